Context: an optimization exercise on an open-source flow, tuned for small area. The choices shown serve that exercise and are no tape-out recipe.
Where RTL was checked, it was by simulation tests only, not by an equivalence proof against the original.
The runs stand in the order in which they began. Some may have run side by side, so a run need not build on the results above it, and the first need not be the original design.
Not every run is shown, and edits may drop behaviour that the tests do not exercise.
The RTL of runs 10 to 13 and 22 was laid out without a check of its function.
No activity file was given, so power comes from the tool's default toggle rates.

--- config.mk ---
export PLATFORM = sky130hd
export DESIGN_NAME = via_block
export DESIGN_NICKNAME = via_block
export VERILOG_FILES = /design/flow/design.v
export SDC_FILE = /design/flow/constraint.sdc
export NUM_CORES = 4
export LEC_CHECK = 0
export CAP_MARGIN = 20
export CORE_MARGIN = 2
export CORE_UTILIZATION = 40
export PLACE_DENSITY = 0.6
export SLEW_MARGIN = 20
--- constraint.sdc ---
create_clock -name core_clock -period 10.0 [get_ports {clk}]
set_input_delay 2.0000 -clock core_clock [delete_from_list [all_inputs] [get_ports {clk}]]
set_output_delay 2.0000 -clock core_clock [all_outputs]
set_load 0.01 [all_outputs]
--- design.v ---
module via_block (
    input  wire        clk,
    input  wire        rst,
    input  wire        cmd_valid,
    output wire        cmd_ready,
    input  wire [2:0]  cmd_op,       
    input  wire        cmd_unit,     
    input  wire        cmd_debug,    
    input  wire [3:0]  cmd_reg,
    input  wire [31:0] cmd_data,     
    input  wire        i2c_sda_in,   
    input  wire        ser_atn,
    input  wire        ser_clk,
    input  wire        ser_data,
    input  wire [3:0]  joy_data,     
    output reg         rsp_valid,
    output reg  [7:0]  rsp_rdata,
    output reg         rsp_i2c_step,
    output wire        irq1,
    output wire        irq2,
    output wire        pb7_1,
    output wire        pb7_2,
    output reg         i2c_sda_out,
    output reg         i2c_scl_out,
    output reg         joy_latch,
    output reg         joy_clk
);
    reg  [4:0] ph;
    reg        clr;           
    reg        run;
    reg  [5:0] pc;            
    wire       u    = cmd_unit;
    wire [3:0] r    = cmd_reg;
    wire [4:0] rel  = {ph[4] ^ u, ph[3:0]};
    wire       lo   = ~rel[4];
    wire       rend = &rel;
    wire op_rd = ~cmd_op[2] & ~cmd_op[1] & ~cmd_op[0];
    wire op_wr = ~cmd_op[1] & cmd_op[0];
    wire op_st = cmd_op[1] & ~cmd_op[0];
    wire op_pu = cmd_op[1] & cmd_op[0];
    wire op_rs = cmd_op[2];
    wire st      = run & op_st;
    wire p_cap   = st & (pc == 6'd25);
    wire p_arith = st & (pc[5:3] == 3'b011) & pc[1];
    wire p_t2y   = st & (pc == 6'd28);
    wire p_t2fin = st & (pc == 6'd29);
    wire p_t1fin = st & (pc == 6'd0);
    wire p_div   = st & pc[5];
    wire p_fin   = p_t2y | p_t2fin | p_t1fin;
    wire p_pulse = run & op_pu;
    wire p_wr    = run & op_wr;
    wire p_rs    = run & op_rs;
    wire p_rd    = run & op_rd;
    wire a_hi    = pc[0];       
    wire a_t1    = pc[2];       
    wire first   = (pc[4:0] == 5'd0);
    wire hw = r[0] | (r[3] & r[2] & r[1]);
    wire rd_done = p_rd & pc[0] & (rel == {1'b0, hw, 3'b111});
    wire nr_done = run & ~op_rd & rend & (pc == {5'd0, op_pu});
    assign cmd_ready = rd_done | nr_done;
    wire accept = cmd_valid & cmd_ready;
    reg [31:0] rA, rB, rC, rD, rT1, rT1L, rT2, rT2L, rPL, rPH;
    wire oA = rA[0], oB = rB[0], oC = rC[0], oD = rD[0];
    wire oT1 = rT1[0], oT1L = rT1L[0], oT2 = rT2[0], oT2L = rT2L[0];
    wire oPL = rPL[0], oPH = rPH[0];
    reg  iA, iB, iC, iD, iT1, iT1L, iT2, iT2L, iPL, iPH;
    reg [1:0] ifr6, ifr5, ier6, ier5, pb7r, t1neg, t2neg;
    wire [1:0] irq = (ifr6 & ier6) | (ifr5 & ier5);
    assign irq1  = irq[0];
    assign irq2  = irq[1];
    assign pb7_1 = pb7r[0];
    assign pb7_2 = pb7r[1];
    reg c1, c2, dly, b, fb, x16, und, acrbit;
    wire kbit = cmd_data[{a_hi, rel[3:0]}];
    wire vbit = cmd_data[rel[2:0]];
    wire inc_t  = p_pulse ? (a_hi ? oPH : oPL)
                : a_hi ? (a_t1 ? t1neg[u] : t2neg[u])
                       : (a_t1 ? oT1 : oT2);
    wire inc_ci = (rel == 5'd0 && !a_hi) ? 1'b1 : c1;
    wire inc_s  = inc_t ^ inc_ci;
    wire inc_co = inc_t & inc_ci;
    wire sub_e  = (~a_t1 & acrbit) ? (a_hi ? oPH : oPL) : kbit;
    wire sub_ci = (rel == 5'd0 && !a_hi) ? 1'b0 : c2;
    wire sub_d  = sub_e ^ ~inc_s ^ sub_ci;
    wire sub_co = (sub_e & ~inc_s) | (sub_e & sub_ci) | (~inc_s & sub_ci);
    wire tl     = lo & oT1L;
    wire p_ci   = (rel == 5'd1) | (c1 & (rel != 5'd0));
    wire p_bit  = tl ^ p_ci;
    wire p_co   = tl & p_ci;
    wire sg     = ~first & fb;
    wire dv_a   = (rel == 5'd0) ? b : (~first & dly);
    wire dv_b   = sg ? p_bit : ~p_bit;
    wire dv_ci  = (rel == 5'd0) ? ~sg : c2;
    wire dv_s   = dv_a ^ dv_b ^ dv_ci;
    wire dv_co  = (dv_a & dv_b) | (dv_a & dv_ci) | (dv_b & dv_ci);
    wire f_src_t2 = p_t2fin & und;
    wire f_src_t1 = p_t1fin & und;
    wire f_inv    = ~f_src_t2;
    wire f_src    = f_src_t2 ? oT2 : f_src_t1 ? oT1 : oPL;
    wire f_a      = lo ? (f_src ^ f_inv) : (f_inv & ~x16);
    wire f_x      = p_t2y   ? oPH
                  : p_t2fin ? (~und | fb)
                  : ((und & ~fb) ? tl : 1'b1);
    wire f_cin    = p_t1fin & und & ~fb;
    wire f_ci     = (rel == 5'd0) ? f_cin : c2;
    wire f_s      = f_a ^ f_x ^ f_ci;
    wire f_co     = (f_a & f_x) | (f_a & f_ci) | (f_x & f_ci);
    wire wm    = p_wr & lo & (rel[3] == hw);
    wire w_A   = wm & ((r[3:1] == 3'd0) | (r == 4'd15));
    wire w_B   = wm & (r[3:1] == 3'd1);
    wire w_T1L = wm & (r[3:2] == 2'd1);
    wire w_T2L = wm & (r[3:1] == 3'd4);
    wire w_C   = wm & (r[3:1] == 3'd5);
    wire w_D   = wm & (r == 4'd12);
    wire w_ier = wm & (r == 4'd14) & (rel[2:0] < 3'd5);
    wire ld_T1 = p_wr & lo & (r == 4'd5);
    wire ld_T2 = p_wr & lo & (r == 4'd9);
    wire push  = p_wr & ~u & ((r[3:2] == 2'd0) | (r == 4'd15)) & (rel[4:2] == 3'b010);
    wire ora_n  = ((r == 4'd1) | (r == 4'd15)) ? vbit : oA;
    wire ddra_n = (r == 4'd3) ? vbit : oB;
    always @(*) begin
        iA = oA; iB = oB; iC = oC; iD = oD;
        iT1 = oT1; iT1L = oT1L; iT2 = oT2; iT2L = oT2L; iPL = oPL; iPH = oPH;
        if (w_A)   iA   = vbit;
        if (w_B)   iB   = vbit;
        if (w_T1L) iT1L = vbit;
        if (w_T2L) iT2L = vbit;
        if (w_C)   iC   = vbit;
        if (w_D)   iD   = vbit;
        if (w_ier) iD   = cmd_data[7] ? (oD | vbit) : (oD & ~vbit);
        if (ld_T1) begin
            iT1 = rel[3] ? vbit : oT1L;
            if (rel == 5'd14) iD = 1'b1;
        end
        if (ld_T2) begin
            iT2 = rel[3] ? vbit : oT2L;
            if (rel == 5'd13) iD = 1'b1;
        end
        if (p_pulse & lo) begin
            if (a_hi) iPH = inc_s; else iPL = inc_s;
        end
        if (p_arith & lo) begin
            if (a_hi) iPH = sub_d; else iPL = sub_d;
        end
        if (p_div & lo) iT1 = dv_s;
        if ((p_t2y | p_t2fin) & lo) iT2 = f_s;
        if (p_t2fin & (rel == 5'd13)) iD = oD & ~und;
        if (p_t1fin & lo) begin
            iT1 = f_s;
            iPL = 1'b0;
            iPH = 1'b0;
            if (rel == 5'd14) iD = oD & ~(und & ~oC);
        end
        if (p_rs) begin
            iA = 1'b0; iB = 1'b0; iD = 1'b0; iPL = 1'b0; iPH = 1'b0;
            if (rel[3]) iC = 1'b0;
        end
        if (clr) begin
            iA = 1'b0; iB = 1'b0; iC = 1'b0; iD = 1'b0;
            iT1 = 1'b0; iT1L = 1'b0; iT2 = 1'b0; iT2L = 1'b0; iPL = 1'b0; iPH = 1'b0;
        end
    end
    always @(posedge clk) begin
        rA   <= {iA,   rA[31:1]};
        rB   <= {iB,   rB[31:1]};
        rC   <= {iC,   rC[31:1]};
        rD   <= {iD,   rD[31:1]};
        rT1  <= {iT1,  rT1[31:1]};
        rT1L <= {iT1L, rT1L[31:1]};
        rT2  <= {iT2,  rT2[31:1]};
        rT2L <= {iT2L, rT2L[31:1]};
        rPL  <= {iPL,  rPL[31:1]};
        rPH  <= {iPH,  rPH[31:1]};
    end
    wire [4:0] bm = 5'd30 - pc[4:0];      
    always @(posedge clk) begin
        dly <= rel[4] ? x16 : oT1;
        if (lo && rel[3:0] == bm[3:0])
            b <= bm[4] ? iPH : iPL;
        if (lo | (p_div & (rel == 5'd16))) begin
            c1 <= p_div ? p_co : inc_co;
            c2 <= p_div ? dv_co : p_fin ? f_co : sub_co;
        end
        if (p_arith & a_hi & (rel == 5'd0))  x16 <= sub_d;
        if (p_div & (rel == 5'd16))          x16 <= dv_s;
        if (p_arith & a_hi & (rel == 5'd15)) und <= sub_co;
        if (p_t2y & (rel == 5'd15))          fb  <= f_co;
        if (p_div & (rel == 5'd17))          fb  <= dv_s;
        if ((p_cap & (rel == 5'd13)) | (p_rd & ~pc[0] & (rel == 5'd9)))
            acrbit <= oC;
    end
    wire [2:0] jb = rel[2:0];
    reg  pa_ext, pb_ext, sb;
    always @(*) begin
        case (jb)
            3'd0: pa_ext = i2c_sda_in;
            3'd1: pa_ext = i2c_scl_out;
            3'd4: pa_ext = joy_data[0];
            3'd5: pa_ext = joy_data[1];
            3'd6: pa_ext = joy_data[2];
            3'd7: pa_ext = joy_data[3];
            default: pa_ext = 1'b0;
        endcase
        case (jb)
            3'd5: pb_ext = ser_atn;
            3'd6: pb_ext = ser_clk;
            3'd7: pb_ext = ser_data;
            default: pb_ext = 1'b0;
        endcase
        case (r[3:1])
            3'd0: sb = oA;
            3'd1: sb = oB;
            3'd2: sb = oT1;
            3'd3: sb = oT1L;
            3'd4: sb = oT2;
            3'd5: sb = oC;
            3'd6: sb = r[0] ? ((jb == 3'd5) & ifr5[u] | (jb == 3'd6) & ifr6[u] | (jb == 3'd7) & irq[u])
                            : oD;
            default: sb = r[0] ? oA
                            : (jb == 3'd5) ? ier5[u] : (jb == 3'd6) ? ier6[u] : (jb == 3'd7) | oD;
        endcase
        if (!u && r == 4'd0)
            sb = ~acrbit & ((oA & oB) | (pb_ext & ~oB));
        if (!u && (r == 4'd1 || r == 4'd15))
            sb = (oA & oB) | (pa_ext & ~oB);
    end
    always @(posedge clk)
        rsp_rdata <= {sb, rsp_rdata[7:1]};
    wire acc_wr = accept & op_wr;
    wire acc_rd = accept & op_rd & ~cmd_debug;
    wire acc_rs = accept & op_rs;
    wire t2_und = p_t2fin & (rel == 5'd13) & und & oD;
    wire t1_und = p_t1fin & (rel == 5'd14) & und & oD;
    integer n;
    always @(posedge clk) begin
        ph  <= rst ? 5'd0 : ph + 5'd1;
        clr <= rst | (clr & ~&ph);
        if (rst) begin
            run <= 1'b0;
        end else if (!run) begin
            if (cmd_valid & ~clr & rend) begin
                run <= 1'b1;
                pc  <= op_st ? 6'd25 : 6'd0;
            end
        end else if (cmd_ready) begin
            run <= 1'b0;
        end else if (rend) begin
            pc <= (p_arith & (pc[4:0] == 5'd31) & ~und) ? 6'd0 : pc + 6'd1;
        end
        rsp_valid    <= ~rst & accept;
        rsp_i2c_step <= accept & ~u & ((r == 4'd1) | (r == 4'd15)) &
                        ((op_rd & ~cmd_debug) | op_wr);
        for (n = 0; n < 2; n = n + 1) begin
            if (rst) begin
                ifr6[n] <= 1'b0; ifr5[n] <= 1'b0; ier6[n] <= 1'b0; ier5[n] <= 1'b0;
                pb7r[n] <= 1'b0; t1neg[n] <= 1'b0; t2neg[n] <= 1'b0;
            end else if (acc_rs) begin
                ifr6[n] <= 1'b0; ifr5[n] <= 1'b0; ier6[n] <= 1'b0; ier5[n] <= 1'b0;
                pb7r[n] <= 1'b0;
            end else if (u == n) begin
                if (t2_und) ifr5[n] <= 1'b1;
                if (t1_und) begin
                    ifr6[n] <= 1'b1;
                    pb7r[n] <= oC ? (pb7r[n] ^ fb) : ~pb7r[n];
                end
                if (p_t2fin & (rel == 5'd16)) t2neg[n] <= f_s;
                if (p_t1fin & (rel == 5'd16)) t1neg[n] <= f_s;
                if (acc_rd & (r == 4'd4)) ifr6[n] <= 1'b0;
                if (acc_rd & (r == 4'd8)) ifr5[n] <= 1'b0;
                if (acc_wr) begin
                    case (r)
                        4'd5: begin ifr6[n] <= 1'b0; pb7r[n] <= 1'b0; t1neg[n] <= 1'b0; end
                        4'd7: ifr6[n] <= 1'b0;
                        4'd9: begin ifr5[n] <= 1'b0; t2neg[n] <= 1'b0; end
                        4'd13: begin
                            if (cmd_data[6]) ifr6[n] <= 1'b0;
                            if (cmd_data[5]) ifr5[n] <= 1'b0;
                        end
                        4'd14: begin
                            if (cmd_data[6]) ier6[n] <= cmd_data[7];
                            if (cmd_data[5]) ier5[n] <= cmd_data[7];
                        end
                        default: ;
                    endcase
                end
            end
        end
        if (rst) begin
            i2c_sda_out <= 1'b1;
            i2c_scl_out <= 1'b1;
            joy_latch   <= 1'b0;
            joy_clk     <= 1'b0;
        end else begin
            if (push & (rel[1:0] == 2'd0)) i2c_sda_out <= ~ddra_n | ora_n;
            if (push & (rel[1:0] == 2'd1)) i2c_scl_out <= ~ddra_n | ora_n;
            if (push & (rel[1:0] == 2'd2)) joy_latch   <= ora_n;
            if (push & (rel[1:0] == 2'd3)) joy_clk     <= ora_n;
            if (acc_wr & ~u & (r == 4'd12) & (cmd_data[7:6] == 2'b11))
                i2c_scl_out <= cmd_data[5];
        end
    end
endmodule
--- run.sh ---
#!/bin/bash
# synth_recipe.tcl (not shown) runs the flow's synth.tcl, then flattens the netlist and writes it again
# the make line also repeats each setting of config.mk as NAME=value (left out here)
make -C /OpenROAD-flow-scripts/flow DESIGN_CONFIG=/design/flow/config.mk WORK_HOME=/design/flow/orfs CLKGATE_MAP_FILE= SYNTH_SCRIPT=/design/flow/synth_recipe.tcl finish
==> results of run 1 <==
==> placed cells by master (no fill, tap or decap), types with 8 or more instances in the layout <==
cell type,count
nor3_1,25
ha_1,12
clkdlybuf4s50_1,70
edfxtp_1,13
inv_1,20
clkbuf_16,35
mux2_2,10
nor2b_1,12
nand3_1,26
or3_1,8
a21oi_1,28
nor2_1,36
mux2i_1,16
a31oi_1,8
mux4_2,10
o22ai_1,8
nand4_1,10
dfxtp_1,356
o21ai_0,20
nand2_1,39
xnor2_1,8
==> layer usage <==
| layer | part of all wire | track usage | vias to the layer above | wire length, um |
|---|---|---|---|---|
| met5 | 0 | 0 | - | 0 |
| met4 | 0.022 | 0.0533 | 0 | 417 |
| met3 | 0.063 | 0.0375 | 39 | 1210 |
| met2 | 0.43 | 0.213 | 155 | 8340 |
| met1 | 0.48 | 0.201 | 2883 | 9310 |
| li1 | - | - | 2967 | - |
==> area by class of cell <==
cell class,instances,area [um2]
inverter,20,75.1
timing repair buffer,74,731
multi-input combinational,382,2660
sequential,369,7520
clock inverter,15,163
tap,335,419
clock buffer,45,943
fill,2351,13300
==> power by group through the flow <==
stage | clock [mW] | sequential [mW] | combinational [mW]
2_1_floorplan | 0 | 1.52 | 0.0611
3_3_place_gp | 0 | 1.52 | 0.102
3_5_place_dp | 0 | 1.52 | 0.102
4_1_cts | 1.29 | 1.49 | 0.102
5_1_grt | 1.35 | 1.49 | 0.112
6_report | 1.25 | 1.49 | 0.103
==> per-stage QoR <==
stage / util / instance area, um2 / setup WS [ns] / total power, mW
detailed placement: 0.441 / 11400 / 2.97 / 1.62
finish: 0.484 / 12500 / 2.95 / 2.84
global route: 0.484 / 12500 / 2.76 / 2.95
CTS: 0.484 / 12500 / 2.99 / 2.88
floorplan: - / 10500 / 4.86 / 1.58
global placement: 0.441 / 11400 / 3.04 / 1.62
==> worst paths after layout <==
path	from	to	slack (ns)	depth (start not counted)
worst max-delay path	cmd_unit	cmd_ready	2.95	6
worst min register to register	rT1[11]$_DFF_P_	rT1[10]$_DFF_P_	0.31	0
worst max register to register	pc[0]$_DFFE_PP_	t2neg[1]$_SDFFE_PP0P_	5.81	13
worst min-delay path	rT1[11]$_DFF_P_	rT1[10]$_DFF_P_	0.31	0
==> kinds of logic after synthesis <==
group,share of synthesized area
flops,0.719
xor+xnor,0.0109
buf+inv,0.0263
mux,0.0476
fa+ha+maj,0.0201
compound gates,0.0738
simple gates,0.102
==> worst max-delay path, stage by stage <==
cell and delay, ns:
clkdlybuf4s50_1 0.89, xor2_1 0.99, o211ai_1 0.18, o32ai_1 0.17, buf_4 0.25, clkdlybuf4s50_1 0.56
==> impl_metrics.csv, run 1 <==
group,metric,value,unit
drt,wirelength,19300,um
drt,firstDrtPassIters,5,
layout,final_cells,1240,
clock_tree,clockBufferDepth,3,
synthesis,yosys_warnings,1,
sta,relSlewSlack,0.374,
global_routing,grt_max_degree,25,
sta,finalHoldViolCount,0,
pwr,pwr-share-clk,0.440,
drt,drc,0,
floorplanning,die_y,166,um
pwr,sw_frac_of_total,0.204,
outcome,status,"finished clean",
synthesis,yosysTopAreaCell,"dfxtp_1",
global_routing,grt_pass1_wl,32000,um
synthesis,async_flop_share,0,
setup_path,worst_ep_required_time,8.00,ns
clock_tree,cts_setup_buffers,0,
clock_tree,cts_hold_buffers,0,
drt,drt-wirelength-per-cell,15.5,um
sta,fin_crit,7.05,ns
synthesis,synth.yosys.seq_area_share,0.719,
sta,rsz0062_at_grt,"false",
synthesis,synth_nets,878,
synthesis,synth-edff-count,13,
clock_tree,clk_latency,0.52,ns
floorplanning,initial_core_util,0.405,
synthesis,synth_top_cell_area_share,0.682,
synthesis,synthCells,811,
floorplanning,die_x,166,um
drt,viasPerCell,4.87,
pwr,vdd_ir_drop_max,0.000171,V
sta,fmax,142,MHz
clock_tree,path_clk_slew,0.06,ns
synthesis,synth.most_common_cell,"dfxtp_1",
synthesis,yosys-top-cells-area,"dfxtp_1, edfxtp_1, mux4_2",
floorplanning,die_area,0.0274,mm2
clock_tree,numCtsBuffers,34,
pwr,p_seq_frac,0.524,
sta,setup-tns-final,0,ns
floorplanning,row_count,59,
sta,fin_skew,0.0305,ns
clock_tree,htreeDepth,2,
sta,finalSetupViolCount,0,
drt,ant_nets,0,
clock_tree,clk_root_buffer_cell,"clkbuf_16",
synthesis,syn_area,0.0105,mm2
global_routing,grt.overflow.total,0,
setup_path,start_kind,"input pin",
layout,nets,948,
min_path,hp-class,"flop to flop",
synthesis,synth_flop_cell,"dfxtp_1",
flow_run,drv_cap,0,
sta,worst_pin_slew,0.936,ns
clock_tree,cts_resized,0,
place,port_buffers,70,
pwr,power_switching,0.581,mW
sta,slew_viol_final,0,
pwr,p_leak,4.76,nW
global_routing,grt_pass1_vias,5951,
setup_path,arrival,5.05,ns
pwr,p_per_area,227,mW/mm2
pwr,p_comb_frac,0.036,
sta,period_share,0.705,
setup_path,endpoint_kind,"primary output",
place,gp_congestion,0.890,
place,hpwl,12800,um
floorplanning,ioPinCount,71,
sta,holdWs,0.313,ns
setup_path,critical_path_class,"input pin to primary output",
synthesis,ys_types,68,
synthesis,synth-seq-cells,369,
floorplanning,coreArea,0.0258,mm2
drt,drtIter0Drc,417,
global_routing,grt_use_total,0.143,
layout,n_antenna_cell,0,
layout,drive_above_1_share,0.102,
drt,vias,6044,
setup_path,crit_fanout,22,
clock_tree,cts_tree,"done",
synthesis,yosys-top-cells-count,"dfxtp_1, nand2_1, nor2_1",
pwr,p_int,2.26,mW
global_routing,antenna_found_initial,0,
clock_tree,clock_sinks,369,
synthesis,synth.avg_cell_area,12.9,um2
place,dpl.cell_count,1180,
layout,area_delta_synth_final,19.7,%
==> run 2: changes to the inputs <==
--- a/config.mk
+++ b/config.mk
@@ -10,2 +10,3 @@
 export CORE_UTILIZATION = 40
+export CTS_BUF_LIST = sky130_fd_sc_hd__clkbuf_2
 export PLACE_DENSITY = 0.6
==> run 2 against run 1 <==
Against the previous run:
- sequential share of layout area up 1.8 points
- clock-buffer cell count rose by 74
- setup slack got worse by 0.011 ns
- clock skew grew 0.087 ns
- wire length grew 2.0%
- via count rose by 5.0%
- largest power group unchanged
- utilization shrank 1.4 points
- global-route usage grew 0.35 points
- synthesized area unchanged
- critical endpoint unchanged
- sequential power is essentially flat
- cell count rose by 6.6%
==> impl_metrics.csv, run 2 <==
group,metric,value,unit
floorplanning,die_y,166,um
clock_tree,cts_tree,"done",
sta,fin_skew,0.118,ns
synthesis,synth-seq-cells,369,
floorplanning,die_area,0.0274,mm2
floorplanning,initial_core_util,0.405,
clock_tree,clockBufferDepth,3,
synthesis,synth_nets,878,
global_routing,grt_pass1_wl,32800,um
place,gp_congestion,0.890,
synthesis,synth.avg_cell_area,12.9,um2
pwr,p_per_area,204,mW/mm2
sta,rsz0062_at_grt,"false",
synthesis,synth-edff-count,13,
clock_tree,clk_root_buffer_cell,"clkbuf_2",
floorplanning,die_x,166,um
setup_path,arrival,5.07,ns
layout,area_delta_synth_final,16.2,%
layout,design_area,0.0121,mm2
drt,viasPerCell,4.80,
synthesis,async_flop_share,0,
clock_tree,htreeDepth,3,
setup_path,start_kind,"input pin",
place,hpwl,12800,um
drt,drc,0,
pwr,p_seq_frac,0.602,
drt,vias,6346,
pwr,p_int,1.88,mW
drt,wirelength,19700,um
layout,fillers,2452,
global_routing,grt_use_total,0.147,
clock_tree,cts_setup_buffers,0,
sta,worst_pin_slew,0.966,ns
sta,slew_viol_final,0,
sta,fmax,142,MHz
sta,relSlewSlack,0.354,
global_routing,grt_max_degree,25,
layout,final_cell_mix,"dfxtp_1, clkbuf_2, clkdlybuf4s50_1",
setup_path,endpoint_kind,"primary output",
place,port_buffers,70,
layout,drive_above_1_share,0.171,
synthesis,yosys-top-cells-count,"dfxtp_1, nand2_1, nor2_1",
global_routing,grt.overflow.total,0,
setup_path,cpPeakStageDelay,1.01,ns
synthesis,synth.yosys.seq_area_share,0.719,
flow_run,drv_cap,0,
global_routing,antenna_found_initial,1,
drt,drt-wirelength-per-cell,14.9,um
synthesis,syn_area,0.0105,mm2
sta,finalSetupViolCount,0,
floorplanning,coreArea,0.0258,mm2
clock_tree,cts_resized,0,
setup_path,path_cells,"clkdlybuf4s50_1 -> xor2_1 -> o211ai_1 -> o32ai_1 -> buf_4 -> clkdlybuf4s50_1",
synthesis,yosys_warnings,1,
synthesis,synth_top_cell_area_share,0.682,
layout,layout_commonest_cell,"dfxtp_1",
min_path,hp-class,"flop to flop",
setup_path,critical_path_class,"input pin to primary output",
layout,nets,996,
sta,fin_crit,7.07,ns
sta,period_share,0.707,
synthesis,synth.most_common_cell,"dfxtp_1",
pwr,p_leak,4.78,nW
outcome,status,"finished clean",
setup_path,crit_fanout,22,
setup_path,worst_ep_required_time,8.00,ns
place,placed_area,0.0114,mm2
pwr,power_switching,0.588,mW
clock_tree,clk_latency,0.87,ns
drt,firstDrtPassIters,4,
clock_tree,numCtsBuffers,82,
setup_path,crit_top_cell,"clkdlybuf4s50_1",
global_routing,grt_pass1_vias,6385,
pwr,vdd_ir_drop_max,0.000112,V
synthesis,synth_flop_cell,"dfxtp_1",
synthesis,ys_types,68,
pwr,sw_frac_of_total,0.238,
sta,setup-tns-final,0,ns
clock_tree,cts_hold_buffers,0,
clock_tree,clock_sinks,369,
pwr,pwr-share-clk,0.356,
synthesis,yosys-top-cells-area,"dfxtp_1, edfxtp_1, mux4_2",
floorplanning,ioPinCount,71,
pwr,total_power,2.47,mW
setup_path,cp_slowest_cell,"xor2_1",
floorplanning,row_count,59,
pwr,p_comb_frac,0.042,
drt,ant_nets,0,
clock_tree,path_clk_slew,0.11,ns
drt,drtIter0Drc,302,
synthesis,yosysTopAreaCell,"dfxtp_1",
sta,finalHoldViolCount,0,
synthesis,synthCells,811,
==> run 2: cell counts after synthesis <==
Identical to the previous run, type by type.
==> run 2: routing by layer <==
metal,vias up,part of all wire,wire [um],GRT usage
met5,-,0,0,0
met4,0,0.025,492,0.0726
met3,49,0.061,1200,0.0444
met2,168,0.44,8610,0.218
met1,3024,0.48,9360,0.196
li1,3105,-,-,-
==> run 2: cell type report <==
cell class | instances | area [um2] | share of cell area
diodes | 1 | 2.50 | 0.000206
clock buffers | 119 | 596 | 0.0490
clock inverters | 22 | 144 | 0.0118
inverters | 20 | 75.1 | 0.00618
multi-input cells | 382 | 2660 | 0.219
flip-flops and latches | 369 | 7520 | 0.619
well taps | 335 | 419 | 0.0345
repair buffers | 74 | 731 | 0.0602
==> run 2: power by group through the flow <==
| stage | sequential [mW] | combinational, mW | clock, mW |
|---|---|---|---|
| CTS | 1.49 | 0.102 | 0.932 |
| detailed placement | 1.52 | 0.102 | 0 |
| finish | 1.49 | 0.103 | 0.881 |
| global route | 1.49 | 0.112 | 1.01 |
| floorplan | 1.52 | 0.0611 | 0 |
| global placement | 1.52 | 0.102 | 0 |
==> run 2: final timing paths <==
kind,from,end,slack [ns],depth (start not counted)
max,cmd_unit,cmd_ready,2.93,6
min,rPL[24]$_DFF_P_,rPL[23]$_DFF_P_,0.22,0
max reg2reg,pc[0]$_DFFE_PP_,t2neg[1]$_SDFFE_PP0P_,5.89,13
min reg2reg,rPL[24]$_DFF_P_,rPL[23]$_DFF_P_,0.22,0
==> run 2: stage by stage <==
step / hold slack (ns) / instances / setup WS, ns / util
finish: 0.218 / 1322 / 2.93 / 0.470
global route: 0.215 / 1322 / 2.75 / 0.470
CTS: 0.200 / 1321 / 2.98 / 0.470
detailed placement: 0.312 / 1180 / 2.97 / 0.441
global placement: 0.311 / 1180 / 3.04 / 0.441
floorplan: 0.310 / 811 / 4.86 / -
==> run 2: critical path, delay by kind of cell <==
kind	cells	cell delay, ns
xor+xnor	1	1.01
compound gates	2	0.35
buf+inv	3	1.69
==> run 2: cell families after synthesis <==
| group | share of synthesized area |
|---|---|
| AO/OA/AOI/OAI | 0.0738 |
| XOR/XNOR | 0.0109 |
| adder cells (fa/ha/maj) | 0.0201 |
| buffers and inverters | 0.0263 |
| flip-flops | 0.719 |
| multiplexers | 0.0476 |
| AND/OR/NAND/NOR | 0.102 |
==> run 3: changes to the inputs <==
--- a/config.mk
+++ b/config.mk
@@ -10,3 +10,3 @@
 export CORE_UTILIZATION = 40
-export CTS_BUF_LIST = sky130_fd_sc_hd__clkbuf_2
+export CTS_BUF_LIST = sky130_fd_sc_hd__clkbuf_4
 export PLACE_DENSITY = 0.6
==> run 3 against run 2 <==
Against the previous run:
- highest routed layer unchanged
- sequential power about the same
- sequential share of layout area shrank 1.8 points
- combinational power is essentially flat
- utilization rose by 1.4 points
- global-route usage grew 0.16 points
- critical endpoint unchanged
- largest cell class unchanged
- synthesized cell count did not move
==> impl_metrics.csv, run 3 <==
group,metric,value,unit
floorplanning,coreArea,0.0258,mm2
clock_tree,clock_sinks,369,
synthesis,yosys_warnings,1,
synthesis,syn_area,0.0105,mm2
sta,fmax,142,MHz
pwr,p_comb_frac,0.037,
clock_tree,clk_root_buffer_cell,"clkbuf_4",
clock_tree,clk_latency,0.72,ns
synthesis,synth_xor_area_frac,0.0109,
clock_tree,cts_resized,0,
pwr,p_per_area,221,mW/mm2
sta,period_share,0.707,
drt,firstDrtPassIters,5,
layout,seqCellArea,0.00752,mm2
layout,design_area,0.0125,mm2
pwr,p_int,2.17,mW
setup_path,critical_path_class,"input pin to primary output",
pwr,sw_frac_of_total,0.215,
synthesis,synth_fa_ha_area_frac,0.0201,
synthesis,synth.avg_cell_area,12.9,um2
setup_path,start_kind,"input pin",
layout,fin_util,0.485,
pwr,total_power,2.76,mW
setup_path,rr_startpoint,"pc[0]$_DFFE_PP_",
clock_tree,cts_setup_buffers,0,
setup_path,crit_top_cell,"clkdlybuf4s50_1",
layout,area_delta_synth_final,19.8,%
synthesis,synth.most_common_cell,"dfxtp_1",
pwr,pwr-share-clk,0.424,
drt,drt-wirelength-per-cell,14.9,um
synthesis,synth_nets,878,
pwr,vdd_ir_drop_max,0.000117,V
setup_path,timing.rr.end,"t2neg[1]$_SDFFE_PP0P_",
floorplanning,row_count,59,
global_routing,grt_use_total,0.148,
min_path,hold_end,"rPL[21]$_DFF_P_",
clock_tree,htreeDepth,3,
layout,final_cell_mix,"dfxtp_1, clkbuf_4, clkdlybuf4s50_1",
floorplanning,die_area,0.0274,mm2
setup_path,reg2reg_slack,5.81,ns
global_routing,grt_pass1_vias,6430,
setup_path,cpPeakStageDelay,1.02,ns
global_routing,antenna_found_initial,1,
global_routing,grt.overflow.total,0,
drt,viasPerCell,4.81,
pwr,p_leak,4.88,nW
place,hpwl,12800,um
synthesis,synthSimpleGateAreaFrac,0.102,
synthesis,yosys-top-cells-area,"dfxtp_1, edfxtp_1, mux4_2",
clock_tree,path_clk_slew,0.07,ns
synthesis,yosys-top-cells-count,"dfxtp_1, nand2_1, nor2_1",
synthesis,synth_flop_cell,"dfxtp_1",
setup_path,cp_slowest_cell,"xor2_1",
global_routing,grt_pass1_wl,33100,um
setup_path,path_cells,"clkdlybuf4s50_1 -> xor2_1 -> o211ai_1 -> o32ai_1 -> buf_4 -> clkdlybuf4s50_1",
pwr,power_switching,0.594,mW
layout,multi_input_comb_area,0.00266,mm2
clock_tree,clockBufferDepth,3,
floorplanning,initial_core_util,0.405,
synthesis,synth-edff-count,13,
sta,finalSetupViolCount,0,
sta,fin_crit,7.07,ns
sta,worst_pin_slew,0.991,ns
layout,drive_above_1_share,0.178,
flow_run,drv_cap,0,
drt,drtIter0Drc,315,
place,dpl.cell_count,1180,
global_routing,grt_max_degree,25,
setup_path,endpoint_kind,"primary output",
clock_tree,numCtsBuffers,83,
drt,drc,0,
min_path,holdCritStartpoint,"rPL[22]$_DFF_P_",
sta,slew_viol_final,0,
floorplanning,die_x,166,um
sta,holdWs,0.273,ns
place,preCtsSetupSlack,2.97,ns
sta,finalHoldViolCount,0,
layout,fillers,2414,
synthesis,synth.yosys.seq_area_share,0.719,
setup_path,r2r_cells,13,
place,gp_congestion,0.890,
sta,fin_skew,0.0714,ns
setup_path,arrival,5.07,ns
floorplanning,ioPinCount,71,
sta,relSlewSlack,0.337,
floorplanning,die_y,166,um
setup_path,worst_ep_required_time,8.00,ns
layout,layout_commonest_cell,"dfxtp_1",
synthesis,synth_comb_area_leader,"simple AND/OR/NAND/NOR gates",
min_path,hp-class,"flop to flop",
synthesis,synth-compound-area-share,0.0738,
place,placed_area,0.0114,mm2
layout,final_cells,1330,
drt,vias,6403,
min_path,hold_depth,0,
outcome,status,"finished clean",
sta,setup-tns-final,0,ns
clock_tree,cts_hold_buffers,0,
setup_path,crit_fanout,22,
synthesis,yosysTopAreaCell,"dfxtp_1",
synthesis,synth-seq-cells,369,
sta,rsz0062_at_grt,"false",
synthesis,async_flop_share,0,
sta,worst_slack,2.93,ns
place,port_buffers,70,
pwr,p_seq_frac,0.538,
synthesis,synthMuxAreaShare,0.0476,
drt,wirelength,19800,um
synthesis,synth_top_cell_area_share,0.682,
synthesis,synthCells,811,
synthesis,ys_types,68,
layout,nets,997,
clock_tree,cts_tree,"done",
drt,ant_nets,0,
## run 3: cell counts after synthesis
Identical to the previous run, type by type.
## run 3: layer usage
metal / routed length (um) / vias to the layer above / share of wire / GRT usage
li1: - / 3125 / - / -
met2: 8690 / 183 / 0.44 / 0.218
met4: 420 / 0 / 0.021 / 0.0692
met1: 9500 / 3061 / 0.48 / 0.198
met5: 0 / - / 0 / 0
met3: 1210 / 34 / 0.061 / 0.0499
## run 3: cell families after synthesis
family          after synthesis
simple gates                203
xor+xnor                     13
compound gates              115
mux                          36
flops                       369
buf+inv                      60
fa+ha+maj                    15
## run 3: final cells by class
type	instances	share of cell area
tap	335	0.0335
sequential	369	0.600
timing repair buffer	74	0.0584
inverter	20	0.00600
multi-input combinational	382	0.213
clock inverter	22	0.0128
clock buffer	127	0.0761
antenna	1	0.000200
## run 3: power groups by stage
stage | combinational (mW) | sequential, mW | clock, mW
after floorplan | 0.0611 | 1.52 | 0
after global placement | 0.102 | 1.52 | 0
after detailed placement | 0.102 | 1.52 | 0
after CTS | 0.103 | 1.49 | 1.22
after global routing | 0.112 | 1.49 | 1.30
final | 0.103 | 1.49 | 1.17
## run 3: worst max-delay path by stage
stage	startpoint	end	slack, ns
global route	cmd_unit	cmd_ready	2.75
global placement	cmd_unit	cmd_ready	3.04
floorplan	cmd_reg[1]	cmd_ready	4.86
detailed placement	cmd_unit	cmd_ready	2.97
finish	cmd_unit	cmd_ready	2.93
CTS	cmd_unit	cmd_ready	2.98
## run 3: critical path: cells and delay by family
family          cells  cell delay, ns
xor+xnor            1            1.02
buf+inv             3            1.68
compound gates      2            0.35
==> run 4: changes to the inputs <==
--- a/design.v
+++ b/design.v
@@ -73,4 +73,4 @@
     reg c1, c2, dly, b, fb, x16, und, acrbit;
-    wire kbit = cmd_data[{a_hi, rel[3:0]}];
-    wire vbit = cmd_data[rel[2:0]];
+    wire kbit = cmd_data[{a_hi, rel[3] & ~op_wr, rel[2:0]}];
+    wire vbit = kbit;
     wire inc_t  = p_pulse ? (a_hi ? oPH : oPL)
--- a/config.mk
+++ b/config.mk
@@ -10,3 +10,5 @@
 export CORE_UTILIZATION = 40
-export CTS_BUF_LIST = sky130_fd_sc_hd__clkbuf_4
+export CTS_BUF_LIST = sky130_fd_sc_hd__clkbuf_8
+export CTS_CLUSTER_DIAMETER = 50
+export CTS_CLUSTER_SIZE = 20
 export PLACE_DENSITY = 0.6
==> run 4 against run 3 <==
Against the previous run:
- power is 14% lower
- setup slack better by 0.58 ns
- synthesized cell count is 1.7% higher
- sequential cell count stayed put
- sequential share of layout area is 2.2 points higher
- die area is 0.47% higher
- utilization is 1.9 points lower
- combinational power is 6% higher
- clock skew is 0.044 ns lower
- largest cell class unchanged
==> impl_metrics.csv, run 4 <==
group,metric,value,unit
synthesis,yosys-top-cells-area,"dfxtp_1, edfxtp_1, mux2i_1",
drt,firstDrtPassIters,5,
setup_path,r2r_cells,14,
synthesis,synthSimpleGateAreaFrac,0.104,
sta,fmax,154,MHz
synthesis,yosysTopAreaCell,"dfxtp_1",
clock_tree,htreeDepth,1,
synthesis,synthMuxAreaShare,0.0367,
synthesis,synth-compound-area-share,0.0877,
drt,drt-wirelength-per-cell,15.7,um
clock_tree,numCtsBuffers,28,
layout,layout_commonest_cell,"dfxtp_1",
sta,finalSetupViolCount,0,
synthesis,synth-edff-count,13,
setup_path,path_cells,"clkdlybuf4s50_1 -> buf_4 -> xor2_2 -> nand4_1 -> o22ai_2 -> clkdlybuf4s50_1",
drt,drc,0,
clock_tree,cts_tree,"done",
setup_path,endpoint_kind,"primary output",
clock_tree,cts_resized,0,
drt,ant_nets,0,
setup_path,crit_top_cell,"clkdlybuf4s50_1",
floorplanning,die_area,0.0276,mm2
setup_path,reg2reg_slack,6.08,ns
sta,slew_viol_final,0,
setup_path,cp_num_cells,6,
global_routing,grt_pass1_vias,5906,
synthesis,synth.most_common_cell,"dfxtp_1",
synthesis,yosys-top-cells-count,"dfxtp_1, nor2_1, nand2_1",
clock_tree,clockBufferDepth,3,
floorplanning,ioPinCount,71,
sta,period_share,0.649,
synthesis,synth_top_cell_area_share,0.678,
synthesis,synth.yosys.seq_area_share,0.716,
layout,n_antenna_cell,0,
setup_path,cpPeakStageDelay,0.60,ns
synthesis,synth_comb_area_leader,"simple AND/OR/NAND/NOR gates",
setup_path,worst_ep_required_time,8.00,ns
pwr,p_leak,4.56,nW
clock_tree,clock_sinks,369,
setup_path,critPathTopFamily,"buffers and inverters",
global_routing,antenna_found_initial,0,
pwr,p_per_area,197,mW/mm2
synthesis,async_flop_share,0,
place,hpwl,13200,um
clock_tree,clk_root_buffer_cell,"clkbuf_8",
layout,final_cell_mix,"dfxtp_1, clkdlybuf4s50_1, nor2_1",
place,gp_congestion,0.835,
layout,drive_above_1_share,0.0832,
layout,fillers,2370,
setup_path,critical_path_class,"input pin to primary output",
setup_path,arrival,4.49,ns
floorplanning,die_y,166,um
pwr,vdd_ir_drop_max,0.000117,V
setup_path,startpoint,"cmd_unit",
clock_tree,path_clk_slew,0.11,ns
sta,fin_crit,6.49,ns
global_routing,grt_pass1_wl,31500,um
synthesis,synth.avg_cell_area,12.7,um2
setup_path,timing.rr.end,"t2neg[0]$_SDFFE_PP0P_",
sta,worst_pin_slew,0.771,ns
layout,area_delta_synth_final,14.9,%
drt,vias,6119,
drt,wirelength,19600,um
synthesis,yosys_warnings,1,
floorplanning,initial_core_util,0.405,
synthesis,synth_nets,892,
sta,worst_slack,3.51,ns
place,preCtsSetupSlack,3.56,ns
sta,fin_skew,0.0272,ns
setup_path,worst-path-buf-inv,3,
floorplanning,row_count,59,
synthesis,synth-seq-cells,369,
clock_tree,cts_setup_buffers,0,
setup_path,rr_startpoint,"pc[0]$_DFFE_PP_",
sta,relSlewSlack,0.485,
outcome,status,"finished clean",
synthesis,synthCells,825,
clock_tree,clk_latency,0.58,ns
flow_run,drv_cap,0,
sta,setup-tns-final,0,ns
min_path,holdCritStartpoint,"rT2[4]$_DFF_P_",
synthesis,synth_flop_cell,"dfxtp_1",
global_routing,grt.overflow.total,0,
sta,rsz0062_at_grt,"false",
place,port_buffers,70,
global_routing,grt_max_degree,25,
synthesis,ys_types,76,
min_path,hp-class,"flop to flop",
setup_path,cp_slowest_cell,"clkdlybuf4s50_1",
setup_path,start_kind,"input pin",
global_routing,grt_use_total,0.140,
floorplanning,coreArea,0.0259,mm2
layout,nets,966,
floorplanning,die_x,166,um
sta,finalHoldViolCount,0,
synthesis,syn_area,0.0105,mm2
setup_path,endpoint,"cmd_ready",
synthesis,synth_xor_area_frac,0.0141,
drt,viasPerCell,4.90,
setup_path,crit_fanout,24,
clock_tree,cts_hold_buffers,0,
drt,drtIter0Drc,407,
synthesis,synth_fa_ha_area_frac,0.0200,
==> run 4: final cells by class <==
| cell class | instances | area [um2] | area share |
|---|---|---|---|
| sequential | 369 | 7520 | 0.623 |
| multi-input combinational | 408 | 2760 | 0.229 |
| timing repair buffer | 76 | 746 | 0.0618 |
| tap | 335 | 419 | 0.0347 |
| clock buffer | 29 | 399 | 0.0331 |
| clock inverter | 15 | 166 | 0.0138 |
| inverter | 16 | 60.1 | 0.00498 |
==> run 4: worst min path at each step <==
stage / endpoint / slack, ns / depth (start not counted)
floorplan: rA[0]$_DFF_P_ / 0.31 / 0
global placement: rB[0]$_DFF_P_ / 0.31 / 0
detailed placement: rB[27]$_DFF_P_ / 0.31 / 0
CTS: rPL[23]$_DFF_P_ / 0.33 / 0
global route: rT2[3]$_DFF_P_ / 0.32 / 0
finish: rT2[3]$_DFF_P_ / 0.32 / 0
==> run 4: report_power, final <==
part / total (mW) / switching [mW] / internal [mW]
combinational: 0.109 / 0.0597 / 0.0491
sequential: 1.48 / 0.00384 / 1.48
clock: 0.787 / 0.489 / 0.298
==> run 4: metal layers <==
metal  wire length, um  GRT usage  share of wire  vias up
li1                  -          -              -     3001
met1              9590      0.202           0.49     2902
met2              8400      0.211           0.43      175
met3              1120     0.0303          0.057       41
met4               477     0.0469          0.024        0
met5                 0          0              0        -
==> run 4: logic make-up (layout without fill, tap and decap cells) <==
| kind of cell | after synthesis | in the layout |
|---|---|---|
| xor gates and xnor gates | 13 | 13 |
| AOI/OAI and AO/OA | 132 | 132 |
| muxes | 35 | 35 |
| buffers and inverters | 48 | 136 |
| adders and majority gates | 15 | 15 |
| and+or+nand+nor | 213 | 213 |
| DFF | 369 | 369 |
==> run 4: through the flow <==
stage | utilization | instance area [um2] | hold slack (ns) | power [mW] | std cells
3_3_place_gp | 0.444 | 11500 | 0.311 | 1.63 | 1204
2_1_floorplan | - | 10500 | 0.310 | 1.58 | 825
5_1_grt | 0.466 | 12100 | 0.324 | 2.48 | 1248
3_5_place_dp | 0.444 | 11500 | 0.312 | 1.63 | 1204
6_report | 0.466 | 12100 | 0.317 | 2.38 | 1248
4_1_cts | 0.466 | 12100 | 0.326 | 2.41 | 1248
==> run 4: worst reg2reg max path, cell delays in order (launching register included) <==
cell      delay [ns]
edfxtp_1        0.85
inv_1           0.31
ha_1            0.33
and3_1          0.25
nand2_1         0.11
mux2i_1         0.17
o21ai_0         0.09
a21oi_1         0.14
nor2_1          0.08
fa_1            0.72
nand3_1         0.13
nor2_1          0.20
a41oi_2         0.05
a21oi_1         0.25
a211oi_1        0.11
==> run 5: changes to the inputs <==
--- a/config.mk
+++ b/config.mk
@@ -10,5 +10,5 @@
 export CORE_UTILIZATION = 40
-export CTS_BUF_LIST = sky130_fd_sc_hd__clkbuf_8
-export CTS_CLUSTER_DIAMETER = 50
-export CTS_CLUSTER_SIZE = 20
+export CTS_BUF_LIST = sky130_fd_sc_hd__clkbuf_16
+export CTS_CLUSTER_DIAMETER = 60
+export CTS_CLUSTER_SIZE = 30
 export PLACE_DENSITY = 0.6
==> run 5 against run 4 <==
Against the previous run:
- clock-buffer cell count decreased by 6
- first-iteration DRC count fell by 5.2%
- register-to-register slack hardly changed
- largest power group unchanged
==> impl_metrics.csv, run 5 <==
group,metric,value,unit
synthesis,synth.most_common_cell,"dfxtp_1",
layout,final_cell_mix,"dfxtp_1, clkdlybuf4s50_1, nor2_1",
layout,drive_above_1_share,0.0812,
synthesis,ys_types,76,
floorplanning,die_y,166,um
drt,wirelength,19600,um
setup_path,critical_path_class,"input pin to primary output",
global_routing,grt_pass1_wl,31500,um
clock_tree,cts_hold_buffers,0,
setup_path,path_cells,"clkdlybuf4s50_1 -> buf_4 -> xor2_2 -> nand4_1 -> o22ai_2 -> clkdlybuf4s50_1",
sta,worst_pin_slew,0.791,ns
global_routing,grt_use_total,0.141,
place,port_buffers,70,
synthesis,syn_area,0.0105,mm2
clock_tree,clockBufferDepth,3,
setup_path,endpoint_kind,"primary output",
layout,n_antenna_cell,0,
sta,fin_crit,6.46,ns
drt,drc,0,
global_routing,antenna_found_initial,0,
setup_path,start_kind,"input pin",
sta,slew_viol_final,0,
synthesis,yosys_warnings,1,
synthesis,yosys-top-cells-area,"dfxtp_1, edfxtp_1, mux2i_1",
drt,firstDrtPassIters,4,
min_path,hp-class,"flop to flop",
setup_path,crit_top_cell,"clkdlybuf4s50_1",
synthesis,synth.avg_cell_area,12.7,um2
floorplanning,row_count,59,
pwr,p_per_area,216,mW/mm2
synthesis,synthCells,825,
synthesis,async_flop_share,0,
setup_path,crit_fanout,24,
clock_tree,path_clk_slew,0.10,ns
clock_tree,clock_sinks,369,
sta,finalSetupViolCount,0,
sta,period_share,0.646,
sta,relSlewSlack,0.471,
sta,worst_slack,3.54,ns
sta,fin_skew,0.0301,ns
sta,fmax,155,MHz
global_routing,grt_max_degree,31,
sta,rsz0062_at_grt,"false",
setup_path,cpPeakStageDelay,0.60,ns
global_routing,grt_pass1_vias,5860,
synthesis,synth-seq-cells,369,
clock_tree,cts_setup_buffers,0,
layout,area_delta_synth_final,18.0,%
drt,vias,6135,
place,placed_area,0.0115,mm2
layout,nets,961,
clock_tree,htreeDepth,1,
global_routing,grt.overflow.total,0,
floorplanning,coreArea,0.0259,mm2
flow_run,drv_cap,0,
clock_tree,cts_tree,"done",
pwr,vdd_ir_drop_max,0.000200,V
place,dpl.cell_count,1204,
place,gp_congestion,0.835,
setup_path,cp_slowest_cell,"clkdlybuf4s50_1",
setup_path,worst_ep_required_time,8.00,ns
synthesis,synth_flop_cell,"dfxtp_1",
floorplanning,die_x,166,um
synthesis,yosysTopAreaCell,"dfxtp_1",
outcome,status,"finished clean",
layout,final_cells,1246,
drt,drt-wirelength-per-cell,15.7,um
layout,design_area,0.0124,mm2
synthesis,synth_nets,892,
clock_tree,cts_resized,0,
clock_tree,clk_root_buffer_cell,"clkbuf_16",
drt,drtIter0Drc,386,
synthesis,synth.yosys.seq_area_share,0.716,
setup_path,arrival,4.46,ns
floorplanning,initial_core_util,0.405,
synthesis,synth_top_cell_area_share,0.678,
synthesis,yosys-top-cells-count,"dfxtp_1, nor2_1, nand2_1",
sta,finalHoldViolCount,0,
place,hpwl,13200,um
pwr,p_leak,4.70,nW
sta,setup-tns-final,0,ns
drt,ant_nets,0,
clock_tree,numCtsBuffers,23,
synthesis,synth-edff-count,13,
floorplanning,ioPinCount,71,
drt,viasPerCell,4.92,
place,preCtsSetupSlack,3.56,ns
clock_tree,clk_latency,0.56,ns
layout,layout_commonest_cell,"dfxtp_1",
floorplanning,die_area,0.0276,mm2
## run 5: changes by cell type in the layout (fill, tap and decap cells not counted), sizes merged
| cell | before | now |
|---|---|---|
| bufinv | 0 | 1 |
| clkinvlp | 2 | 1 |
| clkbuf | 29 | 23 |
| clkinv | 4 | 5 |
| inv | 25 | 28 |
## run 5: stage by stage
step / hold slack [ns] / util / total power, mW
floorplan: 0.310 / - / 1.58
global placement: 0.311 / 0.444 / 1.63
detailed placement: 0.312 / 0.444 / 1.63
CTS: 0.325 / 0.479 / 2.71
global route: 0.325 / 0.479 / 2.78
finish: 0.323 / 0.479 / 2.68
## run 5: path summary, 6_finish.rpt
path	startpoint	end	slack, ns	depth (start not counted)
worst min register to register	rPL[15]$_DFF_P_	rPL[14]$_DFF_P_	0.32	0
worst max register to register	pc[0]$_DFFE_PP_	t2neg[0]$_SDFFE_PP0P_	6.07	14
worst min-delay path	rPL[15]$_DFF_P_	rPL[14]$_DFF_P_	0.32	0
worst max-delay path	cmd_unit	cmd_ready	3.54	6
## run 5: area by class of cell
cell class | instances | area [um2]
fill | 2339 | 13500
sequential | 369 | 7520
multi-input combinational | 408 | 2760
timing repair buffer | 76 | 746
clock buffer | 23 | 576
tap | 335 | 419
clock inverter | 19 | 320
inverter | 16 | 60.1
## run 5: critical path, delay by kind of cell
| family | cells | cell delay (ns) |
|---|---|---|
| AOI/OAI and AO/OA | 1 | 0.31 |
| buffers and inverters | 3 | 1.37 |
| and+or+nand+nor | 1 | 0.28 |
| xor gates and xnor gates | 1 | 0.50 |
## run 5: kinds of logic (layout without fill, tap and decap cells)
group                    after synthesis  after routing  synth area share
XOR/XNOR                              13             13            0.0141
AND/OR/NAND/NOR                      213            213             0.104
flip-flops                           369            369             0.716
AO/OA/AOI/OAI                        132            132            0.0877
multiplexers                          35             35            0.0367
adder cells (fa/ha/maj)               15             15            0.0200
buffers and inverters                 48            134            0.0216
## run 5: routing by layer
layer	up-vias	routed length (um)	global-route usage
met5	-	0	0
met1	2942	9630	0.205
li1	3002	-	-
met4	0	560	0.0461
met2	156	8360	0.211
met3	35	1000	0.0296
## run 5: where the power goes
part | total [mW] | switching (mW) | internal, mW | leakage [nW]
Combinational | 0.108 | 0.0593 | 0.0491 | 1.28
Clock | 1.08 | 0.574 | 0.509 | 0.426
Sequential | 1.48 | 0.00387 | 1.48 | 3.00
Total | 2.68 | 0.637 | 2.04 | 4.70
==> run 6: changes to the inputs <==
--- a/config.mk
+++ b/config.mk
@@ -9,7 +9,7 @@
 export CORE_MARGIN = 2
-export CORE_UTILIZATION = 40
-export CTS_BUF_LIST = sky130_fd_sc_hd__clkbuf_16
-export CTS_CLUSTER_DIAMETER = 60
-export CTS_CLUSTER_SIZE = 30
-export PLACE_DENSITY = 0.6
+export CORE_UTILIZATION = 65
+export CTS_BUF_LIST = sky130_fd_sc_hd__clkbuf_8
+export CTS_CLUSTER_DIAMETER = 50
+export CTS_CLUSTER_SIZE = 20
+export PLACE_DENSITY = 0.8
 export SLEW_MARGIN = 20
==> run 6 against run 5 <==
Against the previous run:
- global-route usage rose by 10 points
- sequential power about the same
- non-clock buffer count shrank 2
- die area down 38%
- maximum frequency fell by 0.58%
- sequential share of layout area is 2.6 points higher
- largest power group unchanged
==> impl_metrics.csv, run 6 <==
group,metric,value,unit
outcome,status,"finished clean",
synthesis,syn_area,0.0105,mm2
synthesis,synth_top_cell_area_share,0.678,
drt,drc,0,
pwr,p_leak,4.55,nW
drt,vias,6211,
sta,rsz0062_at_grt,"false",
synthesis,ys_types,76,
global_routing,grt_max_degree,25,
global_routing,grt.overflow.total,0,
clock_tree,htreeDepth,1,
synthesis,async_flop_share,0,
synthesis,synth-seq-cells,369,
sta,worst_pin_slew,0.813,ns
global_routing,grt_pass1_wl,33400,um
synthesis,yosys_warnings,1,
floorplanning,initial_core_util,0.664,
floorplanning,row_count,46,
drt,wirelength,20400,um
place,gp_congestion,0.939,
synthesis,synth-edff-count,13,
synthesis,synth.most_common_cell,"dfxtp_1",
setup_path,critical_path_class,"input pin to primary output",
clock_tree,path_clk_slew,0.11,ns
clock_tree,cts_setup_buffers,0,
layout,fin_util,0.751,
setup_path,start_kind,"input pin",
synthesis,synth.avg_cell_area,12.7,um2
pwr,vdd_ir_drop_max,0.000184,V
floorplanning,die_x,131,um
layout,fillers,962,
global_routing,grt_pass1_vias,6355,
setup_path,endpoint_kind,"primary output",
layout,final_cells,1122,
clock_tree,clock_sinks,369,
layout,area_delta_synth_final,13.2,%
drt,drt-wirelength-per-cell,18.2,um
sta,setup-tns-final,0,ns
global_routing,antenna_found_initial,0,
synthesis,yosysTopAreaCell,"dfxtp_1",
flow_run,drv_cap,0,
setup_path,worst_ep_required_time,8.00,ns
sta,holdWs,0.329,ns
clock_tree,clk_latency,0.58,ns
floorplanning,ioPinCount,71,
floorplanning,coreArea,0.0158,mm2
sta,finalHoldViolCount,0,
synthesis,synth_flop_cell,"dfxtp_1",
min_path,hp-class,"flop to flop",
place,port_buffers,70,
layout,drive_above_1_share,0.0784,
sta,slew_viol_final,0,
synthesis,yosys-top-cells-area,"dfxtp_1, edfxtp_1, mux2i_1",
sta,finalSetupViolCount,0,
clock_tree,cts_resized,0,
synthesis,synth.yosys.seq_area_share,0.716,
layout,final_cell_mix,"dfxtp_1, clkdlybuf4s50_1, nor2_1",
floorplanning,die_area,0.0172,mm2
sta,fin_crit,6.50,ns
layout,layout_commonest_cell,"dfxtp_1",
setup_path,arrival,4.50,ns
synthesis,synth_nets,892,
synthesis,synthCells,825,
sta,fmax,154,MHz
clock_tree,cts_hold_buffers,0,
floorplanning,die_y,131,um
drt,viasPerCell,5.54,
layout,n_antenna_cell,0,
clock_tree,numCtsBuffers,27,
clock_tree,clk_root_buffer_cell,"clkbuf_8",
sta,period_share,0.650,
clock_tree,cts_tree,"done",
global_routing,grt_use_total,0.242,
drt,drtIter0Drc,472,
place,dpl.cell_count,1083,
sta,relSlewSlack,0.457,
drt,ant_nets,0,
place,hpwl,14000,um
drt,firstDrtPassIters,5,
pwr,p_per_area,199,mW/mm2
sta,fin_skew,0.0180,ns
synthesis,yosys-top-cells-count,"dfxtp_1, nor2_1, nand2_1",
clock_tree,clockBufferDepth,3,
layout,nets,963,
setup_path,crit_fanout,24,
## run 6: final timing paths
path                                 startpoint                     to  slack [ns]  cells past startpoint
worst max-delay path                   cmd_unit              cmd_ready        3.50                      6
worst min-delay path              rB[9]$_DFF_P_          rB[8]$_DFF_P_        0.33                      0
worst max register to register  pc[0]$_DFFE_PP_  t2neg[1]$_SDFFE_PP0P_        6.14                     14
worst min register to register    rB[9]$_DFF_P_          rB[8]$_DFF_P_        0.33                      0
## run 6: cells by family after synthesis
kind of cell               count (synthesis)  synth area share
xor gates and xnor gates                  13            0.0141
buffers and inverters                     48            0.0216
adders and majority gates                 15            0.0200
and+or+nand+nor                          213             0.104
DFF                                      369             0.716
muxes                                     35            0.0367
AOI/OAI and AO/OA                        132            0.0877
## run 6: final cells by class
class | count | area (um2) | area share
Inverter | 16 | 60.1 | 0.00505
Timing Repair Buffer | 74 | 731 | 0.0615
Multi-Input combinational cell | 408 | 2770 | 0.233
Clock inverter | 10 | 141 | 0.0119
Sequential cell | 369 | 7520 | 0.632
Tap cell | 216 | 270 | 0.0227
Clock buffer | 29 | 399 | 0.0336
## run 6: routing by layer
layer  up-vias  part of all wire  GRT usage
li1       2999                 -          -
met1      2892              0.45      0.335
met2       261              0.46      0.392
met3        59             0.060     0.0347
met4         0             0.035     0.0906
met5         -                 0          0
## run 6: worst max-delay path: stages
cell	delay, ns
clkdlybuf4s50_1	0.45
buf_4	0.34
xor2_2	0.51
nand4_1	0.28
o22ai_2	0.31
clkdlybuf4s50_1	0.59
## run 6: per-stage QoR
step / cell area [um2] / total power, mW / setup slack [ns]
after floorplan: 10500 / 1.58 / 5.14
after global placement: 11300 / 1.62 / 3.59
after detailed placement: 11300 / 1.63 / 3.57
after CTS: 11900 / 2.38 / 3.56
after global routing: 11900 / 2.44 / 3.40
final: 11900 / 2.37 / 3.50
## run 6: power by group
group | switching [mW] | internal, mW | total (mW)
clock | 0.479 | 0.295 | 0.774
sequential | 0.00598 | 1.48 | 1.49
combinational | 0.0571 | 0.0489 | 0.106
==> run 7: changes to the inputs <==
==> flow/run.sh (new file) <==
#!/bin/bash
# The standard layout (standard.sh, unchanged synthesis, floorplan, power grid and
# routing) with two placement/CTS settings changed:
#  - the port buffers that global placement inserts are the smallest buffer, buf_1
#    (repair_design still resizes any of them that needs more drive);
#  - CTS without dummy loads, with larger sink clusters.
# Each tool's full output is in ORFS's own logs under orfs/logs; make's output is in
# flow_make.log.
set -euo pipefail
bash standard.sh \
  "BUFFER_PORTS_ARGS=-buffer_cell sky130_fd_sc_hd__buf_1" \
  "CTS_ARGS=-sink_clustering_enable -repair_clock_nets -dont_use_dummy_load -buf_list sky130_fd_sc_hd__clkbuf_8 -sink_clustering_size 20 -sink_clustering_max_diameter 50" \
  finish > flow_make.log 2>&1
==> standard.sh (new file) <==
#!/bin/bash
# synth_recipe.tcl (not shown) runs the flow's synth.tcl, then flattens the netlist and writes it again
# the make line also repeats each setting of config.mk as NAME=value (left out here)
make -C /OpenROAD-flow-scripts/flow DESIGN_CONFIG=/design/flow/config.mk WORK_HOME=/design/flow/orfs CLKGATE_MAP_FILE= SYNTH_SCRIPT=/design/flow/synth_recipe.tcl "${@:-finish}"
--- a/config.mk
+++ b/config.mk
@@ -9,7 +9,4 @@
 export CORE_MARGIN = 2
-export CORE_UTILIZATION = 65
-export CTS_BUF_LIST = sky130_fd_sc_hd__clkbuf_8
-export CTS_CLUSTER_DIAMETER = 50
-export CTS_CLUSTER_SIZE = 20
-export PLACE_DENSITY = 0.8
+export CORE_UTILIZATION = 40
+export PLACE_DENSITY = 0.6
 export SLEW_MARGIN = 20
removed: run.sh
==> run 7 against run 6 <==
Against the previous run:
- still clean on timing, DRC and antenna
- power shrank 5.7%
- clock power shrank 15%
- setup slack gained 0.79 ns
- hold slack lost 0.051 ns
- first-iteration DRC count shrank 14%
- die area grew 60%
- critical path type unchanged
- largest cell class unchanged
- largest power group unchanged
==> impl_metrics.csv, run 7 <==
group,metric,value,unit
setup_path,critical_path_class,"input pin to primary output",
pwr,p_per_area,195,mW/mm2
synthesis,synth_fa_ha_area_frac,0.0200,
min_path,hp-class,"flop to flop",
synthesis,async_flop_share,0,
layout,drive_above_1_share,0.0680,
synthesis,yosys-top-cells-count,"dfxtp_1, nor2_1, nand2_1",
synthesis,synthSimpleGateAreaFrac,0.104,
drt,ant_nets,0,
pwr,pwr-share-clk,0.294,
pwr,p_seq_frac,0.665,
floorplanning,ioPinCount,71,
floorplanning,die_area,0.0276,mm2
floorplanning,die_x,166,um
clock_tree,clock_sinks,369,
layout,fillers,2397,
synthesis,synthCells,825,
synthesis,synth_nets,892,
layout,n_antenna_cell,0,
clock_tree,clockBufferDepth,3,
clock_tree,path_clk_slew,0.09,ns
clock_tree,numCtsBuffers,28,
synthesis,synth_comb_area_leader,"simple AND/OR/NAND/NOR gates",
floorplanning,initial_core_util,0.405,
clock_tree,cts_resized,0,
drt,vias,6089,
synthesis,synth.most_common_cell,"dfxtp_1",
sta,slew_viol_final,0,
synthesis,syn_area,0.0105,mm2
global_routing,grt_pass1_wl,30900,um
global_routing,grt_pass1_vias,5831,
floorplanning,coreArea,0.0259,mm2
pwr,power_switching,0.469,mW
drt,viasPerCell,4.94,
synthesis,yosysTopAreaCell,"dfxtp_1",
flow_run,drv_cap,0,
drt,drc,0,
floorplanning,row_count,59,
sta,fmax,175,MHz
synthesis,synth.avg_cell_area,12.7,um2
setup_path,endpoint_kind,"primary output",
pwr,p_int,1.76,mW
synthesis,synth_top_cell_area_share,0.678,
outcome,status,"finished clean",
place,placed_area,0.0111,mm2
floorplanning,die_y,166,um
sta,worst_pin_slew,0.880,ns
synthesis,synth_flop_cell,"dfxtp_1",
drt,wirelength,19400,um
place,gp_congestion,0.937,
clock_tree,cts_setup_buffers,0,
synthesis,synth-edff-count,13,
clock_tree,htreeDepth,1,
synthesis,synth_xor_area_frac,0.0141,
global_routing,grt.overflow.total,0,
setup_path,crit_fanout,24,
sta,fin_crit,5.71,ns
place,hpwl,13100,um
sta,relSlewSlack,0.413,
sta,period_share,0.571,
sta,fin_skew,0.0510,ns
sta,finalHoldViolCount,0,
sta,finalSetupViolCount,0,
setup_path,worst_ep_required_time,8.00,ns
clock_tree,clk_root_buffer_cell,"clkbuf_8",
layout,layout_commonest_cell,"dfxtp_1",
clock_tree,cts_hold_buffers,0,
pwr,p_comb_frac,0.041,
synthesis,yosys_warnings,1,
setup_path,start_kind,"input pin",
global_routing,grt_use_total,0.138,
layout,final_cell_mix,"dfxtp_1, buf_1, nor2_1",
global_routing,grt_max_degree,25,
drt,drt-wirelength-per-cell,15.7,um
synthesis,synthMuxAreaShare,0.0367,
synthesis,synth-compound-area-share,0.0877,
setup_path,arrival,3.71,ns
sta,setup-tns-final,0,ns
clock_tree,clk_latency,0.58,ns
clock_tree,cts_tree,"done",
place,port_buffers,70,
layout,nets,966,
synthesis,yosys-top-cells-area,"dfxtp_1, edfxtp_1, mux2i_1",
synthesis,synth-seq-cells,369,
pwr,sw_frac_of_total,0.210,
synthesis,synth.yosys.seq_area_share,0.716,
drt,firstDrtPassIters,5,
sta,rsz0062_at_grt,"false",
synthesis,ys_types,76,
layout,design_area,0.0115,mm2
drt,drtIter0Drc,408,
pwr,p_leak,4.29,nW
layout,area_delta_synth_final,9.02,%
global_routing,antenna_found_initial,0,
pwr,vdd_ir_drop_max,0.000136,V
run 7: logic make-up after synthesis:
| kind of cell | after synthesis |
|---|---|
| flip-flops | 369 |
| AND/OR/NAND/NOR | 213 |
| AO/OA/AOI/OAI | 132 |
| buffers and inverters | 48 |
| multiplexers | 35 |
| adder cells (fa/ha/maj) | 15 |
| XOR/XNOR | 13 |
run 7: worst paths after layout:
| check | from | cells after the start | slack [ns] | end |
|---|---|---|---|---|
| worst min register to register | rT2[8]$_DFF_P_ | 0 | 0.28 | rT2[7]$_DFF_P_ |
| worst max-delay path | cmd_unit | 6 | 4.29 | cmd_ready |
| worst max register to register | pc[0]$_DFFE_PP_ | 12 | 6.13 | t1neg[0]$_SDFFE_PP0P_ |
| worst min-delay path | rT2[8]$_DFF_P_ | 0 | 0.28 | rT2[7]$_DFF_P_ |
run 7: critical path, stage by stage:
cell     delay, ns
buf_1         0.06
buf_4         0.33
xor2_2        0.54
nand4_1       0.27
o22ai_2       0.30
buf_1         0.19
run 7: layout make-up:
class                      instances  area (um2)  area share
tap                              335         419      0.0366
sequential                       369        7520       0.656
clock buffer                      28         385      0.0337
multi-input combinational        408        2760       0.241
inverter                          16        60.1     0.00524
timing repair buffer              76         308      0.0269
run 7: power by group through the flow:
stage | clock, mW | sequential (mW) | combinational (mW)
final | 0.655 | 1.48 | 0.0925
after CTS | 0.692 | 1.49 | 0.0915
after global routing | 0.741 | 1.49 | 0.100
after floorplan | 0 | 1.52 | 0.0621
after detailed placement | 0 | 1.52 | 0.0911
after global placement | 0 | 1.52 | 0.0910
run 7: metrics by stage:
stage | hold slack [ns] | util | setup slack (ns) | cells | power [mW]
floorplan | 0.310 | - | 5.14 | 825 | 1.58
global placement | 0.310 | 0.427 | 4.34 | 1204 | 1.61
CTS | 0.283 | 0.442 | 4.32 | 1232 | 2.27
global route | 0.283 | 0.442 | 4.16 | 1232 | 2.33
detailed placement | 0.312 | 0.427 | 4.33 | 1204 | 1.61
finish | 0.278 | 0.442 | 4.29 | 1232 | 2.23
run 7: layer usage:
layer  global-route usage  wire [um]
met5                    0          0
met4               0.0446        539
met3               0.0272       1120
met2                0.209       8240
met1                0.199       9450
==> run 8: changes to the inputs <==
==> flow/run.sh (replaced) <==
#!/bin/bash
set -euo pipefail
export FLOW_WORK="$PWD"
export FLOW_ABC_SCRIPT="$PWD/flow/abc_area_deep.script"
bash standard.sh \
  "SYNTH_SCRIPT=$PWD/flow/synth_deep.tcl" \
  "BUFFER_PORTS_ARGS=-buffer_cell sky130_fd_sc_hd__buf_1" \
  "CTS_ARGS=-sink_clustering_enable -repair_clock_nets -dont_use_dummy_load -buf_list sky130_fd_sc_hd__clkbuf_4 -sink_clustering_size 12 -sink_clustering_max_diameter 35" \
  finish > flow_make.log 2>&1
==> flow/abc_area_deep.script (new file) <==
strash
&get -n
&deepsyn -T 20
&put
dch -f
&get -n
&nf -R 1000
&put
topo
dnsize -c
==> flow/synth_deep.tcl (new file) <==
# The standard synthesis script (synth_recipe.tcl, sourced unchanged), with only the ABC
# script of its technology-mapping call replaced by an area-oriented one (abc_area_deep.script).
# The flip-flops are mapped by dfflibmap before ABC runs, so the registers, their names and
# their cells are those of the standard synthesis.
proc abc {args} {
  set i [lsearch -exact $args -script]
  if {$i >= 0} { lset args [expr {$i + 1}] $::env(FLOW_ABC_SCRIPT) }
  yosys abc {*}$args
}
source $::env(FLOW_WORK)/synth_recipe.tcl
==> run 8 against run 7 <==
Against the previous run:
- combinational power is 13% lower
- maximum frequency is 0.36% higher
- synthesized area is 5.9% lower
- hold slack better by 0.0057 ns
- largest cell class unchanged
- cell count is 1.9% lower
- setup slack better by 0.020 ns
==> impl_metrics.csv, run 8 <==
group,metric,value,unit
outcome,status,"finished clean",
clock_tree,clk_latency,0.64,ns
layout,design_area,0.0109,mm2
layout,nets,952,
setup_path,crit_fanout,19,
synthesis,yosysTopAreaCell,"dfxtp_1",
floorplanning,die_x,161,um
drt,firstDrtPassIters,8,
floorplanning,die_area,0.0260,mm2
sta,period_share,0.569,
place,dpl.cell_count,1165,
synthesis,ys_types,51,
global_routing,antenna_found_initial,2,
layout,drive_above_1_share,0.0532,
sta,fmax,176,MHz
clock_tree,clock_sinks,369,
place,gp_congestion,0.950,
synthesis,synth-seq-cells,369,
sta,worst_slack,4.31,ns
layout,layout_commonest_cell,"dfxtp_1",
place,port_buffers,70,
global_routing,grt.overflow.total,0,
drt,drt-wirelength-per-cell,15.6,um
drt,ant_nets,0,
min_path,hp-class,"flop to flop",
synthesis,syn_area,0.00989,mm2
clock_tree,clk_root_buffer_cell,"clkbuf_4",
setup_path,start_kind,"input pin",
floorplanning,die_y,161,um
synthesis,synth.most_common_cell,"dfxtp_1",
clock_tree,cts_resized,0,
sta,holdWs,0.284,ns
synthesis,synth_nets,834,
setup_path,worst_ep_required_time,8.00,ns
floorplanning,ioPinCount,71,
place,hpwl,13100,um
sta,slew_viol_final,0,
clock_tree,numCtsBuffers,42,
sta,finalHoldViolCount,0,
clock_tree,htreeDepth,2,
setup_path,critical_path_class,"input pin to primary output",
sta,rsz0062_at_grt,"false",
drt,drc,0,
sta,setup-tns-final,0,ns
floorplanning,coreArea,0.0243,mm2
sta,finalSetupViolCount,0,
clock_tree,cts_hold_buffers,0,
synthesis,async_flop_share,0,
layout,final_cells,1208,
flow_run,drv_cap,0,
synthesis,yosys_warnings,1,
global_routing,grt_pass1_wl,30100,um
drt,drtIter0Drc,827,
synthesis,synth-edff-count,13,
sta,fin_skew,0.0485,ns
global_routing,grt_pass1_vias,5620,
layout,area_delta_synth_final,10.3,%
clock_tree,path_clk_slew,0.11,ns
global_routing,grt_use_total,0.147,
place,preCtsSetupSlack,4.32,ns
synthesis,synth.yosys.seq_area_share,0.760,
synthesis,yosys-top-cells-count,"dfxtp_1, nand2_1, nor2_1",
place,placed_area,0.0106,mm2
pwr,p_per_area,199,mW/mm2
synthesis,synth_flop_cell,"dfxtp_1",
sta,relSlewSlack,0.334,
clock_tree,cts_tree,"done",
pwr,p_leak,4.09,nW
clock_tree,cts_setup_buffers,0,
synthesis,synth_top_cell_area_share,0.721,
synthesis,synthCells,767,
sta,worst_pin_slew,0.986,ns
clock_tree,clockBufferDepth,3,
global_routing,grt_max_degree,20,
setup_path,endpoint_kind,"primary output",
floorplanning,initial_core_util,0.407,
drt,viasPerCell,4.93,
layout,final_cell_mix,"dfxtp_1, buf_1, nand2_1",
drt,wirelength,18800,um
setup_path,arrival,3.69,ns
synthesis,synth.avg_cell_area,12.9,um2
drt,vias,5955,
floorplanning,row_count,57,
synthesis,yosys-top-cells-area,"dfxtp_1, edfxtp_1, nand2_1",
sta,fin_crit,5.69,ns
layout,fillers,2265,
pwr,vdd_ir_drop_max,0.000123,V
==> run 8: changes by cell type after synthesis, moves of 6 or more <==
cell	delta
clkbuf_1	-15
and3_1	-6
o21ai_0	+9
a211oi_1	-8
or3_1	-7
clkinv_1	+21
and2_0	+7
a21oi_1	-8
mux2i_1	-16
a222oi_1	+9
buf_2	-9
nand2_1	+28
inv_1	-16
==> run 8: logic make-up (layout without fill, tap and decap cells) <==
kind of cell	Yosys count	after routing	synth area share
adder cells (fa/ha/maj)	15	15	0.0213
buffers and inverters	21	137	0.00797
other	0	1	0
AO/OA/AOI/OAI	124	124	0.0843
multiplexers	15	15	0.0171
AND/OR/NAND/NOR	212	212	0.0996
flip-flops	369	369	0.760
XOR/XNOR	11	11	0.00974
==> run 8: cell type report <==
class                   instances  area (um2)  share of cell area
diodes                          1        2.50            0.000229
clock buffers                  42         315              0.0289
inverters                      21        78.8             0.00723
multi-input cells             377        2290               0.210
flip-flops and latches        369        7520               0.689
well taps                     324         405              0.0372
repair buffers                 74         293              0.0268
==> run 8: report_power, final <==
group          total [mW]  internal [mW]  switching [mW]
clock               0.598          0.195           0.404
sequential           1.49           1.48         0.00609
combinational      0.0802         0.0278          0.0524
==> run 8: path summary, 6_finish.rpt <==
kind	to	start	slack, ns	cells after the start
max	cmd_ready	cmd_unit	4.31	9
min	rB[13]$_DFF_P_	rB[14]$_DFF_P_	0.28	0
max reg2reg	b$_DFFE_PP_	ph[0]$_SDFF_PP0_	5.23	13
min reg2reg	rB[13]$_DFF_P_	rB[14]$_DFF_P_	0.28	0
==> run 8: metal layers <==
layer | part of all wire | global-route usage
met1 | 0.48 | 0.222
met2 | 0.39 | 0.198
met3 | 0.10 | 0.0470
met4 | 0.020 | 0.0499
met5 | 0.00064 | 0
==> run 8: worst max-delay path, cell delays in order <==
cell and delay [ns]:
buf_1 0.07, buf_4 0.26, xnor2_1 0.11, buf_4 0.21, nor2_1 0.18, and4_1 0.25
o21a_1 0.18, o21bai_1 0.20, buf_1 0.24
==> run 8: metrics by stage <==
step            util  power, mW
5_1_grt        0.448       2.28
4_1_cts        0.448       2.20
3_3_place_gp   0.435       1.60
2_1_floorplan      -       1.57
3_5_place_dp   0.435       1.60
6_report       0.448       2.17
==> run 9: changes to the inputs <==
==> flow/run.sh (replaced) <==
#!/bin/bash
set -euo pipefail
export FLOW_WORK="$PWD"
export FLOW_ABC_SCRIPT="$PWD/flow/abc_area_deep.script"
bash standard.sh \
  "SYNTH_SCRIPT=$PWD/flow/synth_deep.tcl" \
  "BUFFER_PORTS_ARGS=-buffer_cell sky130_fd_sc_hd__buf_1" \
  "CTS_ARGS=-sink_clustering_enable -repair_clock_nets -dont_use_dummy_load -buf_list sky130_fd_sc_hd__clkbuf_8 -sink_clustering_size 20 -sink_clustering_max_diameter 50" \
  finish > flow_make.log 2>&1
==> run 9 against run 8 <==
Against the previous run:
- first-iteration DRC count shrank 9.9%
- largest cell class unchanged
- global-route usage is 0.36 points lower
- hold slack worse by 0.00070 ns
- sequential cell count stayed put
- maximum frequency down 0.33%
- synthesized area stayed put
- die area stayed put
- setup slack worse by 0.019 ns
- non-clock buffer count unchanged
- register-to-register slack about the same
- wire length is 0.71% lower
- clock-buffer cell count shrank 18
==> impl_metrics.csv, run 9 <==
group,metric,value,unit
outcome,status,"finished clean",
setup_path,start_kind,"input pin",
pwr,vdd_ir_drop_max,0.000121,V
floorplanning,ioPinCount,71,
layout,drive_above_1_share,0.0335,
setup_path,r2r_cells,13,
layout,fin_util,0.449,
layout,final_cell_mix,"dfxtp_1, buf_1, nand2_1",
synthesis,synth-edff-count,13,
floorplanning,die_area,0.0260,mm2
global_routing,grt_use_total,0.144,
synthesis,yosys_warnings,1,
layout,n_antenna_cell,0,
setup_path,timing.rr.end,"b$_DFFE_PP_",
pwr,p_per_area,200,mW/mm2
setup_path,endpoint_kind,"primary output",
clock_tree,clk_root_buffer_cell,"clkbuf_8",
floorplanning,coreArea,0.0243,mm2
synthesis,synth-seq-cells,369,
clock_tree,cts_tree,"done",
drt,drt-wirelength-per-cell,15.7,um
setup_path,path_cells,"buf_1 -> buf_4 -> xnor2_1 -> buf_4 -> nor2_1 -> and4_1 -> o21a_1 -> o21bai_1 -> buf_1",
sta,finalSetupViolCount,0,
synthesis,synth_nets,834,
setup_path,reg2reg_slack,5.23,ns
sta,slew_viol_final,0,
sta,finalHoldViolCount,0,
floorplanning,die_x,161,um
setup_path,worst_ep_required_time,8.00,ns
synthesis,yosysTopAreaCell,"dfxtp_1",
setup_path,crit_fanout,19,
clock_tree,cts_setup_buffers,0,
min_path,hp-class,"flop to flop",
drt,ant_nets,0,
global_routing,use_met3,0.0388,
global_routing,grt_pass1_wl,29600,um
clock_tree,cts_hold_buffers,0,
floorplanning,die_y,161,um
sta,holdWs,0.283,ns
layout,nets,934,
synthesis,synth_flop_cell,"dfxtp_1",
synthesis,yosys-top-cells-count,"dfxtp_1, nand2_1, nor2_1",
synthesis,synthCells,767,
synthesis,synthMuxAreaShare,0.0171,
layout,final_cells,1189,
min_path,hold_depth,0,
setup_path,cp_slowest_cell,"buf_4",
flow_run,drv_cap,0,
min_path,hold_end,"rPL[27]$_DFF_P_",
layout,area_delta_synth_final,10.4,%
clock_tree,clk_latency,0.56,ns
place,hpwl,13100,um
global_routing,grt.overflow.total,0,
drt,viasPerCell,4.92,
synthesis,synth.avg_cell_area,12.9,um2
clock_tree,clock_sinks,369,
global_routing,antenna_found_initial,1,
sta,period_share,0.571,
synthesis,synth.most_common_cell,"dfxtp_1",
synthesis,yosys-top-cells-area,"dfxtp_1, edfxtp_1, nand2_1",
global_routing,gr-usage-met1,0.221,
synthesis,synthSimpleGateAreaFrac,0.0996,
sta,relSlewSlack,0.323,
floorplanning,row_count,57,
clock_tree,clockBufferDepth,3,
synthesis,synth_fa_ha_area_frac,0.0213,
drt,wirelength,18700,um
layout,fillers,2245,
place,dpl.cell_count,1165,
min_path,holdCritStartpoint,"rPL[28]$_DFF_P_",
drt,drc,0,
global_routing,grt_max_degree,21,
place,port_buffers,70,
synthesis,synth_top_cell_area_share,0.721,
clock_tree,cts_resized,0,
global_routing,grt_pass1_vias,5418,
drt,firstDrtPassIters,5,
sta,fin_skew,0.0470,ns
synthesis,syn_area,0.00989,mm2
drt,vias,5845,
clock_tree,path_clk_slew,0.11,ns
global_routing,use_met2,0.197,
global_routing,top_usage_layer,"met1",
setup_path,rr_startpoint,"ph[0]$_SDFF_PP0_",
synthesis,synth_comb_area_leader,"simple AND/OR/NAND/NOR gates",
clock_tree,htreeDepth,1,
sta,fmax,175,MHz
setup_path,arrival,3.71,ns
synthesis,async_flop_share,0,
setup_path,cpPeakStageDelay,0.26,ns
clock_tree,numCtsBuffers,24,
sta,fin_crit,5.71,ns
drt,drtIter0Drc,745,
sta,setup-tns-final,0,ns
layout,layout_commonest_cell,"dfxtp_1",
floorplanning,initial_core_util,0.407,
place,gp_congestion,0.950,
setup_path,critical_path_class,"input pin to primary output",
sta,worst_pin_slew,1.00,ns
synthesis,synth-compound-area-share,0.0843,
synthesis,synth_xor_area_frac,0.00974,
sta,rsz0062_at_grt,"false",
synthesis,synth.yosys.seq_area_share,0.760,
pwr,p_leak,4.07,nW
synthesis,ys_types,51,
## run 9: cell counts after synthesis
No cell type changed its count.
## run 9: logic make-up after synthesis
logic type / Yosys count
AO/OA/AOI/OAI: 124
multiplexers: 15
XOR/XNOR: 11
buffers and inverters: 21
adder cells (fa/ha/maj): 15
flip-flops: 369
AND/OR/NAND/NOR: 212
## run 9: layout make-up
| cell class | instances | area [um2] | area share |
|---|---|---|---|
| clock buffers | 24 | 330 | 0.0303 |
| multi-input cells | 377 | 2290 | 0.210 |
| flip-flops and latches | 369 | 7520 | 0.689 |
| well taps | 324 | 405 | 0.0371 |
| inverters | 21 | 78.8 | 0.00722 |
| repair buffers | 74 | 293 | 0.0268 |
## run 9: power by group
part | total (mW) | switching [mW] | leakage (nW) | internal [mW]
Combinational | 0.0803 | 0.0525 | 0.901 | 0.0278
Sequential | 1.49 | 0.00603 | 3.00 | 1.48
Clock | 0.615 | 0.399 | 0.173 | 0.216
Total | 2.18 | 0.457 | 4.07 | 1.73
## run 9: worst max path at each step
stage,from,endpoint,cells after the start
after floorplan,cmd_unit,cmd_ready,5
after global placement,cmd_unit,cmd_ready,9
after detailed placement,cmd_unit,cmd_ready,9
after CTS,cmd_unit,cmd_ready,9
after global routing,cmd_unit,cmd_ready,9
final,cmd_unit,cmd_ready,9
## run 9: metal layers
metal	share of wire	vias to the layer above	wire length (um)
met5	0.00059	-	11
li1	-	2844	-
met3	0.094	40	1750
met2	0.39	248	7230
met4	0.026	2	489
met1	0.49	2711	9180
## run 9: through the flow
step / total power, mW / setup slack, ns / area [um2]
3_3_place_gp: 1.60 / 4.37 / 10600
5_1_grt: 2.28 / 4.14 / 10900
6_report: 2.18 / 4.29 / 10900
3_5_place_dp: 1.60 / 4.32 / 10600
2_1_floorplan: 1.57 / 4.56 / 9890
4_1_cts: 2.21 / 4.31 / 10900
## run 9: critical path, delay by kind of cell
| family | cells | cell delay [ns] |
|---|---|---|
| buffers and inverters | 4 | 0.80 |
| and+or+nand+nor | 2 | 0.41 |
| AOI/OAI and AO/OA | 2 | 0.39 |
| xor gates and xnor gates | 1 | 0.11 |
==> run 10: changes to the inputs <==
--- a/design.v
+++ b/design.v
@@ -72,3 +72,3 @@
     assign pb7_2 = pb7r[1];
-    reg c1, c2, dly, b, fb, x16, und, acrbit;
+    reg c1, c2, dly, b, fb, x16, und;    
     wire kbit = cmd_data[{a_hi, rel[3] & ~op_wr, rel[2:0]}];
@@ -81,3 +81,3 @@
     wire inc_co = inc_t & inc_ci;
-    wire sub_e  = (~a_t1 & acrbit) ? (a_hi ? oPH : oPL) : kbit;
+    wire sub_e  = (~a_t1 & und) ? (a_hi ? oPH : oPL) : kbit;
     wire sub_ci = (rel == 5'd0 && !a_hi) ? 1'b0 : c2;
@@ -118,4 +118,4 @@
     wire push  = p_wr & ~u & ((r[3:2] == 2'd0) | (r == 4'd15)) & (rel[4:2] == 3'b010);
-    wire ora_n  = ((r == 4'd1) | (r == 4'd15)) ? vbit : oA;
-    wire ddra_n = (r == 4'd3) ? vbit : oB;
+    wire ora_n  = iA;
+    wire ddra_n = iB;
     always @(*) begin
@@ -186,24 +186,18 @@
         if (p_arith & a_hi & (rel == 5'd15)) und <= sub_co;
+        if ((p_cap & (rel == 5'd13)) | (p_rd & ~pc[0] & (rel == 5'd9)))
+            und <= oC;
         if (p_t2y & (rel == 5'd15))          fb  <= f_co;
         if (p_div & (rel == 5'd17))          fb  <= dv_s;
-        if ((p_cap & (rel == 5'd13)) | (p_rd & ~pc[0] & (rel == 5'd9)))
-            acrbit <= oC;
     end
     wire [2:0] jb = rel[2:0];
-    reg  pa_ext, pb_ext, sb;
+    reg  ext, sb;
     always @(*) begin
         case (jb)
-            3'd0: pa_ext = i2c_sda_in;
-            3'd1: pa_ext = i2c_scl_out;
-            3'd4: pa_ext = joy_data[0];
-            3'd5: pa_ext = joy_data[1];
-            3'd6: pa_ext = joy_data[2];
-            3'd7: pa_ext = joy_data[3];
-            default: pa_ext = 1'b0;
-        endcase
-        case (jb)
-            3'd5: pb_ext = ser_atn;
-            3'd6: pb_ext = ser_clk;
-            3'd7: pb_ext = ser_data;
-            default: pb_ext = 1'b0;
+            3'd0: ext = r[0] & i2c_sda_in;
+            3'd1: ext = r[0] & i2c_scl_out;
+            3'd4: ext = r[0] & joy_data[0];
+            3'd5: ext = r[0] ? joy_data[1] : ser_atn;
+            3'd6: ext = r[0] ? joy_data[2] : ser_clk;
+            3'd7: ext = r[0] ? joy_data[3] : ser_data;
+            default: ext = 1'b0;
         endcase
@@ -221,6 +215,4 @@
         endcase
-        if (!u && r == 4'd0)
-            sb = ~acrbit & ((oA & oB) | (pb_ext & ~oB));
-        if (!u && (r == 4'd1 || r == 4'd15))
-            sb = (oA & oB) | (pa_ext & ~oB);
+        if (!u && (r[3:1] == 3'd0 || r == 4'd15))
+            sb = (oB ? oA : ext) & ~(~r[0] & und);
     end
==> run 10 against run 9 <==
Against the previous run:
- highest routed layer is now met4
- clock skew shrank 0.0022 ns
- still clean on timing, DRC and antenna
- critical path type unchanged
- sequential cell count shrank 1
- combinational power shrank 5.5%
- non-clock buffer count is the same
- setup slack gained 0.14 ns
- power grew 0.66%
- via count shrank 1.5%
- maximum frequency grew 2.5%
- die area shrank 0.18%
==> impl_metrics.csv, run 10 <==
group,metric,value,unit
outcome,status,"finished clean",
clock_tree,clockBufferDepth,3,
pwr,p_comb_frac,0.035,
global_routing,grt_max_degree,21,
layout,area_delta_synth_final,10.8,%
setup_path,worst_ep_required_time,8.00,ns
sta,slew_viol_final,0,
clock_tree,htreeDepth,1,
setup_path,worst-path-buf-inv,2,
clock_tree,cts_hold_buffers,0,
clock_tree,cts_tree,"done",
pwr,sw_frac_of_total,0.206,
setup_path,endpoint_kind,"primary output",
synthesis,synth-compound-area-share,0.0868,
synthesis,synthSimpleGateAreaFrac,0.101,
synthesis,yosys_warnings,1,
layout,n_antenna_cell,0,
setup_path,cpPeakStageDelay,0.52,ns
global_routing,grt_use_total,0.137,
synthesis,yosys-top-cells-area,"dfxtp_1, edfxtp_1, nand2_1",
floorplanning,initial_core_util,0.407,
place,port_buffers,70,
setup_path,crit_top_cell,"buf_1",
synthesis,yosysTopAreaCell,"dfxtp_1",
synthesis,synth.avg_cell_area,13.0,um2
floorplanning,ioPinCount,71,
layout,multi_input_comb_area,0.00232,mm2
layout,nets,932,
setup_path,crit_fanout,12,
sta,finalSetupViolCount,0,
setup_path,arrival,3.57,ns
flow_run,drv_cap,0,
sta,rsz0062_at_grt,"false",
layout,drive_above_1_share,0.0371,
synthesis,synth_flop_cell,"dfxtp_1",
clock_tree,cts_resized,0,
floorplanning,die_x,161,um
setup_path,reg2reg_slack,5.87,ns
pwr,p_int,1.74,mW
drt,drt-wirelength-per-cell,14.9,um
global_routing,antenna_found_initial,0,
synthesis,synth.most_common_cell,"dfxtp_1",
layout,layout_commonest_cell,"dfxtp_1",
drt,ant_nets,0,
synthesis,synthCells,762,
synthesis,yosys-top-cells-count,"dfxtp_1, nand2_1, nor2_1",
synthesis,syn_area,0.00987,mm2
clock_tree,clk_latency,0.55,ns
synthesis,async_flop_share,0,
clock_tree,path_clk_slew,0.11,ns
setup_path,critical_path_class,"input pin to primary output",
synthesis,synth-seq-cells,368,
synthesis,synth_fa_ha_area_frac,0.0213,
clock_tree,clk_root_buffer_cell,"clkbuf_8",
synthesis,synth.yosys.seq_area_share,0.759,
layout,fin_util,0.451,
global_routing,grt_pass1_vias,5462,
sta,finalHoldViolCount,0,
synthesis,synth_nets,829,
synthesis,ys_types,50,
sta,setup-tns-final,0,ns
sta,period_share,0.557,
floorplanning,die_area,0.0260,mm2
min_path,hp-class,"flop to flop",
drt,vias,5755,
min_path,hold_depth,0,
pwr,p_per_area,201,mW/mm2
drt,drtIter0Drc,507,
pwr,power_switching,0.453,mW
place,gp_congestion,0.882,
place,hpwl,12300,um
layout,final_cell_mix,"dfxtp_1, buf_1, nand2_1",
floorplanning,coreArea,0.0242,mm2
sta,holdWs,0.278,ns
setup_path,rr_startpoint,"ph[0]$_SDFF_PP0_",
layout,seqCellArea,0.00749,mm2
pwr,p_leak,4.11,nW
sta,relSlewSlack,0.444,
clock_tree,clock_sinks,368,
synthesis,synth_comb_area_leader,"simple AND/OR/NAND/NOR gates",
setup_path,timing.rr.end,"b$_DFFE_PP_",
synthesis,synthMuxAreaShare,0.0169,
drt,firstDrtPassIters,5,
setup_path,path_cells,"buf_1 -> a31oi_1 -> xnor2_1 -> o32ai_1 -> buf_1",
floorplanning,die_y,161,um
layout,fillers,2250,
min_path,holdCritStartpoint,"rC[19]$_DFF_P_",
drt,viasPerCell,4.85,
setup_path,cp_slowest_cell,"o32ai_1",
sta,fin_crit,5.57,ns
pwr,vdd_ir_drop_max,0.000124,V
floorplanning,row_count,57,
setup_path,critPathTopFamily,"buffers and inverters",
setup_path,start_kind,"input pin",
setup_path,r2r_cells,12,
drt,wirelength,17700,um
sta,fin_skew,0.0448,ns
drt,drc,0,
pwr,p_seq_frac,0.673,
synthesis,synth_top_cell_area_share,0.722,
clock_tree,numCtsBuffers,27,
synthesis,synth-edff-count,12,
sta,fmax,179,MHz
clock_tree,cts_setup_buffers,0,
synthesis,synth_xor_area_frac,0.00976,
global_routing,grt_pass1_wl,28700,um
min_path,hold_end,"rC[18]$_DFF_P_",
sta,worst_pin_slew,0.834,ns
pwr,pwr-share-clk,0.292,
global_routing,grt.overflow.total,0,
[run 10: changes by cell type in the layout (fill, tap and decap cells not counted), moves of 4 or more]
cell / previous run / this run
o211ai_1: 6 / 2
o311ai_0: 5 / 0
nor3_1: 27 / 19
a31oi_1: 2 / 8
o22ai_1: 6 / 2
o21ai_0: 32 / 41
clkinv_1: 21 / 16
nand2_1: 68 / 55
and3_1: 8 / 14
nor2b_1: 8 / 12
a222oi_1: 11 / 6
nor3b_1: 0 / 4
[run 10: per-layer routing]
metal,up-vias,routed length (um),global-route usage
li1,2842,-,-
met1,2720,8730,0.197
met2,150,7390,0.203
met3,43,1030,0.0311
met4,0,590,0.0519
met5,-,0,0
[run 10: how the worst max path moves through the flow]
stage               startpoint         to  slack, ns  cells after the start
finish              cmd_reg[0]  cmd_ready       4.43                      5
floorplan             cmd_unit  cmd_ready       4.62                      3
CTS                 cmd_reg[0]  cmd_ready       4.49                      5
global route        cmd_reg[0]  cmd_ready       4.35                      5
detailed placement  cmd_reg[0]  cmd_ready       4.50                      5
global placement    cmd_reg[0]  cmd_ready       4.53                      5
[run 10: through the flow]
step,area (um2),instances,power (mW),setup slack [ns]
after global routing,10900,1187,2.29,4.35
after CTS,10900,1187,2.23,4.49
after floorplan,9870,762,1.56,4.62
after detailed placement,10600,1160,1.59,4.50
after global placement,10600,1160,1.59,4.53
final,10900,1187,2.20,4.43
[run 10: worst register-to-register path, stage by stage (launching register included)]
cell and delay, ns:
dfxtp_1 0.62, clkinv_1 0.36, nor2_1 0.47, a222oi_1 0.21, a221o_1 0.37, nand2_1 0.07, a221o_1 0.34, mux2i_1 0.17
fa_1 0.58, a21oi_1 0.09, nor3b_1 0.21, nor3_1 0.10, mux2_1 0.31
[run 10: power groups by stage]
stage / registers [mW] / logic [mW] / clock network (mW)
global placement: 1.51 / 0.0748 / 0
global route: 1.48 / 0.0845 / 0.724
detailed placement: 1.51 / 0.0748 / 0
CTS: 1.48 / 0.0751 / 0.673
floorplan: 1.51 / 0.0425 / 0
finish: 1.48 / 0.0759 / 0.642
[run 10: layout make-up]
| type | count | share of cell area |
|---|---|---|
| multi-input cells | 378 | 0.212 |
| well taps | 324 | 0.0371 |
| inverters | 16 | 0.00549 |
| flip-flops and latches | 368 | 0.684 |
| clock buffers | 27 | 0.0340 |
| repair buffers | 74 | 0.0268 |
[run 10: logic make-up (layout without fill, tap and decap cells)]
group,after synthesis,in the layout
xor+xnor,11,11
mux,15,15
flops,368,368
compound gates,131,131
simple gates,206,206
buf+inv,16,117
fa+ha+maj,15,15
==> run 11: changes to the inputs <==
==> flow/run.sh (replaced) <==
#!/bin/bash
set -euo pipefail
export FLOW_WORK="$PWD"
export FLOW_ABC_SCRIPT="$PWD/flow/abc_area_deep.script"
bash standard.sh \
  "SYNTH_SCRIPT=$PWD/flow/synth_deep.tcl" \
  "BUFFER_PORTS_ARGS=-buffer_cell sky130_fd_sc_hd__buf_1" \
  "CTS_ARGS=-sink_clustering_enable -repair_clock_nets -dont_use_dummy_load -buf_list {sky130_fd_sc_hd__clkbuf_2 sky130_fd_sc_hd__clkbuf_4 sky130_fd_sc_hd__clkbuf_8} -sink_clustering_size 16 -sink_clustering_max_diameter 40" \
  finish > flow_make.log 2>&1
==> run 11 against run 10 <==
Against the previous run:
- still clean
- clock power is 17% higher
- sequential share of layout area decreased by 0.85 points
- non-clock buffer count is the same
- maximum frequency grew 0.37%
- power up 5.0%
- clock skew about the same
- hold slack got worse by 0.0046 ns
- highest routed layer unchanged
==> impl_metrics.csv, run 11 <==
group,metric,value,unit
synthesis,synth.yosys.seq_area_share,0.759,
outcome,status,"finished clean",
synthesis,synthCells,762,
clock_tree,numCtsBuffers,37,
pwr,p_per_area,208,mW/mm2
global_routing,grt_use_total,0.140,
synthesis,synth.avg_cell_area,13.0,um2
place,hpwl,12300,um
flow_run,drv_cap,0,
sta,slew_viol_final,0,
min_path,hold_end,"rC[17]$_DFF_P_",
floorplanning,die_y,161,um
layout,drive_above_1_share,0.0481,
setup_path,worst_ep_required_time,8.00,ns
sta,fmax,180,MHz
pwr,vdd_ir_drop_max,0.000160,V
synthesis,yosysTopAreaCell,"dfxtp_1",
global_routing,antenna_found_initial,0,
setup_path,critical_path_class,"input pin to primary output",
setup_path,r2r_cells,12,
drt,vias,5824,
drt,viasPerCell,4.87,
sta,rsz0062_at_grt,"false",
floorplanning,coreArea,0.0242,mm2
sta,setup-tns-final,0,ns
synthesis,synth.most_common_cell,"dfxtp_1",
drt,drtIter0Drc,422,
clock_tree,cts_setup_buffers,0,
floorplanning,row_count,57,
sta,finalHoldViolCount,0,
floorplanning,initial_core_util,0.407,
setup_path,reg2reg_slack,5.82,ns
place,port_buffers,70,
clock_tree,clk_root_buffer_cell,"clkbuf_8",
drt,drc,0,
synthesis,syn_area,0.00987,mm2
drt,firstDrtPassIters,5,
setup_path,arrival,3.55,ns
layout,layout_commonest_cell,"dfxtp_1",
floorplanning,die_area,0.0260,mm2
clock_tree,htreeDepth,2,
place,gp_congestion,0.882,
sta,worst_slack,4.45,ns
floorplanning,die_x,161,um
synthesis,ys_types,50,
global_routing,grt_pass1_wl,29000,um
min_path,hp-class,"flop to flop",
sta,fin_skew,0.0452,ns
synthesis,synth-edff-count,12,
synthesis,yosys-top-cells-area,"dfxtp_1, edfxtp_1, nand2_1",
clock_tree,cts_resized,0,
global_routing,grt_max_degree,20,
sta,fin_crit,5.55,ns
setup_path,timing.rr.end,"b$_DFFE_PP_",
clock_tree,cts_tree,"done",
layout,multi_input_comb_area,0.00232,mm2
synthesis,synth_nets,829,
min_path,holdCritStartpoint,"rC[18]$_DFF_P_",
min_path,hold_depth,0,
clock_tree,clock_sinks,368,
global_routing,grt.overflow.total,0,
sta,period_share,0.555,
setup_path,endpoint_kind,"primary output",
sta,relSlewSlack,0.440,
drt,wirelength,18000,um
layout,n_antenna_cell,0,
sta,worst_pin_slew,0.840,ns
drt,drt-wirelength-per-cell,15.0,um
drt,ant_nets,0,
setup_path,rr_startpoint,"ph[0]$_SDFF_PP0_",
clock_tree,clk_latency,0.53,ns
place,preCtsSetupSlack,4.50,ns
synthesis,synth-seq-cells,368,
synthesis,synth_top_cell_area_share,0.722,
clock_tree,path_clk_slew,0.08,ns
synthesis,yosys-top-cells-count,"dfxtp_1, nand2_1, nor2_1",
layout,nets,942,
synthesis,async_flop_share,0,
synthesis,synth_flop_cell,"dfxtp_1",
layout,seqCellArea,0.00749,mm2
layout,final_cell_mix,"dfxtp_1, buf_1, nand2_1",
clock_tree,cts_hold_buffers,0,
clock_tree,clockBufferDepth,3,
layout,area_delta_synth_final,12.2,%
layout,fillers,2238,
setup_path,start_kind,"input pin",
pwr,p_leak,4.18,nW
global_routing,grt_pass1_vias,5611,
setup_path,crit_fanout,12,
synthesis,yosys_warnings,1,
sta,finalSetupViolCount,0,
floorplanning,ioPinCount,71,
run 11: cell counts after synthesis:
Identical to the previous run, type by type.
run 11: logic make-up (layout without fill, tap and decap cells):
family / Yosys count / after routing / synth area share
DFF: 368 / 368 / 0.759
and+or+nand+nor: 206 / 206 / 0.101
AOI/OAI and AO/OA: 131 / 131 / 0.0868
buffers and inverters: 16 / 127 / 0.00608
adders and majority gates: 15 / 15 / 0.0213
muxes: 15 / 15 / 0.0169
xor gates and xnor gates: 11 / 11 / 0.00976
run 11: worst max-delay path by stage:
stage | cells past startpoint | from | endpoint | slack [ns]
final | 5 | cmd_reg[0] | cmd_ready | 4.45
after floorplan | 3 | cmd_unit | cmd_ready | 4.62
after detailed placement | 5 | cmd_reg[0] | cmd_ready | 4.50
after global routing | 5 | cmd_reg[0] | cmd_ready | 4.35
after CTS | 5 | cmd_reg[0] | cmd_ready | 4.49
after global placement | 5 | cmd_reg[0] | cmd_ready | 4.53
run 11: cell type report:
| type | count | share of cell area |
|---|---|---|
| flip-flops and latches | 368 | 0.676 |
| multi-input cells | 378 | 0.210 |
| clock buffers | 37 | 0.0460 |
| well taps | 324 | 0.0366 |
| repair buffers | 74 | 0.0264 |
| inverters | 16 | 0.00542 |
run 11: layer usage:
metal | share of wire | vias up | global-route usage
met5 | 0 | - | 0
met1 | 0.48 | 2728 | 0.195
met4 | 0.040 | 0 | 0.0678
li1 | - | 2861 | -
met3 | 0.068 | 57 | 0.0370
met2 | 0.41 | 178 | 0.202
run 11: per-stage QoR:
stage               hold WS, ns  std cells  power, mW  utilization  area [um2]
CTS                       0.275       1197       2.34        0.457       11100
floorplan                 0.310        762       1.56            -        9870
detailed placement        0.312       1160       1.59        0.436       10600
global placement          0.310       1160       1.59        0.436       10600
finish                    0.273       1197       2.31        0.457       11100
global route              0.285       1197       2.41        0.457       11100
run 11: critical path, stage by stage:
cell and delay, ns:
buf_1 0.43, a31oi_1 0.13, xnor2_1 0.26, o32ai_1 0.52, buf_1 0.22
run 11: where the power goes:
| part | switching [mW] | leakage, nW | internal [mW] |
|---|---|---|---|
| clock network | 0.422 | 0.266 | 0.329 |
| logic | 0.0487 | 0.925 | 0.0275 |
| registers | 0.00421 | 2.99 | 1.48 |
==> run 12: changes to the inputs <==
==> flow/run.sh (replaced) <==
#!/bin/bash
set -euo pipefail
export FLOW_WORK="$PWD"
export FLOW_ABC_SCRIPT="$PWD/flow/abc_area_deep.script"
bash standard.sh \
  "SYNTH_SCRIPT=$PWD/flow/synth_deep.tcl" \
  "BUFFER_PORTS_ARGS=-buffer_cell sky130_fd_sc_hd__buf_1" \
  "CTS_ARGS=-sink_clustering_enable -repair_clock_nets -dont_use_dummy_load -buf_list sky130_fd_sc_hd__clkbuf_8 -sink_clustering_size 24 -sink_clustering_max_diameter 45" \
  finish > flow_make.log 2>&1
==> flow/abc_area_deep.script (replaced) <==
strash
&get -n
&deepsyn -J 200 -T 0
&put
dch -f
&get -n
&nf -R 1000
&put
topo
dnsize -c
==> run 12 against run 11 <==
Against the previous run:
- cell count decreased by 0.50%
- setup slack improved by 0.0019 ns
- utilization decreased by 0.34 points
- global-route usage decreased by 0.22 points
- still clean
- highest routed layer unchanged
- largest cell class unchanged
==> impl_metrics.csv, run 12 <==
group,metric,value,unit
outcome,status,"finished clean",
synthesis,synth-edff-count,12,
layout,drive_above_1_share,0.0415,
clock_tree,cts_setup_buffers,0,
layout,final_cell_mix,"dfxtp_1, buf_1, nand2_1",
place,port_buffers,70,
synthesis,synth.most_common_cell,"dfxtp_1",
sta,period_share,0.555,
drt,wirelength,18000,um
floorplanning,die_x,161,um
drt,routed-wl-met3,1120,um
clock_tree,cts_hold_buffers,0,
drt,wl_met2,7410,um
setup_path,arrival,3.55,ns
drt,dr.max_layer_used,"met4",
clock_tree,cts_tree,"done",
floorplanning,initial_core_util,0.407,
layout,n_antenna_cell,0,
clock_tree,cts_resized,0,
drt,drt-wirelength-per-cell,15.1,um
setup_path,worst_ep_required_time,8.00,ns
clock_tree,clk_latency,0.63,ns
drt,drc,0,
pwr,vdd_ir_drop_max,0.000119,V
sta,fin_crit,5.55,ns
sta,setup-tns-final,0,ns
drt,vias,5769,
floorplanning,ioPinCount,71,
sta,slew_viol_final,0,
place,hpwl,12300,um
drt,viasPerCell,4.84,
synthesis,synthCells,762,
min_path,hp-class,"flop to flop",
clock_tree,clock_sinks,368,
synthesis,yosys-top-cells-area,"dfxtp_1, edfxtp_1, nand2_1",
setup_path,timing.rr.end,"b$_DFFE_PP_",
synthesis,ys_types,50,
global_routing,antenna_found_initial,0,
synthesis,synth.yosys.seq_area_share,0.759,
setup_path,endpoint_kind,"primary output",
drt,m1WireLength,8880,um
global_routing,grt.overflow.total,0,
layout,layout_commonest_cell,"dfxtp_1",
synthesis,synth_nets,829,
floorplanning,row_count,57,
setup_path,start_kind,"input pin",
floorplanning,die_y,161,um
sta,finalHoldViolCount,0,
synthesis,yosys_warnings,1,
clock_tree,numCtsBuffers,31,
synthesis,synth_flop_cell,"dfxtp_1",
layout,seqCellArea,0.00749,mm2
min_path,hold_depth,0,
setup_path,crit_fanout,12,
clock_tree,path_clk_slew,0.12,ns
synthesis,synth_top_cell_area_share,0.722,
sta,rsz0062_at_grt,"false",
synthesis,synth-seq-cells,368,
synthesis,async_flop_share,0,
sta,fin_skew,0.0975,ns
synthesis,syn_area,0.00987,mm2
sta,fmax,180,MHz
pwr,p_leak,4.14,nW
global_routing,grt_max_degree,25,
floorplanning,coreArea,0.0242,mm2
layout,fin_util,0.453,
floorplanning,die_area,0.0260,mm2
pwr,p_per_area,204,mW/mm2
setup_path,critical_path_class,"input pin to primary output",
setup_path,startpoint,"cmd_reg[0]",
layout,area_delta_synth_final,11.4,%
layout,multi_input_comb_area,0.00232,mm2
flow_run,drv_cap,0,
clock_tree,clk_root_buffer_cell,"clkbuf_8",
global_routing,grt_pass1_vias,5506,
global_routing,grt_use_total,0.138,
sta,worst_pin_slew,0.876,ns
layout,nets,936,
clock_tree,htreeDepth,1,
drt,firstDrtPassIters,5,
setup_path,r2r_cells,12,
global_routing,grt_pass1_wl,28800,um
synthesis,synth.avg_cell_area,13.0,um2
setup_path,reg2reg_slack,5.77,ns
place,gp_congestion,0.882,
setup_path,rr_startpoint,"ph[0]$_SDFF_PP0_",
setup_path,endpoint,"cmd_ready",
sta,finalSetupViolCount,0,
clock_tree,clockBufferDepth,3,
sta,relSlewSlack,0.416,
drt,ant_nets,0,
drt,drtIter0Drc,478,
layout,fillers,2240,
synthesis,yosys-top-cells-count,"dfxtp_1, nand2_1, nor2_1",
synthesis,yosysTopAreaCell,"dfxtp_1",
run 12: how the worst min path moves through the flow:
stage / startpoint / endpoint
5_1_grt: rPH[15]$_DFF_P_ / rPH[14]$_DFF_P_
3_5_place_dp: rA[19]$_DFF_P_ / rA[18]$_DFF_P_
3_3_place_gp: rT1L[13]$_DFF_P_ / rT1L[12]$_DFF_P_
2_1_floorplan: rA[1]$_DFF_P_ / rA[0]$_DFF_P_
6_report: rA[26]$_DFF_P_ / rA[25]$_DFF_P_
4_1_cts: rA[26]$_DFF_P_ / rA[25]$_DFF_P_
run 12: power breakdown:
group	leakage (nW)	total, mW	internal [mW]	switching, mW
Clock	0.223	0.691	0.274	0.417
Sequential	2.99	1.48	1.48	0.00422
Combinational	0.925	0.0761	0.0274	0.0486
Total	4.14	2.25	1.78	0.470
run 12: area by class of cell:
type                       count  share of cell area
sequential                   368               0.681
timing repair buffer          74              0.0266
tap                          324              0.0369
inverter                      16             0.00546
multi-input combinational    378               0.211
clock buffer                  31              0.0388
run 12: worst max-delay path, stage by stage:
cell and delay, ns:
buf_1 0.44, a31oi_1 0.13, xnor2_1 0.25, o32ai_1 0.51
buf_1 0.22
run 12: logic make-up after synthesis:
kind of cell	after synthesis	synth area share
fa+ha+maj	15	0.0213
flops	368	0.759
buf+inv	16	0.00608
compound gates	131	0.0868
mux	15	0.0169
xor+xnor	11	0.00976
simple gates	206	0.101
run 12: per-stage QoR:
step	cells	power, mW	setup WS (ns)	area, um2	hold WS (ns)
after floorplan	762	1.56	4.62	9870	0.310
after global placement	1160	1.59	4.53	10600	0.310
after detailed placement	1160	1.59	4.50	10600	0.312
after CTS	1191	2.27	4.49	11000	0.250
after global routing	1191	2.34	4.35	11000	0.248
final	1191	2.25	4.45	11000	0.236
run 12: layer usage:
| metal | global-route usage | up-vias |
|---|---|---|
| met4 | 0.0511 | 0 |
| met1 | 0.196 | 2726 |
| met5 | 0 | - |
| met3 | 0.0352 | 44 |
| met2 | 0.202 | 157 |
| li1 | - | 2842 |
==> run 13: changes to the inputs <==
==> flow/run.sh (replaced) <==
#!/bin/bash
set -euo pipefail
export FLOW_WORK="$PWD"
export FLOW_ABC_SCRIPT="$PWD/flow/abc_area_deep.script"
bash standard.sh \
  "SYNTH_SCRIPT=$PWD/flow/synth_deep.tcl" \
  "BUFFER_PORTS_ARGS=-buffer_cell sky130_fd_sc_hd__buf_1" \
  "CTS_ARGS=-sink_clustering_enable -repair_clock_nets -dont_use_dummy_load -buf_list sky130_fd_sc_hd__clkbuf_4 -sink_clustering_size 10 -sink_clustering_max_diameter 30" \
  finish > flow_make.log 2>&1
==> run 13 against run 12 <==
Against the previous run:
- still clean
- critical path depth unchanged
- hold slack improved by 0.029 ns
- clock skew decreased by 0.028 ns
- maximum frequency decreased by 0.19%
==> impl_metrics.csv, run 13 <==
group,metric,value,unit
synthesis,async_flop_share,0,
drt,firstDrtPassIters,8,
pwr,p_comb_frac,0.034,
synthesis,yosysTopAreaCell,"dfxtp_1",
floorplanning,initial_core_util,0.407,
setup_path,worst-path-buf-inv,2,
sta,holdWs,0.266,ns
layout,nets,959,
setup_path,critical_path_class,"input pin to primary output",
floorplanning,coreArea,0.0242,mm2
setup_path,worst_ep_required_time,8.00,ns
layout,drive_above_1_share,0.0663,
synthesis,yosys-top-cells-area,"dfxtp_1, edfxtp_1, nand2_1",
sta,slew_viol_final,0,
outcome,status,"finished clean",
global_routing,grt_use_total,0.141,
floorplanning,die_area,0.0260,mm2
sta,worst_pin_slew,0.830,ns
drt,drt-wirelength-per-cell,14.9,um
pwr,p_int,1.75,mW
clock_tree,path_clk_slew,0.10,ns
layout,final_cell_mix,"dfxtp_1, buf_1, nand2_1",
setup_path,crit_top_cell,"buf_1",
synthesis,synth-edff-count,12,
sta,relSlewSlack,0.447,
clock_tree,clockBufferDepth,3,
clock_tree,cts_resized,0,
sta,period_share,0.556,
sta,finalHoldViolCount,0,
sta,fin_skew,0.0698,ns
floorplanning,ioPinCount,71,
layout,layout_commonest_cell,"dfxtp_1",
clock_tree,cts_tree,"done",
global_routing,grt_pass1_wl,29200,um
synthesis,synth-seq-cells,368,
setup_path,endpoint_kind,"primary output",
pwr,power_switching,0.469,mW
pwr,p_leak,4.16,nW
clock_tree,cts_hold_buffers,0,
place,gp_congestion,0.882,
drt,vias,5924,
sta,fmax,180,MHz
clock_tree,cts_setup_buffers,0,
setup_path,path_cells,"buf_1 -> a31oi_1 -> xnor2_1 -> o32ai_1 -> buf_1",
drt,ant_nets,0,
sta,rsz0062_at_grt,"false",
pwr,p_seq_frac,0.667,
layout,fillers,2263,
clock_tree,clk_root_buffer_cell,"clkbuf_4",
setup_path,arrival,3.56,ns
drt,wirelength,18100,um
floorplanning,die_x,161,um
place,port_buffers,70,
place,hpwl,12300,um
setup_path,cp_slowest_cell,"o32ai_1",
layout,multi_input_comb_area,0.00232,mm2
global_routing,grt.overflow.total,0,
setup_path,critPathTopFamily,"buffers and inverters",
setup_path,cpPeakStageDelay,0.50,ns
drt,drtIter0Drc,463,
pwr,p_per_area,202,mW/mm2
sta,finalSetupViolCount,0,
synthesis,yosys_warnings,1,
pwr,vdd_ir_drop_max,0.0000973,V
clock_tree,clk_latency,0.67,ns
setup_path,start_kind,"input pin",
synthesis,synth.most_common_cell,"dfxtp_1",
floorplanning,row_count,57,
pwr,pwr-share-clk,0.299,
global_routing,grt_max_degree,20,
synthesis,synth_flop_cell,"dfxtp_1",
sta,setup-tns-final,0,ns
floorplanning,die_y,161,um
synthesis,synth.yosys.seq_area_share,0.759,
min_path,hp-class,"flop to flop",
synthesis,synth_nets,829,
global_routing,antenna_found_initial,1,
clock_tree,htreeDepth,2,
pwr,sw_frac_of_total,0.211,
sta,fin_crit,5.56,ns
synthesis,synth_top_cell_area_share,0.722,
drt,viasPerCell,4.88,
layout,area_delta_synth_final,11.2,%
setup_path,crit_fanout,12,
synthesis,ys_types,50,
layout,seqCellArea,0.00749,mm2
global_routing,grt_pass1_vias,5719,
drt,drc,0,
synthesis,synth.avg_cell_area,13.0,um2
synthesis,synthCells,762,
synthesis,yosys-top-cells-count,"dfxtp_1, nand2_1, nor2_1",
flow_run,drv_cap,0,
synthesis,syn_area,0.00987,mm2
clock_tree,numCtsBuffers,54,
clock_tree,clock_sinks,368,
-- run 13: through the flow --
step           std cells  power (mW)  worst slack, ns  area [um2]   util
6_report            1215        2.22             4.44       11000  0.453
5_1_grt             1215        2.33             4.35       11000  0.453
4_1_cts             1214        2.26             4.49       11000  0.453
3_5_place_dp        1160        1.59             4.50       10600  0.436
3_3_place_gp        1160        1.59             4.53       10600  0.436
2_1_floorplan        762        1.56             4.62        9870      -
-- run 13: power groups by stage --
stage,combinational [mW],sequential [mW],clock [mW]
detailed placement,0.0748,1.51,0
global route,0.0844,1.48,0.763
global placement,0.0748,1.51,0
floorplan,0.0425,1.51,0
CTS,0.0751,1.48,0.704
finish,0.0760,1.48,0.662
-- run 13: cell type report --
class                      instances  share of cell area
antenna                            1            0.000228
clock buffer                      54              0.0369
inverter                          16             0.00547
multi-input combinational        378               0.212
sequential                       368               0.682
tap                              324              0.0369
timing repair buffer              74              0.0267
-- run 13: kinds of logic after synthesis --
logic type / share of synthesized area
compound gates: 0.0868
xor+xnor: 0.00976
fa+ha+maj: 0.0213
buf+inv: 0.00608
flops: 0.759
mux: 0.0169
simple gates: 0.101
-- run 13: worst register-to-register path, delay by kind of cell (launching register included) --
| kind | cells | cell delay [ns] |
|---|---|---|
| compound gates | 4 | 1.01 |
| buf+inv | 1 | 0.36 |
| flops | 1 | 0.62 |
| fa+ha+maj | 1 | 0.57 |
| mux | 2 | 0.48 |
| simple gates | 4 | 0.85 |
-- run 13: worst paths after layout --
check                                       from  slack, ns                to  cells after the start
worst max register to register  ph[0]$_SDFF_PP0_       5.86       b$_DFFE_PP_                     12
worst min register to register  rT1L[17]$_DFF_P_       0.27  rT1L[16]$_DFF_P_                      0
worst max-delay path                  cmd_reg[0]       4.44         cmd_ready                      5
worst min-delay path            rT1L[17]$_DFF_P_       0.27  rT1L[16]$_DFF_P_                      0
-- run 13: per-layer routing --
layer / GRT usage / routed length (um) / vias to the layer above
met4: 0.0662 / 581 / 0
met2: 0.204 / 7580 / 174
met1: 0.192 / 8730 / 2787
met5: 0 / 0 / -
met3: 0.0442 / 1190 / 46
li1: - / - / 2917
==> run 14: changes to the inputs <==
--- a/design.v
+++ b/design.v
@@ -31,7 +31,2 @@
     reg  [5:0] pc;            
-    wire       u    = cmd_unit;
-    wire [3:0] r    = cmd_reg;
-    wire [4:0] rel  = {ph[4] ^ u, ph[3:0]};
-    wire       lo   = ~rel[4];
-    wire       rend = &rel;
     wire op_rd = ~cmd_op[2] & ~cmd_op[1] & ~cmd_op[0];
@@ -41,2 +36,7 @@
     wire op_rs = cmd_op[2];
+    wire       u    = cmd_unit & ~op_rs;    
+    wire [3:0] r    = cmd_reg;
+    wire [4:0] rel  = {ph[4] ^ u, ph[3:0]};
+    wire       lo   = ~rel[4];
+    wire       rend = &rel;
     wire st      = run & op_st;
==> flow/run.sh (replaced) <==
#!/bin/bash
set -euo pipefail
export FLOW_WORK="$PWD"
export FLOW_ABC_SCRIPT="$PWD/flow/abc_area_deep.script"
bash standard.sh \
  "SYNTH_SCRIPT=$PWD/flow/synth_deep.tcl" \
  "BUFFER_PORTS_ARGS=-buffer_cell sky130_fd_sc_hd__buf_1" \
  "CTS_ARGS=-sink_clustering_enable -repair_clock_nets -dont_use_dummy_load -buf_list sky130_fd_sc_hd__clkbuf_8 -sink_clustering_size 20 -sink_clustering_max_diameter 50" \
  finish > flow_make.log 2>&1
==> run 14 against run 13 <==
Against the previous run:
- still clean on timing, DRC and antenna
- synthesized cell count is 0.26% higher
- setup slack worse by 0.81 ns
- first-iteration DRC count is 22% higher
- maximum frequency is 13% lower
- sequential cell count stayed put
- critical path type unchanged
- critical endpoint unchanged
==> impl_metrics.csv, run 14 <==
group,metric,value,unit
sta,worst_pin_slew,0.908,ns
global_routing,grt.overflow.total,0,
drt,viasPerCell,4.89,
setup_path,endpoint_kind,"primary output",
outcome,status,"finished clean",
synthesis,synth-edff-count,12,
synthesis,ys_types,52,
sta,fmax,157,MHz
synthesis,async_flop_share,0,
synthesis,synth.yosys.seq_area_share,0.762,
synthesis,yosysTopAreaCell,"dfxtp_1",
global_routing,grt_pass1_wl,29500,um
min_path,hp-class,"flop to flop",
synthesis,synth_top_cell_area_share,0.725,
sta,finalSetupViolCount,0,
clock_tree,clockBufferDepth,3,
layout,final_cells,1188,
sta,relSlewSlack,0.394,
clock_tree,path_clk_slew,0.10,ns
sta,setup-tns-final,0,ns
drt,ant_nets,0,
clock_tree,clock_sinks,368,
floorplanning,die_x,161,um
synthesis,synth_flop_cell,"dfxtp_1",
setup_path,start_kind,"input pin",
clock_tree,cts_tree,"done",
drt,wirelength,18600,um
layout,area_delta_synth_final,10.7,%
setup_path,worst_ep_required_time,8.00,ns
clock_tree,clk_root_buffer_cell,"clkbuf_8",
layout,nets,933,
drt,drtIter0Drc,564,
floorplanning,coreArea,0.0242,mm2
place,hpwl,13000,um
drt,firstDrtPassIters,5,
clock_tree,clk_latency,0.58,ns
setup_path,arrival,4.37,ns
sta,period_share,0.637,
sta,fin_crit,6.37,ns
synthesis,synth-seq-cells,368,
synthesis,syn_area,0.00983,mm2
clock_tree,htreeDepth,1,
sta,fin_skew,0.0854,ns
pwr,p_leak,4.06,nW
global_routing,grt_use_total,0.143,
drt,drc,0,
place,dpl.cell_count,1163,
flow_run,drv_cap,0,
clock_tree,cts_setup_buffers,0,
synthesis,synth.avg_cell_area,12.9,um2
synthesis,synthCells,764,
global_routing,grt_pass1_vias,5409,
clock_tree,cts_resized,0,
global_routing,antenna_found_initial,0,
floorplanning,ioPinCount,71,
floorplanning,row_count,57,
pwr,p_per_area,202,mW/mm2
layout,n_antenna_cell,0,
synthesis,yosys-top-cells-count,"dfxtp_1, nand2_1, nor2_1",
floorplanning,die_area,0.0258,mm2
global_routing,grt_max_degree,24,
sta,slew_viol_final,0,
synthesis,synth_nets,831,
synthesis,synth.most_common_cell,"dfxtp_1",
place,port_buffers,70,
layout,fillers,2266,
synthesis,yosys_warnings,1,
synthesis,yosys-top-cells-area,"dfxtp_1, edfxtp_1, nand2_1",
drt,drt-wirelength-per-cell,15.6,um
setup_path,crit_fanout,12,
place,gp_congestion,0.917,
setup_path,critical_path_class,"input pin to primary output",
layout,layout_commonest_cell,"dfxtp_1",
floorplanning,initial_core_util,0.405,
clock_tree,numCtsBuffers,25,
sta,rsz0062_at_grt,"false",
layout,final_cell_mix,"dfxtp_1, buf_1, nand2_1",
drt,vias,5807,
pwr,vdd_ir_drop_max,0.000109,V
clock_tree,cts_hold_buffers,0,
layout,drive_above_1_share,0.0359,
floorplanning,die_y,161,um
sta,finalHoldViolCount,0,
## run 14: cell types whose count changed after synthesis, moves of 4 or more
cell | before | now
clkinv_1 | 16 | 20
nor2_1 | 46 | 54
o21ai_0 | 41 | 34
nor2b_1 | 12 | 8
o22ai_1 | 2 | 19
and3_1 | 14 | 3
nand3_1 | 22 | 12
a32o_1 | 3 | 7
nand2_1 | 55 | 69
mux2i_1 | 11 | 7
## run 14: power by group
part	switching, mW	total (mW)	internal [mW]
sequential	0.00421	1.48	1.48
clock	0.401	0.626	0.224
combinational	0.0582	0.0888	0.0305
total	0.464	2.20	1.73
## run 14: path summary, 6_finish.rpt
check	endpoint	slack, ns	from	cells after the start
max	cmd_ready	3.63	cmd_op[2]	7
min	rD[24]$_DFF_P_	0.28	rD[25]$_DFF_P_	0
min reg2reg	rD[24]$_DFF_P_	0.28	rD[25]$_DFF_P_	0
max reg2reg	b$_DFFE_PP_	5.57	ph[0]$_SDFF_PP0_	14
## run 14: cell families (layout without fill, tap and decap cells)
| kind of cell | count (synthesis) | in the layout | synth area share |
|---|---|---|---|
| compound gates | 140 | 140 | 0.0933 |
| flops | 368 | 368 | 0.762 |
| buf+inv | 20 | 120 | 0.00764 |
| simple gates | 198 | 198 | 0.0922 |
| xor+xnor | 12 | 12 | 0.0107 |
| mux | 11 | 11 | 0.0129 |
| fa+ha+maj | 15 | 15 | 0.0214 |
## run 14: cell type report
type,count,area (um2),area share
clock buffers,25,344,0.0316
inverters,20,75.1,0.00690
multi-input cells,376,2260,0.208
flip-flops and latches,368,7490,0.688
well taps,324,405,0.0373
repair buffers,75,300,0.0276
## run 14: layer usage
layer,GRT usage,up-vias,wire [um]
met5,0,-,0
met3,0.0341,35,1660
li1,-,2835,-
met4,0.0361,0,468
met1,0.229,2713,9390
met2,0.192,224,7040
## run 14: worst max-delay path, cell delays in order
cell and delay, ns:
buf_1 0.39, nand2b_1 0.48, xnor2_1 0.11, buf_4 0.20, or3_1 0.39, o32ai_1 0.55, buf_1 0.25
## run 14: through the flow
stage          hold WS, ns   util  cell area [um2]  setup slack, ns  total power, mW
5_1_grt              0.287  0.449            10900             3.49             2.28
2_1_floorplan        0.310      -             9830             4.47             1.57
3_3_place_gp         0.310  0.434            10500             3.74             1.60
6_report             0.282  0.449            10900             3.63             2.20
4_1_cts              0.281  0.449            10900             3.69             2.22
3_5_place_dp         0.312  0.434            10500             3.71             1.60
==> run 15: changes to the inputs <==
==> flow/run.sh (replaced) <==
#!/bin/bash
set -euo pipefail
export FLOW_WORK="$PWD"
export FLOW_ABC_SCRIPT="$PWD/flow/abc_area_deep.script"
bash standard.sh \
  "SYNTH_SCRIPT=$PWD/flow/synth_deep.tcl" \
  "BUFFER_PORTS_ARGS=-buffer_cell sky130_fd_sc_hd__buf_1" \
  "CTS_ARGS=-sink_clustering_enable -repair_clock_nets -dont_use_dummy_load -buf_list sky130_fd_sc_hd__clkbuf_8 -sink_clustering_size 24 -sink_clustering_max_diameter 40" \
  finish > flow_make.log 2>&1
--- a/config.mk
+++ b/config.mk
@@ -9,4 +9,4 @@
 export CORE_MARGIN = 2
-export CORE_UTILIZATION = 40
-export PLACE_DENSITY = 0.6
+export CORE_UTILIZATION = 70
+export PLACE_DENSITY = 0.85
 export SLEW_MARGIN = 20
==> run 15 against run 14 <==
Against the previous run:
- setup slack worse by 0.067 ns
- clock skew down 0.015 ns
- still clean on timing, DRC and antenna
- maximum frequency shrank 1.0%
- critical path type unchanged
- critical endpoint unchanged
- power increased by 5.1%
- clock-buffer cell count rose by 9
- global-route usage grew 18 points
- sequential share of layout area is 0.44 points higher
- critical path depth stayed put
==> impl_metrics.csv, run 15 <==
group,metric,value,unit
setup_path,endpoint_kind,"primary output",
clock_tree,clockBufferDepth,3,
drt,viasPerCell,6.20,
min_path,hold_end,"rA[12]$_DFF_P_",
clock_tree,cts_setup_buffers,0,
setup_path,timing.rr.end,"b$_DFFE_PP_",
setup_path,cpPeakStageDelay,0.63,ns
drt,drt-wirelength-per-cell,22.4,um
clock_tree,clock_sinks,368,
place,hpwl,16500,um
synthesis,synth_top_cell_area_share,0.725,
synthesis,yosys_warnings,1,
setup_path,path_cells,"buf_1 -> nand2b_1 -> xnor2_1 -> buf_4 -> or3_1 -> o32ai_1 -> buf_1",
layout,nets,940,
synthesis,synth-edff-count,12,
drt,ant_nets,0,
floorplanning,coreArea,0.0138,mm2
synthesis,ys_types,52,
pwr,p_leak,4.11,nW
global_routing,grt_use_total,0.326,
synthesis,synth_nets,831,
pwr,vdd_ir_drop_max,0.000186,V
synthesis,synth_flop_cell,"dfxtp_1",
synthesis,async_flop_share,0,
setup_path,rr_startpoint,"ph[0]$_SDFF_PP0_",
setup_path,arrival,4.44,ns
pwr,total_power,2.31,mW
sta,worst_slack,3.56,ns
sta,setup-tns-final,0,ns
pwr,p_per_area,214,mW/mm2
layout,layout_commonest_cell,"dfxtp_1",
clock_tree,cts_hold_buffers,0,
layout,final_cell_mix,"dfxtp_1, buf_1, nand2_1",
drt,drc,0,
setup_path,worst_ep_required_time,8.00,ns
drt,drtIter0Drc,867,
layout,drive_above_1_share,0.0436,
sta,holdWs,0.258,ns
floorplanning,ioPinCount,71,
synthesis,synth.yosys.seq_area_share,0.762,
setup_path,cp_slowest_cell,"o32ai_1",
clock_tree,clk_root_buffer_cell,"clkbuf_8",
clock_tree,cts_resized,0,
clock_tree,path_clk_slew,0.12,ns
outcome,status,"finished clean",
sta,period_share,0.644,
place,port_buffers,70,
floorplanning,die_x,122,um
clock_tree,numCtsBuffers,34,
global_routing,antenna_found_initial,1,
place,gp_congestion,0.947,
sta,fin_skew,0.0701,ns
global_routing,grt_max_degree,25,
setup_path,critical_path_class,"input pin to primary output",
global_routing,grt_pass1_wl,35800,um
sta,slew_viol_final,0,
synthesis,synthCells,764,
floorplanning,die_area,0.0150,mm2
setup_path,r2r_cells,14,
synthesis,yosys-top-cells-area,"dfxtp_1, edfxtp_1, nand2_1",
floorplanning,initial_core_util,0.713,
min_path,holdCritStartpoint,"rA[13]$_DFF_P_",
synthesis,synth-seq-cells,368,
synthesis,yosysTopAreaCell,"dfxtp_1",
global_routing,grt_pass1_vias,6472,
sta,fmax,155,MHz
drt,firstDrtPassIters,5,
layout,area_delta_synth_final,9.98,%
clock_tree,clk_latency,0.56,ns
min_path,hp-class,"flop to flop",
clock_tree,cts_tree,"done",
setup_path,reg2reg_slack,5.35,ns
synthesis,yosys-top-cells-count,"dfxtp_1, nand2_1, nor2_1",
sta,worst_pin_slew,1.05,ns
flow_run,drv_cap,0,
synthesis,syn_area,0.00983,mm2
clock_tree,htreeDepth,2,
setup_path,crit_top_cell,"buf_1",
floorplanning,row_count,43,
sta,relSlewSlack,0.296,
synthesis,synth.avg_cell_area,12.9,um2
place,preCtsSetupSlack,3.72,ns
floorplanning,die_y,122,um
sta,rsz0062_at_grt,"false",
synthesis,synth.most_common_cell,"dfxtp_1",
min_path,hold_depth,0,
global_routing,grt.overflow.total,0,
setup_path,crit_fanout,12,
drt,wirelength,23600,um
sta,finalHoldViolCount,0,
sta,fin_crit,6.44,ns
drt,vias,6520,
sta,finalSetupViolCount,0,
setup_path,start_kind,"input pin",
==> run 15: cell types whose count changed in the layout (fill, tap and decap cells not counted) <==
cell | previous run | this run
diode_2 | 0 | 1
buf_4 | 5 | 3
clkbuf_8 | 25 | 34
==> run 15: kinds of logic after synthesis <==
logic type                 share of synthesized area
AOI/OAI and AO/OA                             0.0933
xor gates and xnor gates                      0.0107
adders and majority gates                     0.0214
buffers and inverters                        0.00764
DFF                                            0.762
muxes                                         0.0129
and+or+nand+nor                               0.0922
==> run 15: worst max path at each step <==
stage | slack, ns | cells past startpoint | start | to
after floorplan | 4.47 | 4 | cmd_op[2] | cmd_ready
after global placement | 3.87 | 7 | cmd_op[2] | cmd_ready
after CTS | 3.71 | 7 | cmd_op[2] | cmd_ready
after detailed placement | 3.72 | 7 | cmd_op[2] | cmd_ready
after global routing | 3.48 | 7 | cmd_op[2] | cmd_ready
final | 3.56 | 7 | cmd_op[2] | cmd_ready
==> run 15: through the flow <==
step / cells / area, um2 / util
after global routing: 1051 / 10800 / 0.785
after CTS: 1051 / 10800 / 0.785
after detailed placement: 1017 / 10300 / 0.751
final: 1052 / 10800 / 0.785
after global placement: 1017 / 10300 / 0.751
after floorplan: 764 / 9830 / -
==> run 15: cell type report <==
type | count | area [um2]
Antenna cell | 1 | 2.50
Clock buffer | 34 | 468
Fill cell | 761 | 2970
Inverter | 20 | 75.1
Multi-Input combinational cell | 376 | 2260
Sequential cell | 368 | 7490
Tap cell | 180 | 225
Timing Repair Buffer | 73 | 285
==> run 15: worst max-delay path, delay by kind of cell <==
family | cells | cell delay [ns]
AND/OR/NAND/NOR | 2 | 0.86
XOR/XNOR | 1 | 0.14
AO/OA/AOI/OAI | 1 | 0.63
buffers and inverters | 3 | 0.81
==> run 15: per-layer routing <==
metal	routed length, um	GRT usage	part of all wire	vias up
li1	-	-	-	2843
met1	8300	0.380	0.35	3010
met2	11300	0.529	0.48	513
met3	2360	0.0901	0.10	154
met4	1670	0.216	0.071	0
met5	0	0	0	-
==> run 15: power breakdown <==
part / switching (mW) / internal [mW]
sequential: 0.00642 / 1.48
combinational: 0.0633 / 0.0309
clock: 0.426 / 0.305
total: 0.496 / 1.81
==> run 16: changes to the inputs <==
==> flow/run.sh (replaced) <==
#!/bin/bash
set -euo pipefail
export FLOW_WORK="$PWD"
export FLOW_ABC_SCRIPT="$PWD/flow/abc_area_deep.script"
bash standard.sh \
  "SYNTH_SCRIPT=$PWD/flow/synth_deep.tcl" \
  "BUFFER_PORTS_ARGS=-buffer_cell sky130_fd_sc_hd__buf_1" \
  "CTS_ARGS=-sink_clustering_enable -repair_clock_nets -dont_use_dummy_load -buf_list sky130_fd_sc_hd__clkbuf_8 -sink_clustering_size 20 -sink_clustering_max_diameter 50" \
  finish > flow_make.log 2>&1
--- a/config.mk
+++ b/config.mk
@@ -7,6 +7,6 @@
 export LEC_CHECK = 0
-export CAP_MARGIN = 20
+export CAP_MARGIN = 0
 export CORE_MARGIN = 2
-export CORE_UTILIZATION = 70
-export PLACE_DENSITY = 0.85
-export SLEW_MARGIN = 20
+export CORE_UTILIZATION = 40
+export PLACE_DENSITY = 0.6
+export SLEW_MARGIN = 0
==> run 16 against run 15 <==
Against the previous run:
- still clean on timing, DRC and antenna
- clock skew grew 0.015 ns
- sequential power hardly changed
- hold slack improved by 0.023 ns
- sequential share of layout area shrank 0.44 points
- power down 4.9%
- synthesized area is the same
- critical path depth unchanged
- clock power decreased by 14%
- combinational power fell by 5.7%
- largest cell class unchanged
- highest routed layer unchanged
==> impl_metrics.csv, run 16 <==
group,metric,value,unit
sta,fin_skew,0.0854,ns
global_routing,grt_pass1_vias,5409,
clock_tree,cts_resized,0,
layout,n_antenna_cell,0,
sta,relSlewSlack,0.394,
global_routing,grt_pass1_wl,29500,um
pwr,p_int,1.73,mW
pwr,sw_frac_of_total,0.211,
sta,rsz0062_at_grt,"false",
setup_path,critical_path_class,"input pin to primary output",
layout,drive_above_1_share,0.0359,
layout,area_delta_synth_final,10.7,%
clock_tree,htreeDepth,1,
layout,final_cell_mix,"dfxtp_1, buf_1, nand2_1",
setup_path,path_cells,"buf_1 -> nand2b_1 -> xnor2_1 -> buf_4 -> or3_1 -> o32ai_1 -> buf_1",
drt,drtIter0Drc,564,
drt,vias,5807,
sta,slew_viol_final,0,
synthesis,synthCells,764,
clock_tree,path_clk_slew,0.10,ns
synthesis,synth.yosys.seq_area_share,0.762,
sta,setup-tns-final,0,ns
sta,finalSetupViolCount,0,
synthesis,syn_area,0.00983,mm2
floorplanning,row_count,57,
pwr,pwr-share-clk,0.285,
outcome,status,"finished clean",
synthesis,synth-edff-count,12,
global_routing,grt_max_degree,24,
sta,worst_slack,3.63,ns
synthesis,synth.avg_cell_area,12.9,um2
drt,wirelength,18600,um
sta,holdWs,0.282,ns
global_routing,grt.overflow.total,0,
min_path,hp-class,"flop to flop",
setup_path,start_kind,"input pin",
place,gp_congestion,0.917,
global_routing,grt_use_total,0.143,
synthesis,synth_top_cell_area_share,0.725,
floorplanning,die_x,161,um
synthesis,yosys-top-cells-area,"dfxtp_1, edfxtp_1, nand2_1",
setup_path,worst_ep_required_time,8.00,ns
synthesis,ys_types,52,
setup_path,reg2reg_slack,5.57,ns
clock_tree,cts_tree,"done",
layout,nets,933,
pwr,p_comb_frac,0.040,
setup_path,crit_top_cell,"buf_1",
floorplanning,initial_core_util,0.405,
clock_tree,clock_sinks,368,
sta,finalHoldViolCount,0,
setup_path,cpPeakStageDelay,0.55,ns
synthesis,synth-seq-cells,368,
setup_path,arrival,4.37,ns
sta,fmax,157,MHz
drt,ant_nets,0,
floorplanning,ioPinCount,71,
sta,fin_crit,6.37,ns
drt,firstDrtPassIters,5,
clock_tree,numCtsBuffers,25,
pwr,p_per_area,202,mW/mm2
clock_tree,cts_hold_buffers,0,
setup_path,endpoint_kind,"primary output",
place,preCtsSetupSlack,3.71,ns
floorplanning,die_area,0.0258,mm2
synthesis,yosysTopAreaCell,"dfxtp_1",
clock_tree,clk_latency,0.58,ns
clock_tree,cts_setup_buffers,0,
sta,period_share,0.637,
synthesis,yosys-top-cells-count,"dfxtp_1, nand2_1, nor2_1",
setup_path,crit_fanout,12,
synthesis,synth.most_common_cell,"dfxtp_1",
pwr,total_power,2.20,mW
pwr,p_leak,4.06,nW
drt,viasPerCell,4.89,
synthesis,synth_nets,831,
clock_tree,clockBufferDepth,3,
pwr,power_switching,0.464,mW
global_routing,antenna_found_initial,0,
floorplanning,coreArea,0.0242,mm2
pwr,vdd_ir_drop_max,0.000109,V
layout,layout_commonest_cell,"dfxtp_1",
pwr,p_seq_frac,0.675,
place,port_buffers,70,
synthesis,async_flop_share,0,
drt,drc,0,
synthesis,synth_flop_cell,"dfxtp_1",
floorplanning,die_y,161,um
flow_run,drv_cap,0,
drt,drt-wirelength-per-cell,15.6,um
place,hpwl,13000,um
clock_tree,clk_root_buffer_cell,"clkbuf_8",
synthesis,yosys_warnings,1,
sta,worst_pin_slew,0.908,ns
setup_path,cp_slowest_cell,"o32ai_1",
layout,fin_util,0.449,
-- run 16: cell counts after synthesis --
Identical to the previous run, type by type.
-- run 16: power groups by stage --
stage          sequential [mW]  clock (mW)  combinational [mW]
2_1_floorplan             1.52           0              0.0481
3_3_place_gp              1.52           0              0.0874
3_5_place_dp              1.52           0              0.0873
4_1_cts                   1.48       0.654              0.0877
5_1_grt                   1.48       0.701              0.0975
6_report                  1.48       0.626              0.0888
-- run 16: area by class of cell --
type,count,area (um2)
inverter,20,75.1
clock buffer,25,344
fill,2266,13400
multi-input combinational,376,2260
sequential,368,7490
timing repair buffer,75,300
tap,324,405
-- run 16: final timing paths --
path / end / cells after the start / startpoint
setup reg to reg: b$_DFFE_PP_ / 14 / ph[0]$_SDFF_PP0_
hold / removal: rD[24]$_DFF_P_ / 0 / rD[25]$_DFF_P_
hold reg to reg: rD[24]$_DFF_P_ / 0 / rD[25]$_DFF_P_
setup / recovery: cmd_ready / 7 / cmd_op[2]
-- run 16: kinds of logic after synthesis --
| kind of cell | synth area share |
|---|---|
| AND/OR/NAND/NOR | 0.0922 |
| buffers and inverters | 0.00764 |
| XOR/XNOR | 0.0107 |
| adder cells (fa/ha/maj) | 0.0214 |
| AO/OA/AOI/OAI | 0.0933 |
| flip-flops | 0.762 |
| multiplexers | 0.0129 |
-- run 16: worst max-delay path: cells and delay by family --
family          cells  cell delay, ns
compound gates      1            0.55
xor+xnor            1            0.11
simple gates        2            0.87
buf+inv             3            0.84
-- run 16: stage by stage --
stage / cells / cell area (um2)
3_5_place_dp: 1163 / 10500
3_3_place_gp: 1163 / 10500
4_1_cts: 1188 / 10900
2_1_floorplan: 764 / 9830
6_report: 1188 / 10900
5_1_grt: 1188 / 10900
-- run 16: metal layers --
layer  part of all wire  up-vias  GRT usage
met4              0.025        0     0.0361
met3              0.089       35     0.0341
li1                   -     2835          -
met5                  0        -          0
met2               0.38      224      0.192
met1               0.51     2713      0.229
==> run 17: changes to the inputs <==
--- a/config.mk
+++ b/config.mk
@@ -7,6 +7,8 @@
 export LEC_CHECK = 0
-export CAP_MARGIN = 0
+export CAP_MARGIN = 20
 export CORE_MARGIN = 2
 export CORE_UTILIZATION = 40
+export GPL_ROUTABILITY_DRIVEN = 0
+export GPL_TIMING_DRIVEN = 0
 export PLACE_DENSITY = 0.6
-export SLEW_MARGIN = 0
+export SLEW_MARGIN = 20
==> run 17 against run 16 <==
Against the previous run:
- cell area is 0.40% lower
- sequential power is essentially flat
- critical path depth is 1 lower
- largest power group unchanged
- sequential share of layout area grew 0.28 points
- clock skew is 0.044 ns lower
- critical path type unchanged
- cell count down 0.51%
- utilization fell by 0.18 points
==> impl_metrics.csv, run 17 <==
group,metric,value,unit
synthesis,yosysTopAreaCell,"dfxtp_1",
outcome,status,"finished clean",
sta,finalHoldViolCount,0,
floorplanning,ioPinCount,71,
floorplanning,row_count,57,
synthesis,synth.most_common_cell,"dfxtp_1",
synthesis,synth_nets,831,
pwr,p_leak,4.03,nW
synthesis,yosys-top-cells-area,"dfxtp_1, edfxtp_1, nand2_1",
synthesis,synth-edff-count,12,
pwr,total_power,2.18,mW
setup_path,rr_startpoint,"ph[0]$_SDFF_PP0_",
clock_tree,clock_sinks,368,
setup_path,critPathTopFamily,"simple AND/OR/NAND/NOR gates",
clock_tree,numCtsBuffers,24,
setup_path,cp_slowest_cell,"o32ai_1",
layout,n_antenna_cell,0,
setup_path,arrival,4.84,ns
clock_tree,clockBufferDepth,3,
floorplanning,die_area,0.0258,mm2
drt,wirelength,18200,um
global_routing,antenna_found_initial,0,
layout,drive_above_1_share,0.0303,
setup_path,endpoint_kind,"primary output",
setup_path,path_cells,"buf_1 -> nand2b_1 -> xnor2_1 -> or3_1 -> o32ai_1 -> buf_1",
setup_path,crit_fanout,12,
layout,design_area,0.0108,mm2
min_path,hold_end,"rT1[16]$_DFF_P_",
pwr,vdd_ir_drop_max,0.000122,V
drt,drc,0,
setup_path,worst-path-buf-inv,2,
min_path,holdCritStartpoint,"rT1[17]$_DFF_P_",
synthesis,syn_area,0.00983,mm2
setup_path,reg2reg_slack,5.55,ns
synthesis,synth_top_cell_area_share,0.725,
drt,vias,5804,
layout,final_cell_mix,"dfxtp_1, buf_1, nand2_1",
synthesis,ys_types,52,
drt,firstDrtPassIters,5,
clock_tree,clk_latency,0.56,ns
layout,final_cells,1182,
place,preCtsSetupSlack,3.28,ns
sta,fin_crit,6.84,ns
layout,area_delta_synth_final,10.2,%
drt,dr.max_layer_used,"met4",
setup_path,cpPeakStageDelay,0.79,ns
clock_tree,htreeDepth,1,
setup_path,start_kind,"input pin",
clock_tree,cts_setup_buffers,0,
clock_tree,cts_hold_buffers,0,
min_path,hp-class,"flop to flop",
clock_tree,cts_tree,"done",
drt,ant_nets,0,
drt,viasPerCell,4.91,
global_routing,grt_max_degree,24,
drt,m1WireLength,9360,um
place,dpl.cell_count,1158,
synthesis,synth_flop_cell,"dfxtp_1",
sta,slew_viol_final,0,
setup_path,critical_path_class,"input pin to primary output",
setup_path,timing.rr.end,"b$_DFFE_PP_",
global_routing,grt_pass1_vias,5399,
global_routing,grt.overflow.total,0,
sta,fmax,146,MHz
layout,nets,927,
sta,worst_slack,3.16,ns
setup_path,crit_top_cell,"buf_1",
clock_tree,cts_resized,0,
synthesis,synth.yosys.seq_area_share,0.762,
floorplanning,initial_core_util,0.405,
place,placed_area,0.0105,mm2
drt,wl_met2,6870,um
synthesis,yosys-top-cells-count,"dfxtp_1, nand2_1, nor2_1",
clock_tree,clk_root_buffer_cell,"clkbuf_8",
sta,period_share,0.684,
sta,holdWs,0.287,ns
floorplanning,die_x,161,um
floorplanning,die_y,161,um
setup_path,startpoint,"cmd_op[2]",
setup_path,worst_ep_required_time,8.00,ns
synthesis,yosys_warnings,1,
place,hpwl,12500,um
flow_run,drv_cap,0,
global_routing,grt_use_total,0.140,
min_path,hold_depth,0,
setup_path,r2r_cells,14,
sta,setup-tns-final,0,ns
global_routing,grt_pass1_wl,28900,um
synthesis,synthCells,764,
sta,fin_skew,0.0417,ns
pwr,p_per_area,202,mW/mm2
sta,relSlewSlack,0.264,
drt,drt-wirelength-per-cell,15.4,um
layout,layout_commonest_cell,"dfxtp_1",
synthesis,synth-seq-cells,368,
clock_tree,path_clk_slew,0.11,ns
synthesis,async_flop_share,0,
sta,worst_pin_slew,1.10,ns
synthesis,synth.avg_cell_area,12.9,um2
place,port_buffers,70,
sta,rsz0062_at_grt,"false",
drt,routed-wl-met3,1550,um
sta,finalSetupViolCount,0,
floorplanning,coreArea,0.0242,mm2
layout,fin_util,0.447,
drt,drtIter0Drc,541,
==> run 17: changes by cell type in the layout (fill, tap and decap cells not counted) <==
cell,change
xnor2_1,-1
xnor2_2,+1
clkbuf_8,-1
buf_4,-5
==> run 17: worst max path at each step <==
stage           endpoint  slack (ns)  depth (start not counted)
3_3_place_gp   cmd_ready        3.30                          6
6_report       cmd_ready        3.16                          6
4_1_cts        cmd_ready        3.26                          6
2_1_floorplan  cmd_ready        4.47                          4
3_5_place_dp   cmd_ready        3.28                          6
5_1_grt        cmd_ready        3.08                          6
==> run 17: layout make-up <==
cell class	count	area [um2]
Fill cell	2288	13400
Sequential cell	368	7490
Multi-Input combinational cell	376	2270
Tap cell	324	405
Clock buffer	24	330
Timing Repair Buffer	70	263
Inverter	20	75.1
==> run 17: cell families (layout without fill, tap and decap cells) <==
logic type,Yosys count,count (layout),share of synthesized area
flops,368,368,0.762
simple gates,198,198,0.0922
compound gates,140,140,0.0933
buf+inv,20,114,0.00764
fa+ha+maj,15,15,0.0214
xor+xnor,12,12,0.0107
mux,11,11,0.0129
==> run 17: worst register-to-register path: stages, from the launching register on <==
cell and delay (ns):
dfxtp_1 0.52, clkinv_1 0.20, nand2_1 0.34, o22ai_1 0.14, o21ai_0 0.17, o21ai_0 0.11
a21oi_1 0.18, nor2_1 0.05, a21oi_1 0.69, mux2i_1 0.23, fa_1 0.63, a31oi_1 0.12
a2111oi_0 0.41, nor3_1 0.11, mux2_1 0.29
==> run 17: per-layer routing <==
metal,vias up,global-route usage
met2,230,0.184
met5,-,0
met3,34,0.0307
li1,2826,-
met4,0,0.0353
met1,2714,0.229
==> run 17: power by group <==
part           internal, mW  switching (mW)  leakage [nW]  total, mW
logic                0.0296          0.0551         0.872     0.0847
clock network         0.216           0.399         0.173      0.616
registers              1.48         0.00572          2.99       1.48
==> run 18: changes to the inputs <==
--- a/config.mk
+++ b/config.mk
@@ -9,6 +9,4 @@
 export CORE_MARGIN = 2
-export CORE_UTILIZATION = 40
-export GPL_ROUTABILITY_DRIVEN = 0
-export GPL_TIMING_DRIVEN = 0
-export PLACE_DENSITY = 0.6
+export CORE_UTILIZATION = 50
+export PLACE_DENSITY = 0.7
 export SLEW_MARGIN = 20
==> run 18 against run 17 <==
Against the previous run:
- cell area decreased by 0.42%
- sequential share of layout area increased by 0.29 points
- synthesized cell count unchanged
- clock-buffer cell count increased by 1
- via count decreased by 0.26%
==> impl_metrics.csv, run 18 <==
group,metric,value,unit
layout,final_cells,1127,
clock_tree,clk_latency,0.56,ns
synthesis,synth_top_cell_area_share,0.725,
sta,period_share,0.636,
min_path,hp-class,"flop to flop",
place,dpl.cell_count,1102,
clock_tree,clock_sinks,368,
layout,area_delta_synth_final,9.78,%
setup_path,reg2reg_slack,5.71,ns
synthesis,synth.most_common_cell,"dfxtp_1",
floorplanning,ioPinCount,71,
floorplanning,die_y,144,um
floorplanning,die_x,144,um
sta,worst_slack,3.64,ns
layout,fillers,1663,
floorplanning,coreArea,0.0194,mm2
clock_tree,htreeDepth,1,
sta,fin_skew,0.0561,ns
sta,relSlewSlack,0.305,
pwr,power_switching,0.452,mW
sta,rsz0062_at_grt,"false",
clock_tree,cts_tree,"done",
sta,setup-tns-final,0,ns
synthesis,synth-edff-count,12,
sta,holdWs,0.283,ns
pwr,p_seq_frac,0.679,
layout,seqCellArea,0.00749,mm2
setup_path,endpoint,"cmd_ready",
synthesis,synth_flop_cell,"dfxtp_1",
drt,firstDrtPassIters,5,
setup_path,crit_top_cell,"buf_1",
synthesis,synth_nets,831,
sta,finalHoldViolCount,0,
floorplanning,row_count,51,
setup_path,endpoint_kind,"primary output",
layout,drive_above_1_share,0.0336,
setup_path,path_cells,"buf_1 -> nand2b_1 -> xnor2_1 -> buf_4 -> or3_1 -> o32ai_1 -> buf_1",
setup_path,rr_startpoint,"ph[1]$_SDFF_PP0_",
layout,nets,931,
global_routing,grt_use_total,0.174,
setup_path,timing.rr.end,"b$_DFFE_PP_",
drt,drt-wirelength-per-cell,15.7,um
clock_tree,clockBufferDepth,3,
global_routing,grt.overflow.total,0,
setup_path,startpoint,"cmd_op[2]",
layout,multi_input_comb_area,0.00226,mm2
synthesis,yosys-top-cells-count,"dfxtp_1, nand2_1, nor2_1",
synthesis,synthCells,764,
synthesis,synth.yosys.seq_area_share,0.762,
pwr,sw_frac_of_total,0.207,
drt,ant_nets,0,
drt,drc,0,
global_routing,grt_max_degree,24,
synthesis,synth.avg_cell_area,12.9,um2
global_routing,grt_pass1_wl,28200,um
synthesis,yosysTopAreaCell,"dfxtp_1",
synthesis,synth-seq-cells,368,
drt,drtIter0Drc,436,
setup_path,crit_fanout,12,
pwr,vdd_ir_drop_max,0.000137,V
pwr,p_leak,4.05,nW
synthesis,yosys-top-cells-area,"dfxtp_1, edfxtp_1, nand2_1",
place,gp_congestion,0.948,
setup_path,start_kind,"input pin",
setup_path,critical_path_class,"input pin to primary output",
setup_path,arrival,4.36,ns
clock_tree,clk_root_buffer_cell,"clkbuf_8",
clock_tree,cts_setup_buffers,0,
layout,n_antenna_cell,0,
flow_run,drv_cap,0,
setup_path,worst_ep_required_time,8.00,ns
pwr,p_int,1.73,mW
drt,viasPerCell,5.14,
synthesis,yosys_warnings,1,
sta,finalSetupViolCount,0,
floorplanning,initial_core_util,0.507,
pwr,p_per_area,203,mW/mm2
clock_tree,numCtsBuffers,25,
floorplanning,die_area,0.0208,mm2
sta,worst_pin_slew,1.03,ns
layout,final_cell_mix,"dfxtp_1, buf_1, nand2_1",
drt,vias,5789,
place,placed_area,0.0104,mm2
sta,fin_crit,6.36,ns
setup_path,cpPeakStageDelay,0.59,ns
drt,wirelength,17700,um
pwr,pwr-share-clk,0.282,
setup_path,r2r_cells,14,
global_routing,antenna_found_initial,0,
sta,fmax,157,MHz
global_routing,grt_pass1_vias,5451,
clock_tree,path_clk_slew,0.10,ns
layout,layout_commonest_cell,"dfxtp_1",
sta,slew_viol_final,0,
synthesis,async_flop_share,0,
synthesis,syn_area,0.00983,mm2
place,preCtsSetupSlack,3.74,ns
clock_tree,cts_resized,0,
synthesis,ys_types,52,
setup_path,cp_slowest_cell,"o32ai_1",
place,hpwl,12300,um
clock_tree,cts_hold_buffers,0,
place,port_buffers,70,
pwr,p_comb_frac,0.039,
layout,design_area,0.0108,mm2
outcome,status,"finished clean",
min_path,holdCritStartpoint,"rC[20]$_DFF_P_",
run 18: cell counts after synthesis:
No cell type changed its count.
run 18: metal layers:
| metal | up-vias | part of all wire | GRT usage |
|---|---|---|---|
| li1 | 2840 | - | - |
| met1 | 2673 | 0.49 | 0.267 |
| met2 | 233 | 0.40 | 0.246 |
| met3 | 43 | 0.083 | 0.0361 |
| met4 | 0 | 0.031 | 0.0557 |
| met5 | - | 0 | 0 |
run 18: logic make-up after synthesis:
family | after synthesis | share of synthesized area
compound gates | 140 | 0.0933
xor+xnor | 12 | 0.0107
fa+ha+maj | 15 | 0.0214
buf+inv | 20 | 0.00764
flops | 368 | 0.762
mux | 11 | 0.0129
simple gates | 198 | 0.0922
run 18: power by group through the flow:
stage                     clock network, mW  logic [mW]  registers (mW)
after floorplan                           0      0.0481            1.52
after global placement                    0      0.0827            1.52
after detailed placement                  0      0.0836            1.52
after CTS                             0.644      0.0840            1.48
after global routing                  0.695      0.0937            1.49
final                                 0.616      0.0850            1.48
run 18: area by class of cell:
class | instances | share of cell area
Sequential cell | 368 | 0.694
Multi-Input combinational cell | 376 | 0.210
Clock buffer | 25 | 0.0319
Tap cell | 265 | 0.0307
Timing Repair Buffer | 73 | 0.0264
Inverter | 20 | 0.00696
run 18: worst max-delay path: cells and delay by family:
| family | cells | cell delay (ns) |
|---|---|---|
| AO/OA/AOI/OAI | 1 | 0.59 |
| XOR/XNOR | 1 | 0.11 |
| buffers and inverters | 3 | 0.78 |
| AND/OR/NAND/NOR | 2 | 0.87 |
run 18: stage by stage:
step / power (mW) / util
2_1_floorplan: 1.57 / -
4_1_cts: 2.21 / 0.556
6_report: 2.18 / 0.556
3_3_place_gp: 1.60 / 0.538
3_5_place_dp: 1.60 / 0.538
5_1_grt: 2.27 / 0.556
run 18: how the worst min path moves through the flow:
stage                                  to  slack (ns)  cells after the start
after floorplan             rA[0]$_DFF_P_        0.31                      0
after global placement    rT2[30]$_DFF_P_        0.31                      0
after detailed placement    rD[8]$_DFF_P_        0.31                      0
after CTS                  rC[19]$_DFF_P_        0.28                      0
after global routing       rC[19]$_DFF_P_        0.28                      0
final                      rC[19]$_DFF_P_        0.28                      0
==> run 19: changes to the inputs <==
--- a/config.mk
+++ b/config.mk
@@ -9,4 +9,6 @@
 export CORE_MARGIN = 2
-export CORE_UTILIZATION = 50
-export PLACE_DENSITY = 0.7
+export CORE_UTILIZATION = 60
+export GPL_ROUTABILITY_DRIVEN = 0
+export GPL_TIMING_DRIVEN = 0
+export PLACE_DENSITY = 0.8
 export SLEW_MARGIN = 20
==> run 19 against run 18 <==
Against the previous run:
- wire length fell by 1.6%
- clock skew rose by 0.00056 ns
- still clean
- die area fell by 16%
- critical path depth fell by 1
- critical path type unchanged
- highest routed layer unchanged
- synthesized cell count did not move
- cell area fell by 0.81%
- via count rose by 1.6%
==> impl_metrics.csv, run 19 <==
group,metric,value,unit
setup_path,cp_slowest_cell,"o32ai_1",
sta,rsz0062_at_grt,"false",
drt,viasPerCell,5.47,
global_routing,top_usage_layer,"met1",
global_routing,antenna_found_initial,1,
clock_tree,cts_hold_buffers,0,
drt,drc,0,
sta,fin_skew,0.0567,ns
place,port_buffers,70,
setup_path,endpoint_kind,"primary output",
synthesis,yosysTopAreaCell,"dfxtp_1",
sta,fmax,151,MHz
setup_path,arrival,4.60,ns
setup_path,critPathTopFamily,"simple AND/OR/NAND/NOR gates",
clock_tree,cts_setup_buffers,0,
floorplanning,die_x,132,um
sta,fin_crit,6.60,ns
global_routing,grt.overflow.total,0,
sta,worst_slack,3.40,ns
layout,drive_above_1_share,0.0303,
synthesis,synth.avg_cell_area,12.9,um2
layout,fillers,1185,
setup_path,worst_ep_required_time,8.00,ns
layout,nets,927,
sta,slew_viol_final,0,
clock_tree,htreeDepth,1,
synthesis,synth_flop_cell,"dfxtp_1",
layout,multi_input_comb_area,0.00227,mm2
sta,relSlewSlack,0.339,
drt,firstDrtPassIters,7,
sta,finalHoldViolCount,0,
sta,finalSetupViolCount,0,
setup_path,crit_top_cell,"buf_1",
synthesis,synth.most_common_cell,"dfxtp_1",
synthesis,syn_area,0.00983,mm2
place,preCtsSetupSlack,3.52,ns
layout,final_cell_mix,"dfxtp_1, buf_1, nand2_1",
clock_tree,path_clk_slew,0.11,ns
synthesis,synth-seq-cells,368,
synthesis,synth.yosys.seq_area_share,0.762,
floorplanning,coreArea,0.0159,mm2
pwr,total_power,2.17,mW
place,hpwl,12000,um
pwr,vdd_ir_drop_max,0.000143,V
setup_path,rr_startpoint,"ph[0]$_SDFF_PP0_",
setup_path,reg2reg_slack,5.66,ns
pwr,p_leak,4.03,nW
setup_path,path_cells,"buf_1 -> nand2b_1 -> xnor2_1 -> or3_1 -> o32ai_1 -> buf_1",
floorplanning,die_y,132,um
layout,layout_commonest_cell,"dfxtp_1",
drt,drtIter0Drc,588,
min_path,hold_depth,0,
floorplanning,ioPinCount,71,
clock_tree,numCtsBuffers,24,
outcome,status,"finished clean",
synthesis,synth_nets,831,
clock_tree,clock_sinks,368,
floorplanning,row_count,46,
global_routing,use_met2,0.281,
synthesis,yosys_warnings,1,
global_routing,grt_pass1_vias,5502,
setup_path,worst-path-buf-inv,2,
clock_tree,clk_latency,0.56,ns
drt,wirelength,17500,um
synthesis,async_flop_share,0,
global_routing,grt_pass1_wl,28200,um
setup_path,crit_fanout,12,
setup_path,cpPeakStageDelay,0.58,ns
drt,vias,5881,
min_path,hp-class,"flop to flop",
flow_run,drv_cap,0,
synthesis,synth-edff-count,12,
sta,worst_pin_slew,0.985,ns
global_routing,grt_max_degree,24,
min_path,holdCritStartpoint,"rB[2]$_DFF_P_",
clock_tree,cts_tree,"done",
synthesis,synthCells,764,
pwr,p_per_area,203,mW/mm2
synthesis,yosys-top-cells-area,"dfxtp_1, edfxtp_1, nand2_1",
clock_tree,clk_root_buffer_cell,"clkbuf_8",
layout,seqCellArea,0.00749,mm2
global_routing,gr-usage-met1,0.310,
floorplanning,initial_core_util,0.616,
drt,ant_nets,0,
synthesis,yosys-top-cells-count,"dfxtp_1, nand2_1, nor2_1",
synthesis,ys_types,52,
setup_path,timing.rr.end,"b$_DFFE_PP_",
setup_path,start_kind,"input pin",
clock_tree,clockBufferDepth,3,
layout,area_delta_synth_final,8.89,%
global_routing,use_met3,0.0477,
setup_path,critical_path_class,"input pin to primary output",
drt,drt-wirelength-per-cell,16.2,um
clock_tree,cts_resized,0,
min_path,hold_end,"rB[1]$_DFF_P_",
sta,period_share,0.660,
sta,setup-tns-final,0,ns
global_routing,grt_use_total,0.201,
setup_path,r2r_cells,14,
floorplanning,die_area,0.0174,mm2
synthesis,synth_top_cell_area_share,0.725,
-- run 19: cell count changes in the layout (fill, tap and decap cells not counted), sizes merged --
cell    before  now
clkbuf      25   24
buf         73   70
diode        0    1
-- run 19: metal layers --
metal | vias to the layer above | share of wire
met5 | - | 0
met4 | 0 | 0.032
met3 | 53 | 0.098
met2 | 306 | 0.40
met1 | 2699 | 0.47
li1 | 2823 | -
-- run 19: area by class of cell --
class                   instances  area share
flip-flops and latches        368       0.700
multi-input cells             376       0.212
clock buffers                  24      0.0309
well taps                     216      0.0253
repair buffers                 70      0.0246
inverters                      20     0.00702
diodes                          1    0.000234
-- run 19: report_power, final --
part / switching (mW) / internal [mW] / leakage (nW)
sequential: 0.00597 / 1.48 / 2.99
clock: 0.388 / 0.216 / 0.173
combinational: 0.0539 / 0.0295 / 0.872
-- run 19: worst max path at each step --
| stage | start | end | cells after the start |
|---|---|---|---|
| 2_1_floorplan | cmd_op[2] | cmd_ready | 4 |
| 3_3_place_gp | cmd_op[2] | cmd_ready | 6 |
| 3_5_place_dp | cmd_op[2] | cmd_ready | 6 |
| 4_1_cts | cmd_op[2] | cmd_ready | 6 |
| 5_1_grt | cmd_op[2] | cmd_ready | 6 |
| 6_report | cmd_op[2] | cmd_ready | 6 |
-- run 19: metrics by stage --
stage | cell area (um2) | hold slack [ns] | cells | utilization
6_report | 10700 | 0.295 | 1075 | 0.671
5_1_grt | 10700 | 0.294 | 1075 | 0.671
4_1_cts | 10700 | 0.300 | 1074 | 0.671
3_3_place_gp | 10400 | 0.310 | 1050 | 0.650
2_1_floorplan | 9830 | 0.310 | 764 | -
3_5_place_dp | 10400 | 0.312 | 1050 | 0.650
-- run 19: logic make-up (layout without fill, tap and decap cells) --
group,Yosys count,in the layout,synth area share
XOR/XNOR,12,12,0.0107
multiplexers,11,11,0.0129
flip-flops,368,368,0.762
AO/OA/AOI/OAI,140,140,0.0933
AND/OR/NAND/NOR,198,198,0.0922
adder cells (fa/ha/maj),15,15,0.0214
other,0,1,0
buffers and inverters,20,114,0.00764
==> run 20: changes to the inputs <==
--- a/config.mk
+++ b/config.mk
@@ -9,6 +9,6 @@
 export CORE_MARGIN = 2
-export CORE_UTILIZATION = 60
+export CORE_UTILIZATION = 50
 export GPL_ROUTABILITY_DRIVEN = 0
 export GPL_TIMING_DRIVEN = 0
-export PLACE_DENSITY = 0.8
+export PLACE_DENSITY = 0.7
 export SLEW_MARGIN = 20
==> run 20 against run 19 <==
Against the previous run:
- sequential share of layout area shrank 0.38 points
- power grew 0.13%
- clock power is essentially flat
- largest cell class unchanged
- non-clock buffer count is the same
- combinational power is essentially flat
- die area grew 19%
- clock-buffer cell count is the same
- largest power group unchanged
- register-to-register slack lost 0.04 ns
- critical path depth is the same
- utilization shrank 12 points
==> impl_metrics.csv, run 20 <==
group,metric,value,unit
synthesis,yosys_warnings,1,
sta,period_share,0.691,
setup_path,arrival,4.91,ns
clock_tree,numCtsBuffers,24,
global_routing,grt_use_total,0.173,
layout,design_area,0.0108,mm2
synthesis,ys_types,52,
place,hpwl,11900,um
floorplanning,ioPinCount,71,
setup_path,path_cells,"buf_1 -> nand2b_1 -> xnor2_1 -> or3_1 -> o32ai_1 -> buf_1",
place,preCtsSetupSlack,3.33,ns
sta,fin_skew,0.0439,ns
clock_tree,cts_tree,"done",
sta,rsz0062_at_grt,"false",
layout,drive_above_1_share,0.0303,
synthesis,synth-seq-cells,368,
pwr,p_leak,4.03,nW
clock_tree,clk_latency,0.54,ns
setup_path,cpPeakStageDelay,0.86,ns
setup_path,rr_startpoint,"ph[0]$_SDFF_PP0_",
drt,drc,0,
synthesis,synth_flop_cell,"dfxtp_1",
global_routing,grt_max_degree,24,
setup_path,worst-path-buf-inv,2,
clock_tree,clk_root_buffer_cell,"clkbuf_8",
drt,firstDrtPassIters,7,
sta,relSlewSlack,0.242,
setup_path,timing.rr.end,"b$_DFFE_PP_",
drt,ant_nets,0,
pwr,vdd_ir_drop_max,0.000119,V
min_path,holdCritStartpoint,"rA[8]$_DFF_P_",
drt,viasPerCell,5.18,
clock_tree,cts_hold_buffers,0,
clock_tree,cts_setup_buffers,0,
setup_path,cp_slowest_cell,"o32ai_1",
floorplanning,die_area,0.0208,mm2
setup_path,crit_top_cell,"buf_1",
sta,finalSetupViolCount,0,
sta,fin_crit,6.91,ns
setup_path,reg2reg_slack,5.62,ns
drt,drtIter0Drc,510,
sta,worst_slack,3.09,ns
floorplanning,row_count,51,
synthesis,synth_top_cell_area_share,0.725,
place,port_buffers,70,
synthesis,yosys-top-cells-area,"dfxtp_1, edfxtp_1, nand2_1",
setup_path,critPathTopFamily,"simple AND/OR/NAND/NOR gates",
layout,fin_util,0.555,
synthesis,synth_nets,831,
clock_tree,clock_sinks,368,
clock_tree,path_clk_slew,0.11,ns
setup_path,worst_ep_required_time,8.00,ns
clock_tree,htreeDepth,1,
sta,setup-tns-final,0,ns
global_routing,grt_pass1_wl,28200,um
setup_path,start_kind,"input pin",
pwr,p_per_area,202,mW/mm2
global_routing,use_met3,0.0394,
floorplanning,initial_core_util,0.507,
global_routing,antenna_found_initial,1,
layout,area_delta_synth_final,9.49,%
global_routing,use_met2,0.247,
outcome,status,"finished clean",
setup_path,crit_fanout,12,
layout,final_cell_mix,"dfxtp_1, buf_1, nand2_1",
layout,nets,927,
floorplanning,coreArea,0.0194,mm2
flow_run,drv_cap,0,
clock_tree,clockBufferDepth,3,
synthesis,synth.avg_cell_area,12.9,um2
global_routing,gr-usage-met1,0.265,
global_routing,grt_pass1_vias,5523,
drt,vias,5821,
drt,drt-wirelength-per-cell,15.5,um
synthesis,synth.most_common_cell,"dfxtp_1",
synthesis,synthCells,764,
layout,n_antenna_cell,0,
sta,fmax,145,MHz
min_path,hp-class,"flop to flop",
sta,worst_pin_slew,1.13,ns
floorplanning,die_y,144,um
min_path,hold_end,"rA[7]$_DFF_P_",
min_path,hold_depth,0,
global_routing,top_usage_layer,"met1",
sta,finalHoldViolCount,0,
drt,wirelength,17500,um
setup_path,endpoint_kind,"primary output",
synthesis,syn_area,0.00983,mm2
layout,layout_commonest_cell,"dfxtp_1",
global_routing,grt.overflow.total,0,
synthesis,async_flop_share,0,
setup_path,critical_path_class,"input pin to primary output",
synthesis,yosys-top-cells-count,"dfxtp_1, nand2_1, nor2_1",
synthesis,synth.yosys.seq_area_share,0.762,
place,placed_area,0.0104,mm2
setup_path,cp_num_cells,6,
floorplanning,die_x,144,um
synthesis,synth-edff-count,12,
synthesis,yosysTopAreaCell,"dfxtp_1",
setup_path,r2r_cells,14,
clock_tree,cts_resized,0,
sta,slew_viol_final,0,
run 20: cell count changes in the layout (fill, tap and decap cells not counted):
cell and delta:
diode_2 -1
run 20: power by group:
part / internal [mW] / switching (mW) / leakage [nW]
combinational: 0.0296 / 0.0536 / 0.872
sequential: 1.48 / 0.00570 / 2.99
clock: 0.216 / 0.392 / 0.173
total: 1.72 / 0.451 / 4.03
run 20: stage by stage:
step	hold WS [ns]	total power, mW	cells
after floorplan	0.310	1.57	764
after global placement	0.310	1.60	1099
after detailed placement	0.312	1.60	1099
after CTS	0.290	2.20	1123
after global routing	0.297	2.27	1123
final	0.297	2.18	1123
run 20: layer usage:
metal  vias to the layer above  share of wire
met3                        33          0.085
met4                         0          0.018
li1                       2816              -
met1                      2722           0.50
met2                       250           0.40
met5                         -              0
run 20: worst register-to-register path, delay by kind of cell, from the launching register on:
family	cells	cell delay, ns
multiplexers	2	0.53
buffers and inverters	1	0.19
flip-flops	1	0.51
AND/OR/NAND/NOR	3	0.51
AO/OA/AOI/OAI	7	1.77
adder cells (fa/ha/maj)	1	0.62
run 20: worst max-delay path by stage:
stage | start | endpoint | slack [ns]
floorplan | cmd_op[2] | cmd_ready | 4.47
global placement | cmd_op[2] | cmd_ready | 3.35
detailed placement | cmd_op[2] | cmd_ready | 3.33
CTS | cmd_op[2] | cmd_ready | 3.32
global route | cmd_op[2] | cmd_ready | 3.02
finish | cmd_op[2] | cmd_ready | 3.09
run 20: final cells by class:
class | instances | area [um2]
Tap cell | 265 | 332
Inverter | 20 | 75.1
Multi-Input combinational cell | 376 | 2270
Sequential cell | 368 | 7490
Timing Repair Buffer | 70 | 263
Clock buffer | 24 | 330
Fill cell | 1688 | 8640
run 20: kinds of logic after synthesis:
logic type | after synthesis | synth area share
flops | 368 | 0.762
xor+xnor | 12 | 0.0107
compound gates | 140 | 0.0933
mux | 11 | 0.0129
fa+ha+maj | 15 | 0.0214
simple gates | 198 | 0.0922
buf+inv | 20 | 0.00764
==> run 21: changes to the inputs <==
--- a/design.v
+++ b/design.v
@@ -72,3 +72,3 @@
     assign pb7_2 = pb7r[1];
-    reg c1, c2, dly, b, fb, x16, und;    
+    reg c1, c2, dly, dPL, dPH, fb, x16, und;    
     wire kbit = cmd_data[{a_hi, rel[3] & ~op_wr, rel[2:0]}];
@@ -90,3 +90,3 @@
     wire sg     = ~first & fb;
-    wire dv_a   = (rel == 5'd0) ? b : (~first & dly);
+    wire dv_a   = (rel == 5'd0) ? rPH[15] : (~first & dly);
     wire dv_b   = sg ? p_bit : ~p_bit;
@@ -144,3 +144,7 @@
         end
-        if (p_div & lo) iT1 = dv_s;
+        if (p_div & lo) begin
+            iT1 = dv_s;
+            iPL = (rel == 5'd0) ? 1'b0 : dPL;
+            iPH = (rel == 5'd0) ? rPL[15] : dPH;
+        end
         if ((p_t2y | p_t2fin) & lo) iT2 = f_s;
@@ -174,7 +178,6 @@
     end
-    wire [4:0] bm = 5'd30 - pc[4:0];      
     always @(posedge clk) begin
         dly <= rel[4] ? x16 : oT1;
-        if (lo && rel[3:0] == bm[3:0])
-            b <= bm[4] ? iPH : iPL;
+        dPL <= oPL;
+        dPH <= oPH;
         if (lo | (p_div & (rel == 5'd16))) begin
==> run 21 against run 20 <==
Against the previous run:
- maximum frequency increased by 4.6%
- still clean on timing, DRC and antenna
- combinational power is 0.5% lower
- critical path type unchanged
- non-clock buffer count unchanged
- global-route usage decreased by 0.41 points
- highest routed layer unchanged
- sequential share of layout area grew 0.30 points
- first-iteration DRC count fell by 3.1%
- synthesized area decreased by 0.43%
- power is 0.79% higher
- synthesized cell count shrank 2.6%
==> impl_metrics.csv, run 21 <==
group,metric,value,unit
layout,area_delta_synth_final,9.64,%
setup_path,reg2reg_slack,6.35,ns
clock_tree,clockBufferDepth,3,
place,hpwl,12200,um
floorplanning,row_count,51,
synthesis,synth.yosys.seq_area_share,0.766,
synthesis,ys_types,51,
global_routing,antenna_found_initial,2,
clock_tree,cts_setup_buffers,0,
setup_path,cpPeakStageDelay,0.87,ns
drt,drc,0,
pwr,vdd_ir_drop_max,0.000131,V
pwr,p_seq_frac,0.679,
drt,firstDrtPassIters,5,
pwr,p_leak,4.02,nW
clock_tree,cts_resized,0,
layout,fillers,1629,
floorplanning,ioPinCount,71,
layout,layout_commonest_cell,"dfxtp_1",
sta,fin_skew,0.0621,ns
synthesis,yosys-top-cells-area,"dfxtp_1, edfxtp_1, nand2_1",
clock_tree,clk_root_buffer_cell,"clkbuf_8",
floorplanning,initial_core_util,0.506,
place,port_buffers,70,
pwr,p_comb_frac,0.038,
synthesis,yosysTopAreaCell,"dfxtp_1",
setup_path,r2r_cells,8,
outcome,status,"finished clean",
global_routing,grt_pass1_wl,27200,um
setup_path,timing.rr.end,"rPL[31]$_SDFF_PP0_",
clock_tree,cts_hold_buffers,0,
global_routing,grt_pass1_vias,5131,
flow_run,drv_cap,0,
synthesis,synth_nets,811,
floorplanning,die_area,0.0207,mm2
synthesis,yosys-top-cells-count,"dfxtp_1, nand2_1, nor2_1",
global_routing,grt_max_degree,21,
setup_path,rr_startpoint,"ph[4]$_SDFF_PP0_",
global_routing,grt.overflow.total,0,
clock_tree,cts_tree,"done",
pwr,p_per_area,204,mW/mm2
synthesis,yosys_warnings,1,
sta,fin_crit,6.60,ns
synthesis,async_flop_share,0,
synthesis,syn_area,0.00978,mm2
pwr,pwr-share-clk,0.284,
synthesis,synth.most_common_cell,"dfxtp_1",
setup_path,path_cells,"buf_1 -> nor2b_1 -> xnor2_1 -> nand2_1 -> nor2_1 -> nand4b_1 -> a21oi_1 -> buf_1",
min_path,hold_end,"rPL[15]$_DFF_P_",
setup_path,crit_fanout,11,
pwr,power_switching,0.455,mW
pwr,total_power,2.19,mW
sta,relSlewSlack,0.307,
clock_tree,clk_latency,0.56,ns
pwr,sw_frac_of_total,0.208,
drt,vias,5683,
min_path,holdCritStartpoint,"rPL[16]$_DFF_P_",
min_path,hp-class,"flop to flop",
setup_path,worst_ep_required_time,8.00,ns
layout,nets,908,
clock_tree,clock_sinks,369,
synthesis,synth_top_cell_area_share,0.732,
global_routing,grt_use_total,0.169,
synthesis,synth.avg_cell_area,13.2,um2
setup_path,endpoint_kind,"primary output",
layout,multi_input_comb_area,0.00223,mm2
setup_path,critical_path_class,"input pin to primary output",
pwr,p_int,1.74,mW
drt,ant_nets,0,
clock_tree,path_clk_slew,0.11,ns
synthesis,synth_flop_cell,"dfxtp_1",
min_path,hold_depth,0,
sta,setup-tns-final,0,ns
floorplanning,coreArea,0.0193,mm2
setup_path,arrival,4.60,ns
floorplanning,die_y,144,um
clock_tree,htreeDepth,1,
sta,finalHoldViolCount,0,
floorplanning,die_x,144,um
drt,drtIter0Drc,494,
setup_path,start_kind,"input pin",
synthesis,synth-seq-cells,369,
drt,drt-wirelength-per-cell,16.0,um
drt,viasPerCell,5.14,
sta,period_share,0.660,
synthesis,synthCells,744,
sta,rsz0062_at_grt,"false",
sta,fmax,152,MHz
setup_path,crit_top_cell,"buf_1",
layout,final_cell_mix,"dfxtp_1, buf_1, nand2_1",
setup_path,cp_slowest_cell,"xnor2_1",
synthesis,synth-edff-count,11,
sta,worst_pin_slew,1.03,ns
layout,seqCellArea,0.00750,mm2
clock_tree,numCtsBuffers,25,
drt,wirelength,17700,um
sta,slew_viol_final,0,
layout,drive_above_1_share,0.0346,
sta,finalSetupViolCount,0,
run 21: layout make-up:
cell class / instances / share of cell area
antenna: 2 / 0.000467
tap: 265 / 0.0309
sequential: 369 / 0.699
inverter: 16 / 0.00560
timing repair buffer: 70 / 0.0245
clock buffer: 25 / 0.0321
multi-input combinational: 359 / 0.208
run 21: power by group through the flow:
stage | combinational, mW | clock [mW] | sequential (mW)
after floorplan | 0.0464 | 0 | 1.52
after global placement | 0.0807 | 0 | 1.52
after detailed placement | 0.0814 | 0 | 1.52
after CTS | 0.0820 | 0.642 | 1.49
after global routing | 0.0911 | 0.694 | 1.49
final | 0.0828 | 0.622 | 1.49
run 21: through the flow:
| stage | instance area, um2 | worst slack, ns | util | hold slack (ns) | instances |
|---|---|---|---|---|---|
| floorplan | 9780 | 4.58 | - | 0.310 | 744 |
| global route | 10700 | 3.20 | 0.555 | 0.272 | 1105 |
| finish | 10700 | 3.40 | 0.555 | 0.278 | 1106 |
| detailed placement | 10400 | 3.51 | 0.537 | 0.312 | 1079 |
| CTS | 10700 | 3.51 | 0.555 | 0.282 | 1104 |
| global placement | 10400 | 3.50 | 0.537 | 0.310 | 1079 |
run 21: cell families (layout without fill, tap and decap cells):
family | after synthesis | count (layout) | synth area share
adder cells (fa/ha/maj) | 15 | 15 | 0.0215
AND/OR/NAND/NOR | 199 | 199 | 0.0973
AO/OA/AOI/OAI | 125 | 125 | 0.0838
flip-flops | 369 | 369 | 0.766
multiplexers | 14 | 14 | 0.0197
XOR/XNOR | 6 | 6 | 0.00537
buffers and inverters | 16 | 111 | 0.00614
other | 0 | 2 | 0
run 21: routing by layer:
| layer | vias to the layer above | GRT usage | wire [um] |
|---|---|---|---|
| met1 | 2662 | 0.250 | 8410 |
| met4 | 0 | 0.0485 | 476 |
| met5 | - | 0 | 0 |
| met2 | 216 | 0.245 | 7410 |
| met3 | 40 | 0.0417 | 1380 |
| li1 | 2765 | - | - |
run 21: worst max-delay path by stage:
stage                         start  slack (ns)         to
after floorplan            cmd_unit        4.58  cmd_ready
after global routing      cmd_op[2]        3.20  cmd_ready
after global placement    cmd_op[2]        3.50  cmd_ready
final                     cmd_op[2]        3.40  cmd_ready
after detailed placement  cmd_op[2]        3.51  cmd_ready
after CTS                 cmd_op[2]        3.51  cmd_ready
run 21: critical path, delay by kind of cell:
family | cells | cell delay (ns)
compound gates | 1 | 0.30
xor+xnor | 1 | 0.87
buf+inv | 2 | 0.57
simple gates | 4 | 0.84
==> run 22: changes to the inputs <==
--- a/design.v
+++ b/design.v
@@ -42,3 +42,2 @@
     wire st      = run & op_st;
-    wire p_cap   = st & (pc == 6'd25);
     wire p_arith = st & (pc[5:3] == 3'b011) & pc[1];
@@ -57,3 +56,3 @@
     wire hw = r[0] | (r[3] & r[2] & r[1]);
-    wire rd_done = p_rd & pc[0] & (rel == {1'b0, hw, 3'b111});
+    wire rd_done = p_rd & (rel == {1'b0, hw, 3'b111});
     wire nr_done = run & ~op_rd & rend & (pc == {5'd0, op_pu});
@@ -189,4 +188,3 @@
         if (p_arith & a_hi & (rel == 5'd15)) und <= sub_co;
-        if ((p_cap & (rel == 5'd13)) | (p_rd & ~pc[0] & (rel == 5'd9)))
-            und <= oC;
+        if (~run & rend) und <= op_st ? rC[14] : rC[10];
         if (p_t2y & (rel == 5'd15))          fb  <= f_co;
@@ -237,3 +235,3 @@
                 run <= 1'b1;
-                pc  <= op_st ? 6'd25 : 6'd0;
+                pc  <= op_st ? 6'd26 : 6'd0;
             end
==> run 22 against run 21 <==
Against the previous run:
- largest cell class unchanged
- sequential power about the same
- utilization increased by 0.25 points
- critical path depth unchanged
- maximum frequency is 1.8% lower
- wire length grew 3.3%
- global-route usage is 0.95 points higher
- combinational power rose by 9.7%
- hold slack gained 0.0080 ns
- clock power increased by 2%
- critical endpoint unchanged
- setup slack worse by 0.12 ns
==> impl_metrics.csv, run 22 <==
group,metric,value,unit
global_routing,antenna_found_initial,2,
synthesis,synth.most_common_cell,"dfxtp_1",
floorplanning,die_x,144,um
synthesis,synth_fa_ha_area_frac,0.0214,
drt,vias,5844,
synthesis,synth-compound-area-share,0.0919,
floorplanning,initial_core_util,0.508,
synthesis,syn_area,0.00981,mm2
floorplanning,row_count,51,
clock_tree,cts_hold_buffers,0,
synthesis,ys_types,50,
clock_tree,cts_resized,0,
synthesis,synth-edff-count,11,
sta,holdWs,0.286,ns
synthesis,synth.yosys.seq_area_share,0.764,
layout,layout_commonest_cell,"dfxtp_1",
synthesis,synth_xor_area_frac,0.00714,
drt,wl_met2,7220,um
drt,ant_nets,0,
drt,drt-wirelength-per-cell,16.2,um
place,hpwl,12700,um
synthesis,synth.avg_cell_area,12.8,um2
pwr,p_leak,4.06,nW
setup_path,endpoint_kind,"primary output",
setup_path,crit_fanout,13,
drt,dr.max_layer_used,"met5",
layout,multi_input_comb_area,0.00226,mm2
clock_tree,numCtsBuffers,26,
layout,fillers,1610,
clock_tree,cts_tree,"done",
floorplanning,ioPinCount,71,
synthesis,synth_comb_area_leader,"simple AND/OR/NAND/NOR gates",
layout,fin_util,0.557,
sta,rsz0062_at_grt,"false",
layout,nets,930,
clock_tree,path_clk_slew,0.11,ns
pwr,total_power,2.21,mW
sta,finalHoldViolCount,0,
clock_tree,htreeDepth,1,
synthesis,synthMuxAreaShare,0.0127,
pwr,vdd_ir_drop_max,0.000136,V
sta,fin_crit,6.72,ns
sta,fmax,149,MHz
layout,area_delta_synth_final,9.80,%
sta,fin_skew,0.0580,ns
synthesis,yosys_warnings,1,
global_routing,grt_use_total,0.178,
setup_path,critical_path_class,"input pin to primary output",
setup_path,worst_ep_required_time,8.00,ns
synthesis,async_flop_share,0,
floorplanning,coreArea,0.0193,mm2
synthesis,synthSimpleGateAreaFrac,0.0960,
min_path,hp-class,"flop to flop",
clock_tree,clockBufferDepth,3,
flow_run,drv_cap,0,
synthesis,synth_nets,832,
synthesis,synthCells,765,
floorplanning,die_area,0.0208,mm2
drt,m1WireLength,8970,um
sta,worst_pin_slew,1.18,ns
sta,relSlewSlack,0.211,
outcome,status,"finished clean",
global_routing,grt.overflow.total,0,
synthesis,yosys-top-cells-count,"dfxtp_1, nand2_1, nor2_1",
clock_tree,cts_setup_buffers,0,
drt,drtIter0Drc,635,
synthesis,synth-seq-cells,369,
place,port_buffers,70,
clock_tree,clk_latency,0.57,ns
drt,routed-wl-met3,1530,um
synthesis,synth_flop_cell,"dfxtp_1",
pwr,p_per_area,205,mW/mm2
layout,final_cell_mix,"dfxtp_1, buf_1, nand2_1",
setup_path,arrival,4.72,ns
synthesis,yosysTopAreaCell,"dfxtp_1",
sta,finalSetupViolCount,0,
clock_tree,clk_root_buffer_cell,"clkbuf_8",
sta,period_share,0.672,
sta,slew_viol_final,0,
drt,drc,0,
sta,setup-tns-final,0,ns
layout,seqCellArea,0.00750,mm2
drt,wirelength,18300,um
layout,drive_above_1_share,0.0325,
drt,firstDrtPassIters,6,
synthesis,synth_top_cell_area_share,0.730,
global_routing,grt_pass1_wl,28700,um
drt,viasPerCell,5.19,
floorplanning,die_y,144,um
synthesis,yosys-top-cells-area,"dfxtp_1, edfxtp_1, nand2_1",
setup_path,start_kind,"input pin",
global_routing,grt_pass1_vias,5399,
global_routing,grt_max_degree,24,
clock_tree,clock_sinks,369,
run 22: cell types whose count changed after synthesis, moves of 4 or more:
cell,delta
nand2b_1,-5
o22ai_1,+4
nand4_1,-6
o211ai_1,-4
o21ai_0,+4
nand2_1,+6
a222oi_1,-5
a21o_1,+5
a21oi_1,+8
nand3_1,+8
run 22: cells by family after synthesis:
group / after synthesis
flip-flops: 369
adder cells (fa/ha/maj): 15
multiplexers: 11
AO/OA/AOI/OAI: 142
buffers and inverters: 18
XOR/XNOR: 8
AND/OR/NAND/NOR: 202
run 22: power breakdown:
group          internal, mW  switching, mW
clock network         0.233          0.398
logic                0.0310         0.0598
registers              1.48        0.00578
total                  1.75          0.464
run 22: final timing paths:
path | start | end | slack, ns | depth (start not counted)
hold / removal | rB[10]$_DFF_P_ | rB[9]$_DFF_P_ | 0.29 | 0
setup / recovery | cmd_op[2] | cmd_ready | 3.28 | 8
setup reg to reg | ph[0]$_SDFF_PP0_ | rPL[31]$_SDFF_PP0_ | 5.84 | 11
hold reg to reg | rB[10]$_DFF_P_ | rB[9]$_DFF_P_ | 0.29 | 0
run 22: final cells by class:
type,instances,area share
clock buffer,26,0.0332
antenna,1,0.000232
tap,265,0.0308
sequential,369,0.696
timing repair buffer,70,0.0244
inverter,18,0.00627
multi-input combinational,378,0.209
run 22: through the flow:
stage / cells / cell area, um2 / setup WS (ns)
finish: 1127 / 10800 / 3.28
global route: 1126 / 10800 / 3.20
CTS: 1126 / 10800 / 3.05
detailed placement: 1100 / 10400 / 3.06
global placement: 1100 / 10400 / 3.05
floorplan: 765 / 9810 / 4.25
run 22: routing by layer:
layer  GRT usage  up-vias
met2       0.249      248
met4      0.0588        2
li1            -     2820
met3      0.0414       54
met5           0        -
met1       0.272     2720
run 22: critical path, cell delays in order:
cell,delay [ns]
buf_1,0.16
nand2b_1,0.47
xnor2_2,0.68
nand2_1,0.22
nor3_1,0.49
a21boi_0,0.31
nor2b_1,0.23
buf_1,0.17
==> run 23: changes to the inputs <==
--- a/design.v
+++ b/design.v
@@ -42,2 +42,3 @@
     wire st      = run & op_st;
+    wire p_cap   = st & (pc == 6'd25);
     wire p_arith = st & (pc[5:3] == 3'b011) & pc[1];
@@ -56,3 +57,3 @@
     wire hw = r[0] | (r[3] & r[2] & r[1]);
-    wire rd_done = p_rd & (rel == {1'b0, hw, 3'b111});
+    wire rd_done = p_rd & pc[0] & (rel == {1'b0, hw, 3'b111});
     wire nr_done = run & ~op_rd & rend & (pc == {5'd0, op_pu});
@@ -188,3 +189,4 @@
         if (p_arith & a_hi & (rel == 5'd15)) und <= sub_co;
-        if (~run & rend) und <= op_st ? rC[14] : rC[10];
+        if ((p_cap & (rel == 5'd13)) | (p_rd & ~pc[0] & (rel == 5'd9)))
+            und <= oC;
         if (p_t2y & (rel == 5'd15))          fb  <= f_co;
@@ -235,3 +237,3 @@
                 run <= 1'b1;
-                pc  <= op_st ? 6'd26 : 6'd0;
+                pc  <= op_st ? 6'd25 : 6'd0;
             end
==> flow/run.sh (replaced) <==
#!/bin/bash
set -euo pipefail
export FLOW_WORK="$PWD"
export FLOW_ABC_SCRIPT="$PWD/flow/abc_area_deep.script"
bash standard.sh \
  "SYNTH_SCRIPT=$PWD/flow/synth_deep.tcl" \
  "BUFFER_PORTS_ARGS=-buffer_cell sky130_fd_sc_hd__buf_1" \
  "CTS_ARGS=-sink_clustering_enable -repair_clock_nets -dont_use_dummy_load -buf_list sky130_fd_sc_hd__clkbuf_8 -sink_clustering_size 20 -sink_clustering_max_diameter 65" \
  finish > flow_make.log 2>&1
==> run 23 against run 22 <==
Against the previous run:
- still clean
- clock skew down 0.015 ns
- register-to-register slack better by 0.55 ns
- synthesized area down 0.31%
- first-iteration DRC count down 15%
- clock power down 6.0%
- utilization down 0.47 points
- synthesized cell count down 2.7%
- cell area down 0.84%
- sequential share of layout area up 0.59 points
==> impl_metrics.csv, run 23 <==
group,metric,value,unit
synthesis,yosys-top-cells-area,"dfxtp_1, edfxtp_1, nand2_1",
clock_tree,clk_root_buffer_cell,"clkbuf_8",
setup_path,reg2reg_slack,6.39,ns
drt,vias,5678,
synthesis,synth.yosys.seq_area_share,0.766,
sta,period_share,0.661,
sta,rsz0062_at_grt,"false",
layout,seqCellArea,0.00750,mm2
synthesis,synth_top_cell_area_share,0.732,
drt,viasPerCell,5.15,
sta,relSlewSlack,0.305,
global_routing,grt_pass1_wl,27200,um
drt,drt-wirelength-per-cell,16.1,um
synthesis,synth_flop_cell,"dfxtp_1",
min_path,hold_depth,0,
place,hpwl,12200,um
synthesis,yosys_warnings,1,
synthesis,async_flop_share,0,
layout,fillers,1643,
layout,multi_input_comb_area,0.00223,mm2
global_routing,grt_use_total,0.170,
sta,slew_viol_final,0,
layout,nets,905,
drt,wirelength,17700,um
sta,holdWs,0.297,ns
pwr,p_per_area,203,mW/mm2
synthesis,synth.avg_cell_area,13.2,um2
drt,ant_nets,0,
sta,worst_pin_slew,1.04,ns
floorplanning,die_y,144,um
setup_path,endpoint_kind,"primary output",
clock_tree,clk_latency,0.55,ns
setup_path,r2r_cells,8,
layout,area_delta_synth_final,9.22,%
place,placed_area,0.0104,mm2
layout,layout_commonest_cell,"dfxtp_1",
drt,firstDrtPassIters,6,
pwr,p_leak,4.00,nW
synthesis,ys_types,51,
synthesis,yosysTopAreaCell,"dfxtp_1",
sta,setup-tns-final,0,ns
outcome,status,"finished clean",
pwr,vdd_ir_drop_max,0.000120,V
global_routing,grt.overflow.total,0,
clock_tree,cts_tree,"done",
min_path,holdCritStartpoint,"rPL[23]$_DFF_P_",
global_routing,grt_max_degree,21,
global_routing,grt_pass1_vias,5096,
floorplanning,die_area,0.0207,mm2
min_path,hp-class,"flop to flop",
clock_tree,cts_resized,0,
clock_tree,cts_hold_buffers,0,
drt,drtIter0Drc,539,
layout,drive_above_1_share,0.0311,
clock_tree,htreeDepth,1,
floorplanning,ioPinCount,71,
floorplanning,die_x,144,um
sta,finalHoldViolCount,0,
sta,fin_skew,0.0427,ns
clock_tree,clock_sinks,369,
setup_path,worst_ep_required_time,8.00,ns
layout,final_cell_mix,"dfxtp_1, buf_1, nand2_1",
setup_path,critical_path_class,"input pin to primary output",
floorplanning,initial_core_util,0.506,
sta,fmax,151,MHz
sta,fin_crit,6.61,ns
synthesis,synth-seq-cells,369,
setup_path,start_kind,"input pin",
clock_tree,numCtsBuffers,22,
place,dpl.cell_count,1079,
flow_run,drv_cap,0,
clock_tree,cts_setup_buffers,0,
synthesis,synthCells,744,
clock_tree,clockBufferDepth,3,
layout,final_cells,1103,
min_path,hold_end,"rPL[22]$_DFF_P_",
floorplanning,coreArea,0.0193,mm2
layout,design_area,0.0107,mm2
setup_path,arrival,4.61,ns
synthesis,yosys-top-cells-count,"dfxtp_1, nand2_1, nor2_1",
synthesis,synth.most_common_cell,"dfxtp_1",
global_routing,antenna_found_initial,2,
synthesis,synth-edff-count,11,
clock_tree,path_clk_slew,0.11,ns
drt,drc,0,
synthesis,syn_area,0.00978,mm2
sta,finalSetupViolCount,0,
layout,fin_util,0.553,
floorplanning,row_count,51,
setup_path,rr_startpoint,"ph[4]$_SDFF_PP0_",
setup_path,timing.rr.end,"rPL[31]$_SDFF_PP0_",
place,port_buffers,70,
setup_path,crit_fanout,11,
synthesis,synth_nets,811,
run 23: cell count changes after synthesis, sizes merged, moves of 5 or more:
cell | before | now
a21oi | 38 | 30
nand3 | 19 | 11
nand2 | 64 | 58
nand4 | 1 | 7
a21o | 6 | 1
a222oi | 5 | 10
nand2b | 6 | 11
run 23: cells by family (layout without fill, tap and decap cells):
group / after synthesis / count (layout) / share of synthesized area
AO/OA/AOI/OAI: 125 / 125 / 0.0838
XOR/XNOR: 6 / 6 / 0.00537
adder cells (fa/ha/maj): 15 / 15 / 0.0215
buffers and inverters: 16 / 108 / 0.00614
flip-flops: 369 / 369 / 0.766
multiplexers: 14 / 14 / 0.0197
other: 0 / 2 / 0
AND/OR/NAND/NOR: 199 / 199 / 0.0973
run 23: worst max-delay path by stage:
stage	slack, ns	cells past startpoint	to	startpoint
2_1_floorplan	4.58	6	cmd_ready	cmd_unit
3_3_place_gp	3.50	8	cmd_ready	cmd_op[2]
3_5_place_dp	3.51	8	cmd_ready	cmd_op[2]
4_1_cts	3.50	8	cmd_ready	cmd_op[2]
5_1_grt	3.19	8	cmd_ready	cmd_op[2]
6_report	3.39	8	cmd_ready	cmd_op[2]
run 23: critical path: stages:
cell and delay (ns):
buf_1 0.36, nor2b_1 0.27, xnor2_1 0.85, nand2_1 0.27, nor2_1 0.21, nand4b_1 0.12, a21oi_1 0.31, buf_1 0.21
run 23: area by class of cell:
type | count | share of cell area
flip-flops and latches | 369 | 0.702
multi-input cells | 359 | 0.208
well taps | 265 | 0.0310
clock buffers | 22 | 0.0283
repair buffers | 70 | 0.0246
inverters | 16 | 0.00562
diodes | 2 | 0.000468
run 23: report_power, final:
group	switching, mW	leakage, nW	internal (mW)
combinational	0.0525	0.848	0.0306
sequential	0.00583	3.00	1.48
clock	0.395	0.158	0.199
total	0.453	4.00	1.71
run 23: metal layers:
metal	vias up	global-route usage	share of wire
met1	2667	0.254	0.47
li1	2761	-	-
met4	0	0.0516	0.031
met2	210	0.245	0.42
met5	-	0	0
met3	40	0.0380	0.078
run 23: through the flow:
stage	setup slack [ns]	total power [mW]
2_1_floorplan	4.58	1.57
3_3_place_gp	3.50	1.60
3_5_place_dp	3.51	1.60
4_1_cts	3.50	2.19
5_1_grt	3.19	2.25
6_report	3.39	2.16
==> run 24: changes to the inputs <==
==> flow/run.sh (replaced) <==
#!/bin/bash
set -euo pipefail
export FLOW_WORK="$PWD"
export FLOW_ABC_SCRIPT="$PWD/flow/abc_area_deep.script"
bash standard.sh \
  "SYNTH_SCRIPT=$PWD/flow/synth_deep.tcl" \
  "BUFFER_PORTS_ARGS=-buffer_cell sky130_fd_sc_hd__buf_1" \
  "CTS_ARGS=-sink_clustering_enable -repair_clock_nets -dont_use_dummy_load -buf_list sky130_fd_sc_hd__clkbuf_8 -sink_clustering_size 20 -sink_clustering_max_diameter 58" \
  finish > flow_make.log 2>&1
==> run 24 against run 23 <==
Against the previous run:
- first-iteration DRC count shrank 15%
- maximum frequency shrank 0.32%
- largest cell class unchanged
- power shrank 0.10%
- wire length is essentially flat
- die area is the same
- utilization is the same
- synthesized cell count is the same
- clock-buffer cell count is the same
- sequential share of layout area is the same
- via count grew 0.16%
- synthesized area is the same
- still clean
==> impl_metrics.csv, run 24 <==
group,metric,value,unit
layout,layout_commonest_cell,"dfxtp_1",
global_routing,grt_pass1_vias,5105,
sta,finalHoldViolCount,0,
global_routing,grt.overflow.total,0,
layout,multi_input_comb_area,0.00223,mm2
drt,drc,0,
synthesis,synthCells,744,
synthesis,synth.yosys.seq_area_share,0.766,
drt,vias,5687,
synthesis,yosysTopAreaCell,"dfxtp_1",
sta,fmax,151,MHz
synthesis,synth-edff-count,11,
synthesis,async_flop_share,0,
synthesis,syn_area,0.00978,mm2
clock_tree,path_clk_slew,0.11,ns
global_routing,grt_max_degree,21,
floorplanning,initial_core_util,0.506,
global_routing,grt_use_total,0.169,
layout,drive_above_1_share,0.0311,
sta,worst_pin_slew,1.04,ns
synthesis,synth_flop_cell,"dfxtp_1",
synthesis,synth.most_common_cell,"dfxtp_1",
layout,seqCellArea,0.00750,mm2
floorplanning,die_y,144,um
drt,ant_nets,0,
clock_tree,clk_latency,0.55,ns
clock_tree,numCtsBuffers,22,
drt,wirelength,17700,um
pwr,total_power,2.16,mW
drt,viasPerCell,5.16,
layout,area_delta_synth_final,9.22,%
place,hpwl,12200,um
clock_tree,htreeDepth,1,
clock_tree,clockBufferDepth,3,
pwr,vdd_ir_drop_max,0.000139,V
synthesis,yosys-top-cells-count,"dfxtp_1, nand2_1, nor2_1",
clock_tree,clk_root_buffer_cell,"clkbuf_8",
global_routing,grt_pass1_wl,27100,um
layout,nets,905,
drt,drt-wirelength-per-cell,16.1,um
place,port_buffers,70,
floorplanning,ioPinCount,71,
clock_tree,cts_tree,"done",
clock_tree,cts_setup_buffers,0,
pwr,p_per_area,202,mW/mm2
layout,design_area,0.0107,mm2
clock_tree,cts_resized,0,
drt,drtIter0Drc,457,
global_routing,antenna_found_initial,2,
clock_tree,cts_hold_buffers,0,
sta,rsz0062_at_grt,"false",
sta,fin_skew,0.0409,ns
sta,period_share,0.663,
synthesis,synth_top_cell_area_share,0.732,
sta,relSlewSlack,0.307,
floorplanning,row_count,51,
setup_path,arrival,4.63,ns
setup_path,worst_ep_required_time,8.00,ns
synthesis,ys_types,51,
place,placed_area,0.0104,mm2
pwr,p_leak,4.00,nW
floorplanning,coreArea,0.0193,mm2
setup_path,endpoint_kind,"primary output",
synthesis,synth-seq-cells,369,
sta,slew_viol_final,0,
layout,fillers,1640,
sta,fin_crit,6.63,ns
floorplanning,die_x,144,um
synthesis,synth.avg_cell_area,13.2,um2
min_path,hp-class,"flop to flop",
layout,final_cell_mix,"dfxtp_1, buf_1, nand2_1",
setup_path,crit_fanout,11,
setup_path,critical_path_class,"input pin to primary output",
synthesis,yosys-top-cells-area,"dfxtp_1, edfxtp_1, nand2_1",
setup_path,start_kind,"input pin",
drt,firstDrtPassIters,6,
sta,holdWs,0.302,ns
flow_run,drv_cap,0,
sta,finalSetupViolCount,0,
sta,setup-tns-final,0,ns
synthesis,synth_nets,811,
synthesis,yosys_warnings,1,
floorplanning,die_area,0.0207,mm2
outcome,status,"finished clean",
clock_tree,clock_sinks,369,
-- run 24: layer usage --
layer,wire length (um),up-vias,GRT usage
met4,477,0,0.0449
met2,7500,203,0.247
met3,1370,36,0.0407
met1,8380,2685,0.251
met5,0,-,0
li1,-,2763,-
-- run 24: critical path: stages --
cell and delay [ns]:
buf_1 0.37, nor2b_1 0.28, xnor2_1 0.85, nand2_1 0.28
nor2_1 0.20, nand4b_1 0.12, a21oi_1 0.30, buf_1 0.21
-- run 24: worst paths after layout --
kind,startpoint,endpoint,slack [ns],cells after the start
min reg2reg,rPL[17]$_DFF_P_,rPL[16]$_DFF_P_,0.30,0
max reg2reg,ph[4]$_SDFF_PP0_,rPL[31]$_SDFF_PP0_,6.35,8
max,cmd_op[2],cmd_ready,3.37,8
min,rPL[17]$_DFF_P_,rPL[16]$_DFF_P_,0.30,0
-- run 24: cell type report --
type                            instances  area share
Sequential cell                       369       0.702
Multi-Input combinational cell        359       0.208
Tap cell                              265      0.0310
Clock buffer                           22      0.0283
Timing Repair Buffer                   70      0.0246
Inverter                               16     0.00562
Antenna cell                            2    0.000468
-- run 24: through the flow --
| step | cells | util | worst slack, ns |
|---|---|---|---|
| 3_5_place_dp | 1079 | 0.537 | 3.51 |
| 3_3_place_gp | 1079 | 0.537 | 3.50 |
| 2_1_floorplan | 744 | - | 4.58 |
| 6_report | 1103 | 0.553 | 3.37 |
| 5_1_grt | 1102 | 0.553 | 3.20 |
| 4_1_cts | 1101 | 0.552 | 3.51 |
-- run 24: cell families (layout without fill, tap and decap cells) --
family / count (synthesis) / count (layout) / synth area share
flops: 369 / 369 / 0.766
simple gates: 199 / 199 / 0.0973
compound gates: 125 / 125 / 0.0838
buf+inv: 16 / 108 / 0.00614
fa+ha+maj: 15 / 15 / 0.0215
mux: 14 / 14 / 0.0197
xor+xnor: 6 / 6 / 0.00537
other cells: 0 / 2 / 0
-- run 24: report_power, final --
group	total [mW]	switching, mW	internal (mW)
Clock	0.592	0.392	0.200
Combinational	0.0831	0.0526	0.0306
Sequential	1.49	0.00577	1.48

==> port drivers added, routing unchanged <==
In the flow no input, the clock included, has a driving cell. The finished layouts below were timed again as built, in two steps.
Step 1, drivers: a clkbuf_16 drives clk and a buf_2 each remaining input, both assumed.
Step 2, shift: input delay + t, output delay - t, t = (earliest + latest rising clock arrival at the registers) / 2. This alone moves slack from input paths to output paths.
Three values: ideal ports, drivers, drivers and shift; two values: the first two.
run	t, ns	setup slack, ns	worst data-port slew with drivers (ns)
run 1	0.553	2.946 / 2.914 / 2.914	0.06
run 2	0.848	2.935 / 2.903 / 2.903	0.06
run 3	0.719	2.934 / 2.902 / 2.902	0.06
run 4	0.609	3.510 / 3.488 / 3.488	0.05
run 5	0.587	3.539 / 3.516 / 3.516	0.05
run 6	0.609	3.501 / 3.479 / 3.479	0.05
run 7	0.583	4.288 / 4.265 / 4.265	0.05
run 8	0.663	4.308 / 4.274 / 4.274	0.07
run 9	0.579	4.290 / 4.230 / 4.230	0.07
run 10	0.569	4.427 / 4.395 / 4.395	0.04
run 11	0.525	4.447 / 4.416 / 4.416	0.04
run 12	0.601	4.449 / 4.418 / 4.418	0.04
run 13	0.661	4.438 / 4.406 / 4.406	0.04
run 14	0.575	3.626 / 3.598 / 3.598	0.06
run 15	0.556	3.559 / 3.537 / 3.537	0.04
run 16	0.575	3.626 / 3.598 / 3.598	0.06
run 17	0.581	3.158 / 3.105 / 3.105	0.07
run 18	0.575	3.644 / 3.585 / 3.585	0.08
run 19	0.571	3.398 / 3.376 / 3.376	0.08
run 20	0.562	3.094 / 3.040 / 3.040	0.08
run 21	0.572	3.400 / 3.344 / 3.344	0.09
run 22	0.576	3.279 / 3.221 / 3.221	0.07
run 23	0.574	3.394 / 3.337 / 3.337	0.08
run 24	0.575	3.373 / 3.315 / 3.315	0.09
After both steps setup and hold are still met in every run listed. The setup slack of run 9, which loses most, moves by -0.060 ns with the drivers and by -0.060 ns with both steps.
